Background: an optimization exercise with open tools, aiming at small area, a short achievable clock period and few clock cycles. Do not read the settings as production practice.
RTL that was checked went through simulation tests only; none was proved equivalent to the original.
Order is by start time. A run may have started before the one above it ended, and the first run may already hold edits.
The series may have gaps, and a smaller design here may also do less where the tests do not look.
The RTL of runs 3 and 4 was laid out without a check of its function.
Power figures rest on the tool's default switching activity, not on a simulated workload.

==> design/flow/design.v <==
module ccpd_parser (
    input  wire        clk,
    input  wire        rst,
    input  wire        in_valid,
    output wire        in_ready,
    input  wire [31:0] in_data,
    input  wire [2:0]  in_nbytes,
    input  wire        in_last,
    output reg         hdr_valid,
    input  wire        hdr_ready,
    output reg  [4:0]  hdr_type,
    output reg  [2:0]  hdr_bank,
    output reg  [15:0] hdr_len,
    output reg  [2:0]  hdr_variant,
    output reg         hdr_listed,
    output reg         pl_valid,
    input  wire        pl_ready,
    output reg  [31:0] pl_data,
    output reg  [2:0]  pl_nbytes,
    output reg         pl_last,
    output reg         done_valid,
    output reg         done_ok,
    output reg  [31:0] done_pos,
    output reg  [31:0] done_count
);
    localparam [2:0] ST_H0  = 3'd0,    
                     ST_H1  = 3'd1,    
                     ST_H2  = 3'd2,    
                     ST_H3  = 3'd3,    
                     ST_PAY = 3'd4;    
    localparam [2:0] V_GENERIC = 3'd0,
                     V_TILES   = 3'd1,
                     V_SPRITES = 3'd2,
                     V_PALETTE = 3'd3,
                     V_MAP     = 3'd4,
                     V_FLAGS   = 3'd5,
                     V_CODE    = 3'd6;
    reg        ib_full;
    reg [31:0] ib_data;
    reg [2:0]  ib_cnt;      
    reg        ib_last;
    wire [7:0] cur_byte   = ib_data[7:0];
    wire       byte_avail = ib_full && (ib_cnt != 3'd0);
    wire       at_end     = ib_full && (ib_cnt == 3'd0) && ib_last;
    reg [2:0]  st;
    reg [7:0]  hb;           
    reg [7:0]  len_lo;
    reg [15:0] rem;          
    reg [31:0] pos;          
    reg [31:0] frame_pos;    
    reg [31:0] count;        
    reg [31:0] pk_data;
    reg [1:0]  pk_cnt;
    wire hdr_free = !hdr_valid || hdr_ready;
    wire pl_free  = !pl_valid  || pl_ready;
    wire pay_beat_done = (pk_cnt == 2'd3) || (rem == 16'd1);
    reg can_take;
    always @(*) begin
        case (st)
            ST_H3:   can_take = hdr_free;
            ST_PAY:  can_take = !pay_beat_done || pl_free;
            default: can_take = 1'b1;
        endcase
    end
    wire take = byte_avail && can_take;
    wire need_flush = (st == ST_PAY) && (pk_cnt != 2'd0);
    wire flush      = at_end && need_flush && pl_free;
    wire finish     = at_end && !need_flush && !hdr_valid && !pl_valid;
    assign in_ready = !ib_full || (take && (ib_cnt == 3'd1) && !ib_last);
    function [3:0] variant_of;    
        input [4:0] t;
        begin
            case (t)
                5'd1:  variant_of = {1'b1, V_TILES};
                5'd2:  variant_of = {1'b1, V_SPRITES};
                5'd3:  variant_of = {1'b1, V_GENERIC};
                5'd4:  variant_of = {1'b1, V_MAP};
                5'd5:  variant_of = {1'b1, V_CODE};
                5'd6:  variant_of = {1'b1, V_FLAGS};
                5'd9:  variant_of = {1'b1, V_GENERIC};
                5'd10: variant_of = {1'b1, V_GENERIC};
                5'd12: variant_of = {1'b1, V_PALETTE};
                5'd13: variant_of = {1'b1, V_GENERIC};
                5'd14: variant_of = {1'b1, V_GENERIC};
                5'd15: variant_of = {1'b1, V_GENERIC};
                5'd16: variant_of = {1'b1, V_GENERIC};
                5'd17: variant_of = {1'b1, V_GENERIC};
                5'd18: variant_of = {1'b1, V_GENERIC};
                5'd19: variant_of = {1'b1, V_GENERIC};
                default: variant_of = {1'b0, V_GENERIC};
            endcase
        end
    endfunction
    wire [3:0]  hb_class   = variant_of(hb[4:0]);
    wire [15:0] frame_len  = {cur_byte, len_lo};    
    wire [31:0] byte_lanes = pk_data | ({24'd0, cur_byte} << {pk_cnt, 3'b000});
    always @(posedge clk) begin
        if (rst) begin
            ib_full    <= 1'b0;
            ib_data    <= 32'd0;
            ib_cnt     <= 3'd0;
            ib_last    <= 1'b0;
            st         <= ST_H0;
            hb         <= 8'd0;
            len_lo     <= 8'd0;
            hdr_len    <= 16'd0;
            rem        <= 16'd0;
            pos        <= 32'd0;
            frame_pos  <= 32'd0;
            count      <= 32'd0;
            pk_data    <= 32'd0;
            pk_cnt     <= 2'd0;
            hdr_valid  <= 1'b0;
            hdr_type   <= 5'd0;
            hdr_bank   <= 3'd0;
            hdr_variant <= 3'd0;
            hdr_listed <= 1'b0;
            pl_valid   <= 1'b0;
            pl_data    <= 32'd0;
            pl_nbytes  <= 3'd0;
            pl_last    <= 1'b0;
            done_valid <= 1'b0;
            done_ok    <= 1'b0;
            done_pos   <= 32'd0;
            done_count <= 32'd0;
        end else begin
            if (hdr_valid && hdr_ready) hdr_valid <= 1'b0;
            if (pl_valid && pl_ready)   pl_valid  <= 1'b0;
            done_valid <= 1'b0;
            if (in_valid && in_ready) begin
                ib_full <= 1'b1;
                ib_data <= in_data;
                ib_cnt  <= in_nbytes;
                ib_last <= in_last;
            end else if (take) begin
                ib_data <= {8'd0, ib_data[31:8]};
                ib_cnt  <= ib_cnt - 3'd1;
                if (ib_cnt == 3'd1 && !ib_last)
                    ib_full <= 1'b0;
            end
            if (take) begin
                pos <= pos + 32'd1;
                case (st)
                    ST_H0: begin
                        hb <= cur_byte;
                        st <= ST_H1;
                    end
                    ST_H1: begin
                        len_lo <= cur_byte;
                        st     <= ST_H2;
                    end
                    ST_H2: begin
                        rem     <= frame_len;
                        st      <= ST_H3;
                    end
                    ST_H3: begin
                        hdr_valid   <= 1'b1;
                        hdr_type    <= hb[4:0];
                        hdr_bank    <= hb[7:5];
                        hdr_len     <= rem;
                        hdr_variant <= hb_class[2:0];
                        hdr_listed  <= hb_class[3];
                        if (rem == 16'd0) begin
                            count     <= count + 32'd1;
                            frame_pos <= pos + 32'd1;
                            st        <= ST_H0;
                        end else begin
                            st <= ST_PAY;
                        end
                    end
                    default: begin    
                        rem <= rem - 16'd1;
                        if (pay_beat_done) begin
                            pl_valid  <= 1'b1;
                            pl_data   <= byte_lanes;
                            pl_nbytes <= {1'b0, pk_cnt} + 3'd1;
                            pl_last   <= (rem == 16'd1);
                            pk_data   <= 32'd0;
                            pk_cnt    <= 2'd0;
                        end else begin
                            pk_data <= byte_lanes;
                            pk_cnt  <= pk_cnt + 2'd1;
                        end
                        if (rem == 16'd1) begin
                            count     <= count + 32'd1;
                            frame_pos <= pos + 32'd1;
                            st        <= ST_H0;
                        end
                    end
                endcase
            end
            if (flush) begin
                pl_valid  <= 1'b1;
                pl_data   <= pk_data;
                pl_nbytes <= {1'b0, pk_cnt};
                pl_last   <= 1'b0;
                pk_data   <= 32'd0;
                pk_cnt    <= 2'd0;
            end
            if (finish) begin
                done_valid <= 1'b1;
                done_ok    <= (st == ST_H0);
                done_pos   <= frame_pos;
                done_count <= count;
                ib_full    <= 1'b0;
                ib_last    <= 1'b0;
                st         <= ST_H0;
                pos        <= 32'd0;
                frame_pos  <= 32'd0;
                count      <= 32'd0;
            end
        end
    end
endmodule
==> design/flow/run.sh <==
#!/bin/bash
# synth_recipe.tcl (not shown) runs the flow's synth.tcl, then flattens the netlist and writes it again
# the make line also repeats each setting of config.mk as NAME=value (left out here)
make -C /OpenROAD-flow-scripts/flow DESIGN_CONFIG=/design/flow/config.mk WORK_HOME=/design/flow/orfs CLKGATE_MAP_FILE= SYNTH_SCRIPT=/design/flow/synth_recipe.tcl finish
==> design/flow/config.mk <==
export PLATFORM = sky130hd
export DESIGN_NAME = ccpd_parser
export DESIGN_NICKNAME = ccpd_parser
export VERILOG_FILES = /design/flow/design.v
export SDC_FILE = /design/flow/constraint.sdc
export NUM_CORES = 4
export LEC_CHECK = 0
export CAP_MARGIN = 20
export CORE_MARGIN = 2
export CORE_UTILIZATION = 40
export PLACE_DENSITY = 0.6
export SLEW_MARGIN = 20
==> design/flow/constraint.sdc <==
create_clock -name core_clock -period 5.0 [get_ports {clk}]
set_input_delay 1.0000 -clock core_clock [delete_from_list [all_inputs] [get_ports {clk}]]
set_output_delay 1.0000 -clock core_clock [all_outputs]
set_load 0.01 [all_outputs]
==> results.env, run 1 <==
STATUS='finished clean'
INITIAL_CORE_UTIL=0.407
DIE_HEIGHT_UM=197
INSERTION_DELAY_NS=0.53
MAX-CLOCK-PATH-BUFFERS=3
CRITICALPATHCATEGORY='input port to output pin'
SYNTH-ASYNC-RESET-RATIO=0
POST_SYNTH.CELL_AREA_AVG_UM2=8.24
DRT-MET1-WL_UM=20000
POST_SYNTH_XOR_AREA_FRACTION=0.0194
DRTITER0DRC=1036
CP.ARRIVAL_NS=3.14
TIMING.FMAX_MHz=242
SYN-CELL-AREA_UM2=14900
INSERTEDDIODECOUNT=0
NUMBER_OF_NETS_PRODUCED_BY_SYNTHESIS=1867
SYNTH_TOP_CELLS_BY_AREA='dfxtp_1, a21oi_1, nand2_1'
CTS_INSERTED_BUFFERS=37
SETUP_WS_NS=0.861
SYNTHESIS.INSTANCES=1812
IO_PINS=174
DRT.ANTENNA.VIOLATING_NETS=0
SYNTHSIMPLEGATEAREAFRAC=0.226
WL_MET2_UM=17900
FIRST_GLOBAL_VIAS=12540
REQUIRED_NS=4.00
FIN_SKEW_NS=0.0163
NETLIST.AREA_LEADER.SHARE=0.448
CORE_UM2=36700
GLOBAL_ROUTE_WIRE_LENGTH_BEFORE_REPAIR_UM=66600
CTS_TREE='built'
SYNTH-EDFF-COUNT=0
SYNTH-SEQ-CELLS=334
DRTPASS1ITERATIONS=5
HOLD_PATH_CLASS='flip-flop to flip-flop'
NETS=1953
DIE_WIDTH_UM=197
ROUTED_VIA_DENSITY=5.60
ROW_COUNT=70
MUXSHAREOFSYNTHAREA=0.0483
FIN_TOTAL_PWR_W=0.00580
FINAL.HOLD.WORST_SLACK_NS=0.446
CTSHOLDBUFFERS=0
GP_ROUTABILITY_CONGESTION=0.844
SYNTH_COMB_AREA_LEADER='simple AND/OR/NAND/NOR gates'
SYNTH_FA_HA_AREA_FRAC=0.0117
DRT-TOTAL-WL_UM=41200
P_PER_AREA_nW_PER_UM2=322
MET3_LENGTH_UM=2470
FILLER_CELL_COUNT=3571
ROOT_BUFFER='clkbuf_16'
SETUP_TNS_FINAL_NS=0
POSTCTS_RESIZE_CNT=0
CRIT_FANOUT=3
POWER.LEAKAGE_nW=6.14
WORST_SLEW_PIN_SLEW_NS=1.10
MAX-VDD-IR-DROP_uV=187
WIRE_PER_INST_UM=17.2
AREA_GROW_SYN2LAYOUT_PCT=20.8
ANTENNA_FOUND_INITIAL=2
OVERFLOW=0
SYNTHDISTINCTLIBCELLS=68
YOSYSSEQAREASHARE=0.448
PRE_CTS_WS_NS=0.935
SLEW_VIOL_FINAL=0
TIMING.FINAL.CRIT_PERIOD_NS=4.14
SYNTH_TOP_FLOP_CELL='dfxtp_1'
SYNTH_COMPOUND_AREA_FRAC=0.200
POST_ROUTE_CELLS_DRIVE_ABOVE_1_SHARE=0.0655
WORST_SLEW_MARGIN_REL=0.262
NUMCLOCKSINKS=334
CRITPATHCAPTURETYPE='output pin'
MAX_CAP_VIOLATIONS=0
DIE_AREA_UM2=38900
ROUTE.TOP_LAYER_USED='met5'
RSZ0062_AT_GRT='no'
CRIT_PATH_START_KIND='input port'
YOSYS_WARNINGS=1
SETUP_VIOL_COUNT_FINAL=0
PIN_COUNT_OF_THE_BIGGEST_NET_ENTERING_GLOBAL_ROUTING=105
POST_CTS.REPAIR.SETUP_BUFFERS=0
HOLD_VIOL=0
GR-USAGE-ALL-LAYERS=0.209
CLK_PIN_SLEW_WORST_PATHS_NS=0.06
CTS-HTREE-LEVELS=2
YOSYSTOPAREACELL='dfxtp_1'
FINAL_MIN_PERIOD_OVER_CLOCK_PERIOD=0.828
ROUTED-VIA-COUNT=13394
IO_BUFFERS=173
ROUTE.DETAILED.DRC=0
DETAILED_PLACE_HPWL_UM=27100
-- metal layers --
layer | track usage | vias to the layer above
met4 | 0.0590 | 4
met5 | 0 | -
met2 | 0.317 | 396
li1 | - | 6603
met1 | 0.303 | 6329
met3 | 0.0393 | 62
-- final timing paths --
check | from | endpoint | slack [ns] | cells past startpoint
worst max register to register | st[2]$_SDFFE_PP0P_ | pl_data[21]$_SDFFE_PP0P_ | 1.70 | 7
worst max-delay path | hdr_ready | in_ready | 0.86 | 6
worst min-delay path | ib_data[8]$_SDFFE_PP0P_ | ib_data[0]$_SDFFE_PP0P_ | 0.45 | 2
worst min register to register | ib_data[8]$_SDFFE_PP0P_ | ib_data[0]$_SDFFE_PP0P_ | 0.45 | 2
-- placed cells by master (no fill, tap or decap), types with 26 or more instances in the layout --
| master | count |
|---|---|
| nand3_1 | 48 |
| clkbuf_16 | 39 |
| mux2_1 | 28 |
| nand2_1 | 291 |
| dfxtp_1 | 334 |
| a31oi_1 | 55 |
| nor2_1 | 133 |
| a21oi_1 | 271 |
| o21ai_0 | 53 |
| mux2i_1 | 35 |
| nand4_1 | 28 |
| clkdlybuf4s50_1 | 172 |
| nor2b_1 | 37 |
| o31ai_1 | 26 |
| a211oi_1 | 34 |
-- metrics by stage --
stage	std cells	utilization	cell area, µm²
floorplan	1812	-	14900
global placement	2327	0.459	16900
detailed placement	2327	0.459	16900
CTS	2391	0.491	18000
global route	2391	0.492	18000
finish	2391	0.492	18000
-- flip-flops by register name, indices dropped and copies added, names as in the netlist, 2 cells and up --
register,flops
len_lo,8
hdr_len,16
ib_cnt,3
rem,16
pl_nbytes,3
hdr_variant,3
frame_pos,32
hdr_type,5
ib_data,32
hdr_bank,3
hb,8
done_pos,32
count,32
done_count,32
pk_cnt,2
pl_data,32
st,3
pos,32
pk_data,32
-- worst max-delay path: stages --
cell and delay [ns]:
clkdlybuf4s50_1 0.54, nor4bb_2 0.53, a211oi_1 0.21, o21ai_0 0.17, nand2_1 0.16, clkdlybuf4s50_1 0.51
-- area by class of cell --
cell class                 count  area (µm²)  area share
clock buffer                  58        1130      0.0625
tap                          468         586      0.0325
clock inverter                 6        36.3     0.00201
inverter                      20        75.1     0.00416
timing repair buffer         193        1910       0.106
multi-input combinational   1312        7620       0.422
sequential                   334        6690       0.371
-- synthesized netlist by cell type, types with 21 or more instances --
cell type	instances
nor3_1	25
a31oi_1	55
mux2_1	28
clkbuf_1	102
nand4_1	28
nand2_1	291
or3_1	21
nor2_1	135
a211oi_1	34
o31ai_1	27
nor2b_1	37
o21ai_0	53
nand3_1	48
a21oi_1	271
mux2i_1	35
dfxtp_1	334
-- report_power, final --
group	leakage (nW)	internal (W)	switching (W)	total, W
Combinational	2.87	0.000143	0.000278	0.000421
Sequential	2.70	0.00270	0.0000606	0.00276
Clock	0.571	0.00154	0.00108	0.00262
Total	6.14	0.00439	0.00141	0.00580
-- kinds of logic (layout without fill, tap and decap cells) --
kind of cell / after synthesis / in the layout
simple gates: 696 / 696
compound gates: 501 / 501
flops: 334 / 334
buf+inv: 166 / 277
mux: 68 / 68
xor+xnor: 33 / 33
fa+ha+maj: 14 / 14
Testbench counts, summed over its fixed seeds: cycles 84,618.
==> run 2: changes to the inputs <==
==> design/flow/design.v (replaced) <==
module ccpd_parser (
    input  wire        clk,
    input  wire        rst,
    input  wire        in_valid,
    output wire        in_ready,
    input  wire [31:0] in_data,
    input  wire [2:0]  in_nbytes,
    input  wire        in_last,
    output wire        hdr_valid,
    input  wire        hdr_ready,
    output wire [4:0]  hdr_type,
    output wire [2:0]  hdr_bank,
    output wire [15:0] hdr_len,
    output reg  [2:0]  hdr_variant,
    output reg         hdr_listed,
    output wire        pl_valid,
    input  wire        pl_ready,
    output wire [31:0] pl_data,
    output reg  [2:0]  pl_nbytes,
    output reg         pl_last,
    output wire        done_valid,
    output wire        done_ok,
    output wire [31:0] done_pos,
    output wire [31:0] done_count
);
    localparam [2:0] V_GENERIC = 3'd0,
                     V_TILES   = 3'd1,
                     V_SPRITES = 3'd2,
                     V_PALETTE = 3'd3,
                     V_MAP     = 3'd4,
                     V_FLAGS   = 3'd5,
                     V_CODE    = 3'd6;
    reg        ib_full;
    reg [31:0] ib_data;
    reg [2:0]  ib_n;
    reg        ib_last;
    reg [23:0] prev;
    reg [16:0] d;               
    reg [1:0]  pk;             
    reg [29:0] bc;             
    reg [31:0] fpos;           
    reg [31:0] count;          
    reg        hs;             
    reg        ps;             
    wire [63:0] win = {ib_data, prev, 8'd0};
    wire [2:0] n = ib_last ? (ib_n[2] ? 3'd4 : ib_n) : 3'd4;
    wire       d_neg  = d[16];
    wire       d_zero = (d == 17'd0);
    wire       d_le0  = d_neg || d_zero;
    reg        hc;
    always @(*) begin
        case (n)
            3'd4:    hc = d_le0;
            3'd3:    hc = d_neg;
            3'd2:    hc = d_neg && !d[0];           
            3'd1:    hc = d_neg && (d[1:0] == 2'b01);
            default: hc = 1'b0;
        endcase
        if (n == 3'd2) hc = d_neg && (d[1:0] != 2'b11);
    end
    wire [1:0]  u2   = d[1:0];                    
    wire [2:0]  u    = {u2 == 2'b00, u2};         
    wire [63:0] hwin = win >> {u, 3'b000};
    wire [7:0]  hb   = hwin[7:0];
    wire [15:0] len  = hwin[23:8];
    assign hdr_type = hb[4:0];
    assign hdr_bank = hb[7:5];
    assign hdr_len  = len;
    always @(*) begin
        case (hb[4:0])
            5'd1:  {hdr_listed, hdr_variant} = {1'b1, V_TILES};
            5'd2:  {hdr_listed, hdr_variant} = {1'b1, V_SPRITES};
            5'd3:  {hdr_listed, hdr_variant} = {1'b1, V_GENERIC};
            5'd4:  {hdr_listed, hdr_variant} = {1'b1, V_MAP};
            5'd5:  {hdr_listed, hdr_variant} = {1'b1, V_CODE};
            5'd6:  {hdr_listed, hdr_variant} = {1'b1, V_FLAGS};
            5'd9:  {hdr_listed, hdr_variant} = {1'b1, V_GENERIC};
            5'd10: {hdr_listed, hdr_variant} = {1'b1, V_GENERIC};
            5'd12: {hdr_listed, hdr_variant} = {1'b1, V_PALETTE};
            5'd13: {hdr_listed, hdr_variant} = {1'b1, V_GENERIC};
            5'd14: {hdr_listed, hdr_variant} = {1'b1, V_GENERIC};
            5'd15: {hdr_listed, hdr_variant} = {1'b1, V_GENERIC};
            5'd16: {hdr_listed, hdr_variant} = {1'b1, V_GENERIC};
            5'd17: {hdr_listed, hdr_variant} = {1'b1, V_GENERIC};
            5'd18: {hdr_listed, hdr_variant} = {1'b1, V_GENERIC};
            5'd19: {hdr_listed, hdr_variant} = {1'b1, V_GENERIC};
            default: {hdr_listed, hdr_variant} = {1'b0, V_GENERIC};
        endcase
    end
    wire [16:0] dn = hc ? (d + {1'b0, len}) : (d - 17'd4);
    wire [3:0]  hb_small = {1'b0, u} + {1'b0, len[2:0]};
    wire        len_lt8  = (len[15:3] == 13'd0);
    wire        d_small  = !d_neg && (d[15:3] == 13'd0);
    wire [3:0]  b_small  = hc ? hb_small : {1'b0, d[2:0]};
    wire        b_ok    = hc ? len_lt8 : d_small;
    wire comp = b_ok && (b_small != 4'd0) && (b_small <= {1'b0, n});
    wire ok   = b_ok && (b_small == {1'b0, n});
    wire [29:0] bc1 = bc + 30'd1;
    wire [31:0] fpos_new = b_small[2] ? {bc1, 2'b00} : {bc, b_small[1:0]};
    wire [31:0] fpos_nx  = comp ? fpos_new : fpos;
    wire [31:0] count_nx = count + {31'd0, comp};
    wire       d_ge4 = !d_neg && ((d[15:3] != 13'd0) || (d[2] && (d[1:0] != 2'd0)));    
    wire       cont  = !hc && !d_le0;             
    wire [2:0] cc    = d_ge4 ? n : ((d[2:0] < n) ? d[2:0] : n);
    wire       c_end = !d_ge4 && (d[2:0] <= n);
    wire [2:0] c_tot = {1'b0, pk} + cc;
    wire       c_full = c_tot[2];                 
    wire [2:0] c_rem  = {1'b0, c_tot[1:0]};       
    wire [2:0] h_av   = (n > u) ? (n - u) : 3'd0;
    wire       h_small = (len[15:2] == 14'd0);
    wire       h_end   = h_small && ({1'b0, len[1:0]} <= h_av);
    wire [2:0] h_cnt   = h_end ? {1'b0, len[1:0]} : h_av;
    reg        e1;
    reg [2:0]  e1_sel, e1_n;
    reg        e1_last;
    reg        dbl;
    reg [2:0]  e2_sel, e2_n;
    always @(*) begin
        e1 = 1'b0; e1_sel = {1'b0, ~pk} + 3'd1; e1_n = 3'd4; e1_last = 1'b0;
        dbl = 1'b0; e2_sel = 3'd0 - {1'b0, pk}; e2_n = c_rem;
        if (cont) begin
            if (c_full) begin
                e1      = 1'b1;
                e1_last = c_end && (c_rem == 3'd0);
                dbl     = (c_rem != 3'd0) && (c_end || ib_last);
            end else begin
                e1      = (c_tot != 3'd0);
                e1_n    = c_tot;
                e1_last = c_end;
            end
        end else if (hc) begin
            e1      = (h_cnt != 3'd0) && (h_end || ib_last);
            e1_sel  = u + 3'd4;
            e1_n    = h_cnt;
            e1_last = h_end;
        end
    end
    wire        second = ps && dbl;
    wire [2:0]  sel    = second ? e2_sel : e1_sel;
    wire [63:0] pwin   = win >> {sel, 3'b000};
    assign pl_data = pwin[31:0];
    always @(*) begin
        pl_nbytes = second ? e2_n : e1_n;
        pl_last   = second ? c_end : e1_last;
    end
    assign hdr_valid = ib_full && hc && !hs;
    assign pl_valid  = ib_full && (second || (e1 && !ps));
    wire retire = ib_full && (hdr_ready || !hdr_valid) && (pl_ready || !pl_valid)
                  && !(dbl && !ps);
    assign in_ready = !ib_full || retire;
    assign done_valid = retire && ib_last;
    assign done_ok    = ok;
    assign done_pos   = fpos_nx;
    assign done_count = count_nx;
    wire [1:0] pk_nx = comp ? 2'd0 : hc ? (2'd0 - d[1:0]) : pk;
    always @(posedge clk) begin
        if (rst) begin
            ib_full <= 1'b0;
            hs      <= 1'b0;
            ps      <= 1'b0;
            d       <= 17'd0;
            pk      <= 2'd0;
            bc      <= 30'd0;
            fpos    <= 32'd0;
            count   <= 32'd0;
        end else begin
            if (ib_full && !retire) begin
                if (hdr_valid && hdr_ready) hs <= 1'b1;
                if (pl_valid && pl_ready)   ps <= 1'b1;
            end
            if (retire) begin
                hs   <= 1'b0;
                ps   <= 1'b0;
                prev <= ib_data[31:8];
                if (ib_last) begin
                    d     <= 17'd0;
                    pk    <= 2'd0;
                    bc    <= 30'd0;
                    fpos  <= 32'd0;
                    count <= 32'd0;
                end else begin
                    d     <= dn[16:0];
                    pk    <= pk_nx;
                    bc    <= bc1;
                    fpos  <= fpos_nx;
                    count <= count_nx;
                end
            end
            if (in_ready) begin
                ib_full <= in_valid;
                if (in_valid) begin
                    ib_data <= in_data;
                    ib_n    <= in_nbytes;
                    ib_last <= in_last;
                end
            end
        end
    end
endmodule
==> run 2 against run 1 <==
Compared with the run above:
- the layout now fails its checks (setup timing)
- synthesized area fell by 14%
- critical path type is now flip-flop to output pin
- first-iteration DRC count up 1.5%
- clock skew grew 0.0033 ns
- wire length is 10% higher
- design area decreased by 1.0%
- register-to-register slack got worse by 2.0 ns
- final cell count is 3.2% lower
==> results.env, run 2 <==
DRT.ANTENNA.VIOLATING_NETS=0  # unchanged
DIE_WIDTH_UM=183  # -7.4%
WIRE_PER_INST_UM=19.6  # +14%
ROOT_BUFFER='clkbuf_16'
CORE_UM2=31500  # -14%
IO_BUFFERS=173  # unchanged
GR-USAGE-ALL-LAYERS=0.269  # +0.0595
SETUP_VIOL_COUNT_FINAL=103  # +103
WORST_SLEW_MARGIN_REL=0.400  # +0.138
HOLD_VIOL=0  # unchanged
GLOBAL_ROUTE_WIRE_LENGTH_BEFORE_REPAIR_UM=71100  # +6.8%
HOLD_PATH_CLASS='flip-flop to flip-flop'
CTS_INSERTED_BUFFERS=17  # -54%
SYNTH_TOP_CELLS_BY_AREA='dfxtp_1, edfxtp_1, mux2i_1'
SYNTH-EDFF-COUNT=60  # +60
SYNTH-ASYNC-RESET-RATIO=0  # unchanged
YOSYSSEQAREASHARE=0.323  # -0.125
CRIT_FANOUT=6  # +3
SYNTH-SEQ-CELLS=176  # -47%
YOSYS_WARNINGS=1  # unchanged
DRTPASS1ITERATIONS=6  # +1
STATUS='failed layout checks'
IO_PINS=174  # unchanged
CTS_TREE='built'
POST_SYNTH.CELL_AREA_AVG_UM2=8.27  # +0.38%
CLK_PIN_SLEW_WORST_PATHS_NS=0.07  # about the same
YOSYSTOPAREACELL='dfxtp_1'
NUMCLOCKSINKS=176  # -47%
ROUTED-VIA-COUNT=13449  # +0.41%
CRIT_PATH_START_KIND='flip-flop'
ROUTE.DETAILED.DRC=0  # unchanged
CHECKFAILREASONS='setup timing'
GP_ROUTABILITY_CONGESTION=0.914  # +8.3%
CP.ARRIVAL_NS=5.21  # +2.07 ns
CTSHOLDBUFFERS=0  # unchanged
INSERTEDDIODECOUNT=0  # unchanged
CRITICALPATHCATEGORY='flip-flop to output pin'
TIMING.FMAX_MHz=161  # -33%
REQUIRED_NS=4.00  # about the same
ROUTED_VIA_DENSITY=5.81  # +3.7%
CRITPATHCAPTURETYPE='output pin'
SYNTHDISTINCTLIBCELLS=83  # +22%
TIMING.CRITICAL_PATH.SLOWEST_STAGE_CELL='dfxtp_4'
POST_ROUTE_CELLS_DRIVE_ABOVE_1_SHARE=0.280  # +0.214
MAX_CAP_VIOLATIONS=0  # unchanged
SYN-CELL-AREA_UM2=12800  # -14%
INITIAL_CORE_UTIL=0.406  # -0.00112
PLACEDINSTANCEAREA_UM2=16700  # -0.83%
CTS-HTREE-LEVELS=4  # +2
FILLER_CELL_COUNT=2805  # -21%
FINAL.HOLD.WORST_SLACK_NS=0.480  # +0.0335 ns
NUMBER_OF_NETS_PRODUCED_BY_SYNTHESIS=1631  # -13%
DRT-TOTAL-WL_UM=45400  # +10%
WORST_SLEW_PIN_SLEW_NS=0.891  # -0.209 ns
DRTITER0DRC=1052  # +1.5%
CRIT_PATH_FREQUENT_CELL='ha_4'
DIE_AREA_UM2=33400  # -14%
TOP_REGS='count: 32 flops, fpos: 32 flops, ib_data: 32 flops'
MAX-CLOCK-PATH-BUFFERS=2  # -1
LAYOUT.CELL_AREA.NON_FILLER_UM2=17900  # -1.0%
ANTENNA_FOUND_INITIAL=0  # -2
TIMING.FINAL.CRIT_PERIOD_NS=6.21  # +2.07 ns
AREA_GROW_SYN2LAYOUT_PCT=39.8
DIE_HEIGHT_UM=183  # -7.4%
SYNTH_TOP_FLOP_CELL='dfxtp_1'
FINAL_MIN_PERIOD_OVER_CLOCK_PERIOD=1.24  # +0.415
CRITICAL-PATH-MAX-STAGE-DELAY_NS=0.40  # -0.14 ns
FIRST_GLOBAL_VIAS=13046  # +4.0%
SETUP_WS_NS=-1.21  # -2.07 ns
NETLIST.AREA_LEADER.SHARE=0.182  # -0.266
PRE_CTS_WS_NS=-1.49  # -2.43 ns
OVERFLOW=0  # unchanged
SYNTH_TOP_CELLS_BY_COUNT='nand2_1, nor2_1, a21oi_1'
ROW_COUNT=65  # -7.1%
MOSTFREQUENTLAYOUTCELL='buf_4'
SLEW_VIOL_FINAL=0  # unchanged
INSERTION_DELAY_NS=0.45  # -0.08 ns
SYNTHESIS.INSTANCES=1544  # -15%
PIN_COUNT_OF_THE_BIGGEST_NET_ENTERING_GLOBAL_ROUTING=66  # -37%
LAYOUT_COMMON_CELLS='buf_4, nand2_1, nor2_1, dfxtp_1, clkdlybuf4s50_1'
SYNTHMOSTINSTANTIATEDCELL='nand2_1'
DETAILED_PLACE_HPWL_UM=32000  # +18%
FIN_SKEW_NS=0.0196  # +0.00326 ns
NETS=1987  # +1.7%
RSZ0062_AT_GRT='yes'
## run 2: cell count changes after synthesis, moves of 44 or more
cell	change
a22o_1	+44
edfxtp_1	+60
nand2_1	-102
a31oi_1	-48
dfxtp_1	-218
a21oi_1	-153
clkbuf_1	-49
mux2i_1	+45
## run 2: area by class of cell
| class | instances | area (µm²) | share of cell area |
|---|---|---|---|
| multi-input cells | 1214 | 8690 | 0.487 |
| inverters | 45 | 184 | 0.0103 |
| repair buffers | 446 | 3760 | 0.210 |
| clock buffers | 20 | 479 | 0.0268 |
| flip-flops and latches | 176 | 4130 | 0.231 |
| well taps | 402 | 503 | 0.0282 |
| clock inverters | 12 | 111 | 0.00624 |
## run 2: timing repair
| action | CTS | global route |
|---|---|---|
| pin swaps | 32 | 27 |
| resized for setup | 293 | 59 |
| setup endpoints to repair | 114 | 120 |
| cloned | 3 | 0 |
| setup buffers | 20 | 18 |
## run 2: logic make-up (layout without fill, tap and decap cells)
logic type | after synthesis | in the layout | share of synthesized area
AND/OR/NAND/NOR | 561 | 561 | 0.202
multiplexers | 102 | 102 | 0.0912
buffers and inverters | 154 | 523 | 0.0519
adder cells (fa/ha/maj) | 46 | 46 | 0.0468
AO/OA/AOI/OAI | 427 | 427 | 0.231
flip-flops | 176 | 176 | 0.323
XOR/XNOR | 78 | 78 | 0.0535
## run 2: metal layers
layer  global-route usage  part of all wire
met1                0.382              0.46
met2                0.416              0.45
met3               0.0489             0.073
met4               0.0787             0.020
met5                    0                 0
## run 2: path summary, 6_finish.rpt
check | startpoint | end | slack [ns] | cells after the start
max reg2reg | d[1]$_SDFFE_PP0P_ | count[28]$_SDFFE_PP0P_ | -0.26 | 29
max | d[1]$_SDFFE_PP0P_ | done_count[28] | -1.21 | 26
min | fpos[21]$_SDFFE_PP0P_ | fpos[21]$_SDFFE_PP0P_ | 0.48 | 1
min reg2reg | fpos[21]$_SDFFE_PP0P_ | fpos[21]$_SDFFE_PP0P_ | 0.48 | 1
## run 2: per-stage QoR
| stage | std cells | utilization | setup TNS [ns] |
|---|---|---|---|
| 2_1_floorplan | 1544 | - | -106.24 |
| 3_5_place_dp | 2243 | 0.531 | -69.80 |
| 3_3_place_gp | 2243 | 0.531 | -68.73 |
| 4_1_cts | 2298 | 0.559 | -75.27 |
| 6_report | 2315 | 0.567 | -72.67 |
| 5_1_grt | 2315 | 0.567 | -100.01 |
## run 2: critical path: cells and delay by family, from the launching register on
family	cells	cell delay (ns)
AOI/OAI and AO/OA	5	0.93
xor gates and xnor gates	2	0.29
adders and majority gates	5	1.06
buffers and inverters	5	0.57
and+or+nand+nor	8	1.27
muxes	1	0.23
DFF	1	0.40
Testbench counts for the RTL of run 2, summed over its fixed seeds: cycles 21,322.
Power of run 2 is not shown: the default activity estimate is doubtful for this run.
==> run 3: changes to the inputs <==
==> design/flow/design.v (replaced) <==
module ccpd_parser (
    input  wire        clk,
    input  wire        rst,
    input  wire        in_valid,
    output wire        in_ready,
    input  wire [31:0] in_data,
    input  wire [2:0]  in_nbytes,
    input  wire        in_last,
    output wire        hdr_valid,
    input  wire        hdr_ready,
    output reg  [4:0]  hdr_type,
    output reg  [2:0]  hdr_bank,
    output reg  [15:0] hdr_len,
    output reg  [2:0]  hdr_variant,
    output reg         hdr_listed,
    output wire        pl_valid,
    input  wire        pl_ready,
    output reg  [31:0] pl_data,
    output wire [2:0]  pl_nbytes,
    output wire        pl_last,
    output wire        done_valid,
    output wire        done_ok,
    output wire [31:0] done_pos,
    output wire [31:0] done_count
);
    localparam [2:0] V_GENERIC = 3'd0,
                     V_TILES   = 3'd1,
                     V_SPRITES = 3'd2,
                     V_PALETTE = 3'd3,
                     V_MAP     = 3'd4,
                     V_FLAGS   = 3'd5,
                     V_CODE    = 3'd6;
    reg        ib_full;
    reg [31:0] ib_data;
    reg [2:0]  ib_n;
    reg        ib_last;
    reg [23:0] prev;
    wire [7:0] b0 = ib_data[7:0];
    wire [7:0] b1 = ib_data[15:8];
    wire [7:0] b2 = ib_data[23:16];
    wire [7:0] b3 = ib_data[31:24];
    wire [7:0] p1 = prev[7:0];
    wire [7:0] p2 = prev[15:8];
    wire [7:0] p3 = prev[23:16];
    reg [16:0] d;              
    reg        d_zero;         
    reg        d_big;          
    reg [1:0]  pk;             
    reg [29:0] bc;             
    reg [31:0] fpos;           
    reg [31:0] count;          
    reg        hs;             
    reg        pend;           
    reg [1:0]  pend_sel;       
    reg [1:0]  pend_n;         
    reg        pend_last;
    reg        fin;            
    reg        fin_ok;
    wire [2:0] n = ib_last ? (ib_n[2] ? 3'd4 : ib_n) : 3'd4;
    wire d_neg = d[16];
    wire d_le0 = d_neg || d_zero;
    reg  hc;
    always @(*) begin
        case (n)
            3'd4:    hc = d_le0;
            3'd3:    hc = d_neg;
            3'd2:    hc = d_neg && (d[1:0] != 2'b11);
            3'd1:    hc = d_neg && (d[1:0] == 2'b01);
            default: hc = 1'b0;
        endcase
    end
    wire [2:0] u = {d[1:0] == 2'b00, d[1:0]};
    reg  [7:0] hb;
    always @(*) begin
        case (d[1:0])
            2'b00:   {hdr_len, hb} = {b2, b1, b0};
            2'b11:   {hdr_len, hb} = {b1, b0, p3};
            2'b10:   {hdr_len, hb} = {b0, p3, p2};
            default: {hdr_len, hb} = {p3, p2, p1};
        endcase
        hdr_type = hb[4:0];
        hdr_bank = hb[7:5];
    end
    wire [15:0] len = hdr_len;
    always @(*) begin
        case (hb[4:0])
            5'd1:  {hdr_listed, hdr_variant} = {1'b1, V_TILES};
            5'd2:  {hdr_listed, hdr_variant} = {1'b1, V_SPRITES};
            5'd3:  {hdr_listed, hdr_variant} = {1'b1, V_GENERIC};
            5'd4:  {hdr_listed, hdr_variant} = {1'b1, V_MAP};
            5'd5:  {hdr_listed, hdr_variant} = {1'b1, V_CODE};
            5'd6:  {hdr_listed, hdr_variant} = {1'b1, V_FLAGS};
            5'd9:  {hdr_listed, hdr_variant} = {1'b1, V_GENERIC};
            5'd10: {hdr_listed, hdr_variant} = {1'b1, V_GENERIC};
            5'd12: {hdr_listed, hdr_variant} = {1'b1, V_PALETTE};
            5'd13: {hdr_listed, hdr_variant} = {1'b1, V_GENERIC};
            5'd14: {hdr_listed, hdr_variant} = {1'b1, V_GENERIC};
            5'd15: {hdr_listed, hdr_variant} = {1'b1, V_GENERIC};
            5'd16: {hdr_listed, hdr_variant} = {1'b1, V_GENERIC};
            5'd17: {hdr_listed, hdr_variant} = {1'b1, V_GENERIC};
            5'd18: {hdr_listed, hdr_variant} = {1'b1, V_GENERIC};
            5'd19: {hdr_listed, hdr_variant} = {1'b1, V_GENERIC};
            default: {hdr_listed, hdr_variant} = {1'b0, V_GENERIC};
        endcase
    end
    wire       cont  = !d_le0;
    wire [2:0] cc    = d_big ? n : ((d[2:0] < n) ? d[2:0] : n);
    wire       c_end = !d_big && (d[2:0] <= n);
    wire [2:0] c_tot = {1'b0, pk} + cc;
    wire       c_full = c_tot[2];                  
    wire [1:0] c_rem  = c_tot[1:0];                
    wire       direct = cont && (c_tot != 3'd0);
    wire [2:0] dir_n  = c_full ? 3'd4 : c_tot;
    wire       dir_last = c_end && !(c_full && (c_rem != 2'd0));
    wire       c_def  = cont && c_full && (c_rem != 2'd0) && (c_end || ib_last);
    wire [2:0] h_av    = (n > u) ? (n - u) : 3'd0;
    wire       len_lt8 = (len[15:3] == 13'd0);
    wire       h_end   = len_lt8 && (len[2:0] <= h_av);
    wire [2:0] h_cnt   = h_end ? len[2:0] : h_av;
    wire       h_def   = hc && (h_cnt != 3'd0) && (h_end || ib_last);
    wire [1:0] sel = pend ? pend_sel : (2'd0 - pk);    
    always @(*) begin
        case (sel)
            2'd1:    pl_data = {b0, p3, p2, p1};
            2'd2:    pl_data = {b1, b0, p3, p2};
            2'd3:    pl_data = {b2, b1, b0, p3};
            default: pl_data = {b3, b2, b1, b0};
        endcase
    end
    assign pl_nbytes = pend ? {1'b0, pend_n} : dir_n;
    assign pl_last   = pend ? pend_last : dir_last;
    wire act = ib_full && !fin;
    assign hdr_valid = act && hc && !hs;
    assign pl_valid  = pend || (act && direct);
    wire retire = act && (!hc || hs || hdr_ready)
                      && (pend ? (pl_ready && !direct) : (!direct || pl_ready));
    assign in_ready = (!ib_full || retire) && (!pend || pl_ready);
    assign done_valid = fin && (!pend || pl_ready);
    assign done_ok    = fin_ok;
    assign done_pos   = fpos;
    assign done_count = count;
    wire [16:0] dn = hc ? (d + {1'b0, len}) : (d - 17'd4);
    wire [3:0]  hb_end = {1'b0, u} + {1'b0, len[2:0]};
    wire        comp = (cont && c_end) || (hc && h_end);
    wire [2:0]  b    = hc ? hb_end[2:0] : d[2:0];
    wire        ok   = (cont && !d_big && (d[2:0] == n))
                    || (hc && len_lt8 && (hb_end == {1'b0, n}))
                    || (d_zero && (n == 3'd0));
    wire [29:0] bc1      = bc + 30'd1;
    wire [31:0] count1   = count + 32'd1;
    wire [31:0] fpos_new = b[2] ? {bc1, 2'b00} : {bc, b[1:0]};
    wire [1:0]  pk_nx    = comp ? 2'd0 : hc ? (2'd0 - d[1:0]) : pk;
    always @(posedge clk) begin
        if (rst) begin
            ib_full <= 1'b0;
            hs      <= 1'b0;
            pend    <= 1'b0;
            fin     <= 1'b0;
            fin_ok  <= 1'b0;
            d       <= 17'd0;
            d_zero  <= 1'b1;
            d_big   <= 1'b0;
            pk      <= 2'd0;
            bc      <= 30'd0;
            fpos    <= 32'd0;
            count   <= 32'd0;
        end else begin
            if (pl_valid && pl_ready && pend) pend <= 1'b0;
            if (act && !retire && hdr_valid && hdr_ready) hs <= 1'b1;
            if (done_valid) begin
                fin   <= 1'b0;
                fpos  <= 32'd0;
                count <= 32'd0;
            end
            if (retire) begin
                hs   <= 1'b0;
                prev <= ib_data[31:8];
                if (c_def || h_def) begin
                    pend      <= 1'b1;
                    pend_sel  <= c_def ? (2'd0 - pk) : d[1:0];
                    pend_n    <= c_def ? c_rem : h_cnt[1:0];
                    pend_last <= c_def ? c_end : h_end;
                end
                if (comp) begin
                    fpos  <= fpos_new;
                    count <= count1;
                end
                if (ib_last) begin
                    fin    <= 1'b1;
                    fin_ok <= ok;
                    d      <= 17'd0;
                    d_zero <= 1'b1;
                    d_big  <= 1'b0;
                    pk     <= 2'd0;
                    bc     <= 30'd0;
                end else begin
                    d      <= dn;
                    d_zero <= (dn == 17'd0);
                    d_big  <= !dn[16] && ((dn[15:3] != 13'd0) || (dn[2] && (dn[1:0] != 2'd0)));
                    pk     <= pk_nx;
                    bc     <= bc1;
                end
            end
            if (in_ready) begin
                ib_full <= in_valid;
                if (in_valid) begin
                    ib_data <= in_data;
                    ib_n    <= in_nbytes;
                    ib_last <= in_last;
                end
            end
        end
    end
endmodule
==> run 3 against run 2 <==
Compared with the run above:
- the run now finishes clean
- first-iteration DRC count rose by 3.6%
- global-route usage fell by 4.6 points
- die area fell by 14%
- setup slack improved by 1.5 ns
- final cell count fell by 24%
- sequential cell count rose by 9
- synthesized area fell by 14%
- critical path depth fell by 10
==> results.env, run 3 <==
STATUS='finished clean'
DRTPASS1ITERATIONS=8  # +2
SYNTH-EDFF-COUNT=65  # +8.3%
WORST_SLEW_MARGIN_REL=0.408  # +0.00843
DETAILED_PLACE_HPWL_UM=23000  # -28%
DRT-TOTAL-WL_UM=31800  # -30%
DRTITER0DRC=1090  # +3.6%
POST_SYNTH.CELL_AREA_AVG_UM2=8.92  # +7.8%
CTSHOLDBUFFERS=0  # unchanged
RSZ0062_AT_GRT='no'
SYNTH-SEQ-CELLS=185  # +5.1%
FF2FF_SETUP_SLACK_NS=0.39  # +0.65 ns
MIN_DELAY_PATH_DEPTH=0  # -1
HOLD_PATH_CLASS='flip-flop to flip-flop'
ROUTED-VIA-COUNT=10094  # -25%
FINAL_MIN_PERIOD_OVER_CLOCK_PERIOD=0.949  # -0.293
YOSYS_WARNINGS=1  # unchanged
SYNTHDISTINCTLIBCELLS=77  # -7.2%
SETUP_TNS_FINAL_NS=0  # +72.67 ns
CRIT_FANOUT=6  # unchanged
GP_ROUTABILITY_CONGESTION=0.868  # -5.0%
MAX-VDD-IR-DROP_uV=200
GR-USAGE-ALL-LAYERS=0.222  # -0.0464
CLK_PIN_SLEW_WORST_PATHS_NS=0.08  # about the same
YOSYSTOPAREACELL='dfxtp_1'
YOSYSSEQAREASHARE=0.397  # +0.0737
DRT.ANTENNA.VIOLATING_NETS=0  # unchanged
P_CLK_FRAC=0.386
CP.ARRIVAL_NS=3.75  # -1.46 ns
CTS_INSERTED_BUFFERS=17  # unchanged
CRITPATHCAPTURETYPE='output pin'
TIMING.CRITICAL_PATH.MAX_DELAY_FAMILY='simple AND/OR/NAND/NOR gates'
CRITICAL-PATH-MAX-STAGE-DELAY_NS=0.48  # +0.08 ns
CORE_UM2=27000  # -14%
ROUTED_VIA_DENSITY=5.75  # -1.1%
WORSTREGTOREGCELLS=20  # -31%
IO_PINS=174  # unchanged
WIRE_PER_INST_UM=18.1  # -7.7%
PIN_COUNT_OF_THE_BIGGEST_NET_ENTERING_GLOBAL_ROUTING=47  # -29%
ANTENNA_FOUND_INITIAL=1  # +1
REQUIRED_NS=4.00  # about the same
TOP_REGS='count: 32 flops, fpos: 32 flops, ib_data: 32 flops'
POST_ROUTE_CELLS_DRIVE_ABOVE_1_SHARE=0.0990  # -0.181
ROW_COUNT=60  # -7.7%
OVERFLOW=0  # unchanged
SEQUENTIAL_SHARE_OF_POWER=0.422
POWER.INTERNAL_W=0.00264
P_PER_AREA_nW_PER_UM2=277
TIMING.FMAX_MHz=211  # +31%
INITIAL_CORE_UTIL=0.407  # +0.00162
AREA_GROW_SYN2LAYOUT_PCT=27.0
SYNTHMOSTINSTANTIATEDCELL='nand2_1'
LAYOUT_COMMON_CELLS='clkdlybuf4s50_1, nand2_1, dfxtp_1, nor2_1, o21ai_0'
DIE_HEIGHT_UM=170  # -7.1%
CTS_TREE='built'
MOSTFREQUENTLAYOUTCELL='clkdlybuf4s50_1'
SYN-CELL-AREA_UM2=11000  # -14%
TIMING.CRITICAL_PATH.SLOWEST_STAGE_CELL='fa_2'
ROUTE.DETAILED.DRC=0  # unchanged
P_SW_FRAC=0.316
WORST_SLEW_PIN_SLEW_NS=0.869  # -0.0218 ns
CRIT_PATH_START_KIND='flip-flop'
SETUP_WS_NS=0.254  # +1.47 ns
SYNTH_TOP_CELLS_BY_COUNT='nand2_1, dfxtp_1, nor2_1, o21ai_0, a21oi_1'
MAX_CAP_VIOLATIONS=0  # unchanged
DIE_WIDTH_UM=170  # -7.1%
FINAL_CORE_UTILIZATION=0.517  # -0.0499
CTS-HTREE-LEVELS=4  # unchanged
TIMING.HOLD.WORST.START='ib_data[28]$_DFFE_PP_'
R2R_END='count[20]$_SDFF_PP0_'
NETS=1484  # -25%
MIN_TO='prev[20]$_DFFE_PP_'
FIRST_GLOBAL_VIAS=9389  # -28%
POWER_FRAC_COMB=0.191
POWER_SWITCHING_W=0.00122
MAX-CLOCK-PATH-BUFFERS=2  # unchanged
SLEW_VIOL_FINAL=0  # unchanged
POWER.LEAKAGE_nW=5.23
DIE_AREA_UM2=28800  # -14%
IO_BUFFERS=173  # unchanged
SETUP_VIOL_COUNT_FINAL=0  # -100%
INSERTION_DELAY_NS=0.46  # about the same
FIN_SKEW_NS=0.0262  # +0.00657 ns
NUMBER_OF_NETS_PRODUCED_BY_SYNTHESIS=1314  # -19%
SYNTH-ASYNC-RESET-RATIO=0  # unchanged
NUMCLOCKSINKS=185  # +5.1%
WORSTPATHBUFFERINVERTERCOUNT=4  # -1
CRITICALPATHCATEGORY='flip-flop to output pin'
WORSTREG2REGSTART='d[1]$_SDFFE_PP0P_'
SYNTHESIS.INSTANCES=1231  # -20%
TIMING.FINAL.CRIT_PERIOD_NS=4.75  # -1.47 ns
NETLIST.AREA_LEADER.SHARE=0.219  # +0.0370
CELL_CHAIN_CRITICAL_PATH='nand2b_1, inv_2, nand2_1, ha_1, nor2b_1, o21ai_1, nand2_1, buf_4, buf_4, a31oi_1, fa_2, nor2b_2, a311oi_1, or2_4, a21oi_1, clkbuf_2'
SYNTH_TOP_FLOP_CELL='dfxtp_1'
GLOBAL_ROUTE_WIRE_LENGTH_BEFORE_REPAIR_UM=51200  # -28%
SYNTH_TOP_CELLS_BY_AREA='dfxtp_1, edfxtp_1, mux4_2'
HOLD_VIOL=0  # unchanged
ROOT_BUFFER='clkbuf_16'
PRE_CTS_WS_NS=0.0703  # +1.56 ns
## run 3: changes by cell type after synthesis, sizes merged, moves of 22 or more
cell    change
mux2i      -71
o21ai      +49
nand2      -46
nor2       -39
a22o       -35
buf        -33
a211oi     -32
a21oi      -28
a31oi      +27
xnor2      -24
o32ai      -23
mux4       +22
## run 3: worst reg2reg max path: cells and delay by family, from the launching register on
family | cells | cell delay (ns)
compound gates | 7 | 1.44
simple gates | 6 | 1.05
buf+inv | 4 | 0.92
fa+ha+maj | 2 | 0.65
flops | 1 | 0.33
xor+xnor | 1 | 0.13
## run 3: metal layers
layer	share of wire	GRT usage
met1	0.46	0.309
met4	0.017	0.0554
met5	0	0
met3	0.051	0.0333
met2	0.47	0.364
## run 3: area by class of cell
type                    instances  area (µm²)
diodes                          2        5.00
clock buffers                  17         425
clock inverters                15         238
fillers                      2517       13000
inverters                      34         128
multi-input cells             941        6260
flip-flops and latches        185        4350
well taps                     341         427
repair buffers                222        2110
## run 3: how the worst max path moves through the flow
stage | from | endpoint | cells past startpoint
floorplan | ib_last$_DFFE_PP_ | ib_data[0]$_DFFE_PP_ | 17
global placement | ib_n[2]$_DFFE_PP_ | in_ready | 16
detailed placement | ib_n[2]$_DFFE_PP_ | in_ready | 16
CTS | ib_n[2]$_DFFE_PP_ | pl_valid | 17
global route | ib_n[2]$_DFFE_PP_ | pl_nbytes[2] | 18
finish | ib_n[2]$_DFFE_PP_ | in_ready | 16
## run 3: power by group through the flow
stage / Combinational (W) / Clock (W) / Sequential, W
5_1_grt: 0.000818 / 0.00158 / 0.00164
3_3_place_gp: 0.000727 / 0 / 0.00166
3_5_place_dp: 0.000732 / 0 / 0.00167
4_1_cts: 0.000739 / 0.00153 / 0.00163
2_1_floorplan: 0.000451 / 0 / 0.00165
6_report: 0.000739 / 0.00149 / 0.00163
## run 3: cells by family after synthesis
| group | synth area share |
|---|---|
| AOI/OAI and AO/OA | 0.189 |
| xor gates and xnor gates | 0.0510 |
| muxes | 0.0783 |
| and+or+nand+nor | 0.197 |
| buffers and inverters | 0.0383 |
| adders and majority gates | 0.0492 |
| DFF | 0.397 |
## run 3: stage by stage
step                      instance area [µm²]  hold slack, ns  std cells  power [W]
after global routing                    13900           0.459       1756    0.00404
after global placement                  13200           0.427       1721    0.00239
final                                   13900           0.446       1757    0.00386
after CTS                               13900           0.449       1755    0.00390
after detailed placement                13200           0.429       1721    0.00240
after floorplan                         11000           0.421       1231    0.00210
## run 3: what timing repair did
| item | 4_1_cts | 5_1_grt |
|---|---|---|
| pin swaps | 1 | 2 |
| endpoints found under the hold margin | 0 | 0 |
| setup endpoints to repair | 6 | 18 |
| setup buffers | 2 | 0 |
| gates resized for setup | 6 | 13 |
==> run 4: changes to the inputs <==
==> design/flow/design.v (replaced) <==
module ccpd_parser (
    input  wire        clk,
    input  wire        rst,
    input  wire        in_valid,
    output wire        in_ready,
    input  wire [31:0] in_data,
    input  wire [2:0]  in_nbytes,
    input  wire        in_last,
    output wire        hdr_valid,
    input  wire        hdr_ready,
    output reg  [4:0]  hdr_type,
    output reg  [2:0]  hdr_bank,
    output reg  [15:0] hdr_len,
    output reg  [2:0]  hdr_variant,
    output reg         hdr_listed,
    output wire        pl_valid,
    input  wire        pl_ready,
    output reg  [31:0] pl_data,
    output wire [2:0]  pl_nbytes,
    output wire        pl_last,
    output wire        done_valid,
    output wire        done_ok,
    output wire [31:0] done_pos,
    output wire [31:0] done_count
);
    localparam [2:0] V_GENERIC = 3'd0,
                     V_TILES   = 3'd1,
                     V_SPRITES = 3'd2,
                     V_PALETTE = 3'd3,
                     V_MAP     = 3'd4,
                     V_FLAGS   = 3'd5,
                     V_CODE    = 3'd6;
    function [3:0] dir_tab;
        input [8:0] x;
        begin
        case (x)
            9'd32: dir_tab = {1'b0, 3'd0};
            9'd33: dir_tab = {1'b1, 3'd1};
            9'd34: dir_tab = {1'b1, 3'd1};
            9'd35: dir_tab = {1'b1, 3'd1};
            9'd36: dir_tab = {1'b1, 3'd1};
            9'd40: dir_tab = {1'b0, 3'd1};
            9'd41: dir_tab = {1'b1, 3'd2};
            9'd42: dir_tab = {1'b1, 3'd2};
            9'd43: dir_tab = {1'b1, 3'd2};
            9'd44: dir_tab = {1'b1, 3'd2};
            9'd48: dir_tab = {1'b0, 3'd2};
            9'd49: dir_tab = {1'b1, 3'd3};
            9'd50: dir_tab = {1'b1, 3'd3};
            9'd51: dir_tab = {1'b1, 3'd3};
            9'd52: dir_tab = {1'b1, 3'd3};
            9'd56: dir_tab = {1'b0, 3'd3};
            9'd57: dir_tab = {1'b1, 3'd4};
            9'd58: dir_tab = {1'b1, 3'd4};
            9'd59: dir_tab = {1'b1, 3'd4};
            9'd60: dir_tab = {1'b1, 3'd4};
            9'd64: dir_tab = {1'b0, 3'd0};
            9'd65: dir_tab = {1'b0, 3'd1};
            9'd66: dir_tab = {1'b1, 3'd2};
            9'd67: dir_tab = {1'b1, 3'd2};
            9'd68: dir_tab = {1'b1, 3'd2};
            9'd72: dir_tab = {1'b0, 3'd1};
            9'd73: dir_tab = {1'b0, 3'd2};
            9'd74: dir_tab = {1'b1, 3'd3};
            9'd75: dir_tab = {1'b1, 3'd3};
            9'd76: dir_tab = {1'b1, 3'd3};
            9'd80: dir_tab = {1'b0, 3'd2};
            9'd81: dir_tab = {1'b0, 3'd3};
            9'd82: dir_tab = {1'b1, 3'd4};
            9'd83: dir_tab = {1'b1, 3'd4};
            9'd84: dir_tab = {1'b1, 3'd4};
            9'd88: dir_tab = {1'b0, 3'd3};
            9'd89: dir_tab = {1'b0, 3'd4};
            9'd90: dir_tab = {1'b0, 3'd4};
            9'd91: dir_tab = {1'b0, 3'd4};
            9'd92: dir_tab = {1'b0, 3'd4};
            9'd96: dir_tab = {1'b0, 3'd0};
            9'd97: dir_tab = {1'b0, 3'd1};
            9'd98: dir_tab = {1'b0, 3'd2};
            9'd99: dir_tab = {1'b1, 3'd3};
            9'd100: dir_tab = {1'b1, 3'd3};
            9'd104: dir_tab = {1'b0, 3'd1};
            9'd105: dir_tab = {1'b0, 3'd2};
            9'd106: dir_tab = {1'b0, 3'd3};
            9'd107: dir_tab = {1'b1, 3'd4};
            9'd108: dir_tab = {1'b1, 3'd4};
            9'd112: dir_tab = {1'b0, 3'd2};
            9'd113: dir_tab = {1'b0, 3'd3};
            9'd114: dir_tab = {1'b0, 3'd4};
            9'd115: dir_tab = {1'b0, 3'd4};
            9'd116: dir_tab = {1'b0, 3'd4};
            9'd120: dir_tab = {1'b0, 3'd3};
            9'd121: dir_tab = {1'b0, 3'd4};
            9'd122: dir_tab = {1'b0, 3'd4};
            9'd123: dir_tab = {1'b0, 3'd4};
            9'd124: dir_tab = {1'b0, 3'd4};
            9'd128: dir_tab = {1'b0, 3'd0};
            9'd129: dir_tab = {1'b0, 3'd1};
            9'd130: dir_tab = {1'b0, 3'd2};
            9'd131: dir_tab = {1'b0, 3'd3};
            9'd132: dir_tab = {1'b1, 3'd4};
            9'd136: dir_tab = {1'b0, 3'd1};
            9'd137: dir_tab = {1'b0, 3'd2};
            9'd138: dir_tab = {1'b0, 3'd3};
            9'd139: dir_tab = {1'b0, 3'd4};
            9'd140: dir_tab = {1'b0, 3'd4};
            9'd144: dir_tab = {1'b0, 3'd2};
            9'd145: dir_tab = {1'b0, 3'd3};
            9'd146: dir_tab = {1'b0, 3'd4};
            9'd147: dir_tab = {1'b0, 3'd4};
            9'd148: dir_tab = {1'b0, 3'd4};
            9'd152: dir_tab = {1'b0, 3'd3};
            9'd153: dir_tab = {1'b0, 3'd4};
            9'd154: dir_tab = {1'b0, 3'd4};
            9'd155: dir_tab = {1'b0, 3'd4};
            9'd156: dir_tab = {1'b0, 3'd4};
            9'd256: dir_tab = {1'b0, 3'd0};
            9'd257: dir_tab = {1'b0, 3'd1};
            9'd258: dir_tab = {1'b0, 3'd2};
            9'd259: dir_tab = {1'b0, 3'd3};
            9'd260: dir_tab = {1'b0, 3'd4};
            9'd264: dir_tab = {1'b0, 3'd1};
            9'd265: dir_tab = {1'b0, 3'd2};
            9'd266: dir_tab = {1'b0, 3'd3};
            9'd267: dir_tab = {1'b0, 3'd4};
            9'd268: dir_tab = {1'b0, 3'd4};
            9'd272: dir_tab = {1'b0, 3'd2};
            9'd273: dir_tab = {1'b0, 3'd3};
            9'd274: dir_tab = {1'b0, 3'd4};
            9'd275: dir_tab = {1'b0, 3'd4};
            9'd276: dir_tab = {1'b0, 3'd4};
            9'd280: dir_tab = {1'b0, 3'd3};
            9'd281: dir_tab = {1'b0, 3'd4};
            9'd282: dir_tab = {1'b0, 3'd4};
            9'd283: dir_tab = {1'b0, 3'd4};
            9'd284: dir_tab = {1'b0, 3'd4};
            9'd288: dir_tab = {1'b0, 3'd0};
            9'd289: dir_tab = {1'b0, 3'd1};
            9'd290: dir_tab = {1'b0, 3'd2};
            9'd291: dir_tab = {1'b0, 3'd3};
            9'd292: dir_tab = {1'b0, 3'd4};
            9'd296: dir_tab = {1'b0, 3'd1};
            9'd297: dir_tab = {1'b0, 3'd2};
            9'd298: dir_tab = {1'b0, 3'd3};
            9'd299: dir_tab = {1'b0, 3'd4};
            9'd300: dir_tab = {1'b0, 3'd4};
            9'd304: dir_tab = {1'b0, 3'd2};
            9'd305: dir_tab = {1'b0, 3'd3};
            9'd306: dir_tab = {1'b0, 3'd4};
            9'd307: dir_tab = {1'b0, 3'd4};
            9'd308: dir_tab = {1'b0, 3'd4};
            9'd312: dir_tab = {1'b0, 3'd3};
            9'd313: dir_tab = {1'b0, 3'd4};
            9'd314: dir_tab = {1'b0, 3'd4};
            9'd315: dir_tab = {1'b0, 3'd4};
            9'd316: dir_tab = {1'b0, 3'd4};
            9'd320: dir_tab = {1'b0, 3'd0};
            9'd321: dir_tab = {1'b0, 3'd1};
            9'd322: dir_tab = {1'b0, 3'd2};
            9'd323: dir_tab = {1'b0, 3'd3};
            9'd324: dir_tab = {1'b0, 3'd4};
            9'd328: dir_tab = {1'b0, 3'd1};
            9'd329: dir_tab = {1'b0, 3'd2};
            9'd330: dir_tab = {1'b0, 3'd3};
            9'd331: dir_tab = {1'b0, 3'd4};
            9'd332: dir_tab = {1'b0, 3'd4};
            9'd336: dir_tab = {1'b0, 3'd2};
            9'd337: dir_tab = {1'b0, 3'd3};
            9'd338: dir_tab = {1'b0, 3'd4};
            9'd339: dir_tab = {1'b0, 3'd4};
            9'd340: dir_tab = {1'b0, 3'd4};
            9'd344: dir_tab = {1'b0, 3'd3};
            9'd345: dir_tab = {1'b0, 3'd4};
            9'd346: dir_tab = {1'b0, 3'd4};
            9'd347: dir_tab = {1'b0, 3'd4};
            9'd348: dir_tab = {1'b0, 3'd4};
            9'd352: dir_tab = {1'b0, 3'd0};
            9'd353: dir_tab = {1'b0, 3'd1};
            9'd354: dir_tab = {1'b0, 3'd2};
            9'd355: dir_tab = {1'b0, 3'd3};
            9'd356: dir_tab = {1'b0, 3'd4};
            9'd360: dir_tab = {1'b0, 3'd1};
            9'd361: dir_tab = {1'b0, 3'd2};
            9'd362: dir_tab = {1'b0, 3'd3};
            9'd363: dir_tab = {1'b0, 3'd4};
            9'd364: dir_tab = {1'b0, 3'd4};
            9'd368: dir_tab = {1'b0, 3'd2};
            9'd369: dir_tab = {1'b0, 3'd3};
            9'd370: dir_tab = {1'b0, 3'd4};
            9'd371: dir_tab = {1'b0, 3'd4};
            9'd372: dir_tab = {1'b0, 3'd4};
            9'd376: dir_tab = {1'b0, 3'd3};
            9'd377: dir_tab = {1'b0, 3'd4};
            9'd378: dir_tab = {1'b0, 3'd4};
            9'd379: dir_tab = {1'b0, 3'd4};
            9'd380: dir_tab = {1'b0, 3'd4};
            9'd384: dir_tab = {1'b0, 3'd0};
            9'd385: dir_tab = {1'b0, 3'd1};
            9'd386: dir_tab = {1'b0, 3'd2};
            9'd387: dir_tab = {1'b0, 3'd3};
            9'd388: dir_tab = {1'b0, 3'd4};
            9'd392: dir_tab = {1'b0, 3'd1};
            9'd393: dir_tab = {1'b0, 3'd2};
            9'd394: dir_tab = {1'b0, 3'd3};
            9'd395: dir_tab = {1'b0, 3'd4};
            9'd396: dir_tab = {1'b0, 3'd4};
            9'd400: dir_tab = {1'b0, 3'd2};
            9'd401: dir_tab = {1'b0, 3'd3};
            9'd402: dir_tab = {1'b0, 3'd4};
            9'd403: dir_tab = {1'b0, 3'd4};
            9'd404: dir_tab = {1'b0, 3'd4};
            9'd408: dir_tab = {1'b0, 3'd3};
            9'd409: dir_tab = {1'b0, 3'd4};
            9'd410: dir_tab = {1'b0, 3'd4};
            9'd411: dir_tab = {1'b0, 3'd4};
            9'd412: dir_tab = {1'b0, 3'd4};
            9'd416: dir_tab = {1'b0, 3'd0};
            9'd417: dir_tab = {1'b0, 3'd1};
            9'd418: dir_tab = {1'b0, 3'd2};
            9'd419: dir_tab = {1'b0, 3'd3};
            9'd420: dir_tab = {1'b0, 3'd4};
            9'd424: dir_tab = {1'b0, 3'd1};
            9'd425: dir_tab = {1'b0, 3'd2};
            9'd426: dir_tab = {1'b0, 3'd3};
            9'd427: dir_tab = {1'b0, 3'd4};
            9'd428: dir_tab = {1'b0, 3'd4};
            9'd432: dir_tab = {1'b0, 3'd2};
            9'd433: dir_tab = {1'b0, 3'd3};
            9'd434: dir_tab = {1'b0, 3'd4};
            9'd435: dir_tab = {1'b0, 3'd4};
            9'd436: dir_tab = {1'b0, 3'd4};
            9'd440: dir_tab = {1'b0, 3'd3};
            9'd441: dir_tab = {1'b0, 3'd4};
            9'd442: dir_tab = {1'b0, 3'd4};
            9'd443: dir_tab = {1'b0, 3'd4};
            9'd444: dir_tab = {1'b0, 3'd4};
            9'd448: dir_tab = {1'b0, 3'd0};
            9'd449: dir_tab = {1'b0, 3'd1};
            9'd450: dir_tab = {1'b0, 3'd2};
            9'd451: dir_tab = {1'b0, 3'd3};
            9'd452: dir_tab = {1'b0, 3'd4};
            9'd456: dir_tab = {1'b0, 3'd1};
            9'd457: dir_tab = {1'b0, 3'd2};
            9'd458: dir_tab = {1'b0, 3'd3};
            9'd459: dir_tab = {1'b0, 3'd4};
            9'd460: dir_tab = {1'b0, 3'd4};
            9'd464: dir_tab = {1'b0, 3'd2};
            9'd465: dir_tab = {1'b0, 3'd3};
            9'd466: dir_tab = {1'b0, 3'd4};
            9'd467: dir_tab = {1'b0, 3'd4};
            9'd468: dir_tab = {1'b0, 3'd4};
            9'd472: dir_tab = {1'b0, 3'd3};
            9'd473: dir_tab = {1'b0, 3'd4};
            9'd474: dir_tab = {1'b0, 3'd4};
            9'd475: dir_tab = {1'b0, 3'd4};
            9'd476: dir_tab = {1'b0, 3'd4};
            9'd480: dir_tab = {1'b0, 3'd0};
            9'd481: dir_tab = {1'b0, 3'd1};
            9'd482: dir_tab = {1'b0, 3'd2};
            9'd483: dir_tab = {1'b0, 3'd3};
            9'd484: dir_tab = {1'b0, 3'd4};
            9'd488: dir_tab = {1'b0, 3'd1};
            9'd489: dir_tab = {1'b0, 3'd2};
            9'd490: dir_tab = {1'b0, 3'd3};
            9'd491: dir_tab = {1'b0, 3'd4};
            9'd492: dir_tab = {1'b0, 3'd4};
            9'd496: dir_tab = {1'b0, 3'd2};
            9'd497: dir_tab = {1'b0, 3'd3};
            9'd498: dir_tab = {1'b0, 3'd4};
            9'd499: dir_tab = {1'b0, 3'd4};
            9'd500: dir_tab = {1'b0, 3'd4};
            9'd504: dir_tab = {1'b0, 3'd3};
            9'd505: dir_tab = {1'b0, 3'd4};
            9'd506: dir_tab = {1'b0, 3'd4};
            9'd507: dir_tab = {1'b0, 3'd4};
            9'd508: dir_tab = {1'b0, 3'd4};
            default: dir_tab = 4'd0;
        endcase
        end
    endfunction
    function [5:0] after_tab;
        input [5:0] x;
        begin
        case (x)
            6'd0: after_tab = {1'b0, 1'b0, 1'b1, 3'd0};
            6'd1: after_tab = {1'b0, 1'b0, 1'b1, 3'd1};
            6'd2: after_tab = {1'b0, 1'b0, 1'b1, 3'd2};
            6'd3: after_tab = {1'b0, 1'b0, 1'b1, 3'd3};
            6'd4: after_tab = {1'b0, 1'b0, 1'b1, 3'd4};
            6'd5: after_tab = {1'b0, 1'b0, 1'b1, 3'd5};
            6'd6: after_tab = {1'b0, 1'b0, 1'b1, 3'd6};
            6'd7: after_tab = {1'b0, 1'b0, 1'b1, 3'd7};
            6'd8: after_tab = {1'b0, 1'b1, 1'b0, 3'd0};
            6'd9: after_tab = {1'b0, 1'b0, 1'b0, 3'd1};
            6'd10: after_tab = {1'b0, 1'b0, 1'b0, 3'd2};
            6'd11: after_tab = {1'b0, 1'b0, 1'b0, 3'd3};
            6'd12: after_tab = {1'b0, 1'b0, 1'b0, 3'd4};
            6'd13: after_tab = {1'b0, 1'b0, 1'b1, 3'd5};
            6'd14: after_tab = {1'b0, 1'b0, 1'b1, 3'd6};
            6'd15: after_tab = {1'b0, 1'b0, 1'b1, 3'd7};
            6'd16: after_tab = {1'b0, 1'b0, 1'b1, 3'd7};
            6'd17: after_tab = {1'b0, 1'b0, 1'b1, 3'd0};
            6'd18: after_tab = {1'b0, 1'b0, 1'b1, 3'd1};
            6'd19: after_tab = {1'b0, 1'b0, 1'b1, 3'd2};
            6'd20: after_tab = {1'b0, 1'b0, 1'b1, 3'd3};
            6'd21: after_tab = {1'b0, 1'b0, 1'b1, 3'd4};
            6'd22: after_tab = {1'b0, 1'b0, 1'b1, 3'd5};
            6'd23: after_tab = {1'b0, 1'b0, 1'b1, 3'd6};
            6'd24: after_tab = {1'b1, 1'b0, 1'b0, 3'd7};
            6'd25: after_tab = {1'b0, 1'b1, 1'b0, 3'd0};
            6'd26: after_tab = {1'b0, 1'b0, 1'b0, 3'd1};
            6'd27: after_tab = {1'b0, 1'b0, 1'b0, 3'd2};
            6'd28: after_tab = {1'b0, 1'b0, 1'b0, 3'd3};
            6'd29: after_tab = {1'b0, 1'b0, 1'b0, 3'd4};
            6'd30: after_tab = {1'b0, 1'b0, 1'b1, 3'd5};
            6'd31: after_tab = {1'b0, 1'b0, 1'b1, 3'd6};
            6'd32: after_tab = {1'b0, 1'b0, 1'b1, 3'd6};
            6'd33: after_tab = {1'b0, 1'b0, 1'b1, 3'd7};
            6'd34: after_tab = {1'b0, 1'b0, 1'b1, 3'd0};
            6'd35: after_tab = {1'b0, 1'b0, 1'b1, 3'd1};
            6'd36: after_tab = {1'b0, 1'b0, 1'b1, 3'd2};
            6'd37: after_tab = {1'b0, 1'b0, 1'b1, 3'd3};
            6'd38: after_tab = {1'b0, 1'b0, 1'b1, 3'd4};
            6'd39: after_tab = {1'b0, 1'b0, 1'b1, 3'd5};
            6'd40: after_tab = {1'b1, 1'b0, 1'b0, 3'd6};
            6'd41: after_tab = {1'b1, 1'b0, 1'b0, 3'd7};
            6'd42: after_tab = {1'b0, 1'b1, 1'b0, 3'd0};
            6'd43: after_tab = {1'b0, 1'b0, 1'b0, 3'd1};
            6'd44: after_tab = {1'b0, 1'b0, 1'b0, 3'd2};
            6'd45: after_tab = {1'b0, 1'b0, 1'b0, 3'd3};
            6'd46: after_tab = {1'b0, 1'b0, 1'b0, 3'd4};
            6'd47: after_tab = {1'b0, 1'b0, 1'b1, 3'd5};
            6'd48: after_tab = {1'b0, 1'b0, 1'b1, 3'd5};
            6'd49: after_tab = {1'b0, 1'b0, 1'b1, 3'd6};
            6'd50: after_tab = {1'b0, 1'b0, 1'b1, 3'd7};
            6'd51: after_tab = {1'b0, 1'b0, 1'b1, 3'd0};
            6'd52: after_tab = {1'b0, 1'b0, 1'b1, 3'd1};
            6'd53: after_tab = {1'b0, 1'b0, 1'b1, 3'd2};
            6'd54: after_tab = {1'b0, 1'b0, 1'b1, 3'd3};
            6'd55: after_tab = {1'b0, 1'b0, 1'b1, 3'd4};
            6'd56: after_tab = {1'b1, 1'b0, 1'b0, 3'd5};
            6'd57: after_tab = {1'b1, 1'b0, 1'b0, 3'd6};
            6'd58: after_tab = {1'b1, 1'b0, 1'b0, 3'd7};
            6'd59: after_tab = {1'b0, 1'b1, 1'b0, 3'd0};
            6'd60: after_tab = {1'b0, 1'b0, 1'b0, 3'd1};
            6'd61: after_tab = {1'b0, 1'b0, 1'b0, 3'd2};
            6'd62: after_tab = {1'b0, 1'b0, 1'b0, 3'd3};
            6'd63: after_tab = {1'b0, 1'b0, 1'b0, 3'd4};
            default: after_tab = 6'd0;
        endcase
        end
    endfunction
    function fits_tab;
        input [7:0] x;
        begin
        case (x)
            8'd0: fits_tab = 1'b0;
            8'd1: fits_tab = 1'b0;
            8'd2: fits_tab = 1'b0;
            8'd3: fits_tab = 1'b0;
            8'd4: fits_tab = 1'b1;
            8'd8: fits_tab = 1'b0;
            8'd9: fits_tab = 1'b0;
            8'd10: fits_tab = 1'b0;
            8'd11: fits_tab = 1'b0;
            8'd12: fits_tab = 1'b0;
            8'd16: fits_tab = 1'b0;
            8'd17: fits_tab = 1'b0;
            8'd18: fits_tab = 1'b0;
            8'd19: fits_tab = 1'b0;
            8'd20: fits_tab = 1'b0;
            8'd24: fits_tab = 1'b0;
            8'd25: fits_tab = 1'b0;
            8'd26: fits_tab = 1'b0;
            8'd27: fits_tab = 1'b0;
            8'd28: fits_tab = 1'b0;
            8'd32: fits_tab = 1'b0;
            8'd33: fits_tab = 1'b0;
            8'd34: fits_tab = 1'b0;
            8'd35: fits_tab = 1'b0;
            8'd36: fits_tab = 1'b0;
            8'd40: fits_tab = 1'b0;
            8'd41: fits_tab = 1'b0;
            8'd42: fits_tab = 1'b0;
            8'd43: fits_tab = 1'b0;
            8'd44: fits_tab = 1'b0;
            8'd48: fits_tab = 1'b0;
            8'd49: fits_tab = 1'b0;
            8'd50: fits_tab = 1'b0;
            8'd51: fits_tab = 1'b0;
            8'd52: fits_tab = 1'b0;
            8'd56: fits_tab = 1'b0;
            8'd57: fits_tab = 1'b0;
            8'd58: fits_tab = 1'b0;
            8'd59: fits_tab = 1'b0;
            8'd60: fits_tab = 1'b0;
            8'd64: fits_tab = 1'b0;
            8'd65: fits_tab = 1'b0;
            8'd66: fits_tab = 1'b0;
            8'd67: fits_tab = 1'b1;
            8'd68: fits_tab = 1'b1;
            8'd72: fits_tab = 1'b0;
            8'd73: fits_tab = 1'b0;
            8'd74: fits_tab = 1'b0;
            8'd75: fits_tab = 1'b0;
            8'd76: fits_tab = 1'b1;
            8'd80: fits_tab = 1'b0;
            8'd81: fits_tab = 1'b0;
            8'd82: fits_tab = 1'b0;
            8'd83: fits_tab = 1'b0;
            8'd84: fits_tab = 1'b0;
            8'd88: fits_tab = 1'b0;
            8'd89: fits_tab = 1'b0;
            8'd90: fits_tab = 1'b0;
            8'd91: fits_tab = 1'b0;
            8'd92: fits_tab = 1'b0;
            8'd96: fits_tab = 1'b0;
            8'd97: fits_tab = 1'b0;
            8'd98: fits_tab = 1'b0;
            8'd99: fits_tab = 1'b0;
            8'd100: fits_tab = 1'b0;
            8'd104: fits_tab = 1'b0;
            8'd105: fits_tab = 1'b0;
            8'd106: fits_tab = 1'b0;
            8'd107: fits_tab = 1'b0;
            8'd108: fits_tab = 1'b0;
            8'd112: fits_tab = 1'b0;
            8'd113: fits_tab = 1'b0;
            8'd114: fits_tab = 1'b0;
            8'd115: fits_tab = 1'b0;
            8'd116: fits_tab = 1'b0;
            8'd120: fits_tab = 1'b0;
            8'd121: fits_tab = 1'b0;
            8'd122: fits_tab = 1'b0;
            8'd123: fits_tab = 1'b0;
            8'd124: fits_tab = 1'b0;
            8'd128: fits_tab = 1'b0;
            8'd129: fits_tab = 1'b0;
            8'd130: fits_tab = 1'b1;
            8'd131: fits_tab = 1'b1;
            8'd132: fits_tab = 1'b1;
            8'd136: fits_tab = 1'b0;
            8'd137: fits_tab = 1'b0;
            8'd138: fits_tab = 1'b0;
            8'd139: fits_tab = 1'b1;
            8'd140: fits_tab = 1'b1;
            8'd144: fits_tab = 1'b0;
            8'd145: fits_tab = 1'b0;
            8'd146: fits_tab = 1'b0;
            8'd147: fits_tab = 1'b0;
            8'd148: fits_tab = 1'b1;
            8'd152: fits_tab = 1'b0;
            8'd153: fits_tab = 1'b0;
            8'd154: fits_tab = 1'b0;
            8'd155: fits_tab = 1'b0;
            8'd156: fits_tab = 1'b0;
            8'd160: fits_tab = 1'b0;
            8'd161: fits_tab = 1'b0;
            8'd162: fits_tab = 1'b0;
            8'd163: fits_tab = 1'b0;
            8'd164: fits_tab = 1'b0;
            8'd168: fits_tab = 1'b0;
            8'd169: fits_tab = 1'b0;
            8'd170: fits_tab = 1'b0;
            8'd171: fits_tab = 1'b0;
            8'd172: fits_tab = 1'b0;
            8'd176: fits_tab = 1'b0;
            8'd177: fits_tab = 1'b0;
            8'd178: fits_tab = 1'b0;
            8'd179: fits_tab = 1'b0;
            8'd180: fits_tab = 1'b0;
            8'd184: fits_tab = 1'b0;
            8'd185: fits_tab = 1'b0;
            8'd186: fits_tab = 1'b0;
            8'd187: fits_tab = 1'b0;
            8'd188: fits_tab = 1'b0;
            8'd192: fits_tab = 1'b0;
            8'd193: fits_tab = 1'b1;
            8'd194: fits_tab = 1'b1;
            8'd195: fits_tab = 1'b1;
            8'd196: fits_tab = 1'b1;
            8'd200: fits_tab = 1'b0;
            8'd201: fits_tab = 1'b0;
            8'd202: fits_tab = 1'b1;
            8'd203: fits_tab = 1'b1;
            8'd204: fits_tab = 1'b1;
            8'd208: fits_tab = 1'b0;
            8'd209: fits_tab = 1'b0;
            8'd210: fits_tab = 1'b0;
            8'd211: fits_tab = 1'b1;
            8'd212: fits_tab = 1'b1;
            8'd216: fits_tab = 1'b0;
            8'd217: fits_tab = 1'b0;
            8'd218: fits_tab = 1'b0;
            8'd219: fits_tab = 1'b0;
            8'd220: fits_tab = 1'b1;
            8'd224: fits_tab = 1'b0;
            8'd225: fits_tab = 1'b0;
            8'd226: fits_tab = 1'b0;
            8'd227: fits_tab = 1'b0;
            8'd228: fits_tab = 1'b0;
            8'd232: fits_tab = 1'b0;
            8'd233: fits_tab = 1'b0;
            8'd234: fits_tab = 1'b0;
            8'd235: fits_tab = 1'b0;
            8'd236: fits_tab = 1'b0;
            8'd240: fits_tab = 1'b0;
            8'd241: fits_tab = 1'b0;
            8'd242: fits_tab = 1'b0;
            8'd243: fits_tab = 1'b0;
            8'd244: fits_tab = 1'b0;
            8'd248: fits_tab = 1'b0;
            8'd249: fits_tab = 1'b0;
            8'd250: fits_tab = 1'b0;
            8'd251: fits_tab = 1'b0;
            8'd252: fits_tab = 1'b0;
            default: fits_tab = 1'b0;
        endcase
        end
    endfunction
    function exact_tab;
        input [7:0] x;
        begin
        case (x)
            8'd0: exact_tab = 1'b0;
            8'd1: exact_tab = 1'b0;
            8'd2: exact_tab = 1'b0;
            8'd3: exact_tab = 1'b0;
            8'd4: exact_tab = 1'b1;
            8'd8: exact_tab = 1'b0;
            8'd9: exact_tab = 1'b0;
            8'd10: exact_tab = 1'b0;
            8'd11: exact_tab = 1'b0;
            8'd12: exact_tab = 1'b0;
            8'd16: exact_tab = 1'b0;
            8'd17: exact_tab = 1'b0;
            8'd18: exact_tab = 1'b0;
            8'd19: exact_tab = 1'b0;
            8'd20: exact_tab = 1'b0;
            8'd24: exact_tab = 1'b0;
            8'd25: exact_tab = 1'b0;
            8'd26: exact_tab = 1'b0;
            8'd27: exact_tab = 1'b0;
            8'd28: exact_tab = 1'b0;
            8'd32: exact_tab = 1'b0;
            8'd33: exact_tab = 1'b0;
            8'd34: exact_tab = 1'b0;
            8'd35: exact_tab = 1'b0;
            8'd36: exact_tab = 1'b0;
            8'd40: exact_tab = 1'b0;
            8'd41: exact_tab = 1'b0;
            8'd42: exact_tab = 1'b0;
            8'd43: exact_tab = 1'b0;
            8'd44: exact_tab = 1'b0;
            8'd48: exact_tab = 1'b0;
            8'd49: exact_tab = 1'b0;
            8'd50: exact_tab = 1'b0;
            8'd51: exact_tab = 1'b0;
            8'd52: exact_tab = 1'b0;
            8'd56: exact_tab = 1'b0;
            8'd57: exact_tab = 1'b0;
            8'd58: exact_tab = 1'b0;
            8'd59: exact_tab = 1'b0;
            8'd60: exact_tab = 1'b0;
            8'd64: exact_tab = 1'b0;
            8'd65: exact_tab = 1'b0;
            8'd66: exact_tab = 1'b0;
            8'd67: exact_tab = 1'b1;
            8'd68: exact_tab = 1'b0;
            8'd72: exact_tab = 1'b0;
            8'd73: exact_tab = 1'b0;
            8'd74: exact_tab = 1'b0;
            8'd75: exact_tab = 1'b0;
            8'd76: exact_tab = 1'b1;
            8'd80: exact_tab = 1'b0;
            8'd81: exact_tab = 1'b0;
            8'd82: exact_tab = 1'b0;
            8'd83: exact_tab = 1'b0;
            8'd84: exact_tab = 1'b0;
            8'd88: exact_tab = 1'b0;
            8'd89: exact_tab = 1'b0;
            8'd90: exact_tab = 1'b0;
            8'd91: exact_tab = 1'b0;
            8'd92: exact_tab = 1'b0;
            8'd96: exact_tab = 1'b0;
            8'd97: exact_tab = 1'b0;
            8'd98: exact_tab = 1'b0;
            8'd99: exact_tab = 1'b0;
            8'd100: exact_tab = 1'b0;
            8'd104: exact_tab = 1'b0;
            8'd105: exact_tab = 1'b0;
            8'd106: exact_tab = 1'b0;
            8'd107: exact_tab = 1'b0;
            8'd108: exact_tab = 1'b0;
            8'd112: exact_tab = 1'b0;
            8'd113: exact_tab = 1'b0;
            8'd114: exact_tab = 1'b0;
            8'd115: exact_tab = 1'b0;
            8'd116: exact_tab = 1'b0;
            8'd120: exact_tab = 1'b0;
            8'd121: exact_tab = 1'b0;
            8'd122: exact_tab = 1'b0;
            8'd123: exact_tab = 1'b0;
            8'd124: exact_tab = 1'b0;
            8'd128: exact_tab = 1'b0;
            8'd129: exact_tab = 1'b0;
            8'd130: exact_tab = 1'b1;
            8'd131: exact_tab = 1'b0;
            8'd132: exact_tab = 1'b0;
            8'd136: exact_tab = 1'b0;
            8'd137: exact_tab = 1'b0;
            8'd138: exact_tab = 1'b0;
            8'd139: exact_tab = 1'b1;
            8'd140: exact_tab = 1'b0;
            8'd144: exact_tab = 1'b0;
            8'd145: exact_tab = 1'b0;
            8'd146: exact_tab = 1'b0;
            8'd147: exact_tab = 1'b0;
            8'd148: exact_tab = 1'b1;
            8'd152: exact_tab = 1'b0;
            8'd153: exact_tab = 1'b0;
            8'd154: exact_tab = 1'b0;
            8'd155: exact_tab = 1'b0;
            8'd156: exact_tab = 1'b0;
            8'd160: exact_tab = 1'b0;
            8'd161: exact_tab = 1'b0;
            8'd162: exact_tab = 1'b0;
            8'd163: exact_tab = 1'b0;
            8'd164: exact_tab = 1'b0;
            8'd168: exact_tab = 1'b0;
            8'd169: exact_tab = 1'b0;
            8'd170: exact_tab = 1'b0;
            8'd171: exact_tab = 1'b0;
            8'd172: exact_tab = 1'b0;
            8'd176: exact_tab = 1'b0;
            8'd177: exact_tab = 1'b0;
            8'd178: exact_tab = 1'b0;
            8'd179: exact_tab = 1'b0;
            8'd180: exact_tab = 1'b0;
            8'd184: exact_tab = 1'b0;
            8'd185: exact_tab = 1'b0;
            8'd186: exact_tab = 1'b0;
            8'd187: exact_tab = 1'b0;
            8'd188: exact_tab = 1'b0;
            8'd192: exact_tab = 1'b0;
            8'd193: exact_tab = 1'b1;
            8'd194: exact_tab = 1'b0;
            8'd195: exact_tab = 1'b0;
            8'd196: exact_tab = 1'b0;
            8'd200: exact_tab = 1'b0;
            8'd201: exact_tab = 1'b0;
            8'd202: exact_tab = 1'b1;
            8'd203: exact_tab = 1'b0;
            8'd204: exact_tab = 1'b0;
            8'd208: exact_tab = 1'b0;
            8'd209: exact_tab = 1'b0;
            8'd210: exact_tab = 1'b0;
            8'd211: exact_tab = 1'b1;
            8'd212: exact_tab = 1'b0;
            8'd216: exact_tab = 1'b0;
            8'd217: exact_tab = 1'b0;
            8'd218: exact_tab = 1'b0;
            8'd219: exact_tab = 1'b0;
            8'd220: exact_tab = 1'b1;
            8'd224: exact_tab = 1'b0;
            8'd225: exact_tab = 1'b0;
            8'd226: exact_tab = 1'b0;
            8'd227: exact_tab = 1'b0;
            8'd228: exact_tab = 1'b0;
            8'd232: exact_tab = 1'b0;
            8'd233: exact_tab = 1'b0;
            8'd234: exact_tab = 1'b0;
            8'd235: exact_tab = 1'b0;
            8'd236: exact_tab = 1'b0;
            8'd240: exact_tab = 1'b0;
            8'd241: exact_tab = 1'b0;
            8'd242: exact_tab = 1'b0;
            8'd243: exact_tab = 1'b0;
            8'd244: exact_tab = 1'b0;
            8'd248: exact_tab = 1'b0;
            8'd249: exact_tab = 1'b0;
            8'd250: exact_tab = 1'b0;
            8'd251: exact_tab = 1'b0;
            8'd252: exact_tab = 1'b0;
            default: exact_tab = 1'b0;
        endcase
        end
    endfunction
    function [2:0] over_tab;
        input [8:0] x;
        begin
        case (x)
            9'd32: over_tab = {1'b0, 2'd0};
            9'd33: over_tab = {1'b1, 2'd0};
            9'd34: over_tab = {1'b1, 2'd0};
            9'd35: over_tab = {1'b1, 2'd0};
            9'd36: over_tab = {1'b1, 2'd0};
            9'd40: over_tab = {1'b0, 2'd0};
            9'd41: over_tab = {1'b1, 2'd0};
            9'd42: over_tab = {1'b1, 2'd0};
            9'd43: over_tab = {1'b1, 2'd0};
            9'd44: over_tab = {1'b1, 2'd0};
            9'd48: over_tab = {1'b0, 2'd0};
            9'd49: over_tab = {1'b1, 2'd0};
            9'd50: over_tab = {1'b1, 2'd0};
            9'd51: over_tab = {1'b1, 2'd0};
            9'd52: over_tab = {1'b1, 2'd0};
            9'd56: over_tab = {1'b0, 2'd0};
            9'd57: over_tab = {1'b1, 2'd0};
            9'd58: over_tab = {1'b1, 2'd0};
            9'd59: over_tab = {1'b1, 2'd0};
            9'd60: over_tab = {1'b1, 2'd0};
            9'd64: over_tab = {1'b0, 2'd0};
            9'd65: over_tab = {1'b0, 2'd0};
            9'd66: over_tab = {1'b1, 2'd0};
            9'd67: over_tab = {1'b1, 2'd0};
            9'd68: over_tab = {1'b1, 2'd0};
            9'd72: over_tab = {1'b0, 2'd0};
            9'd73: over_tab = {1'b0, 2'd0};
            9'd74: over_tab = {1'b1, 2'd0};
            9'd75: over_tab = {1'b1, 2'd0};
            9'd76: over_tab = {1'b1, 2'd0};
            9'd80: over_tab = {1'b0, 2'd0};
            9'd81: over_tab = {1'b0, 2'd0};
            9'd82: over_tab = {1'b1, 2'd0};
            9'd83: over_tab = {1'b1, 2'd0};
            9'd84: over_tab = {1'b1, 2'd0};
            9'd88: over_tab = {1'b0, 2'd0};
            9'd89: over_tab = {1'b0, 2'd0};
            9'd90: over_tab = {1'b1, 2'd1};
            9'd91: over_tab = {1'b1, 2'd1};
            9'd92: over_tab = {1'b1, 2'd1};
            9'd96: over_tab = {1'b0, 2'd0};
            9'd97: over_tab = {1'b0, 2'd0};
            9'd98: over_tab = {1'b0, 2'd0};
            9'd99: over_tab = {1'b1, 2'd0};
            9'd100: over_tab = {1'b1, 2'd0};
            9'd104: over_tab = {1'b0, 2'd0};
            9'd105: over_tab = {1'b0, 2'd0};
            9'd106: over_tab = {1'b0, 2'd0};
            9'd107: over_tab = {1'b1, 2'd0};
            9'd108: over_tab = {1'b1, 2'd0};
            9'd112: over_tab = {1'b0, 2'd0};
            9'd113: over_tab = {1'b0, 2'd0};
            9'd114: over_tab = {1'b0, 2'd0};
            9'd115: over_tab = {1'b1, 2'd1};
            9'd116: over_tab = {1'b1, 2'd1};
            9'd120: over_tab = {1'b0, 2'd0};
            9'd121: over_tab = {1'b0, 2'd0};
            9'd122: over_tab = {1'b0, 2'd1};
            9'd123: over_tab = {1'b1, 2'd2};
            9'd124: over_tab = {1'b1, 2'd2};
            9'd128: over_tab = {1'b0, 2'd0};
            9'd129: over_tab = {1'b0, 2'd0};
            9'd130: over_tab = {1'b0, 2'd0};
            9'd131: over_tab = {1'b0, 2'd0};
            9'd132: over_tab = {1'b1, 2'd0};
            9'd136: over_tab = {1'b0, 2'd0};
            9'd137: over_tab = {1'b0, 2'd0};
            9'd138: over_tab = {1'b0, 2'd0};
            9'd139: over_tab = {1'b0, 2'd0};
            9'd140: over_tab = {1'b1, 2'd1};
            9'd144: over_tab = {1'b0, 2'd0};
            9'd145: over_tab = {1'b0, 2'd0};
            9'd146: over_tab = {1'b0, 2'd0};
            9'd147: over_tab = {1'b0, 2'd1};
            9'd148: over_tab = {1'b1, 2'd2};
            9'd152: over_tab = {1'b0, 2'd0};
            9'd153: over_tab = {1'b0, 2'd0};
            9'd154: over_tab = {1'b0, 2'd1};
            9'd155: over_tab = {1'b0, 2'd2};
            9'd156: over_tab = {1'b1, 2'd3};
            9'd256: over_tab = {1'b0, 2'd0};
            9'd257: over_tab = {1'b0, 2'd0};
            9'd258: over_tab = {1'b0, 2'd0};
            9'd259: over_tab = {1'b0, 2'd0};
            9'd260: over_tab = {1'b0, 2'd0};
            9'd264: over_tab = {1'b0, 2'd0};
            9'd265: over_tab = {1'b0, 2'd0};
            9'd266: over_tab = {1'b0, 2'd0};
            9'd267: over_tab = {1'b0, 2'd0};
            9'd268: over_tab = {1'b0, 2'd1};
            9'd272: over_tab = {1'b0, 2'd0};
            9'd273: over_tab = {1'b0, 2'd0};
            9'd274: over_tab = {1'b0, 2'd0};
            9'd275: over_tab = {1'b0, 2'd1};
            9'd276: over_tab = {1'b0, 2'd2};
            9'd280: over_tab = {1'b0, 2'd0};
            9'd281: over_tab = {1'b0, 2'd0};
            9'd282: over_tab = {1'b0, 2'd1};
            9'd283: over_tab = {1'b0, 2'd2};
            9'd284: over_tab = {1'b0, 2'd3};
            9'd288: over_tab = {1'b0, 2'd0};
            9'd289: over_tab = {1'b0, 2'd0};
            9'd290: over_tab = {1'b0, 2'd0};
            9'd291: over_tab = {1'b0, 2'd0};
            9'd292: over_tab = {1'b0, 2'd0};
            9'd296: over_tab = {1'b0, 2'd0};
            9'd297: over_tab = {1'b0, 2'd0};
            9'd298: over_tab = {1'b0, 2'd0};
            9'd299: over_tab = {1'b0, 2'd0};
            9'd300: over_tab = {1'b0, 2'd1};
            9'd304: over_tab = {1'b0, 2'd0};
            9'd305: over_tab = {1'b0, 2'd0};
            9'd306: over_tab = {1'b0, 2'd0};
            9'd307: over_tab = {1'b0, 2'd1};
            9'd308: over_tab = {1'b0, 2'd2};
            9'd312: over_tab = {1'b0, 2'd0};
            9'd313: over_tab = {1'b0, 2'd0};
            9'd314: over_tab = {1'b0, 2'd1};
            9'd315: over_tab = {1'b0, 2'd2};
            9'd316: over_tab = {1'b0, 2'd3};
            9'd320: over_tab = {1'b0, 2'd0};
            9'd321: over_tab = {1'b0, 2'd0};
            9'd322: over_tab = {1'b0, 2'd0};
            9'd323: over_tab = {1'b0, 2'd0};
            9'd324: over_tab = {1'b0, 2'd0};
            9'd328: over_tab = {1'b0, 2'd0};
            9'd329: over_tab = {1'b0, 2'd0};
            9'd330: over_tab = {1'b0, 2'd0};
            9'd331: over_tab = {1'b0, 2'd0};
            9'd332: over_tab = {1'b0, 2'd1};
            9'd336: over_tab = {1'b0, 2'd0};
            9'd337: over_tab = {1'b0, 2'd0};
            9'd338: over_tab = {1'b0, 2'd0};
            9'd339: over_tab = {1'b0, 2'd1};
            9'd340: over_tab = {1'b0, 2'd2};
            9'd344: over_tab = {1'b0, 2'd0};
            9'd345: over_tab = {1'b0, 2'd0};
            9'd346: over_tab = {1'b0, 2'd1};
            9'd347: over_tab = {1'b0, 2'd2};
            9'd348: over_tab = {1'b0, 2'd3};
            9'd352: over_tab = {1'b0, 2'd0};
            9'd353: over_tab = {1'b0, 2'd0};
            9'd354: over_tab = {1'b0, 2'd0};
            9'd355: over_tab = {1'b0, 2'd0};
            9'd356: over_tab = {1'b0, 2'd0};
            9'd360: over_tab = {1'b0, 2'd0};
            9'd361: over_tab = {1'b0, 2'd0};
            9'd362: over_tab = {1'b0, 2'd0};
            9'd363: over_tab = {1'b0, 2'd0};
            9'd364: over_tab = {1'b0, 2'd1};
            9'd368: over_tab = {1'b0, 2'd0};
            9'd369: over_tab = {1'b0, 2'd0};
            9'd370: over_tab = {1'b0, 2'd0};
            9'd371: over_tab = {1'b0, 2'd1};
            9'd372: over_tab = {1'b0, 2'd2};
            9'd376: over_tab = {1'b0, 2'd0};
            9'd377: over_tab = {1'b0, 2'd0};
            9'd378: over_tab = {1'b0, 2'd1};
            9'd379: over_tab = {1'b0, 2'd2};
            9'd380: over_tab = {1'b0, 2'd3};
            9'd384: over_tab = {1'b0, 2'd0};
            9'd385: over_tab = {1'b0, 2'd0};
            9'd386: over_tab = {1'b0, 2'd0};
            9'd387: over_tab = {1'b0, 2'd0};
            9'd388: over_tab = {1'b0, 2'd0};
            9'd392: over_tab = {1'b0, 2'd0};
            9'd393: over_tab = {1'b0, 2'd0};
            9'd394: over_tab = {1'b0, 2'd0};
            9'd395: over_tab = {1'b0, 2'd0};
            9'd396: over_tab = {1'b0, 2'd1};
            9'd400: over_tab = {1'b0, 2'd0};
            9'd401: over_tab = {1'b0, 2'd0};
            9'd402: over_tab = {1'b0, 2'd0};
            9'd403: over_tab = {1'b0, 2'd1};
            9'd404: over_tab = {1'b0, 2'd2};
            9'd408: over_tab = {1'b0, 2'd0};
            9'd409: over_tab = {1'b0, 2'd0};
            9'd410: over_tab = {1'b0, 2'd1};
            9'd411: over_tab = {1'b0, 2'd2};
            9'd412: over_tab = {1'b0, 2'd3};
            9'd416: over_tab = {1'b0, 2'd0};
            9'd417: over_tab = {1'b0, 2'd0};
            9'd418: over_tab = {1'b0, 2'd0};
            9'd419: over_tab = {1'b0, 2'd0};
            9'd420: over_tab = {1'b0, 2'd0};
            9'd424: over_tab = {1'b0, 2'd0};
            9'd425: over_tab = {1'b0, 2'd0};
            9'd426: over_tab = {1'b0, 2'd0};
            9'd427: over_tab = {1'b0, 2'd0};
            9'd428: over_tab = {1'b0, 2'd1};
            9'd432: over_tab = {1'b0, 2'd0};
            9'd433: over_tab = {1'b0, 2'd0};
            9'd434: over_tab = {1'b0, 2'd0};
            9'd435: over_tab = {1'b0, 2'd1};
            9'd436: over_tab = {1'b0, 2'd2};
            9'd440: over_tab = {1'b0, 2'd0};
            9'd441: over_tab = {1'b0, 2'd0};
            9'd442: over_tab = {1'b0, 2'd1};
            9'd443: over_tab = {1'b0, 2'd2};
            9'd444: over_tab = {1'b0, 2'd3};
            9'd448: over_tab = {1'b0, 2'd0};
            9'd449: over_tab = {1'b0, 2'd0};
            9'd450: over_tab = {1'b0, 2'd0};
            9'd451: over_tab = {1'b0, 2'd0};
            9'd452: over_tab = {1'b0, 2'd0};
            9'd456: over_tab = {1'b0, 2'd0};
            9'd457: over_tab = {1'b0, 2'd0};
            9'd458: over_tab = {1'b0, 2'd0};
            9'd459: over_tab = {1'b0, 2'd0};
            9'd460: over_tab = {1'b0, 2'd1};
            9'd464: over_tab = {1'b0, 2'd0};
            9'd465: over_tab = {1'b0, 2'd0};
            9'd466: over_tab = {1'b0, 2'd0};
            9'd467: over_tab = {1'b0, 2'd1};
            9'd468: over_tab = {1'b0, 2'd2};
            9'd472: over_tab = {1'b0, 2'd0};
            9'd473: over_tab = {1'b0, 2'd0};
            9'd474: over_tab = {1'b0, 2'd1};
            9'd475: over_tab = {1'b0, 2'd2};
            9'd476: over_tab = {1'b0, 2'd3};
            9'd480: over_tab = {1'b0, 2'd0};
            9'd481: over_tab = {1'b0, 2'd0};
            9'd482: over_tab = {1'b0, 2'd0};
            9'd483: over_tab = {1'b0, 2'd0};
            9'd484: over_tab = {1'b0, 2'd0};
            9'd488: over_tab = {1'b0, 2'd0};
            9'd489: over_tab = {1'b0, 2'd0};
            9'd490: over_tab = {1'b0, 2'd0};
            9'd491: over_tab = {1'b0, 2'd0};
            9'd492: over_tab = {1'b0, 2'd1};
            9'd496: over_tab = {1'b0, 2'd0};
            9'd497: over_tab = {1'b0, 2'd0};
            9'd498: over_tab = {1'b0, 2'd0};
            9'd499: over_tab = {1'b0, 2'd1};
            9'd500: over_tab = {1'b0, 2'd2};
            9'd504: over_tab = {1'b0, 2'd0};
            9'd505: over_tab = {1'b0, 2'd0};
            9'd506: over_tab = {1'b0, 2'd1};
            9'd507: over_tab = {1'b0, 2'd2};
            9'd508: over_tab = {1'b0, 2'd3};
            default: over_tab = 3'd0;
        endcase
        end
    endfunction
    reg        ib_full;
    reg [31:0] ib_data;
    reg [2:0]  n;              
    reg        ib_last;
    reg [23:0] prev;
    reg [16:0] d;              
    reg        d_neg;          
    reg        d_zero;         
    reg        d_big;          
    reg [1:0]  pk;             
    reg [29:0] bc;             
    reg [31:0] fpos;           
    reg [31:0] count;          
    reg        hs;             
    reg        pend;           
    reg [1:0]  pend_sel;       
    reg [1:0]  pend_n;         
    reg        pend_last;
    reg        fin;            
    reg        fin_ok;
    reg        hc;             
    reg        direct;         
    reg [2:0]  dir_n;          
    reg        dir_last;       
    reg [1:0]  sel;            
    wire [7:0] b0 = ib_data[7:0];
    wire [7:0] b1 = ib_data[15:8];
    wire [7:0] b2 = ib_data[23:16];
    wire [7:0] b3 = ib_data[31:24];
    wire [7:0] p1 = prev[7:0];
    wire [7:0] p2 = prev[15:8];
    wire [7:0] p3 = prev[23:16];
    reg  [7:0] hb;
    always @(*) begin
        case (d[1:0])
            2'b00:   {hdr_len, hb} = {b2, b1, b0};
            2'b11:   {hdr_len, hb} = {b1, b0, p3};
            2'b10:   {hdr_len, hb} = {b0, p3, p2};
            default: {hdr_len, hb} = {p3, p2, p1};
        endcase
        hdr_type = hb[4:0];
        hdr_bank = hb[7:5];
    end
    always @(*) begin
        case (hb[4:0])
            5'd1:  {hdr_listed, hdr_variant} = {1'b1, V_TILES};
            5'd2:  {hdr_listed, hdr_variant} = {1'b1, V_SPRITES};
            5'd3:  {hdr_listed, hdr_variant} = {1'b1, V_GENERIC};
            5'd4:  {hdr_listed, hdr_variant} = {1'b1, V_MAP};
            5'd5:  {hdr_listed, hdr_variant} = {1'b1, V_CODE};
            5'd6:  {hdr_listed, hdr_variant} = {1'b1, V_FLAGS};
            5'd9:  {hdr_listed, hdr_variant} = {1'b1, V_GENERIC};
            5'd10: {hdr_listed, hdr_variant} = {1'b1, V_GENERIC};
            5'd12: {hdr_listed, hdr_variant} = {1'b1, V_PALETTE};
            5'd13: {hdr_listed, hdr_variant} = {1'b1, V_GENERIC};
            5'd14: {hdr_listed, hdr_variant} = {1'b1, V_GENERIC};
            5'd15: {hdr_listed, hdr_variant} = {1'b1, V_GENERIC};
            5'd16: {hdr_listed, hdr_variant} = {1'b1, V_GENERIC};
            5'd17: {hdr_listed, hdr_variant} = {1'b1, V_GENERIC};
            5'd18: {hdr_listed, hdr_variant} = {1'b1, V_GENERIC};
            5'd19: {hdr_listed, hdr_variant} = {1'b1, V_GENERIC};
            default: {hdr_listed, hdr_variant} = {1'b0, V_GENERIC};
        endcase
    end
    function [7:0] after_hdr;       
        input [15:0] ln;
        input [1:0]  kk;
        input [2:0]  nn;
        reg          lt8;
        begin
            lt8 = (ln[15:3] == 13'd0);
            after_hdr = {after_tab({kk, lt8, ln[2:0]}),
                         lt8 && fits_tab({kk, ln[2:0], nn}),
                         lt8 && exact_tab({kk, ln[2:0], nn})};
        end
    endfunction
    wire [7:0] ah0 = after_hdr({b2, b1}, 2'd0, n);
    wire [7:0] ah3 = after_hdr({b1, b0}, 2'd1, n);
    wire [7:0] ah2 = after_hdr({b0, p3}, 2'd2, n);
    wire [7:0] ah1 = after_hdr({p3, p2}, 2'd3, n);
    reg  [5:0] ah;
    reg        h_end;               
    reg        h_exact;             
    reg  [1:0] k;                   
    always @(*) begin
        case (d[1:0])
            2'b00:   {ah, h_end, h_exact, k} = {ah0, 2'd0};
            2'b11:   {ah, h_end, h_exact, k} = {ah3, 2'd1};
            2'b10:   {ah, h_end, h_exact, k} = {ah2, 2'd2};
            default: {ah, h_end, h_exact, k} = {ah1, 2'd3};
        endcase
    end
    wire       cont  = !d_neg && !d_zero;
    wire [2:0] c_tab = over_tab({d_big, d[2:0], pk, n});
    wire       c_end = c_tab[2];
    wire [1:0] c_rem = c_tab[1:0];
    wire       c_def = cont && (c_rem != 2'd0) && (c_end || ib_last);
    reg  [2:0] h_av;
    always @(*) begin
        case ({k, n})
            5'b00_100: h_av = 3'd0;
            5'b01_100: h_av = 3'd1;
            5'b10_100: h_av = 3'd2;
            5'b11_100: h_av = 3'd3;
            5'b10_011: h_av = 3'd1;
            5'b11_011: h_av = 3'd2;
            5'b11_010: h_av = 3'd1;
            default:   h_av = 3'd0;
        endcase
    end
    wire [2:0] h_cnt   = h_end ? hdr_len[2:0] : h_av;
    wire       h_def   = hc && (h_cnt != 3'd0) && (h_end || ib_last);
    always @(*) begin
        case (sel)
            2'd1:    pl_data = {b0, p3, p2, p1};
            2'd2:    pl_data = {b1, b0, p3, p2};
            2'd3:    pl_data = {b2, b1, b0, p3};
            default: pl_data = {b3, b2, b1, b0};
        endcase
    end
    assign pl_nbytes = pend ? {1'b0, pend_n} : dir_n;
    assign pl_last   = pend ? pend_last : dir_last;
    wire act = ib_full && !fin;
    assign hdr_valid = act && hc && !hs;
    assign pl_valid  = pend || (act && direct);
    wire h0 = !hc || hs;
    wire x0 = !pend && (!ib_full || (act && h0 && !direct));
    wire x1 = !pend && act && !direct;
    wire x2 = (!pend && act && h0 && direct) || (pend && !ib_full) || (pend && act && !direct && h0);
    wire x3 = act && (pend ? !direct : direct);
    assign in_ready = x0 || (x1 && hdr_ready) || (x2 && pl_ready) || (x3 && hdr_ready && pl_ready);
    wire   retire   = ib_full && in_ready;
    wire   load     = in_ready && in_valid;
    assign done_valid = fin && (!pend || pl_ready);
    assign done_ok    = fin_ok;
    assign done_pos   = fpos;
    assign done_count = count;
    wire        comp = (cont && c_end) || (hc && h_end);
    wire        b4   = hc ? ah[4] : d[2];
    wire [1:0]  b10  = hc ? ah[1:0] : d[1:0];
    wire        ok   = (cont && !d_big && (d[2:0] == n))
                    || (hc && h_exact)
                    || (d_zero && (n == 3'd0));
    wire [29:0] bc1      = bc + 30'd1;
    wire [31:0] count1   = count + 32'd1;
    wire [31:0] fpos_new = b4 ? {bc1, 2'b00} : {bc, b10};
    wire [16:0] dn = hc ? ({1'b0, hdr_len} - {15'd0, k}) : (d - 17'd4);
    wire        cn_neg  = !d_big && !d[2];
    wire        cn_zero = !d_big && d[2];
    wire        cn_big  = !d_neg && ((d[15:4] != 12'd0) || (d[3] && (d[2:0] != 3'd0)));
    wire [2:0]  cn_low  = {!d[2], d[1:0]};
    wire [1:0]  pk_nx   = comp ? 2'd0 : hc ? k : pk;
    reg [16:0] d_d;
    reg        neg_d, d_zero_d, d_big_d;
    reg [2:0]  low_d;
    reg [1:0]  pk_d;
    reg [2:0]  n_d;
    reg        pend_d;
    reg [1:0]  pend_sel_d;
    always @(*) begin
        d_d = d; neg_d = d_neg; d_zero_d = d_zero; d_big_d = d_big; low_d = d[2:0];
        pk_d = pk; n_d = n;
        pend_d = pend && !pl_ready; pend_sel_d = pend_sel;
        if (rst || (retire && ib_last)) begin
            d_d = 17'd0; neg_d = 1'b0; d_zero_d = 1'b1; d_big_d = 1'b0; low_d = 3'd0;
            pk_d = 2'd0;
        end else if (retire) begin
            d_d = dn;
            if (hc) {neg_d, d_zero_d, d_big_d, low_d} = ah;
            else    {neg_d, d_zero_d, d_big_d, low_d} = {cn_neg, cn_zero, cn_big, cn_low};
            pk_d = pk_nx;
        end
        if (retire && (c_def || h_def)) begin
            pend_d     = 1'b1;
            pend_sel_d = c_def ? (2'd0 - pk) : d[1:0];
        end
        if (rst) pend_d = 1'b0;
        if (!rst && load)
            n_d = (!in_last || in_nbytes[2]) ? 3'd4 : in_nbytes;
    end
    reg        x_hc;
    always @(*) begin
        case (n_d)
            3'd4:    x_hc = neg_d || d_zero_d;
            3'd3:    x_hc = neg_d;
            3'd2:    x_hc = neg_d && (low_d[1:0] != 2'b11);
            3'd1:    x_hc = neg_d && (low_d[1:0] == 2'b01);
            default: x_hc = 1'b0;
        endcase
    end
    wire       x_cont = !neg_d && !d_zero_d;
    wire [3:0] x_dir  = dir_tab({d_big_d, low_d, pk_d, n_d});
    always @(posedge clk) begin
        hc       <= x_hc;
        direct   <= x_cont && ((pk_d != 2'd0) || (n_d != 3'd0));
        dir_n    <= x_dir[2:0];
        dir_last <= x_dir[3];
        sel      <= pend_d ? pend_sel_d : (2'd0 - pk_d);
        d        <= d_d;
        d_neg    <= neg_d;
        d_zero   <= d_zero_d;
        d_big    <= d_big_d;
        pk       <= pk_d;
        n        <= n_d;
        pend     <= pend_d;
        pend_sel <= pend_sel_d;
    end
    always @(posedge clk) begin
        if (rst) begin
            ib_full <= 1'b0;
            hs      <= 1'b0;
            fin     <= 1'b0;
            fin_ok  <= 1'b0;
            bc      <= 30'd0;
            fpos    <= 32'd0;
            count   <= 32'd0;
        end else begin
            if (act && !retire && hdr_valid && hdr_ready) hs <= 1'b1;
            if (done_valid) begin
                fin   <= 1'b0;
                fpos  <= 32'd0;
                count <= 32'd0;
            end
            if (retire) begin
                hs   <= 1'b0;
                prev <= ib_data[31:8];
                if (c_def || h_def) begin
                    pend_n    <= c_def ? c_rem : h_cnt[1:0];
                    pend_last <= c_def ? c_end : h_end;
                end
                if (comp) begin
                    fpos  <= fpos_new;
                    count <= count1;
                end
                if (ib_last) begin
                    fin    <= 1'b1;
                    fin_ok <= ok;
                    bc     <= 30'd0;
                end else begin
                    bc     <= bc1;
                end
            end
            if (in_ready) begin
                ib_full <= in_valid;
                if (in_valid) begin
                    ib_data <= in_data;
                    ib_last <= in_last;
                end
            end
        end
    end
endmodule
==> run 4 against run 3 <==
Compared with the run above:
- largest power group unchanged
- critical path depth fell by 4
- largest cell class unchanged
- via count increased by 8.9%
- critical endpoint is now hdr_variant[1]
- sequential cell count increased by 8
==> results.env, run 4 <==
SYNTH_TOP_CELLS_BY_COUNT='nand2_1, dfxtp_1, o21ai_0'
GLOBAL_ROUTE_WIRE_LENGTH_BEFORE_REPAIR_UM=57700  # +13%
AREA_GROW_SYN2LAYOUT_PCT=22.9
NUMBER_OF_NETS_PRODUCED_BY_SYNTHESIS=1407  # +7.1%
CRITICAL-PATH-MAX-STAGE-DELAY_NS=0.51  # +0.03 ns
CRIT_PATH_FREQUENT_CELL='nor2_1'
TIMING.CRITICAL_PATH.SLOWEST_STAGE_CELL='inv_1'
ROW_COUNT=62  # +3.3%
IO_PINS=174  # unchanged
NETLIST.AREA_LEADER.SHARE=0.227  # +0.00869
CTS-HTREE-LEVELS=4  # unchanged
ROUTED-VIA-COUNT=10988  # +8.9%
MUXSHAREOFSYNTHAREA=0.0882  # +0.00991
WIRE_PER_INST_UM=19.4  # +7.5%
SYNTHMOSTINSTANTIATEDCELL='nand2_1'
INITIAL_CORE_UTIL=0.407  # -0.000724
MAX_CAP_VIOLATIONS=0  # unchanged
CLK_PIN_SLEW_WORST_PATHS_NS=0.08  # about the same
DETAILED_PLACE_HPWL_UM=25800  # +12%
ROOT_BUFFER='clkbuf_16'
HOLD_VIOL=0  # unchanged
MAX-CLOCK-PATH-BUFFERS=2  # unchanged
LAYOUT.CELL_AREA.NON_FILLER_UM2=14400  # +3.1%
POSTCTS_RESIZE_CNT=0  # -6
WORST_SLEW_MARGIN_REL=0.261  # -0.148
WORSTREGTOREGCELLS=11  # -45%
SYN-CELL-AREA_UM2=11700  # +6.6%
SYNTH_COMB_AREA_LEADER='compound AO/OA/AOI/OAI gates'
DIE_WIDTH_UM=175  # +3.2%
YOSYSSEQAREASHARE=0.381  # -0.0151
SYNTHDISTINCTLIBCELLS=90  # +17%
SETUP_VIOL_COUNT_FINAL=0  # unchanged
SYNTH_TOP_CELLS_BY_AREA='dfxtp_1, edfxtp_1, mux4_2'
SYNTH_COMPOUND_AREA_FRAC=0.217  # +0.0275
NUMCLOCKSINKS=193  # +4.3%
CRITPATHCAPTURETYPE='output pin'
SYNTH_TOP_FLOP_CELL='dfxtp_1'
POST_SYNTH_XOR_AREA_FRACTION=0.0337  # -0.0174
CRIT_FANOUT=23  # +17
FINAL_MIN_PERIOD_OVER_CLOCK_PERIOD=0.919  # -0.0298
SLEW_VIOL_FINAL=0  # unchanged
MAX-VDD-IR-DROP_uV=206  # +2.7%
ROUTED_VIA_DENSITY=5.89  # +2.5%
SYNTH_FA_HA_AREA_FRAC=0.0295  # -0.0197
OVERFLOW=0  # unchanged
SYNTH-EDFF-COUNT=60  # -7.7%
FIN_SKEW_NS=0.0119  # -0.0142 ns
TIMING.FMAX_MHz=218  # +3.2%
POWER.LEAKAGE_nW=5.09  # -2.8%
YOSYSTOPAREACELL='dfxtp_1'
FF2FF_SETUP_SLACK_NS=1.03  # +0.64 ns
YOSYS_WARNINGS=1  # unchanged
DRT-TOTAL-WL_UM=36300  # +14%
SYNTH-ASYNC-RESET-RATIO=0  # unchanged
REQUIRED_NS=4.00  # about the same
POST_LAYOUT_NONFILLER_INSTANCES=1866  # +6.2%
PIN_COUNT_OF_THE_BIGGEST_NET_ENTERING_GLOBAL_ROUTING=46  # -2.1%
CTS_TREE='built'
RSZ0062_AT_GRT='no'
DIE_HEIGHT_UM=175  # +3.2%
CRIT_PATH_START_KIND='flip-flop'
FIRST_GLOBAL_VIAS=10343  # +10%
MIN_TO='prev[21]$_DFFE_PP_'
GP_ROUTABILITY_CONGESTION=0.911  # +4.9%
POST_SYNTH.CELL_AREA_AVG_UM2=8.74  # -2.0%
CELL_CHAIN_CRITICAL_PATH='inv_1, ha_1, inv_1, buf_4, nor2_1, a21oi_1, buf_4, mux2i_1, nor2_1, a21oi_1, nor2_1, clkdlybuf4s50_1'
ANTENNA_FOUND_INITIAL=1  # unchanged
INSERTION_DELAY_NS=0.45  # about the same
SYNTH-SEQ-CELLS=193  # +4.3%
CORE_UM2=28800  # +6.8%
STATUS='finished clean'
DRTITER0DRC=1103  # +1.2%
TOP_REGS='count: 32 flops, fpos: 32 flops, ib_data: 32 flops'
NUMPLACEDINSTANCES=1833  # +6.5%
MOSTFREQUENTLAYOUTCELL='clkdlybuf4s50_1'
WORSTREG2REGSTART='d[0]$_SDFFE_PP0P_'
NETS=1536  # +3.5%
P_PER_AREA_nW_PER_UM2=298  # +7.5%
GR-USAGE-ALL-LAYERS=0.236  # +0.0135
CRITICALPATHCATEGORY='flip-flop to output pin'
MIN_DELAY_PATH_DEPTH=0  # unchanged
WORST_SLEW_PIN_SLEW_NS=1.10  # +0.230 ns
DRTPASS1ITERATIONS=11  # +3
CTS_INSERTED_BUFFERS=17  # unchanged
TIMING.FINAL.CRIT_PERIOD_NS=4.60  # -0.149 ns
LAYOUT_COMMON_CELLS='clkdlybuf4s50_1, nand2_1, o21ai_0, dfxtp_1, nor2_1'
R2R_END='count[3]$_SDFF_PP0_'
IO_BUFFERS=173  # unchanged
POST_CTS.REPAIR.SETUP_BUFFERS=0  # -2
PLACEDINSTANCEAREA_UM2=13800  # +4.2%
CTSHOLDBUFFERS=0  # unchanged
ROUTE.DETAILED.DRC=0  # unchanged
CP.ARRIVAL_NS=3.60  # -0.15 ns
TIMING.HOLD.WORST.START='ib_data[29]$_DFFE_PP_'
SYNTHSIMPLEGATEAREAFRAC=0.206  # +0.00929
FINAL_CORE_UTILIZATION=0.500  # -0.0177
DRT.ANTENNA.VIOLATING_NETS=0  # unchanged
DIE_AREA_UM2=30600  # +6.4%
HOLD_PATH_CLASS='flip-flop to flip-flop'
SYNTHESIS.INSTANCES=1339  # +8.8%
POST_ROUTE_CELLS_DRIVE_ABOVE_1_SHARE=0.0831  # -0.0160
SETUP_TNS_FINAL_NS=0  # unchanged
==> run 4: how the worst max path moves through the flow <==
stage / start / to / slack [ns] / depth (start not counted)
after CTS: d[0]$_SDFFE_PP0P_ / hdr_variant[0] / 0.42 / 10
after detailed placement: pl_ready / dir_n[1]$_DFF_P_ / 0.70 / 9
after global placement: pl_ready / sel[1]$_DFF_P_ / 0.73 / 9
after floorplan: d[1]$_SDFFE_PP0P_ / hdr_variant[2] / 0.70 / 11
final: d[1]$_SDFFE_PP0P_ / hdr_variant[1] / 0.40 / 12
after global routing: d[0]$_SDFFE_PP0P_ / hdr_variant[1] / 0.14 / 12
==> run 4: layout make-up <==
class	count	area, µm²
Timing Repair Buffer	202	1970
Clock inverter	15	156
Antenna cell	1	2.50
Inverter	38	143
Sequential cell	193	4470
Multi-Input combinational cell	1016	6730
Tap cell	384	480
Clock buffer	17	425
Fill cell	2716	14400
==> run 4: metrics by stage <==
step                total power, W  hold WS (ns)  worst slack (ns)
detailed placement         0.00290         0.438             0.701
global route               0.00447         0.469             0.143
CTS                        0.00430         0.458             0.417
finish                     0.00428         0.456             0.403
global placement           0.00290         0.426             0.727
floorplan                  0.00246         0.421             0.696
==> run 4: routing by layer <==
metal,wire [µm],track usage
met4,916,0.0847
met3,2150,0.0400
met1,16500,0.332
met2,16700,0.365
met5,0,0
==> run 4: where the power goes <==
group	internal, W	switching [W]	leakage (nW)
clock	0.000742	0.000663	0.276
combinational	0.000505	0.000598	3.18
sequential	0.00167	0.000104	1.63
total	0.00292	0.00136	5.09
==> run 4: logic make-up after synthesis <==
group | after synthesis
fa+ha+maj | 27
xor+xnor | 45
buf+inv | 130
compound gates | 399
mux | 62
flops | 193
simple gates | 483
==> run 4: critical path, delay by kind of cell, from the launching register on <==
family / cells / cell delay (ns)
buffers and inverters: 5 / 1.77
multiplexers: 1 / 0.23
flip-flops: 1 / 0.47
AND/OR/NAND/NOR: 3 / 0.19
adder cells (fa/ha/maj): 1 / 0.23
AO/OA/AOI/OAI: 2 / 0.26
==> run 5: changes to the inputs <==
==> design/flow/design.v (replaced) <==
module ccpd_parser (
    input  wire        clk,
    input  wire        rst,
    input  wire        in_valid,
    output wire        in_ready,
    input  wire [31:0] in_data,
    input  wire [2:0]  in_nbytes,
    input  wire        in_last,
    output wire        hdr_valid,
    input  wire        hdr_ready,
    output reg  [4:0]  hdr_type,
    output reg  [2:0]  hdr_bank,
    output reg  [15:0] hdr_len,
    output reg  [2:0]  hdr_variant,
    output reg         hdr_listed,
    output wire        pl_valid,
    input  wire        pl_ready,
    output reg  [31:0] pl_data,
    output wire [2:0]  pl_nbytes,
    output wire        pl_last,
    output wire        done_valid,
    output wire        done_ok,
    output wire [31:0] done_pos,
    output wire [31:0] done_count
);
    localparam [2:0] V_GENERIC = 3'd0,
                     V_TILES   = 3'd1,
                     V_SPRITES = 3'd2,
                     V_PALETTE = 3'd3,
                     V_MAP     = 3'd4,
                     V_FLAGS   = 3'd5,
                     V_CODE    = 3'd6;
    function [3:0] dir_tab;
        input [8:0] x;
        begin
            dir_tab[0] = ((x & 9'd11) == 9'd1) | ((x & 9'd15) == 9'd8) | ((x & 9'd61) == 9'd8) | ((x & 9'd441) == 9'd8) | ((x & 9'd57) == 9'd33) | ((x & 9'd362) == 9'd34) | ((x & 9'd316) == 9'd36) | ((x & 9'd364) == 9'd36) | ((x & 9'd91) == 9'd74) | ((x & 9'd378) == 9'd74) | ((x & 9'd153) == 9'd129) | ((x & 9'd281) == 9'd257) | ((x & 9'd283) == 9'd266);
            dir_tab[1] = ((x & 9'd436) == 9'd4) | ((x & 9'd27) == 9'd9) | ((x & 9'd27) == 9'd10) | ((x & 9'd23) == 9'd16) | ((x & 9'd30) == 9'd16) | ((x & 9'd377) == 9'd41) | ((x & 9'd380) == 9'd44) | ((x & 9'd376) == 9'd48) | ((x & 9'd90) == 9'd66) | ((x & 9'd370) == 9'd66) | ((x & 9'd348) == 9'd68) | ((x & 9'd154) == 9'd130) | ((x & 9'd282) == 9'd258);
            dir_tab[2] = ((x & 9'd25) == 9'd25) | ((x & 9'd26) == 9'd26) | ((x & 9'd28) == 9'd28) | ((x & 9'd82) == 9'd82) | ((x & 9'd84) == 9'd84) | ((x & 9'd107) == 9'd107) | ((x & 9'd108) == 9'd108) | ((x & 9'd132) == 9'd132) | ((x & 9'd139) == 9'd139) | ((x & 9'd146) == 9'd146) | ((x & 9'd260) == 9'd260) | ((x & 9'd267) == 9'd267) | ((x & 9'd274) == 9'd274);
            dir_tab[3] = ((x & 9'd284) == 9'd4) | ((x & 9'd404) == 9'd4) | ((x & 9'd353) == 9'd33) | ((x & 9'd354) == 9'd34) | ((x & 9'd307) == 9'd35) | ((x & 9'd356) == 9'd36) | ((x & 9'd362) == 9'd66) | ((x & 9'd370) == 9'd66) | ((x & 9'd364) == 9'd68);
        end
    endfunction
    function [5:0] after_tab;
        input [5:0] x;
        begin
            after_tab[0] = ((x & 6'd17) == 6'd1) | ((x & 6'd17) == 6'd16);
            after_tab[1] = ((x & 6'd50) == 6'd2) | ((x & 6'd35) == 6'd3) | ((x & 6'd51) == 6'd16) | ((x & 6'd50) == 6'd32) | ((x & 6'd35) == 6'd33) | ((x & 6'd51) == 6'd50);
            after_tab[2] = ((x & 6'd52) == 6'd4) | ((x & 6'd37) == 6'd5) | ((x & 6'd22) == 6'd6) | ((x & 6'd38) == 6'd6) | ((x & 6'd7) == 6'd7) | ((x & 6'd23) == 6'd16) | ((x & 6'd38) == 6'd32) | ((x & 6'd53) == 6'd48);
            after_tab[3] = ((x & 6'd8) == 6'd0) | ((x & 6'd53) == 6'd5) | ((x & 6'd38) == 6'd6) | ((x & 6'd23) == 6'd7);
            after_tab[4] = ((x & 6'd63) == 6'd8) | ((x & 6'd63) == 6'd25) | ((x & 6'd63) == 6'd42) | ((x & 6'd63) == 6'd59);
            after_tab[5] = ((x & 6'd31) == 6'd24) | ((x & 6'd46) == 6'd40) | ((x & 6'd61) == 6'd56);
        end
    endfunction
    function [0:0] fits_tab;
        input [7:0] x;
        begin
            fits_tab[0] = ((x & 8'd60) == 8'd4) | ((x & 8'd123) == 8'd67) | ((x & 8'd116) == 8'd68) | ((x & 8'd186) == 8'd130) | ((x & 8'd179) == 8'd131) | ((x & 8'd172) == 8'd132) | ((x & 8'd180) == 8'd132) | ((x & 8'd249) == 8'd193) | ((x & 8'd242) == 8'd194) | ((x & 8'd235) == 8'd195) | ((x & 8'd228) == 8'd196);
        end
    endfunction
    function [0:0] exact_tab;
        input [7:0] x;
        begin
            exact_tab[0] = ((x & 8'd252) == 8'd4) | ((x & 8'd251) == 8'd67) | ((x & 8'd252) == 8'd76) | ((x & 8'd251) == 8'd130) | ((x & 8'd251) == 8'd139) | ((x & 8'd252) == 8'd148) | ((x & 8'd251) == 8'd193) | ((x & 8'd251) == 8'd202) | ((x & 8'd251) == 8'd211) | ((x & 8'd252) == 8'd220);
        end
    endfunction
    function [2:0] over_tab;
        input [8:0] x;
        begin
            over_tab[0] = ((x & 9'd60) == 9'd28) | ((x & 9'd91) == 9'd90) | ((x & 9'd378) == 9'd90) | ((x & 9'd123) == 9'd115) | ((x & 9'd380) == 9'd116) | ((x & 9'd140) == 9'd140) | ((x & 9'd155) == 9'd147) | ((x & 9'd155) == 9'd154) | ((x & 9'd268) == 9'd268) | ((x & 9'd283) == 9'd275) | ((x & 9'd283) == 9'd282);
            over_tab[1] = ((x & 9'd123) == 9'd123) | ((x & 9'd124) == 9'd124) | ((x & 9'd148) == 9'd148) | ((x & 9'd155) == 9'd155) | ((x & 9'd276) == 9'd276) | ((x & 9'd283) == 9'd283);
            over_tab[2] = ((x & 9'd449) == 9'd1) | ((x & 9'd387) == 9'd3) | ((x & 9'd260) == 9'd4) | ((x & 9'd354) == 9'd34) | ((x & 9'd354) == 9'd66);
        end
    endfunction
    function [3:0] onehot;
        input [1:0] v;
        onehot = 4'b0001 << v;
    endfunction
    reg        ib_full;
    reg [31:0] ib_data;
    reg [2:0]  n;              
    reg        ib_last;
    reg [23:0] prev;
    reg [16:0] d;              
    reg        d_neg;          
    reg        d_zero;         
    reg        d_big;          
    reg [1:0]  pk;             
    reg [29:0] bc;             
    reg [31:0] fpos;           
    reg [31:0] count;          
    reg        hs;             
    reg        pend;           
    reg [1:0]  pend_n;         
    reg        pend_last;
    reg        fin;            
    reg        fin_ok;
    reg        hc;             
    reg        direct;         
    reg [2:0]  dir_n;          
    reg        dir_last;       
    reg [3:0]  ps4;            
    reg [3:0]  hs4;            
    wire [7:0] b0 = ib_data[7:0];
    wire [7:0] b1 = ib_data[15:8];
    wire [7:0] b2 = ib_data[23:16];
    wire [7:0] b3 = ib_data[31:24];
    wire [7:0] p1 = prev[7:0];
    wire [7:0] p2 = prev[15:8];
    wire [7:0] p3 = prev[23:16];
    reg  [7:0] hb;
    always @(*) begin
        {hdr_len, hb} = ({24{hs4[0]}} & {b2, b1, b0})
                      | ({24{hs4[3]}} & {b1, b0, p3})
                      | ({24{hs4[2]}} & {b0, p3, p2})
                      | ({24{hs4[1]}} & {p3, p2, p1});
        hdr_type = hb[4:0];
        hdr_bank = hb[7:5];
    end
    function [3:0] variant_of;      
        input [4:0] t;
        begin
            variant_of[3] = ((t >= 5'd1) && (t <= 5'd6)) || (t == 5'd9) || (t == 5'd10)
                         || ((t >= 5'd12) && (t <= 5'd19));
            variant_of[0] = (t == 5'd1) || (t == 5'd12) || (t == 5'd6);
            variant_of[1] = (t == 5'd2) || (t == 5'd12) || (t == 5'd5);
            variant_of[2] = (t == 5'd4) || (t == 5'd6)  || (t == 5'd5);
        end
    endfunction
    always @(*) begin
        {hdr_listed, hdr_variant} = ({4{hs4[0]}} & variant_of(b0[4:0]))
                                  | ({4{hs4[3]}} & variant_of(p3[4:0]))
                                  | ({4{hs4[2]}} & variant_of(p2[4:0]))
                                  | ({4{hs4[1]}} & variant_of(p1[4:0]));
    end
    function [7:0] after_hdr;       
        input [15:0] ln;
        input [1:0]  kk;
        input [2:0]  nn;
        reg          lt8;
        begin
            lt8 = (ln[15:3] == 13'd0);
            after_hdr = {after_tab({kk, lt8, ln[2:0]}),
                         lt8 && fits_tab({kk, ln[2:0], nn}),
                         lt8 && exact_tab({kk, ln[2:0], nn})};
        end
    endfunction
    wire [7:0] ah0 = after_hdr({b2, b1}, 2'd0, n);
    wire [7:0] ah3 = after_hdr({b1, b0}, 2'd1, n);
    wire [7:0] ah2 = after_hdr({b0, p3}, 2'd2, n);
    wire [7:0] ah1 = after_hdr({p3, p2}, 2'd3, n);
    reg  [5:0] ah;
    reg        h_end;               
    reg        h_exact;             
    reg  [1:0] k;                   
    always @(*) begin
        {ah, h_end, h_exact} = ({8{hs4[0]}} & ah0) | ({8{hs4[3]}} & ah3)
                             | ({8{hs4[2]}} & ah2) | ({8{hs4[1]}} & ah1);
        k = {hs4[1] || hs4[2], hs4[1] || hs4[3]};
    end
    wire       cont  = !d_neg && !d_zero;
    wire [2:0] c_tab = over_tab({d_big, d[2:0], pk, n});
    wire       c_end = c_tab[2];
    wire [1:0] c_rem = c_tab[1:0];
    wire       c_def = cont && (c_rem != 2'd0) && (c_end || ib_last);
    reg  [2:0] h_av;
    always @(*) begin
        case ({k, n})
            5'b00_100: h_av = 3'd0;
            5'b01_100: h_av = 3'd1;
            5'b10_100: h_av = 3'd2;
            5'b11_100: h_av = 3'd3;
            5'b10_011: h_av = 3'd1;
            5'b11_011: h_av = 3'd2;
            5'b11_010: h_av = 3'd1;
            default:   h_av = 3'd0;
        endcase
    end
    wire [2:0] h_cnt   = h_end ? hdr_len[2:0] : h_av;
    wire       h_def   = hc && (h_cnt != 3'd0) && (h_end || ib_last);
    always @(*) begin
        pl_data = ({32{ps4[1]}} & {b0, p3, p2, p1})
                | ({32{ps4[2]}} & {b1, b0, p3, p2})
                | ({32{ps4[3]}} & {b2, b1, b0, p3})
                | ({32{ps4[0]}} & {b3, b2, b1, b0});
    end
    assign pl_nbytes = pend ? {1'b0, pend_n} : dir_n;
    assign pl_last   = pend ? pend_last : dir_last;
    wire act = ib_full && !fin;
    assign hdr_valid = act && hc && !hs;
    assign pl_valid  = pend || (act && direct);
    wire h0 = !hc || hs;
    wire x0 = !pend && (!ib_full || (act && h0 && !direct));
    wire x1 = !pend && act && !direct;
    wire x2 = (!pend && act && h0 && direct) || (pend && !ib_full) || (pend && act && !direct && h0);
    wire x3 = act && (pend ? !direct : direct);
    assign in_ready = x0 || (x1 && hdr_ready) || (x2 && pl_ready) || (x3 && hdr_ready && pl_ready);
    wire   retire   = ib_full && in_ready;
    wire   load     = in_ready && in_valid;
    assign done_valid = fin && (!pend || pl_ready);
    assign done_ok    = fin_ok;
    assign done_pos   = fpos;
    assign done_count = count;
    wire        comp = (cont && c_end) || (hc && h_end);
    wire        b4   = hc ? ah[4] : d[2];
    wire [1:0]  b10  = hc ? ah[1:0] : d[1:0];
    wire        ok   = (cont && !d_big && (d[2:0] == n))
                    || (hc && h_exact)
                    || (d_zero && (n == 3'd0));
    wire [29:0] bc1      = bc + 30'd1;
    wire [31:0] count1   = count + 32'd1;
    wire [31:0] fpos_new = b4 ? {bc1, 2'b00} : {bc, b10};
    wire [16:0] dn = hc ? ({1'b0, hdr_len} - {15'd0, k}) : (d - 17'd4);
    wire        cn_neg  = !d_big && !d[2];
    wire        cn_zero = !d_big && d[2];
    wire        cn_big  = !d_neg && ((d[15:4] != 12'd0) || (d[3] && (d[2:0] != 3'd0)));
    wire [2:0]  cn_low  = {!d[2], d[1:0]};
    wire [1:0]  pk_nx   = comp ? 2'd0 : hc ? k : pk;
    wire        r_neg  = hc ? ah[5] : cn_neg;
    wire        r_zero = hc ? ah[4] : cn_zero;
    wire        r_big  = hc ? ah[3] : cn_big;
    wire [2:0]  r_low  = hc ? ah[2:0] : cn_low;
    wire        r_def  = c_def || h_def;                  
    wire [1:0]  r_psel = c_def ? (2'd0 - pk) : d[1:0];
    wire [2:0]  n_in = (!in_last || in_nbytes[2]) ? 3'd4 : in_nbytes;
    function [5:0] decide;          
        input       neg, zero, big;
        input [2:0] low;
        input [1:0] kp;
        input [2:0] nn;
        reg         h;
        begin
            case (nn)
                3'd4:    h = neg || zero;
                3'd3:    h = neg;
                3'd2:    h = neg && (low[1:0] != 2'b11);
                3'd1:    h = neg && (low[1:0] == 2'b01);
                default: h = 1'b0;
            endcase
            decide = {h, !neg && !zero && ((kp != 2'd0) || (nn != 3'd0)),
                      dir_tab({big, low, kp, nn})};
        end
    endfunction
    wire [5:0] dec_ret = ib_last ? decide(1'b0, 1'b1, 1'b0, 3'd0, 2'd0, n_in)
                                 : decide(r_neg, r_zero, r_big, r_low, pk_nx, n_in);
    wire [5:0] dec_new = decide(d_neg, d_zero, d_big, d[2:0], pk, n_in);
    always @(posedge clk) begin
        if (retire)
            {hc, direct, dir_last, dir_n} <= dec_ret;
        else if (!ib_full)
            {hc, direct, dir_last, dir_n} <= dec_new;
        if (rst || (retire && ib_last)) begin
            d      <= 17'd0;
            d_neg  <= 1'b0;
            d_zero <= 1'b1;
            d_big  <= 1'b0;
            pk     <= 2'd0;
            hs4    <= 4'b0001;
        end else if (retire) begin
            d      <= dn;
            d_neg  <= r_neg;
            d_zero <= r_zero;
            d_big  <= r_big;
            pk     <= pk_nx;
            hs4    <= onehot(r_low[1:0]);
        end
        if (rst)
            pend <= 1'b0;
        else if (retire)
            pend <= r_def;
        else if (pl_ready)
            pend <= 1'b0;
        if (rst)
            ps4 <= 4'b0001;
        else if (retire)
            ps4 <= r_def ? onehot(r_psel) : onehot(2'd0 - (ib_last ? 2'd0 : pk_nx));
        else if (pend && pl_ready)
            ps4 <= onehot(2'd0 - pk);
        if (!rst && load)
            n <= n_in;
    end
    always @(posedge clk) begin
        if (rst) begin
            ib_full <= 1'b0;
            hs      <= 1'b0;
            fin     <= 1'b0;
            fin_ok  <= 1'b0;
            bc      <= 30'd0;
            fpos    <= 32'd0;
            count   <= 32'd0;
        end else begin
            if (act && !retire && hdr_valid && hdr_ready) hs <= 1'b1;
            if (done_valid) begin
                fin   <= 1'b0;
                fpos  <= 32'd0;
                count <= 32'd0;
            end
            if (retire) begin
                hs   <= 1'b0;
                prev <= ib_data[31:8];
                if (c_def || h_def) begin
                    pend_n    <= c_def ? c_rem : h_cnt[1:0];
                    pend_last <= c_def ? c_end : h_end;
                end
                if (comp) begin
                    fpos  <= fpos_new;
                    count <= count1;
                end
                if (ib_last) begin
                    fin    <= 1'b1;
                    fin_ok <= ok;
                    bc     <= 30'd0;
                end else begin
                    bc     <= bc1;
                end
            end
            if (in_ready) begin
                ib_full <= in_valid;
                if (in_valid) begin
                    ib_data <= in_data;
                    ib_last <= in_last;
                end
            end
        end
    end
endmodule
--- a/design/flow/config.mk
+++ b/design/flow/config.mk
@@ -9,4 +9,5 @@
 export CORE_MARGIN = 2
 export CORE_UTILIZATION = 40
 export PLACE_DENSITY = 0.6
+export SETUP_SLACK_MARGIN = 1.5
 export SLEW_MARGIN = 20
==> run 5 against run 4 <==
Compared with the run above:
- clock skew rose by 0.0060 ns
- synthesized cell count rose by 18%
- wire length rose by 20%
- largest power group unchanged
- sequential power rose by 2%
- still clean
- setup slack better by 1.2 ns
- global-route usage is 2.2 points higher
==> results.env, run 5 <==
POWER.LEAKAGE_nW=5.29  # +4.1%
NETS=1765  # +15%
AREA_GROW_SYN2LAYOUT_PCT=24.1
SYNTH-ASYNC-RESET-RATIO=0  # unchanged
GLOBAL_ROUTE_WIRE_LENGTH_BEFORE_REPAIR_UM=67800  # +18%
WORSTREGTOREGCELLS=8  # -3
MAX-VDD-IR-DROP_uV=301  # +46%
RSZ0062_AT_GRT='yes'
IO_BUFFERS=173  # unchanged
SYN-CELL-AREA_UM2=12600  # +7.5%
LAYOUT_COMMON_CELLS='nand2_1, clkdlybuf4s50_1, o21ai_0, nor2_1, dfxtp_1'
NUMCLOCKSINKS=197  # +2.1%
CRITICAL-PATH-MAX-STAGE-DELAY_NS=0.55  # +0.04 ns
FINAL_MIN_PERIOD_OVER_CLOCK_PERIOD=0.686  # -0.233
CRIT_PATH_END='hdr_variant[0]'
SEQUENTIAL_AREA_UM2=4640  # +3.8%
DIE_WIDTH_UM=181  # +3.6%
MAX-CLOCK-PATH-BUFFERS=2  # unchanged
DIE_AREA_UM2=32900  # +7.4%
ROUTED-VIA-COUNT=13107  # +19%
TIMING.FMAX_MHz=292  # +34%
SYNTH_TOP_FLOP_CELL='dfxtp_1'
SYNTHSIMPLEGATEAREAFRAC=0.230  # +0.0231
SYNTHMOSTINSTANTIATEDCELL='nand2_1'
INITIAL_CORE_UTIL=0.409  # +0.00260
DRTPASS1ITERATIONS=5  # -6
CELL_CHAIN_CRITICAL_PATH='buf_6, nor2b_1, o21ai_0, nand4_1, clkdlybuf4s50_1'
SYNTHDISTINCTLIBCELLS=85  # -5.6%
SYNTH-EDFF-COUNT=69  # +15%
WORSTREG2REGSTART='prev[19]$_DFFE_PP_'
CTSHOLDBUFFERS=0  # unchanged
SYNTHESIS.INSTANCES=1582  # +18%
WORST_SLEW_PIN_SLEW_NS=1.02  # -0.0814 ns
NUMBER_OF_NETS_PRODUCED_BY_SYNTHESIS=1641  # +17%
P_PER_AREA_nW_PER_UM2=282  # -5.2%
SYNTH_COMPOUND_AREA_FRAC=0.283  # +0.0656
POST_ROUTE_CELLS_DRIVE_ABOVE_1_SHARE=0.0867  # +0.00363
CRITPATHCAPTURETYPE='output pin'
DRTITER0DRC=1453  # +32%
CP-STARTPOINT='hs4[1]$_SDFFE_PP0P_'
POST_SYNTH_XOR_AREA_FRACTION=0.0376  # +0.00391
ROUTE.DETAILED.DRC=0  # unchanged
CORE_UM2=30700  # +6.8%
TIMING.CRITICAL_PATH.SLOWEST_STAGE_CELL='dfxtp_1'
MUXSHAREOFSYNTHAREA=0.0102  # -0.0779
REQUIRED_NS=4.00  # about the same
CLK_PIN_SLEW_WORST_PATHS_NS=0.08  # about the same
YOSYSTOPAREACELL='dfxtp_1'
OVERFLOW=0  # unchanged
STATUS='finished clean'
SYNTH_TOP_CELLS_BY_AREA='dfxtp_1, edfxtp_1, a22oi_1'
FF2FF_SETUP_SLACK_NS=1.58  # +0.55 ns
SYNTH_COMB_AREA_LEADER='compound AO/OA/AOI/OAI gates'
YOSYSSEQAREASHARE=0.368  # -0.0132
FIRST_GLOBAL_VIAS=11726  # +13%
GR-USAGE-ALL-LAYERS=0.258  # +0.0221
FINAL_CORE_UTILIZATION=0.508  # +0.00840
IO_PINS=174  # unchanged
MULTI_INPUT_AREA_UM2=7460  # +11%
CP.ARRIVAL_NS=2.43  # -1.17 ns
MAX_CAP_VIOLATIONS=0  # unchanged
CTS_INSERTED_BUFFERS=17  # unchanged
TOP_REGS='count: 32 flops, fpos: 32 flops, ib_data: 32 flops'
ROW_COUNT=64  # +3.2%
SYNTH_FA_HA_AREA_FRAC=0.0193  # -0.0102
YOSYS_WARNINGS=1  # unchanged
GP_ROUTABILITY_CONGESTION=0.925  # +1.6%
SETUP_VIOL_COUNT_FINAL=0  # unchanged
WORST_SLEW_MARGIN_REL=0.320  # +0.0596
CRIT_FANOUT=29  # +26%
FINAL.HOLD.WORST_SLACK_NS=0.438  # -0.0179 ns
CTS-HTREE-LEVELS=4  # unchanged
HOLD_PATH_CLASS='flip-flop to flip-flop'
FIN_SKEW_NS=0.0179  # +0.00597 ns
NETLIST.AREA_LEADER.SHARE=0.204  # -0.0239
DRT-TOTAL-WL_UM=43500  # +20%
CTS_TREE='built'
CRITICALPATHCATEGORY='flip-flop to output pin'
SYNTH-SEQ-CELLS=197  # +2.1%
DRT.ANTENNA.VIOLATING_NETS=0  # unchanged
DETAILED_PLACE_HPWL_UM=29800  # +15%
MOSTFREQUENTLAYOUTCELL='nand2_1'
ROOT_BUFFER='clkbuf_16'
SLEW_VIOL_FINAL=0  # unchanged
INSERTION_DELAY_NS=0.46  # about the same
DIE_HEIGHT_UM=181  # +3.6%
FILLER_CELL_COUNT=2948  # +8.5%
SETUP_TNS_FINAL_NS=0  # unchanged
WIRE_PER_INST_UM=20.5  # +5.6%
ANTENNA_FOUND_INITIAL=1  # unchanged
R2R_END='ps4[0]$_SDFFE_PP1P_'
ROUTED_VIA_DENSITY=6.19  # +5.2%
CRIT_PATH_START_KIND='flip-flop'
HOLD_VIOL=0  # unchanged
POST_SYNTH.CELL_AREA_AVG_UM2=7.96  # -9.0%
SYNTH_TOP_CELLS_BY_COUNT='nand2_1, o21ai_0, nor2_1'
TIMING.FINAL.CRIT_PERIOD_NS=3.43  # -1.17 ns
PIN_COUNT_OF_THE_BIGGEST_NET_ENTERING_GLOBAL_ROUTING=52  # +13%
[run 5: where the power goes]
group	internal [W]	leakage, nW	total, W	switching, W
sequential	0.00172	1.68	0.00182	0.0000987
combinational	0.000455	3.33	0.00115	0.000699
clock	0.000752	0.279	0.00144	0.000685
[run 5: cell families after synthesis]
group / count (synthesis)
simple gates: 594
compound gates: 537
buf+inv: 169
fa+ha+maj: 19
mux: 12
xor+xnor: 54
flops: 197
[run 5: per-stage QoR]
step / std cells / setup slack [ns] / instance area (µm²) / power (W)
after detailed placement: 2054 / 0.933 / 14600 / 0.00293
after global routing: 2116 / 1.50 / 15600 / 0.00459
final: 2116 / 1.57 / 15600 / 0.00441
after global placement: 2054 / 1.02 / 14600 / 0.00293
after floorplan: 1582 / 1.75 / 12600 / 0.00249
after CTS: 2096 / 1.40 / 15300 / 0.00438
[run 5: cell type report]
cell class,instances,area share
well taps,396,0.0317
multi-input cells,1216,0.478
diodes,1,0.000160
inverters,39,0.0103
flip-flops and latches,197,0.297
clock inverters,14,0.0107
repair buffers,235,0.145
clock buffers,18,0.0275
[run 5: worst min-delay path by stage]
stage,to,start,depth (start not counted)
after floorplan,prev[0]$_DFFE_PP_,ib_data[8]$_DFFE_PP_,0
after global placement,prev[21]$_DFFE_PP_,ib_data[29]$_DFFE_PP_,0
after detailed placement,prev[16]$_DFFE_PP_,ib_data[24]$_DFFE_PP_,0
after CTS,prev[21]$_DFFE_PP_,ib_data[29]$_DFFE_PP_,0
after global routing,prev[16]$_DFFE_PP_,ib_data[24]$_DFFE_PP_,0
final,prev[21]$_DFFE_PP_,ib_data[29]$_DFFE_PP_,0
[run 5: what timing repair did]
action                     4_1_cts  5_1_grt
setup buffers                   10       19
setup endpoints to repair      106       74
hold endpoints to repair         0        0
pin swaps                        1        4
resized for setup               26       37
[run 5: critical path, delay by kind of cell (launching register included)]
kind / cells / cell delay, ns
flip-flops: 1 / 0.55
AO/OA/AOI/OAI: 1 / 0.14
buffers and inverters: 2 / 0.88
AND/OR/NAND/NOR: 2 / 0.40
[run 5: layer usage]
layer	wire length (µm)	GRT usage
met1	20000	0.372
met2	19300	0.392
met3	3040	0.0403
met4	1130	0.0888
met5	0	0
Testbench counts for the RTL of run 5, summed over its fixed seeds: cycles 21,282.
==> run 6: changes to the inputs <==
--- a/design/flow/design.v
+++ b/design/flow/design.v
@@ -239,14 +239,15 @@
                       dir_tab({big, low, kp, nn})};
         end
     endfunction
-    wire [5:0] dec_ret = ib_last ? decide(1'b0, 1'b1, 1'b0, 3'd0, 2'd0, n_in)
-                                 : decide(r_neg, r_zero, r_big, r_low, pk_nx, n_in);
-    wire [5:0] dec_new = decide(d_neg, d_zero, d_big, d[2:0], pk, n_in);
+    wire        s_neg  = retire ? (!ib_last && r_neg) : d_neg;
+    wire        s_zero = retire ? (ib_last || r_zero) : d_zero;
+    wire        s_big  = retire ? (!ib_last && r_big) : d_big;
+    wire [2:0]  s_low  = retire ? (ib_last ? 3'd0 : r_low) : d[2:0];
+    wire [1:0]  s_pk   = retire ? (ib_last ? 2'd0 : pk_nx) : pk;
+    wire [5:0]  dec    = decide(s_neg, s_zero, s_big, s_low, s_pk, n_in);
     always @(posedge clk) begin
-        if (retire)
-            {hc, direct, dir_last, dir_n} <= dec_ret;
-        else if (!ib_full)
-            {hc, direct, dir_last, dir_n} <= dec_new;
+        if (retire || !ib_full)
+            {hc, direct, dir_last, dir_n} <= dec;
         if (rst || (retire && ib_last)) begin
             d      <= 17'd0;
             d_neg  <= 1'b0;
==> run 6 against run 5 <==
Compared with the run above:
- clock skew shrank 0.0046 ns
- critical path depth shrank 1
- via count decreased by 7.0%
- register-to-register slack better by 0.04 ns
- synthesized cell count is 6.1% lower
- critical path type unchanged
- die area is 2.7% lower
- synthesized area is 2.8% lower
- final cell count down 4.8%
- still clean
==> results.env, run 6 <==
INITIAL_CORE_UTIL=0.403  # -0.00606
SYNTH_TOP_CELLS_BY_COUNT='nand2_1, dfxtp_1, o21ai_0'
CLK_PIN_SLEW_WORST_PATHS_NS=0.08  # about the same
NETS=1663  # -5.8%
AREA_GROW_SYN2LAYOUT_PCT=21.7
SLEW_VIOL_FINAL=0  # unchanged
FIRST_GLOBAL_VIAS=11215  # -4.4%
CTS-HTREE-LEVELS=4  # unchanged
STATUS='finished clean'
LAYOUT_COMMON_CELLS='nand2_1, clkdlybuf4s50_1, dfxtp_1, o21ai_0, nor2_1'
SYNTH-SEQ-CELLS=197  # unchanged
CRIT_PATH_START_KIND='flip-flop'
POST_LAYOUT_NONFILLER_INSTANCES=2015  # -4.8%
DRTITER0DRC=1252  # -14%
CTSHOLDBUFFERS=0  # unchanged
DETAILED_PLACE_HPWL_UM=29000  # -2.7%
DRT-TOTAL-WL_UM=42300  # -2.7%
YOSYSTOPAREACELL='dfxtp_1'
DRT.ANTENNA.VIOLATING_NETS=0  # unchanged
NETLIST.AREA_LEADER.SHARE=0.209  # +0.00579
CRITICAL-PATH-MAX-STAGE-DELAY_NS=0.61  # +0.06 ns
TIMING.CRITICAL_PATH.SLOWEST_STAGE_CELL='clkdlybuf4s50_1'
DIE_HEIGHT_UM=179  # -1.4%
CP.ARRIVAL_NS=2.39  # -0.04 ns
POST_SYNTH.CELL_AREA_AVG_UM2=8.24  # +3.5%
TIMING.FMAX_MHz=295  # +1.3%
ANTENNA_FOUND_INITIAL=0  # -1
REQUIRED_NS=4.00  # about the same
GR-USAGE-ALL-LAYERS=0.261  # +0.00332
YOSYSSEQAREASHARE=0.379  # +0.0105
FIN_SKEW_NS=0.0133  # -0.00456 ns
TIMING.CRITICAL_PATH.MAX_DELAY_FAMILY='buffers and inverters'
CP-STARTPOINT='hs4[3]$_SDFFE_PP0P_'
P_PER_AREA_nW_PER_UM2=267  # -5.5%
OVERFLOW=0  # unchanged
INSERTION_DELAY_NS=0.45  # about the same
TIMING.FINAL.CRIT_PERIOD_NS=3.39  # -0.0425 ns
YOSYS_WARNINGS=1  # unchanged
POWER.LEAKAGE_nW=5.20  # -1.7%
WORSTPATHBUFFERINVERTERCOUNT=2  # unchanged
SYNTH_TOP_FLOP_CELL='dfxtp_1'
CELL_CHAIN_CRITICAL_PATH='buf_4, a22oi_1, nand2_1, clkdlybuf4s50_1'
P_SW_FRAC=0.316  # -0.0197
ROUTED-VIA-COUNT=12183  # -7.0%
PIN_COUNT_OF_THE_BIGGEST_NET_ENTERING_GLOBAL_ROUTING=50  # -3.8%
DRTPASS1ITERATIONS=6  # +1
FINAL_CORE_UTILIZATION=0.491  # -0.0175
IO_BUFFERS=173  # unchanged
MAX_CAP_VIOLATIONS=0  # unchanged
ROUTE.DETAILED.DRC=0  # unchanged
SETUP_VIOL_COUNT_FINAL=0  # unchanged
FINAL_MIN_PERIOD_OVER_CLOCK_PERIOD=0.677  # -0.00850
SYNTH-EDFF-COUNT=69  # unchanged
R2R_END='dir_n[2]$_DFFE_PP_'
MAX-VDD-IR-DROP_uV=235  # -22%
TOP_REGS='count: 32 flops, fpos: 32 flops, ib_data: 32 flops'
SETUP_TNS_FINAL_NS=0  # unchanged
GP_ROUTABILITY_CONGESTION=0.877  # -5.2%
WORSTREG2REGSTART='ib_data[0]$_DFFE_PP_'
SETUP_WS_NS=1.61  # +0.0425 ns
SYNTHESIS.INSTANCES=1486  # -6.1%
MULTI_INPUT_AREA_UM2=6930  # -7.1%
DIE_WIDTH_UM=179  # -1.4%
POWER_SWITCHING_W=0.00126  # -15%
SEQUENTIAL_SHARE_OF_POWER=0.457  # +0.044
NUMPLACEDINSTANCES=1959  # -4.6%
ROOT_BUFFER='clkbuf_16'
SYNTH-ASYNC-RESET-RATIO=0  # unchanged
PRE_CTS_WS_NS=0.768  # -0.166 ns
LAYOUT.CELL_AREA.NON_FILLER_UM2=14900  # -4.7%
CRIT_FANOUT=18  # -38%
GLOBAL_ROUTE_WIRE_LENGTH_BEFORE_REPAIR_UM=64900  # -4.2%
NUMBER_OF_NETS_PRODUCED_BY_SYNTHESIS=1543  # -6.0%
HOLD_VIOL=0  # unchanged
PLACEDINSTANCEAREA_UM2=14100  # -3.3%
CTS_INSERTED_BUFFERS=17  # unchanged
CORE_UM2=30300  # -1.3%
WORST_SLEW_PIN_SLEW_NS=0.753  # -0.264 ns
WORST_SLEW_MARGIN_REL=0.498  # +0.178
SYNTH_TOP_CELLS_BY_AREA='dfxtp_1, edfxtp_1, a22oi_1'
POST_ROUTE_CELLS_DRIVE_ABOVE_1_SHARE=0.0809  # -0.00576
MOSTFREQUENTLAYOUTCELL='nand2_1'
RSZ0062_AT_GRT='no'
P_CLK_FRAC=0.344  # +0.018
WORSTSETUPPATHDEPTH=4  # -1
POWER.INTERNAL_W=0.00272  # -7.3%
INSERTEDDIODECOUNT=0  # -1
WORSTREGTOREGCELLS=10  # +2
SYN-CELL-AREA_UM2=12200  # -2.8%
FF2FF_SETUP_SLACK_NS=1.62  # +0.04 ns
SYNTHDISTINCTLIBCELLS=93  # +9.4%
DIE_AREA_UM2=32000  # -2.7%
HOLD_PATH_CLASS='flip-flop to flip-flop'
SEQUENTIAL_AREA_UM2=4650  # +0.13%
IO_PINS=174  # unchanged
ROUTED_VIA_DENSITY=6.05  # -2.4%
POWER_FRAC_COMB=0.199  # -0.063
WIRE_PER_INST_UM=21.0  # +2.1%
MAX-CLOCK-PATH-BUFFERS=2  # unchanged
FILLER_CELL_COUNT=2876  # -2.4%
NUMCLOCKSINKS=197  # unchanged
CRITPATHCAPTURETYPE='output pin'
CRITICALPATHCATEGORY='flip-flop to output pin'
SYNTHMOSTINSTANTIATEDCELL='nand2_1'
ROW_COUNT=64  # unchanged
CRIT_PATH_END='hdr_len[7]'
CTS_TREE='built'
-- run 6: stage by stage --
stage                     hold slack [ns]  power (W)
final                               0.446    0.00397
after global routing                0.451    0.00413
after CTS                           0.447    0.00397
after detailed placement            0.434    0.00261
after global placement              0.432    0.00261
after floorplan                     0.427    0.00229
-- run 6: how the worst min path moves through the flow --
| stage | cells past startpoint | slack (ns) | endpoint | startpoint |
|---|---|---|---|---|
| 2_1_floorplan | 0 | 0.43 | prev[16]$_DFFE_PP_ | ib_data[24]$_DFFE_PP_ |
| 3_3_place_gp | 0 | 0.43 | prev[23]$_DFFE_PP_ | ib_data[31]$_DFFE_PP_ |
| 3_5_place_dp | 0 | 0.43 | prev[23]$_DFFE_PP_ | ib_data[31]$_DFFE_PP_ |
| 4_1_cts | 0 | 0.45 | prev[23]$_DFFE_PP_ | ib_data[31]$_DFFE_PP_ |
| 5_1_grt | 0 | 0.45 | prev[23]$_DFFE_PP_ | ib_data[31]$_DFFE_PP_ |
| 6_report | 0 | 0.45 | prev[23]$_DFFE_PP_ | ib_data[31]$_DFFE_PP_ |
-- run 6: cell type report --
class                      count  area share
timing repair buffer         221       0.140
tap                          396      0.0333
clock buffer                  18      0.0288
inverter                      43      0.0108
clock inverter                14     0.00899
multi-input combinational   1126       0.466
sequential                   197       0.312
-- run 6: timing repair --
item	in CTS	in global routing
gates resized for setup	13	11
setup endpoints to repair	69	27
setup buffers	13	11
pin swaps	0	2
-- run 6: power by group through the flow --
stage               clock network (W)  logic [W]  registers, W
finish                        0.00137   0.000791       0.00181
global route                  0.00145   0.000859       0.00182
detailed placement                  0   0.000755       0.00186
global placement                    0   0.000751       0.00186
CTS                           0.00138   0.000770       0.00181
floorplan                           0   0.000499       0.00179
-- run 6: cells by family after synthesis --
| family | after synthesis | share of synthesized area |
|---|---|---|
| compound gates | 499 | 0.272 |
| fa+ha+maj | 16 | 0.0170 |
| simple gates | 542 | 0.220 |
| buf+inv | 163 | 0.0606 |
| flops | 197 | 0.379 |
| mux | 13 | 0.0115 |
| xor+xnor | 56 | 0.0401 |
-- run 6: layer usage --
metal,vias to the layer above,GRT usage,share of wire
li1,5735,-,-
met1,5796,0.361,0.44
met2,565,0.411,0.46
met3,87,0.0420,0.079
met4,0,0.0959,0.027
met5,-,0,0
Testbench counts for the RTL of run 6, summed over its fixed seeds: cycles 21,282.
==> run 7: changes to the inputs <==
--- a/design/flow/config.mk
+++ b/design/flow/config.mk
@@ -9,5 +9,5 @@
 export CORE_MARGIN = 2
 export CORE_UTILIZATION = 40
 export PLACE_DENSITY = 0.6
-export SETUP_SLACK_MARGIN = 1.5
+export SETUP_SLACK_MARGIN = 1.75
 export SLEW_MARGIN = 20
==> run 7 against run 6 <==
Compared with the run above:
- largest cell class unchanged
- setup slack improved by 0.11 ns
- clock power about the same
- total power increased by 1.9%
- sequential power about the same
- combinational power increased by 9.6%
- maximum frequency increased by 3.5%
- synthesized cell count unchanged
- core utilization increased by 1.6 points
- clock skew increased by 0.0019 ns
==> results.env, run 7 <==
STATUS='finished clean'
PIN_COUNT_OF_THE_BIGGEST_NET_ENTERING_GLOBAL_ROUTING=50  # unchanged
GR-USAGE-ALL-LAYERS=0.267  # +0.00610
WORST_SLEW_MARGIN_REL=0.495  # -0.00266
TOP_REGS='count: 32 flops, fpos: 32 flops, ib_data: 32 flops'
DRTITER0DRC=1328  # +6.1%
FF2FF_SETUP_SLACK_NS=1.83  # +0.21 ns
SETUP_TNS_FINAL_NS=0  # unchanged
FIN_SKEW_NS=0.0152  # +0.00186 ns
SYNTH_FA_HA_AREA_FRAC=0.0170  # unchanged
CLK_PIN_SLEW_WORST_PATHS_NS=0.08  # about the same
AREA_GROW_SYN2LAYOUT_PCT=25.8
SYNTH-SEQ-CELLS=197  # unchanged
ROW_COUNT=64  # unchanged
DIE_AREA_UM2=32000  # unchanged
CTS_INSERTED_BUFFERS=17  # unchanged
P_PER_AREA_nW_PER_UM2=263  # -1.4%
NUMBER_OF_NETS_PRODUCED_BY_SYNTHESIS=1543  # unchanged
POST_SYNTH.CELL_AREA_AVG_UM2=8.24  # unchanged
DIE_WIDTH_UM=179  # unchanged
SYNTH_TOP_CELLS_BY_COUNT='nand2_1, dfxtp_1, o21ai_0'
SYNTHMOSTINSTANTIATEDCELL='nand2_1'
MOSTFREQUENTLAYOUTCELL='nand2_1'
MUXSHAREOFSYNTHAREA=0.0115  # unchanged
INSERTION_DELAY_NS=0.45  # about the same
POST_SYNTH_XOR_AREA_FRACTION=0.0401  # unchanged
ROOT_BUFFER='clkbuf_16'
YOSYS_WARNINGS=1  # unchanged
FINAL_CORE_UTILIZATION=0.507  # +0.0165
FIRST_GLOBAL_VIAS=11498  # +2.5%
DRTPASS1ITERATIONS=5  # -1
CTS-HTREE-LEVELS=4  # unchanged
ROUTE.DETAILED.DRC=0  # unchanged
SYNTH_TOP_CELLS_BY_AREA='dfxtp_1, edfxtp_1, a22oi_1'
HOLD_VIOL=0  # unchanged
SYNTHSIMPLEGATEAREAFRAC=0.220  # unchanged
MAX-VDD-IR-DROP_uV=215  # -8.5%
CP.ARRIVAL_NS=2.27  # -0.12 ns
WORST_SLEW_PIN_SLEW_NS=0.757  # +0.00399 ns
INITIAL_CORE_UTIL=0.403  # unchanged
FINAL_MIN_PERIOD_OVER_CLOCK_PERIOD=0.655  # -0.0228
CRITICALPATHCATEGORY='flip-flop to output pin'
LAYOUT_COMMON_CELLS='nand2_1, clkdlybuf4s50_1, dfxtp_1, o21ai_0, nor2_1'
SYNTH-EDFF-COUNT=69  # unchanged
DRT-MET1-WL_UM=18600  # +0.45%
YOSYSTOPAREACELL='dfxtp_1'
IO_PINS=174  # unchanged
TIMING.FMAX_MHz=306  # +3.5%
SYNTHDISTINCTLIBCELLS=93  # unchanged
NUMCLOCKSINKS=197  # unchanged
NETS=1696  # +2.0%
SYNTH_COMPOUND_AREA_FRAC=0.272  # unchanged
CRIT_FANOUT=13  # -5
MET3_LENGTH_UM=3720  # +11%
RSZ0062_AT_GRT='yes'
SYN-CELL-AREA_UM2=12200  # unchanged
DETAILED_PLACE_HPWL_UM=29000  # unchanged
SYNTHESIS.INSTANCES=1486  # unchanged
ANTENNA_FOUND_INITIAL=0  # unchanged
REQUIRED_NS=4.00  # about the same
CTSHOLDBUFFERS=0  # unchanged
IO_BUFFERS=173  # unchanged
SYNTH_TOP_FLOP_CELL='dfxtp_1'
GP_ROUTABILITY_CONGESTION=0.877  # unchanged
TIMING.FINAL.CRIT_PERIOD_NS=3.27  # -0.114 ns
WL_MET2_UM=20200  # +4.7%
CTS_TREE='built'
DIE_HEIGHT_UM=179  # unchanged
YOSYSSEQAREASHARE=0.379  # unchanged
SETUP_VIOL_COUNT_FINAL=0  # unchanged
OVERFLOW=0  # unchanged
SYNTH-ASYNC-RESET-RATIO=0  # unchanged
ROUTED-VIA-COUNT=12438  # +2.1%
CRIT_PATH_START_KIND='flip-flop'
ROUTED_VIA_DENSITY=6.07  # +0.45%
FINAL.HOLD.WORST_SLACK_NS=0.447  # +0.000866 ns
MAX_CAP_VIOLATIONS=0  # unchanged
CRITPATHCAPTURETYPE='output pin'
FIN_TOTAL_PWR_W=0.00405  # +1.9%
WIRE_PER_INST_UM=21.3  # +1.7%
DRT.ANTENNA.VIOLATING_NETS=0  # unchanged
GLOBAL_ROUTE_WIRE_LENGTH_BEFORE_REPAIR_UM=66200  # +2.0%
DRT-TOTAL-WL_UM=43700  # +3.4%
INSERTEDDIODECOUNT=0  # unchanged
MAX-CLOCK-PATH-BUFFERS=2  # unchanged
HOLD_PATH_CLASS='flip-flop to flip-flop'
SYNTH_COMB_AREA_LEADER='compound AO/OA/AOI/OAI gates'
NETLIST.AREA_LEADER.SHARE=0.209  # unchanged
CORE_UM2=30300  # unchanged
ROUTE.TOP_LAYER_USED='met4'
POWER.LEAKAGE_nW=5.42  # +4.2%
POST_ROUTE_CELLS_DRIVE_ABOVE_1_SHARE=0.115  # +0.0341
SLEW_VIOL_FINAL=0  # unchanged
[run 7: layout make-up]
type                       count  area (µm²)
sequential                   197        4650
inverter                      43         165
fill                        2818       15000
tap                          396         495
clock buffer                  18         429
clock inverter                14         134
multi-input combinational   1127        7090
timing repair buffer         253        2420
[run 7: cells by family (layout without fill, tap and decap cells)]
group / after synthesis / in the layout
AOI/OAI and AO/OA: 499 / 500
and+or+nand+nor: 542 / 542
buffers and inverters: 163 / 328
muxes: 13 / 13
adders and majority gates: 16 / 16
xor gates and xnor gates: 56 / 56
DFF: 197 / 197
[run 7: layer usage]
| layer | global-route usage | vias to the layer above |
|---|---|---|
| li1 | - | 5817 |
| met1 | 0.363 | 5926 |
| met3 | 0.0496 | 91 |
| met2 | 0.421 | 604 |
| met5 | 0 | - |
| met4 | 0.101 | 0 |
[run 7: timing repair]
item | 4_1_cts | 5_1_grt
pin swaps | 7 | 8
resized for setup | 44 | 40
setup buffers | 43 | 11
cloned | 2 | 1
endpoints found under the setup margin | 162 | 63
[run 7: worst paths after layout]
| check | start | endpoint | cells past startpoint |
|---|---|---|---|
| worst max-delay path | prev[8]$_DFFE_PP_ | hdr_variant[1] | 7 |
| worst min register to register | ib_data[29]$_DFFE_PP_ | prev[21]$_DFFE_PP_ | 0 |
| worst max register to register | ib_data[0]$_DFFE_PP_ | dir_n[1]$_DFFE_PP_ | 11 |
| worst min-delay path | ib_data[29]$_DFFE_PP_ | prev[21]$_DFFE_PP_ | 0 |
[run 7: per-stage QoR]
stage	instances	setup slack [ns]	area, µm²
floorplan	1486	1.75	12200
global placement	1959	0.844	14100
detailed placement	1959	0.768	14100
CTS	2036	1.65	15100
global route	2048	1.62	15400
finish	2048	1.73	15400
[run 7: power breakdown]
group / switching, W / leakage (nW) / internal, W / total (W)
Sequential: 0.0000910 / 1.69 / 0.00172 / 0.00181
Clock: 0.000712 / 0.272 / 0.000660 / 0.00137
Combinational: 0.000486 / 3.46 / 0.000380 / 0.000867
[run 7: critical path, stage by stage, from the launching register on]
cell and delay [ns]:
edfxtp_1 0.39, buf_6 0.17, ha_2 0.24, mux2_2 0.27, nand2_1 0.06, o31ai_1 0.08
a221o_1 0.38, clkdlybuf4s15_1 0.23
==> run 8: changes to the inputs <==
--- a/design/flow/design.v
+++ b/design/flow/design.v
@@ -79,6 +79,8 @@
     reg [2:0]  n;              
     reg        ib_last;
     reg [23:0] prev;
+    reg [3:0]  ibv;            
+    reg [3:0]  pvv;            
     reg [16:0] d;              
     reg        d_neg;          
     reg        d_zero;         
@@ -126,10 +128,7 @@
         end
     endfunction
     always @(*) begin
-        {hdr_listed, hdr_variant} = ({4{hs4[0]}} & variant_of(b0[4:0]))
-                                  | ({4{hs4[3]}} & variant_of(p3[4:0]))
-                                  | ({4{hs4[2]}} & variant_of(p2[4:0]))
-                                  | ({4{hs4[1]}} & variant_of(p1[4:0]));
+        {hdr_listed, hdr_variant} = hs4[0] ? ibv : pvv;
     end
     function [7:0] after_hdr;       
         input [15:0] ln;
@@ -297,6 +296,9 @@
             if (retire) begin
                 hs   <= 1'b0;
                 prev <= ib_data[31:8];
+                pvv  <= ({4{r_low[1:0] == 2'd1}} & variant_of(b1[4:0]))
+                      | ({4{r_low[1:0] == 2'd2}} & variant_of(b2[4:0]))
+                      | ({4{r_low[1:0] == 2'd3}} & variant_of(b3[4:0]));
                 if (c_def || h_def) begin
                     pend_n    <= c_def ? c_rem : h_cnt[1:0];
                     pend_last <= c_def ? c_end : h_end;
@@ -317,6 +319,7 @@
                 ib_full <= in_valid;
                 if (in_valid) begin
                     ib_data <= in_data;
+                    ibv     <= variant_of(in_data[4:0]);
                     ib_last <= in_last;
                 end
             end
==> run 8 against run 7 <==
Compared with the run above:
- global-route usage down 2.0 points
- largest cell class unchanged
- final cell count up 2.8%
- combinational power down 3.8%
- non-clock buffer count up 6
- sequential share of layout area up 0.38 points
- register-to-register slack better by 0.02 ns
- wire length down 3.6%
- still clean
- count of clock-buffer cells in the layout up 16
- core utilization up 1.5 points
==> results.env, run 8 <==
STATUS='finished clean'
GLOBAL_ROUTE_WIRE_LENGTH_BEFORE_REPAIR_UM=66000  # -0.28%
REQUIRED_NS=4.00  # about the same
CTS_INSERTED_BUFFERS=26  # +9
INSERTEDDIODECOUNT=0  # unchanged
ROUTED_VIA_DENSITY=5.95  # -2.0%
DRTITER0DRC=1238  # -6.8%
CRITICALPATHCATEGORY='flip-flop to output pin'
IO_PINS=174  # unchanged
POST_SYNTH_XOR_AREA_FRACTION=0.0393  # -0.000819
CP-STARTPOINT='ib_data[8]$_DFFE_PP_'
MUXSHAREOFSYNTHAREA=0.0120  # +0.000567
CTSHOLDBUFFERS=0  # unchanged
NUMCLOCKSINKS=205  # +4.1%
INSERTION_DELAY_NS=0.55  # +0.10 ns
SYNTH_TOP_CELLS_BY_COUNT='nand2_1, a21oi_1, dfxtp_1'
HOLD_PATH_CLASS='flip-flop to flip-flop'
RSZ0062_AT_GRT='yes'
OVERFLOW=0  # unchanged
TIMING.HOLD.WORST.START='ib_data[29]$_DFFE_PP_'
FIRST_GLOBAL_VIAS=11594  # +0.83%
CTS-HTREE-LEVELS=1  # -3
HOLD_VIOL=0  # unchanged
CORE_UM2=30700  # +1.1%
SETUP_TNS_FINAL_NS=0  # unchanged
SYNTH-EDFF-COUNT=77  # +12%
POST_SYNTH.CELL_AREA_AVG_UM2=8.17  # -0.85%
FIN_SKEW_NS=0.0129  # -0.00226 ns
SYNTH_TOP_CELLS_BY_AREA='dfxtp_1, edfxtp_1, a22oi_1'
WORST_SLEW_PIN_SLEW_NS=0.857  # +0.0999 ns
ROUTE.DETAILED.DRC=0  # unchanged
AREA_GROW_SYN2LAYOUT_PCT=28.2
SYNTH-ASYNC-RESET-RATIO=0  # unchanged
CRITPATHCAPTURETYPE='output pin'
SYNTH_FA_HA_AREA_FRAC=0.0184  # +0.00146
GP_ROUTABILITY_CONGESTION=0.900  # +2.6%
MULTI_INPUT_AREA_UM2=7170  # +1.1%
CRIT_FANOUT=5  # -8
SYNTHSIMPLEGATEAREAFRAC=0.214  # -0.00600
SYN-CELL-AREA_UM2=12500  # +2.1%
DIE_AREA_UM2=32700  # +2.0%
YOSYS_WARNINGS=1  # unchanged
MAX_CAP_VIOLATIONS=0  # unchanged
MAX-CLOCK-PATH-BUFFERS=3  # +1
ROOT_BUFFER='clkbuf_16'
DRTPASS1ITERATIONS=5  # unchanged
LAYOUT_COMMON_CELLS='nand2_1, clkdlybuf4s50_1, a21oi_1, dfxtp_1'
NETLIST.AREA_LEADER.SHARE=0.205  # -0.00428
ANTENNA_FOUND_INITIAL=0  # unchanged
SEQUENTIAL_AREA_UM2=4900  # +5.3%
INITIAL_CORE_UTIL=0.407  # +0.00411
FINAL.HOLD.WORST_SLACK_NS=0.452  # +0.00495 ns
GR-USAGE-ALL-LAYERS=0.247  # -0.0205
DIE_WIDTH_UM=181  # +1.0%
SYNTHESIS.INSTANCES=1530  # +3.0%
FINAL_MIN_PERIOD_OVER_CLOCK_PERIOD=0.649  # -0.00563
POST_ROUTE_CELLS_DRIVE_ABOVE_1_SHARE=0.120  # +0.00546
WIRE_PER_INST_UM=20.0  # -6.3%
YOSYSSEQAREASHARE=0.390  # +0.0115
ROW_COUNT=64  # unchanged
WORST_SLEW_MARGIN_REL=0.423  # -0.0719
IO_BUFFERS=173  # unchanged
CP.ARRIVAL_NS=2.25  # -0.02 ns
P_PER_AREA_nW_PER_UM2=286  # +8.7%
SLEW_VIOL_FINAL=0  # unchanged
MOSTFREQUENTLAYOUTCELL='nand2_1'
DRT.ANTENNA.VIOLATING_NETS=0  # unchanged
YOSYSTOPAREACELL='dfxtp_1'
FILLER_CELL_COUNT=2904  # +3.1%
TIMING.FINAL.CRIT_PERIOD_NS=3.25  # -0.0281 ns
CRIT_PATH_START_KIND='flip-flop'
WORSTREG2REGSTART='ib_data[9]$_DFFE_PP_'
CTS_TREE='built'
POWER.LEAKAGE_nW=5.64  # +4.1%
SETUP_VIOL_COUNT_FINAL=0  # unchanged
TOP_REGS='count: 32 flops, fpos: 32 flops, ib_data: 32 flops'
MAX-VDD-IR-DROP_uV=246  # +14%
ROUTED-VIA-COUNT=12531  # +0.75%
SYNTHDISTINCTLIBCELLS=86  # -7.5%
SYNTH-SEQ-CELLS=205  # +4.1%
CLK_PIN_SLEW_WORST_PATHS_NS=0.05  # -0.03 ns
SYNTH_COMB_AREA_LEADER='compound AO/OA/AOI/OAI gates'
PIN_COUNT_OF_THE_BIGGEST_NET_ENTERING_GLOBAL_ROUTING=40  # -20%
NETS=1750  # +3.2%
DIE_HEIGHT_UM=181  # +1.0%
SYNTH_COMPOUND_AREA_FRAC=0.271  # -0.000651
SYNTH_TOP_FLOP_CELL='dfxtp_1'
TIMING.FMAX_MHz=308  # +0.87%
NUMBER_OF_NETS_PRODUCED_BY_SYNTHESIS=1588  # +2.9%
SYNTHMOSTINSTANTIATEDCELL='nand2_1'
DRT-TOTAL-WL_UM=42100  # -3.6%
DETAILED_PLACE_HPWL_UM=27600  # -4.7%
run 8: metal layers:
layer  vias up  GRT usage  wire length (µm)
li1       5991          -                 -
met1      5967      0.366             19600
met2       507      0.380             18800
met3        66     0.0302              2790
met4         0     0.0613               991
met5         -          0                 0
run 8: cells by family after synthesis:
kind of cell / Yosys count
AND/OR/NAND/NOR: 547
buffers and inverters: 175
adder cells (fa/ha/maj): 18
flip-flops: 205
AO/OA/AOI/OAI: 515
multiplexers: 14
XOR/XNOR: 56
run 8: worst max-delay path: stages (launching register included):
cell and delay, ns:
edfxtp_1 0.49, buf_4 0.19, a22oi_1 0.21, and2_2 0.25
inv_1 0.08, clkdlybuf4s50_1 0.48
run 8: final cells by class:
class / count / share of cell area
inverter: 47 / 0.0115
clock buffer: 34 / 0.0444
sequential: 205 / 0.306
timing repair inverter: 1 / 0.000313
timing repair buffer: 259 / 0.151
clock inverter: 12 / 0.00852
multi-input combinational: 1152 / 0.448
tap: 396 / 0.0309
run 8: path summary, 6_finish.rpt:
path	to	depth (start not counted)	slack (ns)
worst min-delay path	prev[21]$_DFFE_PP_	0	0.45
worst max-delay path	hdr_len[8]	5	1.75
worst min register to register	prev[21]$_DFFE_PP_	0	0.45
worst max register to register	dir_n[0]$_DFFE_PP_	9	1.85
run 8: where the power goes:
| group | switching [W] | internal, W |
|---|---|---|
| Combinational | 0.000479 | 0.000355 |
| Sequential | 0.0000812 | 0.00179 |
| Clock | 0.000763 | 0.00111 |
| Total | 0.00132 | 0.00326 |
run 8: what timing repair did:
action / 4_1_cts / 5_1_grt
setup endpoints to repair: 164 / 119
cloned: 3 / 0
pin swaps: 5 / 5
setup buffers: 25 / 34
gates resized for setup: 36 / 36
run 8: per-stage QoR:
stage	area (µm²)	cells	utilization	setup WS (ns)	power [W]
floorplan	12500	1530	-	1.92	0.00234
detailed placement	14500	1998	0.471	1.13	0.00268
global placement	14500	1998	0.471	1.14	0.00267
global route	16000	2106	0.522	1.67	0.00476
finish	16000	2106	0.522	1.75	0.00458
CTS	15600	2072	0.509	1.64	0.00457
Testbench counts for the RTL of run 8, summed over its fixed seeds: cycles 21,282.
==> run 9: changes to the inputs <==
--- a/design/flow/design.v
+++ b/design/flow/design.v
@@ -79,8 +79,6 @@
     reg [2:0]  n;              
     reg        ib_last;
     reg [23:0] prev;
-    reg [3:0]  ibv;            
-    reg [3:0]  pvv;            
     reg [16:0] d;              
     reg        d_neg;          
     reg        d_zero;         
@@ -128,7 +126,10 @@
         end
     endfunction
     always @(*) begin
-        {hdr_listed, hdr_variant} = hs4[0] ? ibv : pvv;
+        {hdr_listed, hdr_variant} = ({4{hs4[0]}} & variant_of(b0[4:0]))
+                                  | ({4{hs4[3]}} & variant_of(p3[4:0]))
+                                  | ({4{hs4[2]}} & variant_of(p2[4:0]))
+                                  | ({4{hs4[1]}} & variant_of(p1[4:0]));
     end
     function [7:0] after_hdr;       
         input [15:0] ln;
@@ -207,7 +208,10 @@
     wire [29:0] bc1      = bc + 30'd1;
     wire [31:0] count1   = count + 32'd1;
     wire [31:0] fpos_new = b4 ? {bc1, 2'b00} : {bc, b10};
-    wire [16:0] dn = hc ? ({1'b0, hdr_len} - {15'd0, k}) : (d - 17'd4);
+    wire        borrow = ({1'b0, hdr_len[1:0]} < {1'b0, k});
+    wire [1:0]  lo_k   = hdr_len[1:0] - k;
+    wire [14:0] hi_src = hc ? {1'b0, hdr_len[15:2]} : d[16:2];
+    wire [16:0] dn     = {hi_src - {14'd0, !hc || borrow}, hc ? lo_k : d[1:0]};
     wire        cn_neg  = !d_big && !d[2];
     wire        cn_zero = !d_big && d[2];
     wire        cn_big  = !d_neg && ((d[15:4] != 12'd0) || (d[3] && (d[2:0] != 3'd0)));
@@ -278,35 +282,32 @@
             n <= n_in;
     end
     always @(posedge clk) begin
+        if (rst || done_valid) begin
+            fpos  <= 32'd0;
+            count <= 32'd0;
+        end else if (retire && comp) begin
+            fpos  <= fpos_new;
+            count <= count1;
+        end
+    end
+    always @(posedge clk) begin
         if (rst) begin
             ib_full <= 1'b0;
             hs      <= 1'b0;
             fin     <= 1'b0;
             fin_ok  <= 1'b0;
             bc      <= 30'd0;
-            fpos    <= 32'd0;
-            count   <= 32'd0;
         end else begin
             if (act && !retire && hdr_valid && hdr_ready) hs <= 1'b1;
-            if (done_valid) begin
+            if (done_valid)
                 fin   <= 1'b0;
-                fpos  <= 32'd0;
-                count <= 32'd0;
-            end
             if (retire) begin
                 hs   <= 1'b0;
                 prev <= ib_data[31:8];
-                pvv  <= ({4{r_low[1:0] == 2'd1}} & variant_of(b1[4:0]))
-                      | ({4{r_low[1:0] == 2'd2}} & variant_of(b2[4:0]))
-                      | ({4{r_low[1:0] == 2'd3}} & variant_of(b3[4:0]));
                 if (c_def || h_def) begin
                     pend_n    <= c_def ? c_rem : h_cnt[1:0];
                     pend_last <= c_def ? c_end : h_end;
                 end
-                if (comp) begin
-                    fpos  <= fpos_new;
-                    count <= count1;
-                end
                 if (ib_last) begin
                     fin    <= 1'b1;
                     fin_ok <= ok;
@@ -319,7 +320,6 @@
                 ib_full <= in_valid;
                 if (in_valid) begin
                     ib_data <= in_data;
-                    ibv     <= variant_of(in_data[4:0]);
                     ib_last <= in_last;
                 end
             end
==> run 9 against run 8 <==
Compared with the run above:
- sequential share of layout area fell by 1.1 points
- setup slack got worse by 0.083 ns
- clock skew rose by 0.0011 ns
- sequential power fell by 5%
- still clean on timing, DRC and antenna
- final cell count fell by 3.4%
- largest cell class unchanged
- non-clock buffer count rose by 36
==> results.env, run 9 <==
OVERFLOW=0  # unchanged
HOLD_VIOL=0  # unchanged
SYNTHMOSTINSTANTIATEDCELL='nor2_1'
SYNTH_COMB_AREA_LEADER='compound AO/OA/AOI/OAI gates'
SYNTHESIS.INSTANCES=1440  # -5.9%
DRT-TOTAL-WL_UM=42700  # +1.5%
LAYOUT_COMMON_CELLS='clkdlybuf4s50_1, nor2_1, nand2_1, dfxtp_1, o21ai_0'
TIMING.FINAL.CRIT_PERIOD_NS=3.33  # +0.0833 ns
P_PER_AREA_nW_PER_UM2=254  # -11%
SYNTH-SEQ-CELLS=197  # -3.9%
HOLD_PATH_CLASS='flip-flop to flip-flop'
TIMING.FMAX_MHz=300  # -2.5%
FIN_SKEW_NS=0.0140  # +0.00107 ns
WORSTREG2REGSTART='prev[21]$_DFFE_PP_'
TIMING.HOLD.WORST.START='ib_data[31]$_DFFE_PP_'
CORE_UM2=29500  # -3.9%
CRITICALPATHCATEGORY='flip-flop to flip-flop'
WORST_SLEW_PIN_SLEW_NS=0.945  # +0.0877 ns
DETAILED_PLACE_HPWL_UM=27800  # +0.79%
CRIT_PATH_FREQUENT_CELL='buf_4'
TIMING.CRITICAL_PATH.MAX_DELAY_FAMILY='simple AND/OR/NAND/NOR gates'
TOP_REGS='count: 32 flops, fpos: 32 flops, ib_data: 32 flops'
MUXSHAREOFSYNTHAREA=0.0115  # -0.000494
FINAL.HOLD.WORST_SLACK_NS=0.463  # +0.0119 ns
NUMCLOCKSINKS=197  # -3.9%
IO_BUFFERS=173  # unchanged
REQUIRED_NS=5.37  # +1.37 ns
SYNTHDISTINCTLIBCELLS=85  # -1.2%
DIE_WIDTH_UM=177  # -2.2%
NUMBER_OF_NETS_PRODUCED_BY_SYNTHESIS=1501  # -5.5%
CELL_CHAIN_CRITICAL_PATH='buf_4, buf_4, nor3_1, and4_4, a21boi_4, o41ai_4, a21oi_4, nand4_1, buf_6, or4_1, a21oi_1'
FINAL_CORE_UTILIZATION=0.535  # +0.0126
CTS-HTREE-LEVELS=4  # +3
SYNTH-ASYNC-RESET-RATIO=0  # unchanged
SLEW_VIOL_FINAL=0  # unchanged
NETLIST.AREA_LEADER.SHARE=0.215  # +0.00945
CTS_TREE='built'
POST_SYNTH_XOR_AREA_FRACTION=0.0469  # +0.00768
ROOT_BUFFER='clkbuf_16'
NETS=1691  # -3.4%
FIN_TOTAL_PWR_W=0.00400  # -13%
AREA_GROW_SYN2LAYOUT_PCT=32.0
DRT.ANTENNA.VIOLATING_NETS=0  # unchanged
WORST_SLEW_MARGIN_REL=0.370  # -0.0532
ROUTED_VIA_DENSITY=6.10  # +2.5%
DIE_AREA_UM2=31300  # -4.3%
SYN-CELL-AREA_UM2=11900  # -4.4%
DRTITER0DRC=1584  # +28%
SYNTH_COMPOUND_AREA_FRAC=0.265  # -0.00645
CRIT_PATH_START_KIND='flip-flop'
POST_ROUTE_CELLS_DRIVE_ABOVE_1_SHARE=0.150  # +0.0293
ROW_COUNT=63  # -1.6%
WORSTPATHBUFFERINVERTERCOUNT=3  # unchanged
STATUS='finished clean'
YOSYSTOPAREACELL='dfxtp_1'
YOSYS_WARNINGS=1  # unchanged
ANTENNA_FOUND_INITIAL=4  # +4
DIE_HEIGHT_UM=177  # -2.2%
ROUTED-VIA-COUNT=12400  # -1.0%
MAX_CAP_VIOLATIONS=0  # unchanged
TIMING.CRITICAL_PATH.SLOWEST_STAGE_CELL='edfxtp_1'
SYNTHSIMPLEGATEAREAFRAC=0.211  # -0.00270
INSERTION_DELAY_NS=0.45  # -0.10 ns
MOSTFREQUENTLAYOUTCELL='clkdlybuf4s50_1'
CRITICAL-PATH-MAX-STAGE-DELAY_NS=0.46  # -0.03 ns
POWER.LEAKAGE_nW=5.67  # +0.58%
NUMPLACEDINSTANCES=1906  # -4.6%
SYNTH_TOP_CELLS_BY_COUNT='nor2_1, nand2_1, dfxtp_1'
SYNTH_TOP_CELLS_BY_AREA='dfxtp_1, edfxtp_1, a22oi_1'
SYNTH_TOP_FLOP_CELL='dfxtp_1'
CP-STARTPOINT='prev[21]$_DFFE_PP_'
IO_PINS=174  # unchanged
SETUP_TNS_FINAL_NS=0  # unchanged
INITIAL_CORE_UTIL=0.405  # -0.00225
YOSYSSEQAREASHARE=0.388  # -0.00213
GR-USAGE-ALL-LAYERS=0.265  # +0.0180
CTS_INSERTED_BUFFERS=17  # -35%
POST_SYNTH.CELL_AREA_AVG_UM2=8.29  # +1.6%
GP_ROUTABILITY_CONGESTION=0.965  # +7.2%
GLOBAL_ROUTE_WIRE_LENGTH_BEFORE_REPAIR_UM=65100  # -1.4%
SETUP_VIOL_COUNT_FINAL=0  # unchanged
FINAL_MIN_PERIOD_OVER_CLOCK_PERIOD=0.666  # +0.0167
PIN_COUNT_OF_THE_BIGGEST_NET_ENTERING_GLOBAL_ROUTING=50  # +25%
RSZ0062_AT_GRT='yes'
POST_LAYOUT_NONFILLER_INSTANCES=2034  # -3.4%
SYNTH_FA_HA_AREA_FRAC=0.0233  # +0.00483
ROUTE.DETAILED.DRC=0  # unchanged
MAX-CLOCK-PATH-BUFFERS=2  # -1
DRTPASS1ITERATIONS=6  # +1
CRIT_FANOUT=7  # +2
CP.ARRIVAL_NS=3.70  # +1.45 ns
SYNTH-EDFF-COUNT=69  # -10%
FIRST_GLOBAL_VIAS=11475  # -1.0%
WIRE_PER_INST_UM=21.0  # +5.0%
CRITPATHCAPTURETYPE='flip-flop'
MAX-VDD-IR-DROP_uV=226  # -8.5%
CTSHOLDBUFFERS=0  # unchanged
CLK_PIN_SLEW_WORST_PATHS_NS=0.08  # +0.03 ns
-- run 9: final cells by class --
| class | instances | area [µm²] |
|---|---|---|
| fillers | 2725 | 13700 |
| inverters | 37 | 141 |
| clock buffers | 18 | 430 |
| multi-input cells | 1082 | 7130 |
| flip-flops and latches | 197 | 4640 |
| diodes | 1 | 2.50 |
| well taps | 390 | 488 |
| repair buffers | 295 | 2750 |
| clock inverters | 14 | 178 |
-- run 9: kinds of logic after synthesis --
| family | count (synthesis) |
|---|---|
| and+or+nand+nor | 511 |
| AOI/OAI and AO/OA | 470 |
| DFF | 197 |
| buffers and inverters | 163 |
| xor gates and xnor gates | 64 |
| adders and majority gates | 22 |
| muxes | 13 |
-- run 9: per-stage QoR --
| step | area [µm²] | setup slack (ns) |
|---|---|---|
| global route | 15800 | 1.64 |
| floorplan | 12000 | 1.76 |
| CTS | 15300 | 1.71 |
| finish | 15800 | 1.67 |
| detailed placement | 13900 | 0.798 |
| global placement | 13900 | 0.880 |
-- run 9: path summary, 6_finish.rpt --
check,end,slack (ns),depth (start not counted)
worst max-delay path,count[24]$_SDFFE_PP0P_,1.67,11
worst min register to register,prev[23]$_DFFE_PP_,0.46,0
worst min-delay path,prev[23]$_DFFE_PP_,0.46,0
worst max register to register,count[24]$_SDFFE_PP0P_,1.67,11
-- run 9: where the power goes --
group | internal, W | switching (W)
Sequential | 0.00171 | 0.0000682
Combinational | 0.000338 | 0.000443
Clock | 0.000743 | 0.000693
-- run 9: timing repair --
item | 4_1_cts | 5_1_grt
gates cloned | 2 | 2
setup endpoints to repair | 151 | 82
pin swaps | 14 | 22
setup buffers | 56 | 35
hold endpoints to repair | 0 | 0
gates resized for setup | 71 | 48
-- run 9: metal layers --
layer	vias to the layer above	global-route usage	routed length [µm]
li1	5734	-	-
met1	5918	0.369	18300
met2	649	0.412	19300
met3	97	0.0533	3970
met4	2	0.0840	1100
met5	-	0	16
Testbench counts for the RTL of run 9, summed over its fixed seeds: cycles 21,282.
==> run 10: changes to the inputs <==
--- a/design/flow/config.mk
+++ b/design/flow/config.mk
@@ -9,5 +9,5 @@
 export CORE_MARGIN = 2
 export CORE_UTILIZATION = 40
 export PLACE_DENSITY = 0.6
-export SETUP_SLACK_MARGIN = 1.75
+export SETUP_SLACK_MARGIN = 1.5
 export SLEW_MARGIN = 20
==> run 10 against run 9 <==
Compared with the run above:
- setup slack worse by 0.16 ns
- total power grew 0.81%
- register-to-register slack worse by 0.13 ns
- via count decreased by 2.2%
- count of clock-buffer cells in the layout shrank 1
- critical path depth is 6 lower
- design area is 3.0% lower
- critical path type is now flip-flop to output pin
- critical endpoint is now hdr_len[12]
==> results.env, run 10 <==
IO_BUFFERS=173  # unchanged
FIN_SKEW_NS=0.0185  # +0.00446 ns
YOSYSSEQAREASHARE=0.388  # unchanged
TIMING.FINAL.CRIT_PERIOD_NS=3.49  # +0.160 ns
SYNTH-SEQ-CELLS=197  # unchanged
DIE_WIDTH_UM=177  # unchanged
INSERTION_DELAY_NS=0.45  # about the same
DRT-TOTAL-WL_UM=42000  # -1.8%
SYNTH_TOP_CELLS_BY_AREA='dfxtp_1, edfxtp_1, a22oi_1'
NUMBER_OF_NETS_PRODUCED_BY_SYNTHESIS=1501  # unchanged
OVERFLOW=0  # unchanged
SYNTHDISTINCTLIBCELLS=85  # unchanged
MAX-VDD-IR-DROP_uV=245  # +8.5%
GLOBAL_ROUTE_WIRE_LENGTH_BEFORE_REPAIR_UM=64300  # -1.3%
SYN-CELL-AREA_UM2=11900  # unchanged
SEQUENTIAL_SHARE_OF_POWER=0.443  # -0.002
STATUS='finished clean'
POWER.INTERNAL_W=0.00274  # -2.0%
SETUP_VIOL_COUNT_FINAL=0  # unchanged
CTS_TREE='built'
MAX_CAP_VIOLATIONS=0  # unchanged
FINAL_CORE_UTILIZATION=0.519  # -0.0161
P_PER_AREA_nW_PER_UM2=264  # +3.9%
NETLIST.AREA_LEADER.SHARE=0.215  # unchanged
INITIAL_CORE_UTIL=0.405  # unchanged
REQUIRED_NS=4.00  # -1.37 ns
WIRE_PER_INST_UM=20.9  # -0.33%
POST_SYNTH.CELL_AREA_AVG_UM2=8.29  # unchanged
CTSHOLDBUFFERS=0  # unchanged
CORE_UM2=29500  # unchanged
YOSYSTOPAREACELL='dfxtp_1'
RSZ0062_AT_GRT='yes'
ROUTE.DETAILED.DRC=0  # unchanged
PIN_COUNT_OF_THE_BIGGEST_NET_ENTERING_GLOBAL_ROUTING=75  # +50%
YOSYS_WARNINGS=1  # unchanged
ANTENNA_FOUND_INITIAL=2  # -2
NETS=1658  # -2.0%
P_CLK_FRAC=0.375  # +0.016
CRITPATHCAPTURETYPE='output pin'
POWER.LEAKAGE_nW=5.43  # -4.3%
FINAL_MIN_PERIOD_OVER_CLOCK_PERIOD=0.698  # +0.0321
FIRST_GLOBAL_VIAS=11205  # -2.4%
GR-USAGE-ALL-LAYERS=0.262  # -0.00326
DIE_HEIGHT_UM=177  # unchanged
POWER_SWITCHING_W=0.00129  # +7.2%
NUMCLOCKSINKS=197  # unchanged
POWER_FRAC_COMB=0.182  # -0.013
ROOT_BUFFER='clkbuf_16'
LAYOUT_COMMON_CELLS='clkdlybuf4s50_1, nor2_1, nand2_1, dfxtp_1, o21ai_0'
AREA_GROW_SYN2LAYOUT_PCT=28.0
MAX-CLOCK-PATH-BUFFERS=2  # unchanged
MOSTFREQUENTLAYOUTCELL='clkdlybuf4s50_1'
SYNTHESIS.INSTANCES=1440  # unchanged
TOP_REGS='count: 32 flops, fpos: 32 flops, ib_data: 32 flops'
CLK_PIN_SLEW_WORST_PATHS_NS=0.09  # about the same
HOLD_PATH_CLASS='flip-flop to flip-flop'
DRTPASS1ITERATIONS=6  # unchanged
SYNTH_TOP_CELLS_BY_COUNT='nor2_1, nand2_1, dfxtp_1'
ROUTED_VIA_DENSITY=6.05  # -0.69%
CRIT_PATH_START_KIND='flip-flop'
ROUTED-VIA-COUNT=12133  # -2.2%
WORST_SLEW_MARGIN_REL=0.394  # +0.0240
P_SW_FRAC=0.320  # +0.0192
DETAILED_PLACE_HPWL_UM=28400  # +1.9%
WORST_SLEW_PIN_SLEW_NS=0.901  # -0.0437 ns
SETUP_TNS_FINAL_NS=0  # unchanged
CTS_INSERTED_BUFFERS=17  # unchanged
CP.ARRIVAL_NS=2.49  # -1.21 ns
CRITICALPATHCATEGORY='flip-flop to output pin'
DRT.ANTENNA.VIOLATING_NETS=0  # unchanged
SYNTH-ASYNC-RESET-RATIO=0  # unchanged
SYNTH-EDFF-COUNT=69  # unchanged
CRIT_FANOUT=6  # -1
ROW_COUNT=63  # unchanged
POST_ROUTE_CELLS_DRIVE_ABOVE_1_SHARE=0.117  # -0.0323
HOLD_VIOL=0  # unchanged
SYNTH_TOP_FLOP_CELL='dfxtp_1'
SLEW_VIOL_FINAL=0  # unchanged
DIE_AREA_UM2=31300  # unchanged
CTS-HTREE-LEVELS=4  # unchanged
DRTITER0DRC=1501  # -5.2%
GP_ROUTABILITY_CONGESTION=0.963  # -0.18%
TIMING.FMAX_MHz=287  # -4.6%
IO_PINS=174  # unchanged
SYNTHMOSTINSTANTIATEDCELL='nor2_1'
run 10: cell types whose count changed in the layout (fill, tap and decap cells not counted), moves of 4 or more:
| cell | previous run | this run |
|---|---|---|
| or4_4 | 8 | 4 |
| buf_4 | 105 | 83 |
| clkdlybuf4s50_1 | 164 | 170 |
| buf_6 | 9 | 4 |
| or4_1 | 8 | 12 |
| dlygate4sd2_1 | 6 | 0 |
| inv_12 | 1 | 6 |
| ha_1 | 13 | 17 |
run 10: worst max-delay path, cell delays in order (launching register included):
cell and delay, ns:
edfxtp_1 0.47, buf_4 0.20, buf_4 0.18, a22oi_1 0.52, nand2_1 0.16, clkdlybuf4s50_1 0.51
run 10: what timing repair did:
action | 4_1_cts | 5_1_grt
setup buffers | 23 | 34
gates resized for setup | 28 | 37
endpoints found under the setup margin | 45 | 56
cloned | 0 | 1
pin swaps | 2 | 14
run 10: power groups by stage:
stage,logic [W],registers (W),clock network [W]
after floorplan,0.000413,0.00178,0
after global placement,0.000662,0.00183,0
after detailed placement,0.000663,0.00183,0
after CTS,0.000700,0.00178,0.00154
after global routing,0.000788,0.00179,0.00160
final,0.000733,0.00178,0.00151
run 10: final cells by class:
cell class / instances / area (µm²)
Fill cell: 2818 / 14200
Multi-Input combinational cell: 1080 / 6890
Tap cell: 390 / 488
Antenna cell: 4 / 10.0
Clock buffer: 17 / 425
Clock inverter: 15 / 223
Inverter: 37 / 139
Sequential cell: 197 / 4640
Timing Repair Buffer: 264 / 2460
run 10: worst paths after layout:
kind                    startpoint                  to  slack [ns]  depth (start not counted)
max reg2reg     prev[21]$_DFFE_PP_  dir_n[1]$_DFFE_PP_        1.54                         11
min          ib_data[27]$_DFFE_PP_  prev[19]$_DFFE_PP_        0.46                          0
max          ib_data[12]$_DFFE_PP_         hdr_len[12]        1.51                          5
min reg2reg  ib_data[27]$_DFFE_PP_  prev[19]$_DFFE_PP_        0.46                          0
run 10: metal layers:
metal | vias to the layer above | GRT usage | routed length, µm
met5 | - | 0 | 0
met1 | 5744 | 0.360 | 17800
met3 | 115 | 0.0565 | 3920
li1 | 5680 | - | -
met4 | 0 | 0.108 | 1610
met2 | 594 | 0.398 | 18600
run 10: per-stage QoR:
stage / instance area, µm² / total power, W / instances / hold slack (ns) / setup slack (ns)
6_report: 15300 / 0.00403 / 2004 / 0.456 / 1.51
5_1_grt: 15300 / 0.00417 / 2001 / 0.478 / 1.31
4_1_cts: 14900 / 0.00402 / 1965 / 0.457 / 1.43
3_5_place_dp: 13900 / 0.00249 / 1910 / 0.439 / 0.925
3_3_place_gp: 13900 / 0.00249 / 1910 / 0.433 / 0.984
2_1_floorplan: 12000 / 0.00219 / 1440 / 0.424 / 1.54
run 10: cell families after synthesis:
group,share of synthesized area
XOR/XNOR,0.0469
buffers and inverters,0.0538
adder cells (fa/ha/maj),0.0233
flip-flops,0.388
multiplexers,0.0115
AO/OA/AOI/OAI,0.265
AND/OR/NAND/NOR,0.211
==> run 11: changes to the inputs <==
--- a/design/flow/design.v
+++ b/design/flow/design.v
@@ -208,10 +208,7 @@
     wire [29:0] bc1      = bc + 30'd1;
     wire [31:0] count1   = count + 32'd1;
     wire [31:0] fpos_new = b4 ? {bc1, 2'b00} : {bc, b10};
-    wire        borrow = ({1'b0, hdr_len[1:0]} < {1'b0, k});
-    wire [1:0]  lo_k   = hdr_len[1:0] - k;
-    wire [14:0] hi_src = hc ? {1'b0, hdr_len[15:2]} : d[16:2];
-    wire [16:0] dn     = {hi_src - {14'd0, !hc || borrow}, hc ? lo_k : d[1:0]};
+    wire [16:0] dn = hc ? ({1'b0, hdr_len} - {15'd0, k}) : (d - 17'd4);
     wire        cn_neg  = !d_big && !d[2];
     wire        cn_zero = !d_big && d[2];
     wire        cn_big  = !d_neg && ((d[15:4] != 12'd0) || (d[3] && (d[2:0] != 3'd0)));
@@ -282,25 +279,21 @@
             n <= n_in;
     end
     always @(posedge clk) begin
-        if (rst || done_valid) begin
-            fpos  <= 32'd0;
-            count <= 32'd0;
-        end else if (retire && comp) begin
-            fpos  <= fpos_new;
-            count <= count1;
-        end
-    end
-    always @(posedge clk) begin
         if (rst) begin
             ib_full <= 1'b0;
             hs      <= 1'b0;
             fin     <= 1'b0;
             fin_ok  <= 1'b0;
             bc      <= 30'd0;
+            fpos    <= 32'd0;
+            count   <= 32'd0;
         end else begin
             if (act && !retire && hdr_valid && hdr_ready) hs <= 1'b1;
-            if (done_valid)
+            if (done_valid) begin
                 fin   <= 1'b0;
+                fpos  <= 32'd0;
+                count <= 32'd0;
+            end
             if (retire) begin
                 hs   <= 1'b0;
                 prev <= ib_data[31:8];
@@ -308,6 +301,10 @@
                     pend_n    <= c_def ? c_rem : h_cnt[1:0];
                     pend_last <= c_def ? c_end : h_end;
                 end
+                if (comp) begin
+                    fpos  <= fpos_new;
+                    count <= count1;
+                end
                 if (ib_last) begin
                     fin    <= 1'b1;
                     fin_ok <= ok;
==> design/flow/flow/run.sh (new file) <==
#!/bin/bash
# The standard layout (standard.sh: the ORFS flow with its synthesis),
# with one change: the buffers ORFS puts on the input and output ports are
# sky130_fd_sc_hd__buf_1 instead of the clkdlybuf4s50 delay cells it picks by
# default. Every port still gets its buffer.
set -euo pipefail
export BUFFER_PORTS_ARGS="-buffer_cell sky130_fd_sc_hd__buf_1"
bash standard.sh finish > standard.log 2>&1
==> design/flow/standard.sh (new file) <==
#!/bin/bash
# synth_recipe.tcl (not shown) runs the flow's synth.tcl, then flattens the netlist and writes it again
# the make line also repeats each setting of config.mk as NAME=value (left out here)
make -C /OpenROAD-flow-scripts/flow DESIGN_CONFIG=/design/flow/config.mk WORK_HOME=/design/flow/orfs CLKGATE_MAP_FILE= SYNTH_SCRIPT=/design/flow/synth_recipe.tcl "${@:-finish}"
--- a/design/flow/config.mk
+++ b/design/flow/config.mk
@@ -9,5 +9,5 @@
 export CORE_MARGIN = 2
 export CORE_UTILIZATION = 40
 export PLACE_DENSITY = 0.6
-export SETUP_SLACK_MARGIN = 1.5
+export SETUP_SLACK_MARGIN = 1.75
 export SLEW_MARGIN = 20
removed: design/flow/run.sh
==> run 11 against run 10 <==
Compared with the run above:
- die area grew 2.4%
- core utilization shrank 5.2 points
- sequential power is essentially flat
- hold slack lost 0.0080 ns
- sequential cell count is the same
- total power shrank 1.4%
- clock power shrank 5%
- register-to-register slack gained 0.29 ns
- clock skew is essentially flat
- synthesized cell count grew 3.2%
- design area shrank 7.3%
- critical endpoint is now dir_n[2]$_DFFE_PP_
- largest cell class unchanged
==> results.env, run 11 <==
STATUS='finished clean'
TIMING.CRITICAL_PATH.SLOWEST_STAGE_CELL='edfxtp_1'
FIRST_GLOBAL_VIAS=11146  # -0.53%
DRT-TOTAL-WL_UM=41400  # -1.3%
LAYOUT_COMMON_CELLS='nand2_1, buf_1, dfxtp_1, o21ai_0, nor2_1'
REQUIRED_NS=5.20  # +1.20 ns
SLEW_VIOL_FINAL=0  # unchanged
ROUTED_VIA_DENSITY=6.06  # +0.12%
IO_PINS=174  # unchanged
POWER_SWITCHING_W=0.00128  # -1.1%
ROUTE.DETAILED.DRC=0  # unchanged
FINAL_CORE_UTILIZATION=0.467  # -0.0517
CP.ARRIVAL_NS=3.37  # +0.88 ns
P_CLK_FRAC=0.362  # -0.013
ROW_COUNT=64  # +1.6%
WIRE_PER_INST_UM=20.3  # -3.1%
SYNTH-EDFF-COUNT=69  # unchanged
POST_ROUTE_CELLS_DRIVE_ABOVE_1_SHARE=0.0985  # -0.0189
CRITICAL-PATH-MAX-STAGE-DELAY_NS=0.60  # +0.08 ns
DRTITER0DRC=1398  # -6.9%
OVERFLOW=0  # unchanged
DETAILED_PLACE_HPWL_UM=27800  # -2.0%
WORSTPATHBUFFERINVERTERCOUNT=0  # -3
NETS=1689  # +1.9%
CRITPATHCAPTURETYPE='flip-flop'
CTS_TREE='built'
MOSTFREQUENTLAYOUTCELL='nand2_1'
TOP_REGS='count: 32 flops, fpos: 32 flops, ib_data: 32 flops'
ANTENNA_FOUND_INITIAL=0  # -2
RSZ0062_AT_GRT='yes'
POWER.LEAKAGE_nW=4.92  # -9.3%
POST_SYNTH.CELL_AREA_AVG_UM2=8.24  # -0.70%
SYNTHESIS.INSTANCES=1486  # +3.2%
YOSYSSEQAREASHARE=0.379  # -0.00936
SYNTH-ASYNC-RESET-RATIO=0  # unchanged
CELL_CHAIN_CRITICAL_PATH='or4_1, o31ai_1, or4b_4, a32oi_4, nand2_1, a211oi_1, o22ai_1'
DRTPASS1ITERATIONS=6  # unchanged
TIMING.FMAX_MHz=315  # +10%
SYN-CELL-AREA_UM2=12200  # +2.5%
SYNTHDISTINCTLIBCELLS=93  # +9.4%
GLOBAL_ROUTE_WIRE_LENGTH_BEFORE_REPAIR_UM=63300  # -1.5%
HOLD_VIOL=0  # unchanged
INSERTEDDIODECOUNT=0  # -4
P_SW_FRAC=0.321  # +0.000916
CTSHOLDBUFFERS=0  # unchanged
TIMING.CRITICAL_PATH.MAX_DELAY_FAMILY='simple AND/OR/NAND/NOR gates'
SYNTH_TOP_CELLS_BY_AREA='dfxtp_1, edfxtp_1, a22oi_1'
INITIAL_CORE_UTIL=0.403  # -0.00186
NUMBER_OF_NETS_PRODUCED_BY_SYNTHESIS=1543  # +2.8%
FIN_SKEW_NS=0.0187  # +0.000178 ns
NUMCLOCKSINKS=197  # unchanged
INSERTION_DELAY_NS=0.46  # about the same
CTS-HTREE-LEVELS=4  # unchanged
PIN_COUNT_OF_THE_BIGGEST_NET_ENTERING_GLOBAL_ROUTING=48  # -36%
DIE_HEIGHT_UM=179  # +1.2%
YOSYSTOPAREACELL='dfxtp_1'
IO_BUFFERS=173  # unchanged
CRITICALPATHCATEGORY='flip-flop to flip-flop'
CLK_PIN_SLEW_WORST_PATHS_NS=0.08  # about the same
CRIT_FANOUT=11  # +5
SYNTH_TOP_CELLS_BY_COUNT='nand2_1, dfxtp_1, o21ai_0'
SETUP_VIOL_COUNT_FINAL=0  # unchanged
HOLD_PATH_CLASS='flip-flop to flip-flop'
P_PER_AREA_nW_PER_UM2=280  # +6.4%
POWER_FRAC_COMB=0.187  # +0.005
AREA_GROW_SYN2LAYOUT_PCT=15.8
MAX-CLOCK-PATH-BUFFERS=2  # unchanged
SEQUENTIAL_SHARE_OF_POWER=0.452  # +0.009
CORE_UM2=30300  # +2.9%
MAX-VDD-IR-DROP_uV=266  # +8.8%
FINAL_MIN_PERIOD_OVER_CLOCK_PERIOD=0.634  # -0.0636
SYNTH_TOP_FLOP_CELL='dfxtp_1'
NETLIST.AREA_LEADER.SHARE=0.209  # -0.00518
SYNTH-SEQ-CELLS=197  # unchanged
ROUTED-VIA-COUNT=12372  # +2.0%
WORST_SLEW_MARGIN_REL=0.514  # +0.120
YOSYS_WARNINGS=1  # unchanged
CRIT_PATH_START_KIND='flip-flop'
CTS_INSERTED_BUFFERS=17  # unchanged
TIMING.FINAL.CRIT_PERIOD_NS=3.17  # -0.318 ns
GR-USAGE-ALL-LAYERS=0.254  # -0.00743
MAX_CAP_VIOLATIONS=0  # unchanged
GP_ROUTABILITY_CONGESTION=0.879  # -8.8%
WORST_SLEW_PIN_SLEW_NS=0.720  # -0.181 ns
DRT.ANTENNA.VIOLATING_NETS=0  # unchanged
DIE_AREA_UM2=32000  # +2.4%
SETUP_TNS_FINAL_NS=0  # unchanged
ROOT_BUFFER='clkbuf_16'
DIE_WIDTH_UM=179  # +1.2%
SYNTHMOSTINSTANTIATEDCELL='nand2_1'
POWER.INTERNAL_W=0.00270  # -1.5%
[run 11: changes by cell type after synthesis, moves of 7 or more]
cell and change:
clkbuf_1 -17, and3_1 +7, nand2b_1 +9, o21ai_1 +9, nand2_1 +55, a31oi_1 +14, or3_1 -17, or4_1 -9
nand4_1 -7, nor2_1 -33, nor3_1 +10
[run 11: kinds of logic after synthesis]
family	synth area share
XOR/XNOR	0.0401
adder cells (fa/ha/maj)	0.0170
AND/OR/NAND/NOR	0.220
multiplexers	0.0115
buffers and inverters	0.0606
AO/OA/AOI/OAI	0.272
flip-flops	0.379
[run 11: final cells by class]
cell class	instances	area (µm²)
Multi-Input combinational cell	1128	7020
Sequential cell	197	4630
Tap cell	396	495
Clock inverter	15	176
Clock buffer	17	425
Fill cell	3011	16200
Timing Repair Buffer	245	1240
Inverter	43	169
[run 11: worst paths after layout]
path	endpoint	from	cells after the start	slack (ns)
worst min-delay path	prev[21]$_DFFE_PP_	ib_data[29]$_DFFE_PP_	0	0.45
worst max register to register	dir_n[2]$_DFFE_PP_	ib_data[11]$_DFFE_PP_	7	1.83
worst max-delay path	dir_n[2]$_DFFE_PP_	ib_data[11]$_DFFE_PP_	7	1.83
worst min register to register	prev[21]$_DFFE_PP_	ib_data[29]$_DFFE_PP_	0	0.45
[run 11: stage by stage]
step | area (µm²) | hold slack [ns] | total power (W) | setup slack [ns] | cells
6_report | 14200 | 0.448 | 0.00397 | 1.83 | 2041
5_1_grt | 14200 | 0.458 | 0.00412 | 1.74 | 2041
2_1_floorplan | 12200 | 0.427 | 0.00229 | 1.75 | 1486
4_1_cts | 13800 | 0.453 | 0.00396 | 1.76 | 2008
3_3_place_gp | 13000 | 0.434 | 0.00251 | 1.00 | 1961
3_5_place_dp | 13000 | 0.436 | 0.00251 | 0.954 | 1961
[run 11: routing by layer]
| metal | GRT usage | vias to the layer above | part of all wire |
|---|---|---|---|
| met2 | 0.393 | 602 | 0.46 |
| li1 | - | 5814 | - |
| met3 | 0.0498 | 93 | 0.089 |
| met1 | 0.355 | 5863 | 0.43 |
| met5 | 0 | - | 0 |
| met4 | 0.0827 | 0 | 0.027 |
[run 11: power by group through the flow]
stage / logic (W) / clock network [W] / registers [W]
2_1_floorplan: 0.000499 / 0 / 0.00179
3_5_place_dp: 0.000670 / 0 / 0.00184
4_1_cts: 0.000697 / 0.00147 / 0.00180
5_1_grt: 0.000806 / 0.00151 / 0.00180
6_report: 0.000742 / 0.00144 / 0.00179
3_3_place_gp: 0.000666 / 0 / 0.00184
[run 11: what timing repair did]
item / CTS / global route
cloned: 1 / 1
resized for setup: 10 / 22
pin swaps: 1 / 5
setup endpoints to repair: 60 / 55
setup buffers: 14 / 32
Testbench counts for the RTL of run 11, summed over its fixed seeds: cycles 21,282.
==> run 12: changes to the inputs <==
--- a/design/flow/design.v
+++ b/design/flow/design.v
@@ -208,7 +208,10 @@
     wire [29:0] bc1      = bc + 30'd1;
     wire [31:0] count1   = count + 32'd1;
     wire [31:0] fpos_new = b4 ? {bc1, 2'b00} : {bc, b10};
-    wire [16:0] dn = hc ? ({1'b0, hdr_len} - {15'd0, k}) : (d - 17'd4);
+    wire        borrow = ({1'b0, hdr_len[1:0]} < {1'b0, k});
+    wire [1:0]  lo_k   = hdr_len[1:0] - k;
+    wire [14:0] hi_src = hc ? {1'b0, hdr_len[15:2]} : d[16:2];
+    wire [16:0] dn     = {hi_src - {14'd0, !hc || borrow}, hc ? lo_k : d[1:0]};
     wire        cn_neg  = !d_big && !d[2];
     wire        cn_zero = !d_big && d[2];
     wire        cn_big  = !d_neg && ((d[15:4] != 12'd0) || (d[3] && (d[2:0] != 3'd0)));
@@ -279,21 +282,25 @@
             n <= n_in;
     end
     always @(posedge clk) begin
+        if (rst || done_valid) begin
+            fpos  <= 32'd0;
+            count <= 32'd0;
+        end else if (retire && comp) begin
+            fpos  <= fpos_new;
+            count <= count1;
+        end
+    end
+    always @(posedge clk) begin
         if (rst) begin
             ib_full <= 1'b0;
             hs      <= 1'b0;
             fin     <= 1'b0;
             fin_ok  <= 1'b0;
             bc      <= 30'd0;
-            fpos    <= 32'd0;
-            count   <= 32'd0;
         end else begin
             if (act && !retire && hdr_valid && hdr_ready) hs <= 1'b1;
-            if (done_valid) begin
+            if (done_valid)
                 fin   <= 1'b0;
-                fpos  <= 32'd0;
-                count <= 32'd0;
-            end
             if (retire) begin
                 hs   <= 1'b0;
                 prev <= ib_data[31:8];
@@ -301,10 +308,6 @@
                     pend_n    <= c_def ? c_rem : h_cnt[1:0];
                     pend_last <= c_def ? c_end : h_end;
                 end
-                if (comp) begin
-                    fpos  <= fpos_new;
-                    count <= count1;
-                end
                 if (ib_last) begin
                     fin    <= 1'b1;
                     fin_ok <= ok;
==> run 12 against run 11 <==
Compared with the run above:
- still clean
- clock power is 4% lower
- setup slack worse by 0.16 ns
- synthesized cell count is 3.1% lower
- critical path type unchanged
- largest power group unchanged
==> results.env, run 12 <==
FILLER_CELL_COUNT=2894  # -3.9%
DRT-TOTAL-WL_UM=42000  # +1.4%
TIMING.CRITICAL_PATH.SLOWEST_STAGE_CELL='edfxtp_1'
SYN-CELL-AREA_UM2=11900  # -2.4%
SYNTH_TOP_CELLS_BY_AREA='dfxtp_1, edfxtp_1, a22oi_1'
CRITICALPATHCATEGORY='flip-flop to flip-flop'
DRTITER0DRC=1495  # +6.9%
LAYOUT_COMMON_CELLS='buf_1, nor2_1, nand2_1, o21ai_0, dfxtp_1'
SYNTHDISTINCTLIBCELLS=85  # -8.6%
CRITPATHCAPTURETYPE='flip-flop'
FINAL.HOLD.WORST_SLACK_NS=0.453  # +0.00568 ns
CORE_UM2=29500  # -2.9%
INITIAL_CORE_UTIL=0.405  # +0.00186
NETLIST.AREA_LEADER.SHARE=0.215  # +0.00518
IO_BUFFERS=173  # unchanged
CELL_CHAIN_CRITICAL_PATH='or2_2, or4_4, a2111oi_4, buf_4, a2111oi_4, nor3_4, a21oi_1, o21ai_0, o2111ai_1'
CTS_TREE='built'
P_PER_AREA_nW_PER_UM2=265  # -5.5%
INSERTEDDIODECOUNT=0  # unchanged
TIMING.FINAL.CRIT_PERIOD_NS=3.33  # +0.164 ns
TIMING.CRITICAL_PATH.MAX_DELAY_FAMILY='simple AND/OR/NAND/NOR gates'
ROUTED_VIA_DENSITY=6.09  # +0.48%
NUMCLOCKSINKS=197  # unchanged
DIE_WIDTH_UM=177  # -1.2%
IO_PINS=174  # unchanged
SYNTHESIS.INSTANCES=1440  # -3.1%
TOP_REGS='count: 32 flops, fpos: 32 flops, ib_data: 32 flops'
CTSHOLDBUFFERS=0  # unchanged
POST_SYNTH.CELL_AREA_AVG_UM2=8.29  # +0.70%
FINAL_MIN_PERIOD_OVER_CLOCK_PERIOD=0.667  # +0.0327
REQUIRED_NS=5.19  # about the same
GP_ROUTABILITY_CONGESTION=0.936  # +6.5%
SYNTH-ASYNC-RESET-RATIO=0  # unchanged
NUMBER_OF_NETS_PRODUCED_BY_SYNTHESIS=1501  # -2.7%
DRTPASS1ITERATIONS=6  # unchanged
SYNTH-EDFF-COUNT=69  # unchanged
CRIT_FANOUT=17  # +6
SYNTH_TOP_FLOP_CELL='dfxtp_1'
DIE_HEIGHT_UM=177  # -1.2%
PIN_COUNT_OF_THE_BIGGEST_NET_ENTERING_GLOBAL_ROUTING=75  # +56%
WIRE_PER_INST_UM=20.8  # +2.8%
WORST_SLEW_MARGIN_REL=0.401  # -0.113
RSZ0062_AT_GRT='yes'
MAX-CLOCK-PATH-BUFFERS=2  # unchanged
WORSTREG2REGSTART='prev[19]$_DFFE_PP_'
HOLD_VIOL=0  # unchanged
SETUP_TNS_FINAL_NS=0  # unchanged
CTS-HTREE-LEVELS=4  # unchanged
MAX_CAP_VIOLATIONS=0  # unchanged
SLEW_VIOL_FINAL=0  # unchanged
TIMING.FMAX_MHz=300  # -4.9%
ROUTE.DETAILED.DRC=0  # unchanged
FIRST_GLOBAL_VIAS=10834  # -2.8%
GLOBAL_ROUTE_WIRE_LENGTH_BEFORE_REPAIR_UM=62300  # -1.5%
WORST_SLEW_PIN_SLEW_NS=0.899  # +0.179 ns
DRT.ANTENNA.VIOLATING_NETS=0  # unchanged
WORSTPATHBUFFERINVERTERCOUNT=1  # +1
MOSTFREQUENTLAYOUTCELL='buf_1'
ROOT_BUFFER='clkbuf_16'
STATUS='finished clean'
ANTENNA_FOUND_INITIAL=0  # unchanged
CRIT_PATH_START_KIND='flip-flop'
CTS_INSERTED_BUFFERS=17  # unchanged
SYNTHMOSTINSTANTIATEDCELL='nor2_1'
WORSTSETUPPATHDEPTH=9  # +2
CLK_PIN_SLEW_WORST_PATHS_NS=0.08  # about the same
FIN_SKEW_NS=0.0172  # -0.00144 ns
CP-STARTPOINT='prev[19]$_DFFE_PP_'
SETUP_VIOL_COUNT_FINAL=0  # unchanged
POST_ROUTE_CELLS_DRIVE_ABOVE_1_SHARE=0.137  # +0.0388
AREA_GROW_SYN2LAYOUT_PCT=21.4
SYNTH-SEQ-CELLS=197  # unchanged
INSERTION_DELAY_NS=0.46  # about the same
FF2FF_SETUP_SLACK_NS=1.67  # -0.16 ns
DIE_AREA_UM2=31300  # -2.4%
HOLD_PATH_CLASS='flip-flop to flip-flop'
YOSYS_WARNINGS=1  # unchanged
MIN_DELAY_PATH_DEPTH=2  # +2
ROW_COUNT=63  # -1.6%
ROUTED-VIA-COUNT=12273  # -0.80%
NETS=1673  # -0.95%
YOSYSSEQAREASHARE=0.388  # +0.00936
YOSYSTOPAREACELL='dfxtp_1'
GR-USAGE-ALL-LAYERS=0.256  # +0.00126
CRITICAL-PATH-MAX-STAGE-DELAY_NS=0.69  # +0.09 ns
TIMING.HOLD.WORST.START='fpos[2]$_SDFFE_PP0P_'
WORSTREGTOREGCELLS=9  # +2
CP.ARRIVAL_NS=3.52  # +0.15 ns
CRIT_PATH_FREQUENT_CELL='a2111oi_4'
MAX-VDD-IR-DROP_uV=223  # -16%
DETAILED_PLACE_HPWL_UM=27900  # +0.22%
OVERFLOW=0  # unchanged
SYNTH_TOP_CELLS_BY_COUNT='nor2_1, nand2_1, dfxtp_1'
POWER.LEAKAGE_nW=5.11  # +3.8%
==> run 12: cell count changes in the layout (fill, tap and decap cells not counted), sizes merged, moves of 8 or more <==
cell / previous run / this run
nand2b: 14 / 5
a31oi: 30 / 16
nand4: 14 / 24
nor3: 36 / 26
or4: 5 / 16
nor2: 114 / 147
buf: 243 / 274
nand2: 192 / 137
or3: 5 / 21
and3: 29 / 21
==> run 12: final timing paths <==
path / to
max: dir_n[1]$_DFFE_PP_
min reg2reg: fpos[2]$_SDFFE_PP0P_
min: fpos[2]$_SDFFE_PP0P_
max reg2reg: dir_n[1]$_DFFE_PP_
==> run 12: report_power, final <==
group / total (W) / internal, W / switching, W
clock: 0.00138 / 0.000667 / 0.000714
combinational: 0.000681 / 0.000248 / 0.000433
sequential: 0.00178 / 0.00171 / 0.0000687
==> run 12: kinds of logic after synthesis <==
group / after synthesis / synth area share
XOR/XNOR: 64 / 0.0469
flip-flops: 197 / 0.388
buffers and inverters: 163 / 0.0538
multiplexers: 13 / 0.0115
adder cells (fa/ha/maj): 22 / 0.0233
AND/OR/NAND/NOR: 511 / 0.211
AO/OA/AOI/OAI: 470 / 0.265
==> run 12: per-layer routing <==
layer | track usage | up-vias | share of wire
li1 | - | 5703 | -
met1 | 0.354 | 5884 | 0.43
met2 | 0.392 | 597 | 0.45
met3 | 0.0567 | 89 | 0.086
met4 | 0.0892 | 0 | 0.030
met5 | 0 | - | 0
==> run 12: layout make-up <==
class                      instances  area, µm²  share of cell area
clock buffer                      18        430              0.0297
tap                              390        488              0.0337
inverter                          37        143             0.00984
sequential                       197       4640               0.320
timing repair buffer             277       1590               0.109
clock inverter                    14        136             0.00941
multi-input combinational       1082       7070               0.488
==> run 12: what timing repair did <==
item	CTS	global route
setup buffers	25	47
gates resized for setup	33	56
gates cloned	1	4
pin swaps	8	22
endpoints found under the setup margin	91	61
==> run 12: worst min-delay path, delay by kind of cell, from the launching register on <==
kind / cells / cell delay, ns
flip-flops: 1 / 0.31
AO/OA/AOI/OAI: 1 / 0.05
AND/OR/NAND/NOR: 1 / 0.05
==> run 12: per-stage QoR <==
| stage | total power, W | instances | setup slack, ns | util | cell area [µm²] |
|---|---|---|---|---|---|
| 2_1_floorplan | 0.00220 | 1440 | 1.76 | - | 12000 |
| 3_3_place_gp | 0.00240 | 1905 | 1.23 | 0.436 | 12900 |
| 3_5_place_dp | 0.00240 | 1906 | 1.07 | 0.436 | 12900 |
| 4_1_cts | 0.00380 | 1964 | 1.66 | 0.468 | 13800 |
| 5_1_grt | 0.00399 | 2015 | 1.55 | 0.492 | 14500 |
| 6_report | 0.00384 | 2015 | 1.67 | 0.492 | 14500 |
Testbench counts for the RTL of run 12, summed over its fixed seeds: cycles 21,282.
==> run 13: changes to the inputs <==
--- a/design/flow/design.v
+++ b/design/flow/design.v
@@ -79,6 +79,10 @@
     reg [2:0]  n;              
     reg        ib_last;
     reg [23:0] prev;
+    reg [3:0]  ibz;            
+    reg [3:2]  pvz;            
+    reg [3:0]  ibv;            
+    reg [3:0]  pvv;            
     reg [16:0] d;              
     reg        d_neg;          
     reg        d_zero;         
@@ -126,27 +130,26 @@
         end
     endfunction
     always @(*) begin
-        {hdr_listed, hdr_variant} = ({4{hs4[0]}} & variant_of(b0[4:0]))
-                                  | ({4{hs4[3]}} & variant_of(p3[4:0]))
-                                  | ({4{hs4[2]}} & variant_of(p2[4:0]))
-                                  | ({4{hs4[1]}} & variant_of(p1[4:0]));
+        {hdr_listed, hdr_variant} = hs4[0] ? ibv : pvv;
     end
     function [7:0] after_hdr;       
         input [15:0] ln;
+        input        zhi;           
+        input        zlo;           
         input [1:0]  kk;
         input [2:0]  nn;
         reg          lt8;
         begin
-            lt8 = (ln[15:3] == 13'd0);
+            lt8 = zhi && zlo && (ln[10:8] == 3'd0);
             after_hdr = {after_tab({kk, lt8, ln[2:0]}),
                          lt8 && fits_tab({kk, ln[2:0], nn}),
                          lt8 && exact_tab({kk, ln[2:0], nn})};
         end
     endfunction
-    wire [7:0] ah0 = after_hdr({b2, b1}, 2'd0, n);
-    wire [7:0] ah3 = after_hdr({b1, b0}, 2'd1, n);
-    wire [7:0] ah2 = after_hdr({b0, p3}, 2'd2, n);
-    wire [7:0] ah1 = after_hdr({p3, p2}, 2'd3, n);
+    wire [7:0] ah0 = after_hdr({b2, b1}, ibz[2], ibz[1], 2'd0, n);
+    wire [7:0] ah3 = after_hdr({b1, b0}, ibz[1], ibz[0], 2'd1, n);
+    wire [7:0] ah2 = after_hdr({b0, p3}, ibz[0], pvz[3], 2'd2, n);
+    wire [7:0] ah1 = after_hdr({p3, p2}, pvz[3], pvz[2], 2'd3, n);
     reg  [5:0] ah;
     reg        h_end;               
     reg        h_exact;             
@@ -208,10 +211,16 @@
     wire [29:0] bc1      = bc + 30'd1;
     wire [31:0] count1   = count + 32'd1;
     wire [31:0] fpos_new = b4 ? {bc1, 2'b00} : {bc, b10};
-    wire        borrow = ({1'b0, hdr_len[1:0]} < {1'b0, k});
-    wire [1:0]  lo_k   = hdr_len[1:0] - k;
+    wire        borrow = (hs4[3] && (hdr_len[1:0] == 2'd0))
+                      || (hs4[2] && !hdr_len[1])
+                      || (hs4[1] && (hdr_len[1:0] != 2'd3));
+    wire [1:0]  lo_k   = ({2{hs4[0]}} & hdr_len[1:0])
+                       | ({2{hs4[3]}} & {hdr_len[1] ^ !hdr_len[0], !hdr_len[0]})
+                       | ({2{hs4[2]}} & {!hdr_len[1], hdr_len[0]})
+                       | ({2{hs4[1]}} & {hdr_len[1] ^ hdr_len[0], !hdr_len[0]});
     wire [14:0] hi_src = hc ? {1'b0, hdr_len[15:2]} : d[16:2];
-    wire [16:0] dn     = {hi_src - {14'd0, !hc || borrow}, hc ? lo_k : d[1:0]};
+    wire [14:0] hi_dec = hi_src - 15'd1;
+    wire [16:0] dn     = {(!hc || borrow) ? hi_dec : hi_src, hc ? lo_k : d[1:0]};
     wire        cn_neg  = !d_big && !d[2];
     wire        cn_zero = !d_big && d[2];
     wire        cn_big  = !d_neg && ((d[15:4] != 12'd0) || (d[3] && (d[2:0] != 3'd0)));
@@ -304,6 +313,10 @@
             if (retire) begin
                 hs   <= 1'b0;
                 prev <= ib_data[31:8];
+                pvz  <= ibz[3:2];
+                pvv  <= ({4{r_low[1:0] == 2'd1}} & variant_of(b1[4:0]))
+                      | ({4{r_low[1:0] == 2'd2}} & variant_of(b2[4:0]))
+                      | ({4{r_low[1:0] == 2'd3}} & variant_of(b3[4:0]));
                 if (c_def || h_def) begin
                     pend_n    <= c_def ? c_rem : h_cnt[1:0];
                     pend_last <= c_def ? c_end : h_end;
@@ -320,6 +333,9 @@
                 ib_full <= in_valid;
                 if (in_valid) begin
                     ib_data <= in_data;
+                    ibz     <= {in_data[31:27] == 5'd0, in_data[23:19] == 5'd0,
+                                in_data[15:11] == 5'd0, in_data[7:3] == 5'd0};
+                    ibv     <= variant_of(in_data[4:0]);
                     ib_last <= in_last;
                 end
             end
--- a/design/flow/config.mk
+++ b/design/flow/config.mk
@@ -9,5 +9,5 @@
 export CORE_MARGIN = 2
 export CORE_UTILIZATION = 40
 export PLACE_DENSITY = 0.6
-export SETUP_SLACK_MARGIN = 1.75
+export SETUP_SLACK_MARGIN = 2.0
 export SLEW_MARGIN = 20
==> run 13 against run 12 <==
Compared with the run above:
- total power increased by 20%
- count of clock-buffer cells in the layout increased by 16
- global-route usage decreased by 2.6 points
- first-iteration DRC count decreased by 12%
- critical path depth decreased by 4
- combinational power increased by 15%
- sequential cell count increased by 14
- clock skew decreased by 0.0035 ns
- core utilization decreased by 0.96 points
- synthesized area increased by 3.1%
- wire length decreased by 6.4%
- largest cell class unchanged
==> results.env, run 13 <==
WORST_SLEW_MARGIN_REL=0.355  # -0.0457
TIMING.HOLD.WORST.START='ibz[3]$_DFFE_PP_'
NUMCLOCKSINKS=211  # +7.1%
SLEW_VIOL_FINAL=0  # unchanged
SEQUENTIAL_AREA_UM2=5070  # +9.1%
POWER.LEAKAGE_nW=5.03  # -1.6%
HOLD_PATH_CLASS='flip-flop to flip-flop'
CLK_PIN_SLEW_WORST_PATHS_NS=0.06  # -0.02 ns
INSERTION_DELAY_NS=0.55  # +0.09 ns
SYNTH-EDFF-COUNT=83  # +20%
TIMING.FMAX_MHz=325  # +8.5%
SYNTH-ASYNC-RESET-RATIO=0  # unchanged
INSERTEDDIODECOUNT=0  # unchanged
SYNTHDISTINCTLIBCELLS=77  # -9.4%
CTS-HTREE-LEVELS=1  # -3
GR-USAGE-ALL-LAYERS=0.230  # -0.0260
MIN_DELAY_PATH_DEPTH=0  # -2
CRIT_PATH_START_KIND='flip-flop'
FF2FF_SETUP_SLACK_NS=1.95  # +0.28 ns
CRITPATHCAPTURETYPE='output pin'
POWER_SWITCHING_W=0.00134  # +11%
WORSTREG2REGSTART='ib_data[8]$_DFFE_PP_'
MAX-CLOCK-PATH-BUFFERS=3  # +1
GP_ROUTABILITY_CONGESTION=0.960  # +2.6%
DETAILED_PLACE_HPWL_UM=26100  # -6.3%
FINAL_MIN_PERIOD_OVER_CLOCK_PERIOD=0.615  # -0.0521
ROUTE.DETAILED.DRC=0  # unchanged
SETUP_TNS_FINAL_NS=0  # unchanged
LAYOUT_COMMON_CELLS='buf_1, nand2_1, nor2_1, dfxtp_1, a22oi_1'
DIE_AREA_UM2=32200  # +3.0%
NUMBER_OF_NETS_PRODUCED_BY_SYNTHESIS=1524  # +1.5%
STATUS='finished clean'
NETS=1667  # -0.36%
MAX-VDD-IR-DROP_uV=205  # -8.0%
SYNTHMOSTINSTANTIATEDCELL='nand2_1'
OVERFLOW=0  # unchanged
SYNTH-SEQ-CELLS=211  # +7.1%
WORSTREGTOREGCELLS=10  # +1
ROUTED_VIA_DENSITY=5.92  # -2.9%
SYNTH_TOP_FLOP_CELL='dfxtp_1'
POWER.INTERNAL_W=0.00326  # +24%
WORST_SLEW_PIN_SLEW_NS=0.965  # +0.0663 ns
ROOT_BUFFER='clkbuf_16'
P_SW_FRAC=0.292  # -0.0248
CRITICALPATHCATEGORY='flip-flop to output pin'
POST_ROUTE_CELLS_DRIVE_ABOVE_1_SHARE=0.109  # -0.0281
GLOBAL_ROUTE_WIRE_LENGTH_BEFORE_REPAIR_UM=61300  # -1.6%
CTSHOLDBUFFERS=0  # unchanged
WIRE_PER_INST_UM=19.4  # -6.9%
CORE_UM2=30400  # +3.2%
FILLER_CELL_COUNT=2999  # +3.6%
DIE_HEIGHT_UM=179  # +1.5%
ROUTED-VIA-COUNT=11992  # -2.3%
POWER_FRAC_COMB=0.169  # -0.008
AREA_GROW_SYN2LAYOUT_PCT=19.2
TOP_REGS='count: 32 flops, fpos: 32 flops, ib_data: 32 flops'
SYNTH_TOP_CELLS_BY_AREA='dfxtp_1, edfxtp_1, a22oi_1'
CTS_INSERTED_BUFFERS=26  # +9
PIN_COUNT_OF_THE_BIGGEST_NET_ENTERING_GLOBAL_ROUTING=74  # -1.3%
YOSYSSEQAREASHARE=0.411  # +0.0226
DRT.ANTENNA.VIOLATING_NETS=0  # unchanged
TIMING.FINAL.CRIT_PERIOD_NS=3.07  # -0.261 ns
INITIAL_CORE_UTIL=0.404  # -0.000620
MOSTFREQUENTLAYOUTCELL='buf_1'
FIRST_GLOBAL_VIAS=10892  # +0.54%
MIN_TO='pvz[3]$_DFFE_PP_'
YOSYSTOPAREACELL='dfxtp_1'
ROW_COUNT=64  # +1.6%
SYNTH_TOP_CELLS_BY_COUNT='nand2_1, nor2_1, dfxtp_1'
CP.ARRIVAL_NS=2.07  # -1.45 ns
R2R_END='d[15]$_SDFFE_PP0P_'
YOSYS_WARNINGS=1  # unchanged
FIN_SKEW_NS=0.0137  # -0.00350 ns
P_PER_AREA_nW_PER_UM2=314  # +19%
FINAL_CORE_UTILIZATION=0.482  # -0.00961
SEQUENTIAL_SHARE_OF_POWER=0.420  # -0.043
CTS_TREE='built'
DIE_WIDTH_UM=179  # +1.5%
IO_PINS=174  # unchanged
MAX_CAP_VIOLATIONS=0  # unchanged
DRTITER0DRC=1318  # -12%
ANTENNA_FOUND_INITIAL=0  # unchanged
IO_BUFFERS=173  # unchanged
SYN-CELL-AREA_UM2=12300  # +3.1%
NETLIST.AREA_LEADER.SHARE=0.208  # -0.00637
REQUIRED_NS=4.00  # -1.19 ns
SYNTHESIS.INSTANCES=1469  # +2.0%
RSZ0062_AT_GRT='yes'
CRIT_FANOUT=5  # -12
DRT-TOTAL-WL_UM=39300  # -6.4%
SETUP_VIOL_COUNT_FINAL=0  # unchanged
HOLD_VIOL=0  # unchanged
POST_SYNTH.CELL_AREA_AVG_UM2=8.38  # +1.0%
DRTPASS1ITERATIONS=6  # unchanged
MULTI_INPUT_AREA_UM2=6860  # -2.9%
P_CLK_FRAC=0.411  # +0.052
[run 13: cell count changes after synthesis, moves of 8 or more]
| cell | before | now |
|---|---|---|
| a211oi_1 | 18 | 39 |
| a21oi_1 | 76 | 62 |
| a31oi_1 | 16 | 26 |
| buf_1 | 10 | 20 |
| edfxtp_1 | 69 | 83 |
| nand2_1 | 137 | 163 |
| nand2b_1 | 5 | 18 |
| nand4_1 | 21 | 33 |
| nor2_1 | 146 | 154 |
| nor2b_1 | 21 | 7 |
| nor3_1 | 25 | 36 |
| o21ai_0 | 124 | 95 |
| xor2_1 | 34 | 46 |
[run 13: critical path, cell delays in order (launching register included)]
cell and delay, ns:
edfxtp_1 0.44, a22o_1 0.26, a221o_2 0.39, buf_4 0.17
buf_4 0.13, buf_1 0.15
[run 13: cell families after synthesis]
group,count (synthesis),share of synthesized area
buf+inv,167,0.0534
compound gates,439,0.242
simple gates,547,0.212
mux,17,0.0145
flops,211,0.411
xor+xnor,74,0.0527
fa+ha+maj,14,0.0142
[run 13: worst max path at each step]
stage | start | cells after the start | end
finish | ib_data[8]$_DFFE_PP_ | 5 | hdr_len[0]
global route | ib_data[8]$_DFFE_PP_ | 10 | d[15]$_SDFFE_PP0P_
floorplan | ib_data[0]$_DFFE_PP_ | 12 | dir_n[2]$_DFFE_PP_
global placement | pl_ready | 9 | bc[12]$_SDFFE_PP0P_
CTS | ib_data[8]$_DFFE_PP_ | 10 | d[15]$_SDFFE_PP0P_
detailed placement | pl_ready | 9 | bc[14]$_SDFFE_PP0P_
[run 13: timing repair]
item,4_1_cts,5_1_grt
gates resized for setup,21,40
setup endpoints to repair,101,78
gates cloned,0,1
pin swaps,3,13
hold endpoints to repair,0,0
setup buffers,27,23
[run 13: area by class of cell]
type	count	share of cell area
Inverter	34	0.00896
Sequential cell	211	0.345
Timing Repair Buffer	248	0.0855
Clock buffer	34	0.0499
Tap cell	396	0.0338
Multi-Input combinational cell	1091	0.468
Clock inverter	13	0.00878
[run 13: power by group through the flow]
stage	logic [W]	clock network (W)	registers [W]
finish	0.000781	0.00189	0.00193
global route	0.000848	0.00199	0.00194
global placement	0.000678	0	0.00198
floorplan	0.000503	0	0.00192
CTS	0.000717	0.00192	0.00193
detailed placement	0.000681	0	0.00198
[run 13: metal layers]
metal	vias up	wire, µm	global-route usage	share of wire
li1	5720	-	-	-
met1	5720	17300	0.328	0.44
met2	475	18100	0.363	0.46
met3	77	2880	0.0306	0.073
met4	0	997	0.0657	0.025
met5	-	0	0	0
[run 13: through the flow]
stage | power [W] | hold WS [ns] | cell area, µm² | std cells | setup slack, ns
6_report | 0.00461 | 0.418 | 14700 | 2027 | 1.93
5_1_grt | 0.00478 | 0.433 | 14700 | 2027 | 1.82
4_1_cts | 0.00457 | 0.420 | 14300 | 2003 | 1.94
3_5_place_dp | 0.00266 | 0.407 | 13200 | 1929 | 1.48
3_3_place_gp | 0.00265 | 0.407 | 13200 | 1929 | 1.52
2_1_floorplan | 0.00243 | 0.400 | 12300 | 1469 | 2.00
Testbench counts for the RTL of run 13, summed over its fixed seeds: cycles 21,282.
==> run 14: changes to the inputs <==
--- a/design/flow/design.v
+++ b/design/flow/design.v
@@ -218,9 +218,10 @@
                        | ({2{hs4[3]}} & {hdr_len[1] ^ !hdr_len[0], !hdr_len[0]})
                        | ({2{hs4[2]}} & {!hdr_len[1], hdr_len[0]})
                        | ({2{hs4[1]}} & {hdr_len[1] ^ hdr_len[0], !hdr_len[0]});
-    wire [14:0] hi_src = hc ? {1'b0, hdr_len[15:2]} : d[16:2];
-    wire [14:0] hi_dec = hi_src - 15'd1;
-    wire [16:0] dn     = {(!hc || borrow) ? hi_dec : hi_src, hc ? lo_k : d[1:0]};
+    wire [14:0] len_hi = {1'b0, hdr_len[15:2]};
+    wire [14:0] len_m1 = len_hi - 15'd1;
+    wire [14:0] d_m1   = d[16:2] - 15'd1;
+    wire [16:0] dn     = hc ? {borrow ? len_m1 : len_hi, lo_k} : {d_m1, d[1:0]};
     wire        cn_neg  = !d_big && !d[2];
     wire        cn_zero = !d_big && d[2];
     wire        cn_big  = !d_neg && ((d[15:4] != 12'd0) || (d[3] && (d[2:0] != 3'd0)));
==> run 14 against run 13 <==
Compared with the run above:
- highest routed layer unchanged
- still clean
- synthesized area is 1.4% higher
- non-clock buffer count up 16
- sequential power is essentially flat
- final cell count rose by 2.3%
- count of clock-buffer cells in the layout unchanged
- clock skew rose by 0.00076 ns
- combinational power rose by 3.3%
- critical endpoint is now hdr_len[1]
- die area grew 1.4%
- global-route usage rose by 1.1 points
- wire length increased by 4.6%
- via count increased by 2.0%
==> results.env, run 14 <==
STATUS='finished clean'
DIE_HEIGHT_UM=181  # +0.68%
CORE_UM2=30700  # +0.79%
POST_SYNTH.CELL_AREA_AVG_UM2=8.42  # +0.45%
FIN_SKEW_NS=0.0145  # +0.000764 ns
MAX-CLOCK-PATH-BUFFERS=3  # unchanged
CRITPATHCAPTURETYPE='output pin'
HOLD_VIOL=0  # unchanged
CTS-HTREE-LEVELS=1  # unchanged
AREA_GROW_SYN2LAYOUT_PCT=21.1
WORST_SLEW_PIN_SLEW_NS=0.915  # -0.0503 ns
CTSHOLDBUFFERS=0  # unchanged
SETUP_TNS_FINAL_NS=0  # unchanged
P_PER_AREA_nW_PER_UM2=294  # -6.4%
DIE_AREA_UM2=32600  # +1.4%
INITIAL_CORE_UTIL=0.407  # +0.00246
DETAILED_PLACE_HPWL_UM=27500  # +5.2%
SYN-CELL-AREA_UM2=12500  # +1.4%
YOSYS_WARNINGS=1  # unchanged
YOSYSTOPAREACELL='dfxtp_1'
SYNTH_TOP_CELLS_BY_COUNT='nand2_1, nor2_1, dfxtp_1'
DRTITER0DRC=1148  # -13%
YOSYSSEQAREASHARE=0.405  # -0.00568
POWER.LEAKAGE_nW=5.13  # +2.1%
GP_ROUTABILITY_CONGESTION=0.918  # -4.3%
CTS_INSERTED_BUFFERS=24  # -7.7%
MAX-VDD-IR-DROP_uV=200  # -2.3%
WORST_SLEW_MARGIN_REL=0.390  # +0.0350
MAX_CAP_VIOLATIONS=0  # unchanged
ROW_COUNT=64  # unchanged
DRT-TOTAL-WL_UM=41100  # +4.6%
NUMCLOCKSINKS=211  # unchanged
NUMBER_OF_NETS_PRODUCED_BY_SYNTHESIS=1539  # +0.98%
NUMPLACEDINSTANCES=1960  # +1.6%
LAYOUT_COMMON_CELLS='buf_1, nand2_1, nor2_1, dfxtp_1, a22oi_1'
INSERTION_DELAY_NS=0.53  # -0.02 ns
SYNTH-ASYNC-RESET-RATIO=0  # unchanged
RSZ0062_AT_GRT='yes'
WIRE_PER_INST_UM=19.8  # +2.2%
TIMING.FMAX_MHz=337  # +3.7%
ROUTED_VIA_DENSITY=5.90  # -0.28%
CTS_TREE='built'
IO_BUFFERS=173  # unchanged
SYNTHESIS.INSTANCES=1483  # +0.95%
TOP_REGS='count: 32 flops, fpos: 32 flops, ib_data: 32 flops'
OVERFLOW=0  # unchanged
CLK_PIN_SLEW_WORST_PATHS_NS=0.06  # about the same
FIRST_GLOBAL_VIAS=10999  # +0.98%
CP.ARRIVAL_NS=1.96  # -0.11 ns
ROOT_BUFFER='clkbuf_16'
POST_ROUTE_CELLS_DRIVE_ABOVE_1_SHARE=0.133  # +0.0238
MOSTFREQUENTLAYOUTCELL='buf_1'
SYNTH-EDFF-COUNT=83  # unchanged
DIE_WIDTH_UM=181  # +0.68%
FINAL_MIN_PERIOD_OVER_CLOCK_PERIOD=0.593  # -0.0218
SYNTH_TOP_FLOP_CELL='dfxtp_1'
SYNTHDISTINCTLIBCELLS=84  # +9.1%
SYNTH_TOP_CELLS_BY_AREA='dfxtp_1, edfxtp_1, a22oi_1'
CRIT_FANOUT=5  # unchanged
GLOBAL_ROUTE_WIRE_LENGTH_BEFORE_REPAIR_UM=64100  # +4.5%
INSERTEDDIODECOUNT=0  # unchanged
ROUTED-VIA-COUNT=12230  # +2.0%
REQUIRED_NS=4.00  # about the same
SLEW_VIOL_FINAL=0  # unchanged
SYNTH-SEQ-CELLS=211  # unchanged
FILLER_CELL_COUNT=3023  # +0.80%
NETLIST.AREA_LEADER.SHARE=0.205  # -0.00288
SETUP_VIOL_COUNT_FINAL=0  # unchanged
POST_LAYOUT_NONFILLER_INSTANCES=2073  # +2.3%
ANTENNA_FOUND_INITIAL=0  # unchanged
PLACEDINSTANCEAREA_UM2=13400  # +2.0%
IO_PINS=174  # unchanged
CRIT_PATH_START_KIND='flip-flop'
TIMING.FINAL.CRIT_PERIOD_NS=2.96  # -0.109 ns
NETS=1717  # +3.0%
HOLD_PATH_CLASS='flip-flop to flip-flop'
ROUTE.DETAILED.DRC=0  # unchanged
GR-USAGE-ALL-LAYERS=0.241  # +0.0110
CRITICALPATHCATEGORY='flip-flop to output pin'
DRT.ANTENNA.VIOLATING_NETS=0  # unchanged
SYNTHMOSTINSTANTIATEDCELL='nand2_1'
DRTPASS1ITERATIONS=7  # +1
FINAL_CORE_UTILIZATION=0.493  # +0.0105
PIN_COUNT_OF_THE_BIGGEST_NET_ENTERING_GLOBAL_ROUTING=44  # -41%
LAYOUT.CELL_AREA.NON_FILLER_UM2=15100  # +3.0%
-- run 14: cell count changes in the layout (fill, tap and decap cells not counted), sizes merged, moves of 11 or more --
| cell | change |
|---|---|
| o22ai | +16 |
| a311oi | +11 |
| nand2 | +11 |
| xor2 | -17 |
| buf | +16 |
| a31oi | -14 |
| a211oi | -15 |
| or3 | +14 |
| nand4 | -13 |
-- run 14: kinds of logic after synthesis --
group                    Yosys count  synth area share
AND/OR/NAND/NOR                  570             0.218
AO/OA/AOI/OAI                    448             0.252
flip-flops                       211             0.405
buffers and inverters            160            0.0525
XOR/XNOR                          63            0.0442
multiplexers                      16            0.0136
adder cells (fa/ha/maj)           15            0.0150
-- run 14: report_power, final --
group / total, W / leakage (nW) / internal [W] / switching [W]
Combinational: 0.000807 / 2.95 / 0.000291 / 0.000516
Sequential: 0.00193 / 1.81 / 0.00185 / 0.0000758
Clock: 0.00171 / 0.367 / 0.00100 / 0.000708
-- run 14: layout make-up --
type,instances,area (µm²),share of cell area
inverters,45,175,0.0116
flip-flops and latches,211,5070,0.336
clock inverters,8,58.8,0.00389
clock buffers,34,689,0.0456
repair buffers,264,1420,0.0938
multi-input cells,1115,7200,0.476
well taps,396,495,0.0328
-- run 14: worst max-delay path, stage by stage (launching register included) --
cell and delay, ns:
edfxtp_1 0.48, a222oi_1 0.50, nand2_2 0.18, buf_6 0.16, buf_6 0.11
-- run 14: path summary, 6_finish.rpt --
check                        from                   to  slack (ns)  cells past startpoint
max          ib_data[9]$_DFFE_PP_           hdr_len[1]        2.04                      4
min              ibz[3]$_DFFE_PP_     pvz[3]$_DFFE_PP_        0.44                      0
max reg2reg  ib_data[0]$_DFFE_PP_  ps4[2]$_SDFFE_PP0P_        2.04                     11
min reg2reg      ibz[3]$_DFFE_PP_     pvz[3]$_DFFE_PP_        0.44                      0
-- run 14: repair_timing --
action,CTS,global route
pin swaps,7,17
hold endpoints to repair,0,0
endpoints found under the setup margin,105,68
gates resized for setup,32,59
cloned,2,1
setup buffers,34,34
-- run 14: metal layers --
metal	share of wire	global-route usage	routed length, µm	up-vias
met2	0.45	0.369	18700	440
met5	0	0	0	-
met3	0.063	0.0279	2580	56
li1	-	-	-	5852
met4	0.021	0.0626	872	0
met1	0.46	0.358	19000	5882
-- run 14: per-stage QoR --
stage	hold slack [ns]	power [W]	setup slack (ns)
2_1_floorplan	0.400	0.00243	2.00
3_3_place_gp	0.403	0.00267	1.31
3_5_place_dp	0.425	0.00267	1.22
4_1_cts	0.440	0.00443	1.98
5_1_grt	0.439	0.00464	1.90
6_report	0.439	0.00444	2.04
Testbench counts for the RTL of run 14, summed over its fixed seeds: cycles 21,282.

what the ideal ports hide:
How much do the figures lean on ideal ports? The routed layouts below were timed once more, with nothing changed but the port constraints.
Step 1 sets driving cells, clkbuf_16 on the clock port and buf_2 on the other inputs (assumed; they add their load-dependent delay and slew).
Step 2 also shifts input and output timing later by t, the mid clock arrival at the registers, as if the neighbouring blocks saw the same clock.
Slacks: ideal / step 1 / step 2; pairs: ideal / step 1.
| run | t (ns) | setup slack, ns | hold slack, ns | slew at the worst register clock pin (ns) |
|---|---|---|---|---|
| run 1 | 0.581 | 0.861 / 0.830 / 0.830 | 0.446 / 0.446 / 0.446 | 0.06 / 0.06 |
| run 2 | 0.495 | -1.213 / -1.264 / -0.769 | 0.480 / 0.480 / 0.480 | 0.08 / 0.08 |
| run 3 | 0.491 | 0.254 / 0.204 / 0.387 | 0.446 / 0.446 / 0.446 | 0.10 / 0.10 |
| run 4 | 0.492 | 0.403 / 0.354 / 0.633 | 0.456 / 0.456 / 0.456 | 0.08 / 0.08 |
| run 5 | 0.504 | 1.570 / 1.519 / 1.109 | 0.438 / 0.438 / 0.438 | 0.09 / 0.09 |
| run 6 | 0.497 | 1.613 / 1.561 / 1.162 | 0.446 / 0.446 / 0.446 | 0.08 / 0.08 |
| run 7 | 0.502 | 1.727 / 1.673 / 1.391 | 0.447 / 0.447 / 0.447 | 0.09 / 0.09 |
| run 8 | 0.593 | 1.755 / 1.704 / 1.359 | 0.452 / 0.452 / 0.452 | 0.06 / 0.06 |
| run 9 | 0.490 | 1.672 / 1.665 / 1.350 | 0.463 / 0.463 / 0.463 | 0.08 / 0.08 |
| run 10 | 0.485 | 1.511 / 1.463 / 1.052 | 0.456 / 0.456 / 0.456 | 0.10 / 0.10 |
| run 11 | 0.502 | 1.829 / 1.801 / 1.372 | 0.448 / 0.448 / 0.448 | 0.09 / 0.09 |
| run 12 | 0.502 | 1.666 / 1.666 / 1.337 | 0.453 / 0.453 / 0.453 | 0.09 / 0.09 |
| run 13 | 0.593 | 1.927 / 1.875 / 1.508 | 0.418 / 0.418 / 0.418 | 0.07 / 0.07 |
| run 14 | 0.578 | 2.035 / 1.982 / 1.623 | 0.439 / 0.439 / 0.439 | 0.07 / 0.07 |
For run 5, which loses most, drivers alone change the setup slack by -0.051 ns; drivers and shift together by -0.461 ns.
